What follows belongs to an exercise in optimizing a design on an open flow for small area, a short achievable clock period and few clock cycles per item; a production flow would make more cautious choices. At most, simulation tests tie the RTL to the original design; equivalence was not proved. The runs stand in the order in which they began. Some may have run side by side, so a run need not build on the results above it, and the first need not be the original design. The series may have gaps, and a smaller design here may also do less where the tests do not look. Only the layout flow was run in runs 3, 4 and 6 to 9; the RTL was not checked for function there. Power is estimated from default activity; no workload was simulated.

$ cat flow/config.mk
export PLATFORM = sky130hd
export DESIGN_NAME = lamp_ctrl
export DESIGN_NICKNAME = lamp_ctrl
export VERILOG_FILES = /design/flow/design.v
export SDC_FILE = /design/flow/constraint.sdc
export NUM_CORES = 4
export LEC_CHECK = 0
export CAP_MARGIN = 20
export CORE_MARGIN = 2
export CORE_UTILIZATION = 40
export SLEW_MARGIN = 20
$ cat flow/constraint.sdc
create_clock -name core_clock -period 12.0 [get_ports {clk}]
set_input_delay 2.4000 -clock core_clock [delete_from_list [all_inputs] [get_ports {clk}]]
set_output_delay 2.4000 -clock core_clock [all_outputs]
set_load 0.01 [all_outputs]
$ cat flow/design.v
module lamp_div (
    input  wire        clk,
    input  wire        rst,
    input  wire        start,
    input  wire [31:0] dividend,
    input  wire [15:0] divisor,
    output reg         done,
    output reg  [31:0] quotient,
    output reg  [15:0] remainder
);
    reg        busy;
    reg [5:0]  count;
    reg [31:0] dvd;
    reg [15:0] dvs;
    reg [16:0] rem;
    wire [16:0] rem_shift = {rem[15:0], dvd[31]};
    wire        ge        = rem_shift >= {1'b0, dvs};
    wire [16:0] rem_next  = ge ? rem_shift - {1'b0, dvs} : rem_shift;
    always @(posedge clk) begin
        if (rst) begin
            busy      <= 1'b0;
            done      <= 1'b0;
            count     <= 6'd0;
            dvd       <= 32'd0;
            dvs       <= 16'd0;
            rem       <= 17'd0;
            quotient  <= 32'd0;
            remainder <= 16'd0;
        end else begin
            done <= 1'b0;
            if (start && !busy) begin
                busy     <= 1'b1;
                count    <= 6'd0;
                dvd      <= dividend;
                dvs      <= divisor;
                rem      <= 17'd0;
                quotient <= 32'd0;
            end else if (busy) begin
                rem      <= rem_next;
                dvd      <= {dvd[30:0], 1'b0};
                quotient <= {quotient[30:0], ge};
                count    <= count + 6'd1;
                if (count == 6'd31) begin
                    busy      <= 1'b0;
                    done      <= 1'b1;
                    remainder <= rem_next[15:0];
                end
            end
        end
    end
endmodule
module lamp_ctrl (
    input  wire        clk,
    input  wire        rst,
    input  wire        cmd_valid,
    output wire        cmd_ready,
    input  wire [3:0]  cmd_op,
    input  wire [7:0]  cmd_a,
    input  wire [7:0]  cmd_b,
    input  wire [7:0]  cmd_c,
    input  wire [15:0] cmd_m,
    input  wire [31:0] cmd_t,
    output reg         rsp_valid,
    output reg  [15:0] rsp_data
);
    localparam NBANK        = 8;
    localparam NLAMP        = 64;
    localparam FLASH_UNIT   = 50;
    localparam FLASH_MIN    = 1;
    localparam FLASH_MAX    = 250;
    localparam FLASH_ALL_P  = 10;
    localparam DIM1_RESET   = 2;
    localparam DIM2_RESET   = 3;
    localparam OP_SET_LAMP   = 4'd0;
    localparam OP_READ_STATE = 4'd1;
    localparam OP_READ_DIM   = 4'd2;
    localparam OP_READ_FLASH = 4'd3;
    localparam OP_OFF_ALL    = 4'd4;
    localparam OP_FLASH_ALL  = 4'd5;
    localparam OP_SET_DIV    = 4'd6;
    localparam OP_APPLY      = 4'd7;
    localparam OP_STROBE     = 4'd8;
    localparam OP_LOAD_CYCLE = 4'd9;
    localparam S_IDLE      = 3'd0;
    localparam S_STB_DIV1  = 3'd1;
    localparam S_STB_DIV2  = 3'd2;
    localparam S_STB_OUT   = 3'd3;
    localparam S_FL_NEXT   = 3'd4;
    localparam S_FL_WAIT   = 3'd5;
    reg [7:0]  lamp_state [0:NBANK-1];    
    reg [7:0]  lamp_dim1  [0:NBANK-1];
    reg [7:0]  lamp_dim2  [0:NBANK-1];
    reg [7:0]  flash_p    [0:NLAMP-1];    
    reg [7:0]  dim_div1;
    reg [7:0]  dim_div2;
    reg [2:0]  lamp_bank;
    reg [31:0] lamp_cycle;
    reg [2:0]  state;
    reg [31:0] cur_t;
    reg [6:0]  lamp_idx;
    reg [15:0] rem1;
    reg         div_start;
    reg  [31:0] div_dividend;
    reg  [15:0] div_divisor;
    wire        div_done;
    wire [31:0] div_quot;
    wire [15:0] div_rem;
    lamp_div u_div (
        .clk       (clk),
        .rst       (rst),
        .start     (div_start),
        .dividend  (div_dividend),
        .divisor   (div_divisor),
        .done      (div_done),
        .quotient  (div_quot),
        .remainder (div_rem)
    );
    assign cmd_ready = (state == S_IDLE);
    wire   accept    = cmd_valid && cmd_ready;
    wire [15:0] ms_units = cmd_m / FLASH_UNIT;
    reg  [7:0]  flash_units;
    always @(*) begin
        if (cmd_m == 16'd0)
            flash_units = 8'd0;
        else if (ms_units < FLASH_MIN)
            flash_units = FLASH_MIN;
        else if (ms_units > FLASH_MAX)
            flash_units = FLASH_MAX;
        else
            flash_units = ms_units[7:0];
    end
    wire [2:0] id_bank = cmd_a[5:3];
    wire [2:0] id_bit  = cmd_a[2:0];
    wire       id_ok   = (cmd_a < NLAMP);
    wire [7:0] cur_p = flash_p[lamp_idx[5:0]];
    integer i;
    always @(posedge clk) begin
        if (rst) begin
            for (i = 0; i < NBANK; i = i + 1) begin
                lamp_state[i] <= 8'hFF;
                lamp_dim1[i]  <= 8'h00;
                lamp_dim2[i]  <= 8'h00;
            end
            for (i = 0; i < NLAMP; i = i + 1)
                flash_p[i] <= 8'd0;
            dim_div1     <= DIM1_RESET;
            dim_div2     <= DIM2_RESET;
            lamp_bank    <= 3'd0;
            lamp_cycle   <= 32'd0;
            state        <= S_IDLE;
            cur_t        <= 32'd0;
            lamp_idx     <= 7'd0;
            rem1         <= 16'd0;
            div_start    <= 1'b0;
            div_dividend <= 32'd0;
            div_divisor  <= 16'd1;
            rsp_valid    <= 1'b0;
            rsp_data     <= 16'd0;
        end else begin
            rsp_valid <= 1'b0;
            div_start <= 1'b0;
            case (state)
            S_IDLE: begin
                if (accept) begin
                    rsp_data <= 16'd0;
                    case (cmd_op)
                    OP_SET_LAMP: begin
                        if (id_ok && cmd_c <= 8'd2) begin
                            lamp_state[id_bank][id_bit] <= (cmd_b == 8'd0);
                            lamp_dim1[id_bank][id_bit]  <= (cmd_c == 8'd1);
                            lamp_dim2[id_bank][id_bit]  <= (cmd_c == 8'd2);
                            flash_p[cmd_a[5:0]]         <= flash_units;
                        end
                        rsp_valid <= 1'b1;
                    end
                    OP_READ_STATE: begin
                        if (id_ok)
                            rsp_data <= {15'd0, ~lamp_state[id_bank][id_bit]};
                        rsp_valid <= 1'b1;
                    end
                    OP_READ_DIM: begin
                        if (id_ok)
                            rsp_data <= {14'd0, lamp_dim2[id_bank][id_bit],
                                         lamp_dim1[id_bank][id_bit]};
                        rsp_valid <= 1'b1;
                    end
                    OP_READ_FLASH: begin
                        if (id_ok)
                            rsp_data <= {8'd0, flash_p[cmd_a[5:0]]};
                        rsp_valid <= 1'b1;
                    end
                    OP_OFF_ALL: begin
                        for (i = 0; i < NBANK; i = i + 1) begin
                            lamp_state[i] <= 8'hFF;
                            lamp_dim1[i]  <= 8'h00;
                            lamp_dim2[i]  <= 8'h00;
                        end
                        for (i = 0; i < NLAMP; i = i + 1)
                            flash_p[i] <= 8'd0;
                        rsp_valid <= 1'b1;
                    end
                    OP_FLASH_ALL: begin
                        for (i = 0; i < NBANK; i = i + 1) begin
                            lamp_dim1[i] <= 8'h00;
                            lamp_dim2[i] <= 8'h00;
                        end
                        for (i = 0; i < NLAMP; i = i + 1)
                            flash_p[i] <= FLASH_ALL_P;
                        cur_t    <= cmd_t;
                        lamp_idx <= 7'd0;
                        state    <= S_FL_NEXT;
                    end
                    OP_SET_DIV: begin
                        if (cmd_a != 8'd0 && cmd_b != 8'd0) begin
                            dim_div1 <= cmd_a;
                            dim_div2 <= cmd_b;
                        end
                        rsp_valid <= 1'b1;
                    end
                    OP_APPLY: begin
                        cur_t    <= cmd_t;
                        lamp_idx <= 7'd0;
                        state    <= S_FL_NEXT;
                    end
                    OP_STROBE: begin
                        div_start    <= 1'b1;
                        div_dividend <= lamp_cycle;
                        div_divisor  <= {8'd0, dim_div1};
                        state        <= S_STB_DIV1;
                    end
                    OP_LOAD_CYCLE: begin
                        lamp_cycle <= cmd_t;
                        lamp_bank  <= 3'd0;
                        rsp_valid  <= 1'b1;
                    end
                    default: begin
                        rsp_valid <= 1'b1;
                    end
                    endcase
                end
            end
            S_STB_DIV1: begin
                if (div_done) begin
                    rem1         <= div_rem;
                    div_start    <= 1'b1;
                    div_dividend <= lamp_cycle;
                    div_divisor  <= {8'd0, dim_div2};
                    state        <= S_STB_DIV2;
                end
            end
            S_STB_DIV2: begin
                if (div_done)
                    state <= S_STB_OUT;
            end
            S_STB_OUT: begin
                rsp_data <= {5'd0, lamp_bank,
                             lamp_state[lamp_bank]
                             | ((rem1 != 16'd0)    ? lamp_dim1[lamp_bank] : 8'h00)
                             | ((div_rem != 16'd0) ? lamp_dim2[lamp_bank] : 8'h00)};
                rsp_valid <= 1'b1;
                if (lamp_bank == NBANK - 1) begin
                    lamp_bank  <= 3'd0;
                    lamp_cycle <= lamp_cycle + 32'd1;
                end else begin
                    lamp_bank <= lamp_bank + 3'd1;
                end
                state <= S_IDLE;
            end
            S_FL_NEXT: begin
                if (lamp_idx == NLAMP) begin
                    rsp_data  <= 16'd0;
                    rsp_valid <= 1'b1;
                    state     <= S_IDLE;
                end else if (cur_p == 8'd0) begin
                    lamp_idx <= lamp_idx + 7'd1;
                end else begin
                    div_start    <= 1'b1;
                    div_dividend <= cur_t;
                    div_divisor  <= cur_p * FLASH_UNIT;
                    state        <= S_FL_WAIT;
                end
            end
            S_FL_WAIT: begin
                if (div_done) begin
                    lamp_state[lamp_idx[5:3]][lamp_idx[2:0]] <= ~div_quot[0];
                    lamp_idx <= lamp_idx + 7'd1;
                    state    <= S_FL_NEXT;
                end
            end
            default: state <= S_IDLE;
            endcase
        end
    end
endmodule
$ cat flow/run.sh
#!/bin/bash
# synth_recipe.tcl (not shown) runs the flow's synth.tcl, then flattens the netlist and writes it again
# the make line also repeats each setting of config.mk as NAME=value (left out here)
make -C /OpenROAD-flow-scripts/flow DESIGN_CONFIG=/design/flow/config.mk WORK_HOME=/design/flow/orfs CLKGATE_MAP_FILE= SYNTH_SCRIPT=/design/flow/synth_recipe.tcl finish
==> results of run 1 <==
layer usage:
layer | up-vias | wire length (µm)
li1 | 17200 | -
met1 | 19400 | 64400
met2 | 1854 | 77200
met3 | 404 | 14800
met4 | 8 | 8980
met5 | - | 45
path summary, 6_finish.rpt:
path	start	slack, ns	endpoint	cells past startpoint
worst max-delay path	cmd_m[11]	1.25	flash_p[3][0]$_SDFFCE_PN0P_	29
worst min-delay path	div_divisor[8]$_SDFFE_PP0P_	0.45	u_div.dvs[8]$_SDFFE_PP0P_	2
worst max register to register	register	5.76	div_divisor[13]$_SDFFE_PP0P_	21
worst min register to register	div_divisor[8]$_SDFFE_PP0P_	0.45	u_div.dvs[8]$_SDFFE_PP0P_	2
cell families (layout without fill, tap and decap cells):
group                    Yosys count  after routing
AND/OR/NAND/NOR                 1578           1578
AO/OA/AOI/OAI                   1049           1049
flip-flops                       968            968
buffers and inverters            497            429
multiplexers                     481            481
adder cells (fa/ha/maj)           68             68
XOR/XNOR                          43             43
other                              1              8
area by class of cell:
| class | count | area [µm²] |
|---|---|---|
| Antenna cell | 3 | 7.51 |
| Timing Repair Buffer | 177 | 1650 |
| Inverter | 58 | 218 |
| Multi-Input combinational cell | 3224 | 23700 |
| Clock buffer | 136 | 2820 |
| Sequential cell | 968 | 26400 |
| Tap cell | 1742 | 2180 |
| Fill cell | 12000 | 71500 |
| Clock inverter | 58 | 636 |
report_power, final:
part / internal [mW] / switching, mW
combinational: 0.689 / 1.18
clock: 1.88 / 1.41
sequential: 3.71 / 0.0768
registers in the layout, summed over array words and instances, names as in the netlist, 6 cells and up, named ones only:
register	flops
u_div.dvd	32
cur_t	32
div_dividend	32
u_div.count	6
lamp_state	64
u_div.remainder	16
dim_div2	8
div_divisor	14
lamp_idx	7
lamp_dim1	64
dim_div1	8
rsp_data	11
lamp_dim2	64
lamp_cycle	32
u_div.rem	16
u_div.dvs	14
flash_p	512
rem1	16
worst max-delay path: cells and delay by family:
kind                     cells  cell delay (ns)
AO/OA/AOI/OAI               17             5.31
adder cells (fa/ha/maj)      1             0.18
buffers and inverters        2             0.85
multiplexers                 1             0.36
AND/OR/NAND/NOR              8             1.99
layout by cell type, fill, tap and decap left out, types with 13 or more instances in the layout:
cell type and count:
xor2_1 13, inv_1 56, nor2b_1 17, a21o_1 30
nor3_1 37, and2_1 19, mux2i_1 112, nor4_1 19
a21oi_1 333, ha_1 57, a22o_1 15, dfxtp_1 257
clkinv_1 16, clkinv_2 20, a211oi_1 107, nor2_1 772
and3_1 29, a22oi_1 90, o21ai_0 289, edfxtp_1 704
buf_4 80, nand2_1 504, mux4_2 351, clkbuf_16 105
clkbuf_1 23, a31oi_1 15, or3_1 13, nand3_1 49
o211ai_1 16, nand2b_1 24, o22ai_1 15, mux2_2 17
nand4_1 30, xnor2_1 30, a221oi_1 22, clkdlybuf4s50_1 85
through the flow:
step	utilization	worst slack (ns)
3_3_place_gp	0.419	0.732
6_report	0.447	1.25
5_1_grt	0.447	0.520
2_1_floorplan	-	2.51
3_5_place_dp	0.419	0.683
4_1_cts	0.446	1.42
==> results_dict.tcl, run 1 <==
set metrics [dict create \
    drive_gt1_frac 0.146 \
    ys_warn_count 2 \
    final_antenna_net_count 0 \
    ys_seq_elements 968 \
    num_vias 39000 \
    synth.area.mux_share 0.178 \
    syn_inst 4685 \
    final_cells 6366 \
    cts_resized 0 \
    cts_buffers 104 \
    portBuffers 91 \
    cts_sinks 968 \
    fin_skew_ns 0.0563 \
    io_pins 97 \
    die_w_um 364 \
    irDropWorstVdd_mv 0.224 \
    start_util 0.402 \
    grt_antenna_before_repair 6 \
    synthDistinctLibCells 97 \
    hold_slack_ns 0.446 \
    drt_iter0_drc 4676 \
    area_growth_pct 11.0 \
    worst_setup_path_end_kind "register" \
    critPathMaxStageDelay_ns 0.58 \
    cp_data_required_time_ns 12.42 \
    first_pass_iters 6 \
    die_area_mm2 0.133 \
    cts_setup_buffers 0 \
    hold_viol_final 0 \
    fmax_ghz 0.0930 \
    netlist_top_cells_count "nor2_1 (780), edfxtp_1 (704), nand2_1 (505)" \
    ys.flop_type "edfxtp_1" \
    grt.met3_usage 0.0489 \
    crit_fanout 64 \
    fin_setup_tns_ns 0 \
    worst_slew_pin_slew_ns 1.16 \
    synth_edf_count 704 \
    setup_viol_count_final 0 \
    ys_async_sr_fraction 0 \
    relSlewSlack 0.229 \
    clk_latency_ns 0.74 \
    core.rowCount 132 \
    slowest_stage "clkdlybuf4s50_1" \
    hold_class "reg -> reg" \
    track_usage 0.247 \
    cts_tree "done" \
    cts.clk_slew.worst_paths_ns 0.06 \
    die_h_um 364 \
    yosys-top-cells-area "edfxtp_1 (41%), mux4_2 (15%), dfxtp_1 (10%)" \
    syn_area_mm2 0.0519 \
    wl_per_cell_um 26.0 \
    clock_path_buffers 3 \
    drv_slew 0 \
    syn_area_per_cell_um2 11.1 \
    dpl.hpwl_um 111000 \
    grt_max_degree 170 \
    core_mm2 0.129 \
    synth.top_cell.area_share 0.407 \
    yosys.area_share.adder 0.0166 \
    stdcell_area_mm2 0.0577 \
    synth_most_common_cell "nor2_1" \
    cts_hold_buffers 0 \
    total_power_mw 8.94 \
    globalRouteMet2Util 0.395 \
    placed_area_mm2 0.0542 \
    grt_pass1_wl_um 246000 \
    fin_crit_ns 10.75 \
    grtUsageMet1 0.323 \
    crit_type "in -> reg" \
    synth_xor_area_frac 0.00725 \
    cts_max_level 3 \
    totalWireLength_um 165000 \
    start_kind "input pin" \
    synth_top_area_cell "edfxtp_1" \
    p_leak_nw 19.7 \
    viasPerCell 6.12 \
    rsz0062_at_grt "no" \
    synthSimpleGateAreaFrac 0.127 \
    place_congestion 0.906 \
    synth_comb_area_leader "multiplexers" \
    outcome "finished clean" \
    grt_pass1_vias 37500 \
    synth_compound_area_frac 0.125 \
    overflow 0 \
    fin_crit_sh 0.896 \
    clock-root-buffer "clkbuf_16" \
    max_cap_violations 0 \
    p_per_area_mw_per_mm2 155 \
    dp_cells 6168 \
    synth_seq_area_share 0.509 \
    fin_nets 4673 \
    cp.arrival_ns 11.16 \
    drc 0 \
    grt.busiest_layer "met2" \
]
Testbench counts, summed over its fixed seeds: cycles 678,105, items 3,200.
==> run 2, diff against run 1 <==
==> flow/design.v (replaced) <==
module lamp_div (
    input  wire [7:0]  r_in,     
    input  wire [3:0]  bits,     
    input  wire [7:0]  m1,       
    input  wire [9:0]  m3,       
    input  wire [10:0] m5,       
    input  wire [10:0] m7,       
    input  wire [11:0] m9,       
    input  wire [11:0] m11,      
    input  wire [11:0] m13,      
    input  wire [11:0] m15,      
    output reg  [7:0]  r_out,    
    output reg  [3:0]  q         
);
    wire [11:0] y = {r_in, bits};
    wire [11:0] mk [1:15];
    assign mk[1]  = {4'd0, m1};
    assign mk[2]  = {3'd0, m1, 1'b0};
    assign mk[3]  = {2'd0, m3};
    assign mk[4]  = {2'd0, m1, 2'b00};
    assign mk[5]  = {1'd0, m5};
    assign mk[6]  = {1'd0, m3, 1'b0};
    assign mk[7]  = {1'd0, m7};
    assign mk[8]  = {1'd0, m1, 3'b000};
    assign mk[9]  = m9;
    assign mk[10] = {m5, 1'b0};
    assign mk[11] = m11;
    assign mk[12] = {m3, 2'b00};
    assign mk[13] = m13;
    assign mk[14] = {m7, 1'b0};
    assign mk[15] = m15;
    wire [12:0] s  [0:15];
    assign s[0] = {1'b0, y};
    wire [15:0] ge;
    assign ge[0] = 1'b1;
    genvar k;
    generate
        for (k = 1; k < 16; k = k + 1) begin : cmp
            assign s[k]  = {1'b0, y} - {1'b0, mk[k]};
            assign ge[k] = ~s[k][12];
        end
    endgenerate
    wire [15:0] sel = ge & ~{1'b0, ge[15:1]};
    integer j;
    always @(*) begin
        q     = 4'd0;
        r_out = 8'd0;
        for (j = 0; j < 16; j = j + 1) begin
            q     = q     | ({4{sel[j]}} & j[3:0]);
            r_out = r_out | ({8{sel[j]}} & s[j][7:0]);
        end
    end
endmodule
module lamp_ctrl (
    input  wire        clk,
    input  wire        rst,
    input  wire        cmd_valid,
    output wire        cmd_ready,
    input  wire [3:0]  cmd_op,
    input  wire [7:0]  cmd_a,
    input  wire [7:0]  cmd_b,
    input  wire [7:0]  cmd_c,
    input  wire [15:0] cmd_m,
    input  wire [31:0] cmd_t,
    output reg         rsp_valid,
    output reg  [15:0] rsp_data
);
    localparam OP_SET_LAMP   = 4'd0;
    localparam OP_READ_STATE = 4'd1;
    localparam OP_READ_DIM   = 4'd2;
    localparam OP_READ_FLASH = 4'd3;
    localparam OP_OFF_ALL    = 4'd4;
    localparam OP_FLASH_ALL  = 4'd5;
    localparam OP_SET_DIV    = 4'd6;
    localparam OP_APPLY      = 4'd7;
    localparam OP_STROBE     = 4'd8;
    localparam OP_LOAD_CYCLE = 4'd9;
    reg  [63:0]  st;         
    reg  [63:0]  dm1;        
    reg  [63:0]  dm2;        
    reg  [511:0] fp;         
    reg  [7:0]   div1, div2;
    reg  [2:0]   bank;
    reg  [31:0]  cycle;
    reg  [7:0]   r1;         
    reg  [7:0]   r2;         
    reg rst_q;
    reg         ready_q;
    reg         c_valid;
    reg  [3:0]  c_op;
    reg  [7:0]  c_a, c_b, c_c;
    reg  [5:0]  c_l;         
    reg  [13:0] c_ab;        
    reg         c_m0;        
    reg         c_mlo;       
    reg         c_mhi;       
    reg  [31:0] c_t;
    assign cmd_ready = ready_q;
    wire accept   = cmd_valid && ready_q;
    wire multi_in = (cmd_op == OP_FLASH_ALL) || (cmd_op == OP_APPLY);
    wire strb_in  = (cmd_op == OP_STROBE);
    reg          m_apply;    
    reg          m_mod;      
    reg          first;      
    reg  [1:0]   prep;       
    reg          mprep;      
    reg          tail;       
    reg          wbp;        
    reg          par;        
    reg  [2:0]   acnt;       
    reg  [2:0]   mcnt;       
    reg          mph;        
    reg  [7:0]   M1;         
    reg  [9:0]   M3;
    reg  [10:0]  M5, M7;
    reg  [11:0]  M9, M11, M13, M15;
    reg  [7:0]   P_cmp;      
    reg  [5:0]   idx_q;      
    reg  [7:0]   P_nx;       
    reg          more;       
    reg  [63:0]  pend;       
    reg  [31:0]  Q;          
    reg  [5:0]   r50;        
    reg  [7:0]   RA;         
    wire stall = c_valid && m_mod &&
                 (c_op == OP_STROBE || c_op == OP_FLASH_ALL || c_op == OP_APPLY);
    wire id_ok   = (c_a[7:6] == 2'b00);
    wire x_set   = c_valid && (c_op == OP_SET_LAMP) && id_ok && (c_c <= 8'd2);
    wire x_off   = c_valid && (c_op == OP_OFF_ALL);
    wire x_fall  = c_valid && !m_mod && (c_op == OP_FLASH_ALL);
    wire x_apply = c_valid && !m_mod && (c_op == OP_APPLY);
    wire x_div   = c_valid && (c_op == OP_SET_DIV);
    wire x_load  = c_valid && (c_op == OP_LOAD_CYCLE);
    wire x_strb  = c_valid && !m_mod && (c_op == OP_STROBE);
    function [13:0] fu_tab(input [7:0] h);
        case (h)
            8'd0: fu_tab = {8'd0, 6'd0};
            8'd1: fu_tab = {8'd1, 6'd14};
            8'd2: fu_tab = {8'd2, 6'd28};
            8'd3: fu_tab = {8'd3, 6'd42};
            8'd4: fu_tab = {8'd5, 6'd6};
            8'd5: fu_tab = {8'd6, 6'd20};
            8'd6: fu_tab = {8'd7, 6'd34};
            8'd7: fu_tab = {8'd8, 6'd48};
            8'd8: fu_tab = {8'd10, 6'd12};
            8'd9: fu_tab = {8'd11, 6'd26};
            8'd10: fu_tab = {8'd12, 6'd40};
            8'd11: fu_tab = {8'd14, 6'd4};
            8'd12: fu_tab = {8'd15, 6'd18};
            8'd13: fu_tab = {8'd16, 6'd32};
            8'd14: fu_tab = {8'd17, 6'd46};
            8'd15: fu_tab = {8'd19, 6'd10};
            8'd16: fu_tab = {8'd20, 6'd24};
            8'd17: fu_tab = {8'd21, 6'd38};
            8'd18: fu_tab = {8'd23, 6'd2};
            8'd19: fu_tab = {8'd24, 6'd16};
            8'd20: fu_tab = {8'd25, 6'd30};
            8'd21: fu_tab = {8'd26, 6'd44};
            8'd22: fu_tab = {8'd28, 6'd8};
            8'd23: fu_tab = {8'd29, 6'd22};
            8'd24: fu_tab = {8'd30, 6'd36};
            8'd25: fu_tab = {8'd32, 6'd0};
            8'd26: fu_tab = {8'd33, 6'd14};
            8'd27: fu_tab = {8'd34, 6'd28};
            8'd28: fu_tab = {8'd35, 6'd42};
            8'd29: fu_tab = {8'd37, 6'd6};
            8'd30: fu_tab = {8'd38, 6'd20};
            8'd31: fu_tab = {8'd39, 6'd34};
            8'd32: fu_tab = {8'd40, 6'd48};
            8'd33: fu_tab = {8'd42, 6'd12};
            8'd34: fu_tab = {8'd43, 6'd26};
            8'd35: fu_tab = {8'd44, 6'd40};
            8'd36: fu_tab = {8'd46, 6'd4};
            8'd37: fu_tab = {8'd47, 6'd18};
            8'd38: fu_tab = {8'd48, 6'd32};
            8'd39: fu_tab = {8'd49, 6'd46};
            8'd40: fu_tab = {8'd51, 6'd10};
            8'd41: fu_tab = {8'd52, 6'd24};
            8'd42: fu_tab = {8'd53, 6'd38};
            8'd43: fu_tab = {8'd55, 6'd2};
            8'd44: fu_tab = {8'd56, 6'd16};
            8'd45: fu_tab = {8'd57, 6'd30};
            8'd46: fu_tab = {8'd58, 6'd44};
            8'd47: fu_tab = {8'd60, 6'd8};
            8'd48: fu_tab = {8'd61, 6'd22};
            8'd49: fu_tab = {8'd62, 6'd36};
            8'd50: fu_tab = {8'd64, 6'd0};
            8'd51: fu_tab = {8'd65, 6'd14};
            8'd52: fu_tab = {8'd66, 6'd28};
            8'd53: fu_tab = {8'd67, 6'd42};
            8'd54: fu_tab = {8'd69, 6'd6};
            8'd55: fu_tab = {8'd70, 6'd20};
            8'd56: fu_tab = {8'd71, 6'd34};
            8'd57: fu_tab = {8'd72, 6'd48};
            8'd58: fu_tab = {8'd74, 6'd12};
            8'd59: fu_tab = {8'd75, 6'd26};
            8'd60: fu_tab = {8'd76, 6'd40};
            8'd61: fu_tab = {8'd78, 6'd4};
            8'd62: fu_tab = {8'd79, 6'd18};
            8'd63: fu_tab = {8'd80, 6'd32};
            8'd64: fu_tab = {8'd81, 6'd46};
            8'd65: fu_tab = {8'd83, 6'd10};
            8'd66: fu_tab = {8'd84, 6'd24};
            8'd67: fu_tab = {8'd85, 6'd38};
            8'd68: fu_tab = {8'd87, 6'd2};
            8'd69: fu_tab = {8'd88, 6'd16};
            8'd70: fu_tab = {8'd89, 6'd30};
            8'd71: fu_tab = {8'd90, 6'd44};
            8'd72: fu_tab = {8'd92, 6'd8};
            8'd73: fu_tab = {8'd93, 6'd22};
            8'd74: fu_tab = {8'd94, 6'd36};
            8'd75: fu_tab = {8'd96, 6'd0};
            8'd76: fu_tab = {8'd97, 6'd14};
            8'd77: fu_tab = {8'd98, 6'd28};
            8'd78: fu_tab = {8'd99, 6'd42};
            8'd79: fu_tab = {8'd101, 6'd6};
            8'd80: fu_tab = {8'd102, 6'd20};
            8'd81: fu_tab = {8'd103, 6'd34};
            8'd82: fu_tab = {8'd104, 6'd48};
            8'd83: fu_tab = {8'd106, 6'd12};
            8'd84: fu_tab = {8'd107, 6'd26};
            8'd85: fu_tab = {8'd108, 6'd40};
            8'd86: fu_tab = {8'd110, 6'd4};
            8'd87: fu_tab = {8'd111, 6'd18};
            8'd88: fu_tab = {8'd112, 6'd32};
            8'd89: fu_tab = {8'd113, 6'd46};
            8'd90: fu_tab = {8'd115, 6'd10};
            8'd91: fu_tab = {8'd116, 6'd24};
            8'd92: fu_tab = {8'd117, 6'd38};
            8'd93: fu_tab = {8'd119, 6'd2};
            8'd94: fu_tab = {8'd120, 6'd16};
            8'd95: fu_tab = {8'd121, 6'd30};
            8'd96: fu_tab = {8'd122, 6'd44};
            8'd97: fu_tab = {8'd124, 6'd8};
            8'd98: fu_tab = {8'd125, 6'd22};
            8'd99: fu_tab = {8'd126, 6'd36};
            8'd100: fu_tab = {8'd128, 6'd0};
            8'd101: fu_tab = {8'd129, 6'd14};
            8'd102: fu_tab = {8'd130, 6'd28};
            8'd103: fu_tab = {8'd131, 6'd42};
            8'd104: fu_tab = {8'd133, 6'd6};
            8'd105: fu_tab = {8'd134, 6'd20};
            8'd106: fu_tab = {8'd135, 6'd34};
            8'd107: fu_tab = {8'd136, 6'd48};
            8'd108: fu_tab = {8'd138, 6'd12};
            8'd109: fu_tab = {8'd139, 6'd26};
            8'd110: fu_tab = {8'd140, 6'd40};
            8'd111: fu_tab = {8'd142, 6'd4};
            8'd112: fu_tab = {8'd143, 6'd18};
            8'd113: fu_tab = {8'd144, 6'd32};
            8'd114: fu_tab = {8'd145, 6'd46};
            8'd115: fu_tab = {8'd147, 6'd10};
            8'd116: fu_tab = {8'd148, 6'd24};
            8'd117: fu_tab = {8'd149, 6'd38};
            8'd118: fu_tab = {8'd151, 6'd2};
            8'd119: fu_tab = {8'd152, 6'd16};
            8'd120: fu_tab = {8'd153, 6'd30};
            8'd121: fu_tab = {8'd154, 6'd44};
            8'd122: fu_tab = {8'd156, 6'd8};
            8'd123: fu_tab = {8'd157, 6'd22};
            8'd124: fu_tab = {8'd158, 6'd36};
            8'd125: fu_tab = {8'd160, 6'd0};
            8'd126: fu_tab = {8'd161, 6'd14};
            8'd127: fu_tab = {8'd162, 6'd28};
            8'd128: fu_tab = {8'd163, 6'd42};
            8'd129: fu_tab = {8'd165, 6'd6};
            8'd130: fu_tab = {8'd166, 6'd20};
            8'd131: fu_tab = {8'd167, 6'd34};
            8'd132: fu_tab = {8'd168, 6'd48};
            8'd133: fu_tab = {8'd170, 6'd12};
            8'd134: fu_tab = {8'd171, 6'd26};
            8'd135: fu_tab = {8'd172, 6'd40};
            8'd136: fu_tab = {8'd174, 6'd4};
            8'd137: fu_tab = {8'd175, 6'd18};
            8'd138: fu_tab = {8'd176, 6'd32};
            8'd139: fu_tab = {8'd177, 6'd46};
            8'd140: fu_tab = {8'd179, 6'd10};
            8'd141: fu_tab = {8'd180, 6'd24};
            8'd142: fu_tab = {8'd181, 6'd38};
            8'd143: fu_tab = {8'd183, 6'd2};
            8'd144: fu_tab = {8'd184, 6'd16};
            8'd145: fu_tab = {8'd185, 6'd30};
            8'd146: fu_tab = {8'd186, 6'd44};
            8'd147: fu_tab = {8'd188, 6'd8};
            8'd148: fu_tab = {8'd189, 6'd22};
            8'd149: fu_tab = {8'd190, 6'd36};
            8'd150: fu_tab = {8'd192, 6'd0};
            8'd151: fu_tab = {8'd193, 6'd14};
            8'd152: fu_tab = {8'd194, 6'd28};
            8'd153: fu_tab = {8'd195, 6'd42};
            8'd154: fu_tab = {8'd197, 6'd6};
            8'd155: fu_tab = {8'd198, 6'd20};
            8'd156: fu_tab = {8'd199, 6'd34};
            8'd157: fu_tab = {8'd200, 6'd48};
            8'd158: fu_tab = {8'd202, 6'd12};
            8'd159: fu_tab = {8'd203, 6'd26};
            8'd160: fu_tab = {8'd204, 6'd40};
            8'd161: fu_tab = {8'd206, 6'd4};
            8'd162: fu_tab = {8'd207, 6'd18};
            8'd163: fu_tab = {8'd208, 6'd32};
            8'd164: fu_tab = {8'd209, 6'd46};
            8'd165: fu_tab = {8'd211, 6'd10};
            8'd166: fu_tab = {8'd212, 6'd24};
            8'd167: fu_tab = {8'd213, 6'd38};
            8'd168: fu_tab = {8'd215, 6'd2};
            8'd169: fu_tab = {8'd216, 6'd16};
            8'd170: fu_tab = {8'd217, 6'd30};
            8'd171: fu_tab = {8'd218, 6'd44};
            8'd172: fu_tab = {8'd220, 6'd8};
            8'd173: fu_tab = {8'd221, 6'd22};
            8'd174: fu_tab = {8'd222, 6'd36};
            8'd175: fu_tab = {8'd224, 6'd0};
            8'd176: fu_tab = {8'd225, 6'd14};
            8'd177: fu_tab = {8'd226, 6'd28};
            8'd178: fu_tab = {8'd227, 6'd42};
            8'd179: fu_tab = {8'd229, 6'd6};
            8'd180: fu_tab = {8'd230, 6'd20};
            8'd181: fu_tab = {8'd231, 6'd34};
            8'd182: fu_tab = {8'd232, 6'd48};
            8'd183: fu_tab = {8'd234, 6'd12};
            8'd184: fu_tab = {8'd235, 6'd26};
            8'd185: fu_tab = {8'd236, 6'd40};
            8'd186: fu_tab = {8'd238, 6'd4};
            8'd187: fu_tab = {8'd239, 6'd18};
            8'd188: fu_tab = {8'd240, 6'd32};
            8'd189: fu_tab = {8'd241, 6'd46};
            8'd190: fu_tab = {8'd243, 6'd10};
            8'd191: fu_tab = {8'd244, 6'd24};
            8'd192: fu_tab = {8'd245, 6'd38};
            8'd193: fu_tab = {8'd247, 6'd2};
            8'd194: fu_tab = {8'd248, 6'd16};
            8'd195: fu_tab = {8'd249, 6'd30};
            8'd196: fu_tab = {8'd250, 6'd44};
            default: fu_tab = 14'd0;
        endcase
    endfunction
    wire [13:0] ab_in  = fu_tab(cmd_m[13:6]);
    wire [6:0]  fu_s   = {1'b0, c_ab[5:0]} + {1'b0, c_l};
    wire [1:0]  fu_c   = (fu_s >= 7'd100) ? 2'd2 : (fu_s >= 7'd50) ? 2'd1 : 2'd0;
    wire [7:0]  fu_q   = c_ab[13:6] + {6'd0, fu_c};
    reg  [7:0]  fu;
    always @(*) begin
        if (c_m0)
            fu = 8'd0;
        else if (c_mhi)
            fu = 8'd250;
        else if (c_mlo)
            fu = 8'd1;
        else
            fu = fu_q;
    end
    wire [63:0] nz;
    wire [63:0] match;
    genvar gi;
    generate
        for (gi = 0; gi < 64; gi = gi + 1) begin : g_cmp
            assign nz[gi]    = |fp[8*gi +: 8];
            assign match[gi] = (fp[8*gi +: 8] == P_cmp);
        end
    endgenerate
    wire [63:0] rest = pend & ~match;
    wire [63:0] pe_in = m_apply ? rest : nz;
    wire        pe_any;
    wire [5:0]  pe_idx;
    lamp_pe64 u_pe (.v(pe_in), .any(pe_any), .idx(pe_idx));
    wire [5:0] fp_sel = m_apply ? idx_q : c_a[5:0];
    wire [7:0] fp_rd  = fp[8*fp_sel +: 8];
    wire        t50_wr = x_fall || x_apply ||
                         (m_apply && first && !tail && (prep != 2'd0 || acnt <= 3'd3));
    wire [9:0]  y50    = {r50, c_t[27:24]};
    reg  [5:0]  r50_out;
    reg  [3:0]  q50;
    integer k;
    always @(*) begin
        q50     = 4'd0;
        r50_out = y50[5:0];
        for (k = 1; k < 16; k = k + 1) begin
            if (y50 >= 50 * k) begin
                q50     = k;
                r50_out = y50 - 50 * k;
            end
        end
    end
    wire [7:0] rA_out;
    wire [3:0] qA;
    lamp_div u_lane (
        .r_in(RA), .bits(Q[31:28]),
        .m1(M1), .m3(M3), .m5(M5), .m7(M7), .m9(M9), .m11(M11), .m13(M13), .m15(M15),
        .r_out(rA_out), .q(qA));
    wire round_end = m_apply && (prep == 2'd0) && !tail && (acnt == 3'd6);
    wire mod_half  = m_mod && !mprep && (mcnt == 3'd7);
    wire mod_end   = mod_half && mph;
    wire mod_start = x_div || x_load;
    wire mod_next  = mod_start || (m_mod && !mod_end);
    wire any_nz    = |nz;
    wire go        = x_fall || (x_apply && any_nz);
    wire        div_ok   = x_div && (c_a != 8'd0) && (c_b != 8'd0);
    wire        m_load = (m_mod && (mprep || mod_half)) ||
                         (m_apply && prep == 2'd2) || round_end;
    wire [11:0] m_d    = {4'd0, P_nx};
    reg ready_n;
    always @(*) begin
        if (accept && (multi_in || (strb_in && mod_next)))
            ready_n = 1'b0;
        else if (stall)
            ready_n = mod_end && (c_op == OP_STROBE);
        else if (x_apply)
            ready_n = ~any_nz;
        else if (x_fall)
            ready_n = 1'b0;
        else if (m_apply)
            ready_n = tail || (round_end && !more);
        else
            ready_n = 1'b1;
    end
    wire        clr_all = rst_q || x_off;
    wire        set_any = x_set && !clr_all;
    wire        st_wd   = clr_all || (set_any ? (c_b == 8'd0) : ~par);
    wire        dm1_wd  = set_any && (c_c == 8'd1);
    wire        dm2_wd  = set_any && (c_c == 8'd2);
    wire [7:0]  fp_wd   = set_any ? fu : (x_fall && !clr_all) ? 8'd10 : 8'd0;
    wire [63:0] sel_l   = x_set ? (64'd1 << c_a[5:0]) : 64'd0;
    wire [63:0] st_en   = {64{clr_all}} | sel_l | ({64{wbp}} & pend & match);
    wire [63:0] dm_en   = {64{clr_all || x_fall}} | sel_l;
    wire [63:0] pd_en   = {64{go}} | ({64{wbp}} & match);
    wire [63:0] pd_wd   = {64{go}} & ({64{x_fall}} | nz);
    wire [63:0] lit = st | ({64{r1 != 8'd0}} & dm1) | ({64{r2 != 8'd0}} & dm2);
    wire [7:0]  v   = lit[8*bank +: 8];
    wire [7:0] r1_inc = r1 + 8'd1;
    wire [7:0] r2_inc = r2 + 8'd1;
    wire       wrap   = &cycle;
    integer l;
    always @(posedge clk) begin
        rst_q <= rst;
        if (ready_q) begin
            c_op <= cmd_op;
            c_a  <= cmd_a;
            c_b  <= cmd_b;
            c_c  <= cmd_c;
            c_l  <= cmd_m[5:0];
            c_ab <= ab_in;
            c_m0 <= (cmd_m == 16'd0);
            c_mlo <= (cmd_m < 16'd50);
            c_mhi <= (cmd_m >= 16'd12550);
            c_t  <= cmd_t;
        end else if (t50_wr) begin
            c_t  <= c_t << 4;
        end
        c_valid <= !rst && (accept || stall);
        ready_q <= !rst && ready_n;
        rsp_valid <= c_valid && !stall && !rst;
        rsp_data  <= 16'd0;
        if (c_valid) begin
            case (c_op)
            OP_READ_STATE: if (id_ok) rsp_data <= {15'd0, ~st[c_a[5:0]]};
            OP_READ_DIM:   if (id_ok) rsp_data <= {14'd0, dm2[c_a[5:0]], dm1[c_a[5:0]]};
            OP_READ_FLASH: if (id_ok) rsp_data <= {8'd0, fp_rd};
            OP_STROBE:     rsp_data <= {5'd0, bank, v};
            default:       rsp_data <= 16'd0;
            endcase
        end
        for (l = 0; l < 64; l = l + 1) begin
            if (st_en[l])  st[l]        <= st_wd;
            if (dm_en[l])  dm1[l]       <= dm1_wd;
            if (dm_en[l])  dm2[l]       <= dm2_wd;
            if (dm_en[l])  fp[8*l +: 8] <= fp_wd;
            if (pd_en[l])  pend[l]      <= pd_wd[l];
        end
        if (ready_q)
            r50 <= {2'b00, cmd_t[31:28]};
        else if (t50_wr)
            r50 <= r50_out;
        if (m_mod && (mprep || mod_half))
            Q <= cycle;
        else if (m_mod)
            Q <= Q << 4;
        else if (go)
            Q <= {q50, Q[27:0]};
        else if (m_apply && prep == 2'd1)
            Q <= {Q[31:28], q50, Q[23:0]};
        else if (m_apply && prep == 2'd2)
            Q <= {Q[31:24], q50, Q[19:0]};
        else
            Q <= {Q[27:20], (t50_wr ? q50 : Q[19:16]), Q[15:4], Q[31:28], Q[3:0]};
        P_cmp <= M1;
        idx_q <= pe_idx;
        if (mod_start)
            P_nx <= div_ok ? c_a : div1;
        else if (m_mod && mprep)
            P_nx <= div2;
        else if (!m_mod)
            P_nx <= fp_rd;
        more  <= pe_any;
        if (m_load) begin
            M1  <= P_nx;
            M3  <= (m_d << 1) + m_d;
            M5  <= (m_d << 2) + m_d;
            M7  <= (m_d << 3) - m_d;
            M9  <= (m_d << 3) + m_d;
            M11 <= (m_d << 3) + (m_d << 1) + m_d;
            M13 <= (m_d << 3) + (m_d << 2) + m_d;
            M15 <= (m_d << 4) - m_d;
        end
        wbp <= round_end;
        if (round_end)
            par <= qA[0];
        if (rst) begin
            m_apply <= 1'b0;
            prep    <= 2'd0;
            tail    <= 1'b0;
            first   <= 1'b0;
            acnt    <= 3'd0;
        end else if (go) begin
            m_apply <= 1'b1;
            prep    <= 2'd1;
            tail    <= 1'b0;
            first   <= 1'b1;
        end else if (m_apply) begin
            if (prep == 2'd1) begin
                prep    <= 2'd2;
            end else if (prep == 2'd2) begin
                prep    <= 2'd0;
                acnt    <= 3'd0;
                RA      <= 8'd0;
            end else if (tail) begin
                m_apply <= 1'b0;
                tail    <= 1'b0;
            end else if (round_end) begin
                first   <= 1'b0;
                acnt    <= 3'd0;
                RA      <= 8'd0;
                tail    <= !more;
            end else begin
                acnt    <= acnt + 3'd1;
                RA      <= rA_out;
            end
        end
        if (rst) begin
            m_mod <= 1'b0;
            mprep <= 1'b0;
            mph   <= 1'b0;
            mcnt  <= 3'd0;
        end else if (mod_start) begin
            m_mod <= 1'b1;
            mprep <= 1'b1;
            mph   <= 1'b0;
        end else if (mprep) begin
            mprep <= 1'b0;
            mcnt  <= 3'd0;
            RA    <= 8'd0;
        end else if (m_mod) begin
            mcnt  <= mcnt + 3'd1;
            RA    <= mod_half ? 8'd0 : rA_out;
            if (mod_half)
                mph <= 1'b1;
            if (mod_end)
                m_mod <= 1'b0;
        end
        if (rst_q) begin
            div1  <= 8'd2;
            div2  <= 8'd3;
            bank  <= 3'd0;
            cycle <= 32'd0;
            r1    <= 8'd0;
            r2    <= 8'd0;
        end else begin
            if (div_ok) begin
                div1 <= c_a;
                div2 <= c_b;
            end
            if (x_load) begin
                cycle <= c_t;
                bank  <= 3'd0;
            end
            if (mod_half && !mph)
                r1 <= rA_out;
            if (mod_end)
                r2 <= rA_out;
            if (x_strb) begin
                bank <= bank + 3'd1;
                if (bank == 3'd7) begin
                    cycle <= cycle + 32'd1;
                    r1 <= (wrap || r1_inc == div1) ? 8'd0 : r1_inc;
                    r2 <= (wrap || r2_inc == div2) ? 8'd0 : r2_inc;
                end
            end
        end
    end
endmodule
module lamp_pe64 (
    input  wire [63:0] v,
    output wire        any,
    output wire [5:0]  idx
);
    wire [31:0] a1;
    wire [31:0] i1;
    wire [15:0] a2;
    wire [31:0] i2;
    wire [7:0]  a3;
    wire [23:0] i3;
    wire [3:0]  a4;
    wire [15:0] i4;
    wire [1:0]  a5;
    wire [9:0]  i5;
    genvar g;
    generate
        for (g = 0; g < 32; g = g + 1) begin : l1
            assign a1[g] = v[2*g] | v[2*g+1];
            assign i1[g] = ~v[2*g];
        end
        for (g = 0; g < 16; g = g + 1) begin : l2
            assign a2[g]        = a1[2*g] | a1[2*g+1];
            assign i2[2*g +: 2] = a1[2*g] ? {1'b0, i1[2*g]} : {1'b1, i1[2*g+1]};
        end
        for (g = 0; g < 8; g = g + 1) begin : l3
            assign a3[g]        = a2[2*g] | a2[2*g+1];
            assign i3[3*g +: 3] = a2[2*g] ? {1'b0, i2[4*g +: 2]} : {1'b1, i2[4*g+2 +: 2]};
        end
        for (g = 0; g < 4; g = g + 1) begin : l4
            assign a4[g]        = a3[2*g] | a3[2*g+1];
            assign i4[4*g +: 4] = a3[2*g] ? {1'b0, i3[6*g +: 3]} : {1'b1, i3[6*g+3 +: 3]};
        end
        for (g = 0; g < 2; g = g + 1) begin : l5
            assign a5[g]        = a4[2*g] | a4[2*g+1];
            assign i5[5*g +: 5] = a4[2*g] ? {1'b0, i4[8*g +: 4]} : {1'b1, i4[8*g+4 +: 4]};
        end
    endgenerate
    assign any = a5[0] | a5[1];
    assign idx = a5[0] ? {1'b0, i5[4:0]} : {1'b1, i5[9:5]};
endmodule
==> results_dict.tcl, run 2 <==
set metrics [dict create \
    outcome "finished clean" \
    core_mm2 0.165 \
    final_cells 8380 \
    fin_setup_tns_ns 0 \
    cts_max_level 3 \
    cp_data_required_time_ns 12.45 \
    synth.top_cell.area_share 0.437 \
    wl_per_cell_um 27.0 \
    synth_edf_count 963 \
    overflow 0 \
    relSlewSlack 0.118 \
    synthDistinctLibCells 96 \
    cts_buffers 117 \
    syn_area_per_cell_um2 10.9 \
    dp_cells 8156 \
    seqCellArea_mm2 0.0314 \
    place_congestion 0.994 \
    fmax_ghz 0.171 \
    worst_slew_pin_slew_ns 1.31 \
    drive_gt1_frac 0.102 \
    cp.arrival_ns 6.29 \
    yosys-top-cells-area "edfxtp_1 (44%), xnor2_1 (8.0%), mux4_2 (6.6%)" \
    clock-root-buffer "clkbuf_16" \
    cpMostUsedCell "a211oi_1" \
    synth_most_common_cell "edfxtp_1" \
    cts_sinks 1085 \
    viasPerCell 6.23 \
    synth_seq_area_share 0.474 \
    dpl.hpwl_um 159000 \
    area_growth_pct 11.3 \
    track_usage 0.261 \
    start_kind "register" \
    ys.flop_type "edfxtp_1" \
    crit_type "reg -> reg" \
    hold_viol_final 0 \
    cts_setup_buffers 0 \
    mostFrequentLayoutCells "edfxtp_1 (963), xnor2_1 (608), nand2_1 (565)" \
    drc 0 \
    p_leak_nw 25.6 \
    clock_path_buffers 3 \
    synth_top_area_cell "edfxtp_1" \
    cts_hold_buffers 0 \
    crit_fanout 100 \
    ys_warn_count 2 \
    worst_setup_path_end_kind "register" \
    path_cells "buf_4 -> mux2i_4 -> buf_12 -> mux4_2 -> and2_1 -> a211oi_1 -> a311oi_1 -> a211oi_1 -> a21oi_1 -> nand2_1 -> a22oi_1" \
    portBuffers 91 \
    ys_async_sr_fraction 0 \
    critPathMaxStageDelay_ns 1.13 \
    crit_family "compound AO/OA/AOI/OAI gates" \
    die_area_mm2 0.169 \
    multi_input_area_mm2 0.0326 \
    max_cap_violations 0 \
    top_register "fp" \
    setup_viol_count_final 0 \
    fin_nets 6423 \
    drv_slew 0 \
    cp.buffers_inverters 2 \
    fin_crit_ns 5.84 \
    core.rowCount 149 \
    num_vias 52200 \
    start_util 0.402 \
    first_pass_iters 8 \
    drt_iter0_drc 6262 \
    cts_resized 0 \
    cts.clk_slew.worst_paths_ns 0.07 \
    hold_class "reg -> reg" \
    rsz0062_at_grt "no" \
    grt_max_degree 101 \
    fin_skew_ns 0.0984 \
    io_pins 97 \
    p_per_area_mw_per_mm2 151 \
    cts_tree "done" \
    largest_reg_flops 512 \
    irDropWorstVdd_mv 0.143 \
    syn_area_mm2 0.0662 \
    grt_pass1_vias 50800 \
    die_w_um 411 \
    final_antenna_net_count 0 \
    die_h_um 411 \
    final_common_cell "edfxtp_1" \
    totalWireLength_um 226000 \
    fin_crit_sh 0.487 \
    slowest_stage "a211oi_1" \
    netlist_top_cells_count "edfxtp_1 (963), xnor2_1 (608), nand2_1 (565)" \
    grt_antenna_before_repair 3 \
    grt_pass1_wl_um 334000 \
    clk_latency_ns 0.80 \
    ys_seq_elements 1085 \
    fill_cells 15100 \
    syn_inst 6058 \
]
run 2: cell count changes after synthesis, moves of 113 or more:
cell	change
nand4_1	+119
inv_1	+167
edfxtp_1	+259
ha_1	+175
dfxtp_1	-142
a31oi_1	+119
mux4_2	-157
nor2_1	-445
xnor2_1	+578
nor4_1	+126
clkbuf_1	-113
run 2: logic make-up after synthesis:
kind of cell / Yosys count / synth area share
compound gates: 1467 / 0.145
xor+xnor: 657 / 0.0872
fa+ha+maj: 258 / 0.0516
buf+inv: 587 / 0.0358
flops: 1085 / 0.474
mux: 250 / 0.0751
other cells: 1 / 0.0000567
simple gates: 1753 / 0.132
run 2: final timing paths:
kind | start | end | slack [ns] | cells after the start
min | M1[6]$_DFFE_PP_ | P_cmp[6]$_DFF_P_ | 0.37 | 0
max reg2reg | m_apply$_SDFF_PP0_ | P_nx[0]$_DFFE_PP_ | 6.16 | 11
max | m_apply$_SDFF_PP0_ | P_nx[0]$_DFFE_PP_ | 6.16 | 11
min reg2reg | M1[6]$_DFFE_PP_ | P_cmp[6]$_DFF_P_ | 0.37 | 0
run 2: final cells by class:
class / count / share of cell area
multi-input cells: 4390 / 0.443
flip-flops and latches: 1085 / 0.427
clock buffers: 155 / 0.0418
well taps: 2189 / 0.0372
repair buffers: 263 / 0.0300
inverters: 230 / 0.0117
clock inverters: 63 / 0.00945
diodes: 5 / 0.000170
run 2: stage by stage:
stage | power [mW] | hold slack, ns | util | cell area, µm² | setup slack (ns)
final | 11.1 | 0.369 | 0.447 | 73600 | 6.16
after global routing | 11.6 | 0.392 | 0.447 | 73600 | 6.19
after CTS | 11.1 | 0.375 | 0.447 | 73600 | 6.50
after detailed placement | 7.52 | 0.366 | 0.424 | 69800 | 6.13
after global placement | 7.48 | 0.356 | 0.424 | 69800 | 6.10
after floorplan | 6.55 | 0.348 | - | 66200 | 4.94
run 2: routing by layer:
metal  up-vias  part of all wire  routed length [µm]  GRT usage
met3       539             0.083               18800     0.0425
met5         -           0.00012                  27          0
met2      2598              0.47              105000      0.426
li1      23200                 -                   -          -
met1     25900              0.40               90800      0.341
met4         4             0.050               11200      0.120
run 2: where the power goes:
part           total (mW)  switching (mW)  leakage [nW]  internal, mW
registers            4.49           0.155          10.8          4.34
clock network        3.61            1.58          1.80          2.03
logic                3.01            1.82          13.0          1.19
Testbench counts for the RTL of run 2, summed over its fixed seeds: cycles 12,199, items 3,200.
==> run 3, diff against run 2 <==
--- a/flow/design.v
+++ b/flow/design.v
@@ -88,6 +88,11 @@
     reg         ready_q;
     reg         c_valid;
     reg  [3:0]  c_op;
+    reg  [9:0]  c_fop;       
+    reg         c_setok;     
+    reg         c_divok;     
+    reg  [7:0]  c_abank;     
+    reg  [7:0]  c_abit;      
     reg  [7:0]  c_a, c_b, c_c;
     reg  [5:0]  c_l;         
     reg  [13:0] c_ab;        
@@ -115,7 +120,8 @@
     reg  [10:0]  M5, M7;
     reg  [11:0]  M9, M11, M13, M15;
     reg  [7:0]   P_cmp;      
-    reg  [5:0]   idx_q;      
+    reg  [5:0]   fsel;       
+    reg          fallp;      
     reg  [7:0]   P_nx;       
     reg          more;       
     reg  [63:0]  pend;       
@@ -123,15 +129,15 @@
     reg  [5:0]   r50;        
     reg  [7:0]   RA;         
     wire stall = c_valid && m_mod &&
-                 (c_op == OP_STROBE || c_op == OP_FLASH_ALL || c_op == OP_APPLY);
+                 (c_fop[OP_STROBE] || c_fop[OP_FLASH_ALL] || c_fop[OP_APPLY]);
     wire id_ok   = (c_a[7:6] == 2'b00);
-    wire x_set   = c_valid && (c_op == OP_SET_LAMP) && id_ok && (c_c <= 8'd2);
-    wire x_off   = c_valid && (c_op == OP_OFF_ALL);
-    wire x_fall  = c_valid && !m_mod && (c_op == OP_FLASH_ALL);
-    wire x_apply = c_valid && !m_mod && (c_op == OP_APPLY);
-    wire x_div   = c_valid && (c_op == OP_SET_DIV);
-    wire x_load  = c_valid && (c_op == OP_LOAD_CYCLE);
-    wire x_strb  = c_valid && !m_mod && (c_op == OP_STROBE);
+    wire x_set   = c_valid && c_setok;
+    wire x_off   = c_valid && c_fop[OP_OFF_ALL];
+    wire x_fall  = c_valid && !m_mod && c_fop[OP_FLASH_ALL];
+    wire x_apply = c_valid && !m_mod && c_fop[OP_APPLY];
+    wire x_div   = c_valid && c_fop[OP_SET_DIV];
+    wire x_load  = c_valid && c_fop[OP_LOAD_CYCLE];
+    wire x_strb  = c_valid && !m_mod && c_fop[OP_STROBE];
     function [13:0] fu_tab(input [7:0] h);
         case (h)
             8'd0: fu_tab = {8'd0, 6'd0};
@@ -363,8 +369,7 @@
     wire        pe_any;
     wire [5:0]  pe_idx;
     lamp_pe64 u_pe (.v(pe_in), .any(pe_any), .idx(pe_idx));
-    wire [5:0] fp_sel = m_apply ? idx_q : c_a[5:0];
-    wire [7:0] fp_rd  = fp[8*fp_sel +: 8];
+    wire [7:0] fp_rd  = fp[8*fsel +: 8];
     wire        t50_wr = x_fall || x_apply ||
                          (m_apply && first && !tail && (prep != 2'd0 || acnt <= 3'd3));
     wire [9:0]  y50    = {r50, c_t[27:24]};
@@ -392,9 +397,8 @@
     wire mod_end   = mod_half && mph;
     wire mod_start = x_div || x_load;
     wire mod_next  = mod_start || (m_mod && !mod_end);
-    wire any_nz    = |nz;
-    wire go        = x_fall || (x_apply && any_nz);
-    wire        div_ok   = x_div && (c_a != 8'd0) && (c_b != 8'd0);
+    wire go        = x_fall || x_apply;
+    wire        div_ok   = c_valid && c_divok;
     wire        m_load = (m_mod && (mprep || mod_half)) ||
                          (m_apply && prep == 2'd2) || round_end;
     wire [11:0] m_d    = {4'd0, P_nx};
@@ -404,10 +408,10 @@
             ready_n = 1'b0;
         else if (stall)
             ready_n = mod_end && (c_op == OP_STROBE);
-        else if (x_apply)
-            ready_n = ~any_nz;
-        else if (x_fall)
+        else if (x_apply || x_fall)
             ready_n = 1'b0;
+        else if (m_apply && prep == 2'd1)
+            ready_n = !fallp && !more;
         else if (m_apply)
             ready_n = tail || (round_end && !more);
         else
@@ -419,7 +423,12 @@
     wire        dm1_wd  = set_any && (c_c == 8'd1);
     wire        dm2_wd  = set_any && (c_c == 8'd2);
     wire [7:0]  fp_wd   = set_any ? fu : (x_fall && !clr_all) ? 8'd10 : 8'd0;
-    wire [63:0] sel_l   = x_set ? (64'd1 << c_a[5:0]) : 64'd0;
+    wire [63:0] sel_l;
+    generate
+        for (gi = 0; gi < 64; gi = gi + 1) begin : g_sel
+            assign sel_l[gi] = x_set && c_abank[gi / 8] && c_abit[gi % 8];
+        end
+    endgenerate
     wire [63:0] st_en   = {64{clr_all}} | sel_l | ({64{wbp}} & pend & match);
     wire [63:0] dm_en   = {64{clr_all || x_fall}} | sel_l;
     wire [63:0] pd_en   = {64{go}} | ({64{wbp}} & match);
@@ -434,6 +443,11 @@
         rst_q <= rst;
         if (ready_q) begin
             c_op <= cmd_op;
+            c_fop   <= 10'd1 << cmd_op;
+            c_setok <= (cmd_op == OP_SET_LAMP) && (cmd_a[7:6] == 2'b00) && (cmd_c <= 8'd2);
+            c_divok <= (cmd_op == OP_SET_DIV) && (cmd_a != 8'd0) && (cmd_b != 8'd0);
+            c_abank <= 8'd1 << cmd_a[5:3];
+            c_abit  <= 8'd1 << cmd_a[2:0];
             c_a  <= cmd_a;
             c_b  <= cmd_b;
             c_c  <= cmd_c;
@@ -483,7 +497,7 @@
         else
             Q <= {Q[27:20], (t50_wr ? q50 : Q[19:16]), Q[15:4], Q[31:28], Q[3:0]};
         P_cmp <= M1;
-        idx_q <= pe_idx;
+        fsel  <= (accept && cmd_op == OP_READ_FLASH) ? cmd_a[5:0] : pe_idx;
         if (mod_start)
             P_nx <= div_ok ? c_a : div1;
         else if (m_mod && mprep)
@@ -515,9 +529,12 @@
             prep    <= 2'd1;
             tail    <= 1'b0;
             first   <= 1'b1;
+            fallp   <= x_fall;
         end else if (m_apply) begin
             if (prep == 2'd1) begin
-                prep    <= 2'd2;
+                prep    <= (fallp || more) ? 2'd2 : 2'd0;
+                if (!fallp && !more)
+                    m_apply <= 1'b0;
             end else if (prep == 2'd2) begin
                 prep    <= 2'd0;
                 acnt    <= 3'd0;
--- a/flow/config.mk
+++ b/flow/config.mk
@@ -7,5 +7,5 @@
 export LEC_CHECK = 0
 export CAP_MARGIN = 20
 export CORE_MARGIN = 2
-export CORE_UTILIZATION = 40
+export CORE_UTILIZATION = 60
 export SLEW_MARGIN = 20
==> results_dict.tcl, run 3 <==
set metrics [dict create \
    worst_slack_ns 6.52 \
    cts_buffers 116 \
    ys_async_sr_fraction 0 \
    top_register "fp" \
    hold_viol_final 0 \
    relSlewSlack 0.171 \
    holdCritStartpoint "M1[2]$_DFFE_PP_" \
    clock-root-buffer "clkbuf_16" \
    cts.clk_slew.worst_paths_ns 0.07 \
    p_leak_nw 25.7 \
    ys.flop_type "edfxtp_1" \
    fin_nets 6235 \
    slowest_stage "ha_1" \
    totalWireLength_um 214000 \
    mostFrequentLayoutCells "edfxtp_1 (988), nand2_1 (620), xnor2_1 (534)" \
    syn_area_per_cell_um2 11.2 \
    die_area_mm2 0.113 \
    synthDistinctLibCells 93 \
    fin_setup_tns_ns 0 \
    dpl.hpwl_um 148000 \
    dpl_worst_slack_ns 5.88 \
    cts_setup_buffers 0 \
    final_common_cell "edfxtp_1" \
    grt_pass1_wl_um 313000 \
    utilization 0.657 \
    viasPerCell 6.82 \
    outcome "finished clean" \
    hold_slack_ns 0.392 \
    holdPathEnd "P_cmp[2]$_DFF_P_" \
    die_h_um 337 \
    synth_most_common_cell "edfxtp_1" \
    core_mm2 0.110 \
    cp.buffers_inverters 2 \
    core.rowCount 122 \
    area_growth_pct 8.92 \
    r2r_slack_ns 7.11 \
    final_antenna_net_count 0 \
    clk_latency_ns 0.73 \
    max_cap_violations 0 \
    clock_path_buffers 3 \
    synth_edf_count 988 \
    crit_type "in -> reg" \
    fin_crit_ns 5.48 \
    cp.arrival_ns 5.95 \
    cts_hold_buffers 0 \
    drv_slew 0 \
    track_usage 0.372 \
    ff2ff_path_depth 12 \
    stdcell_area_mm2 0.0724 \
    hold_class "reg -> reg" \
    syn_area_mm2 0.0665 \
    ys_warn_count 2 \
    p_per_area_mw_per_mm2 159 \
    start_util 0.603 \
    cts_tree "done" \
    placed_area_mm2 0.0684 \
    drive_gt1_frac 0.101 \
    largest_reg_flops 512 \
    fmax_ghz 0.182 \
    fin_crit_sh 0.457 \
    ys_seq_elements 1110 \
    syn_inst 5960 \
    netlist_top_cells_count "edfxtp_1 (988), nand2_1 (622), xnor2_1 (534)" \
    synth_top_area_cell "edfxtp_1" \
    irDropWorstVdd_mv 0.135 \
    drt_iter0_drc 6350 \
    crit_fanout 21 \
    first_pass_iters 8 \
    crit_family "buffers and inverters" \
    drc 0 \
    reg2reg_to "fsel[1]$_DFF_P_" \
    cp_data_required_time_ns 12.47 \
    critPathMaxStageDelay_ns 0.84 \
    grt_antenna_before_repair 10 \
    setup_viol_count_final 0 \
    num_vias 51100 \
    worst_setup_path_end_kind "register" \
    path_cells "clkdlybuf4s50_1 -> inv_1 -> ha_1 -> nand2_1 -> and3_1 -> a21oi_1 -> o21ai_0 -> mux4_2 -> o21a_1" \
    place_congestion 1.01 \
    worst_r2r_startpoint "P_cmp[4]$_DFF_P_" \
    portBuffers 91 \
    overflow 0 \
    holdPathStages 0 \
    cts_sinks 1110 \
    cts_max_level 3 \
    synth_seq_area_share 0.483 \
    cts_resized 0 \
    worst_slew_pin_slew_ns 1.24 \
    synth.top_cell.area_share 0.446 \
    yosys-top-cells-area "edfxtp_1 (45%), mux4_2 (8.1%), xnor2_1 (7.0%)" \
    total_power_mw 11.5 \
    io_pins 97 \
    fin_skew_ns 0.0421 \
    wl_per_cell_um 28.6 \
    start_kind "input pin" \
    grt_pass1_vias 48100 \
    grt_max_degree 94 \
    dp_cells 7269 \
    rsz0062_at_grt "no" \
    final_cells 7483 \
    die_w_um 337 \
]
run 3: cell count changes in the layout (fill, tap and decap cells not counted), moves of 44 or more:
cell     before  now
buf_4       169   81
xor2_1       48  125
xnor2_1     608  534
nand2_1     565  620
o21ai_0     323  269
and2_1       78   25
mux4_2      194  238
run 3: worst max-delay path by stage:
stage / start / to / slack [ns] / depth (start not counted)
floorplan: c_ab[6]$_DFFE_PP_ / fp[106]$_DFFE_PP_ / 4.95 / 12
global placement: cmd_m[7] / c_ab[7]$_DFFE_PP_ / 5.83 / 10
detailed placement: cmd_m[6] / c_ab[2]$_DFFE_PP_ / 5.88 / 9
CTS: cmd_m[7] / c_ab[2]$_DFFE_PP_ / 6.62 / 10
global route: cmd_m[6] / c_ab[7]$_DFFE_PP_ / 6.40 / 9
finish: cmd_m[6] / c_ab[7]$_DFFE_PP_ / 6.52 / 9
run 3: cells by family after synthesis:
family | count (synthesis) | synth area share
AND/OR/NAND/NOR | 1826 | 0.133
AO/OA/AOI/OAI | 1242 | 0.121
flip-flops | 1110 | 0.483
XOR/XNOR | 659 | 0.0868
buffers and inverters | 582 | 0.0367
multiplexers | 283 | 0.0880
adder cells (fa/ha/maj) | 257 | 0.0512
other | 1 | 0.0000564
run 3: final cells by class:
cell class | count | area (µm²)
sequential | 1110 | 32200
antenna | 1 | 2.50
inverter | 227 | 852
tap | 1488 | 1860
fill | 8571 | 37800
clock inverter | 75 | 846
timing repair buffer | 172 | 1500
clock buffer | 138 | 3140
multi-input combinational | 4272 | 32000
run 3: power breakdown:
part	leakage [nW]	switching (mW)	internal [mW]
registers	11.1	0.278	4.53
logic	12.7	1.78	1.16
clock network	1.95	1.60	2.19
run 3: layer usage:
metal  part of all wire  global-route usage  wire [µm]  vias to the layer above
met1               0.38               0.496      81100                    24900
met2               0.46               0.586      98200                     3088
met4              0.059               0.193      12600                       12
met3               0.10              0.0690      22300                      670
met5            0.00036                   0         78                        -
li1                   -                   -          -                    22400
run 3: worst reg2reg max path, delay by kind of cell, from the launching register on:
family	cells	cell delay, ns
AND/OR/NAND/NOR	4	0.98
buffers and inverters	2	0.94
flip-flops	1	0.89
XOR/XNOR	1	0.26
AO/OA/AOI/OAI	5	1.75
==> run 4, diff against run 3 <==
==> flow/design.v (replaced) <==
module lamp_div (
    input  wire [7:0]  r_in,     
    input  wire [3:0]  bits,     
    input  wire [7:0]  m1,       
    input  wire [9:0]  m3,       
    input  wire [10:0] m5,       
    input  wire [10:0] m7,       
    input  wire [11:0] m9,       
    input  wire [11:0] m11,      
    input  wire [11:0] m13,      
    input  wire [11:0] m15,      
    output reg  [7:0]  r_out,    
    output reg  [3:0]  q         
);
    wire [11:0] y = {r_in, bits};
    wire [11:0] mk [1:15];
    assign mk[1]  = {4'd0, m1};
    assign mk[2]  = {3'd0, m1, 1'b0};
    assign mk[3]  = {2'd0, m3};
    assign mk[4]  = {2'd0, m1, 2'b00};
    assign mk[5]  = {1'd0, m5};
    assign mk[6]  = {1'd0, m3, 1'b0};
    assign mk[7]  = {1'd0, m7};
    assign mk[8]  = {1'd0, m1, 3'b000};
    assign mk[9]  = m9;
    assign mk[10] = {m5, 1'b0};
    assign mk[11] = m11;
    assign mk[12] = {m3, 2'b00};
    assign mk[13] = m13;
    assign mk[14] = {m7, 1'b0};
    assign mk[15] = m15;
    wire [12:0] s  [0:15];
    assign s[0] = {1'b0, y};
    wire [15:0] ge;
    assign ge[0] = 1'b1;
    genvar k;
    generate
        for (k = 1; k < 16; k = k + 1) begin : cmp
            assign s[k]  = {1'b0, y} - {1'b0, mk[k]};
            assign ge[k] = ~s[k][12];
        end
    endgenerate
    wire [15:0] sel = ge & ~{1'b0, ge[15:1]};
    integer j;
    always @(*) begin
        q     = 4'd0;
        r_out = 8'd0;
        for (j = 0; j < 16; j = j + 1) begin
            q     = q     | ({4{sel[j]}} & j[3:0]);
            r_out = r_out | ({8{sel[j]}} & s[j][7:0]);
        end
    end
endmodule
module lamp_ctrl (
    input  wire        clk,
    input  wire        rst,
    input  wire        cmd_valid,
    output wire        cmd_ready,
    input  wire [3:0]  cmd_op,
    input  wire [7:0]  cmd_a,
    input  wire [7:0]  cmd_b,
    input  wire [7:0]  cmd_c,
    input  wire [15:0] cmd_m,
    input  wire [31:0] cmd_t,
    output reg         rsp_valid,
    output reg  [15:0] rsp_data
);
    localparam OP_SET_LAMP   = 4'd0;
    localparam OP_READ_STATE = 4'd1;
    localparam OP_READ_DIM   = 4'd2;
    localparam OP_READ_FLASH = 4'd3;
    localparam OP_OFF_ALL    = 4'd4;
    localparam OP_FLASH_ALL  = 4'd5;
    localparam OP_SET_DIV    = 4'd6;
    localparam OP_APPLY      = 4'd7;
    localparam OP_STROBE     = 4'd8;
    localparam OP_LOAD_CYCLE = 4'd9;
    reg  [63:0]  st;         
    reg  [63:0]  dm1;        
    reg  [63:0]  dm2;        
    reg  [511:0] fp;         
    reg  [7:0]   div1, div2;
    reg  [2:0]   bank;
    reg  [31:0]  cycle;
    reg  [7:0]   r1;         
    reg  [7:0]   r2;         
    reg rst_q;
    reg         ready_q;
    reg         c_valid;
    reg  [3:0]  c_op;
    reg  [9:0]  c_fop;       
    reg         c_setok;     
    reg         c_divok;     
    reg  [7:0]  c_abank;     
    reg  [7:0]  c_abit;      
    reg  [7:0]  c_a, c_b;
    reg         c_bz;        
    reg         c_c1, c_c2;  
    reg  [7:0]  c_l;         
    reg  [7:0]  c_qh;        
    reg  [5:0]  c_rh;        
    reg         c_m0;        
    reg         c_mlo;       
    reg         c_mhi;       
    reg  [31:0] c_t;
    assign cmd_ready = ready_q;
    wire accept   = cmd_valid && ready_q;
    wire multi_in = (cmd_op == OP_FLASH_ALL) || (cmd_op == OP_APPLY);
    wire strb_in  = (cmd_op == OP_STROBE);
    reg          m_apply;    
    reg          m_mod;      
    reg          first;      
    reg  [1:0]   prep;       
    reg          tail;       
    reg          wbp;        
    reg          par;        
    reg  [2:0]   acnt;       
    reg  [2:0]   mcnt;       
    reg          mph;        
    reg  [7:0]   M1;         
    reg  [9:0]   M3;
    reg  [10:0]  M5, M7;
    reg  [11:0]  M9, M11, M13, M15;
    reg  [7:0]   P_cmp;      
    reg  [63:0]  match;      
    reg          w_v;        
    reg  [7:0]   w_fu;       
    reg  [7:0]   w_bank;     
    reg  [7:0]   w_bit;      
    reg  [5:0]   fsel;       
    reg          fallp;      
    reg  [7:0]   P_nx;       
    reg          more;       
    reg  [63:0]  pend;       
    reg  [31:0]  Q;          
    reg  [5:0]   r50;        
    reg  [7:0]   RA;         
    wire stall = c_valid && m_mod &&
                 (c_fop[OP_STROBE] || c_fop[OP_FLASH_ALL] || c_fop[OP_APPLY]);
    wire id_ok   = (c_a[7:6] == 2'b00);
    wire x_set   = c_valid && c_setok;
    wire x_off   = c_valid && c_fop[OP_OFF_ALL];
    wire x_fall  = c_valid && !m_mod && c_fop[OP_FLASH_ALL];
    wire x_apply = c_valid && !m_mod && c_fop[OP_APPLY];
    wire x_div   = c_valid && c_fop[OP_SET_DIV];
    wire x_load  = c_valid && c_fop[OP_LOAD_CYCLE];
    wire x_strb  = c_valid && !m_mod && c_fop[OP_STROBE];
    function [13:0] fu_tab(input [5:0] h);
        case (h)
            6'd0: fu_tab = {8'd0, 6'd0};
            6'd1: fu_tab = {8'd5, 6'd6};
            6'd2: fu_tab = {8'd10, 6'd12};
            6'd3: fu_tab = {8'd15, 6'd18};
            6'd4: fu_tab = {8'd20, 6'd24};
            6'd5: fu_tab = {8'd25, 6'd30};
            6'd6: fu_tab = {8'd30, 6'd36};
            6'd7: fu_tab = {8'd35, 6'd42};
            6'd8: fu_tab = {8'd40, 6'd48};
            6'd9: fu_tab = {8'd46, 6'd4};
            6'd10: fu_tab = {8'd51, 6'd10};
            6'd11: fu_tab = {8'd56, 6'd16};
            6'd12: fu_tab = {8'd61, 6'd22};
            6'd13: fu_tab = {8'd66, 6'd28};
            6'd14: fu_tab = {8'd71, 6'd34};
            6'd15: fu_tab = {8'd76, 6'd40};
            6'd16: fu_tab = {8'd81, 6'd46};
            6'd17: fu_tab = {8'd87, 6'd2};
            6'd18: fu_tab = {8'd92, 6'd8};
            6'd19: fu_tab = {8'd97, 6'd14};
            6'd20: fu_tab = {8'd102, 6'd20};
            6'd21: fu_tab = {8'd107, 6'd26};
            6'd22: fu_tab = {8'd112, 6'd32};
            6'd23: fu_tab = {8'd117, 6'd38};
            6'd24: fu_tab = {8'd122, 6'd44};
            6'd25: fu_tab = {8'd128, 6'd0};
            6'd26: fu_tab = {8'd133, 6'd6};
            6'd27: fu_tab = {8'd138, 6'd12};
            6'd28: fu_tab = {8'd143, 6'd18};
            6'd29: fu_tab = {8'd148, 6'd24};
            6'd30: fu_tab = {8'd153, 6'd30};
            6'd31: fu_tab = {8'd158, 6'd36};
            6'd32: fu_tab = {8'd163, 6'd42};
            6'd33: fu_tab = {8'd168, 6'd48};
            6'd34: fu_tab = {8'd174, 6'd4};
            6'd35: fu_tab = {8'd179, 6'd10};
            6'd36: fu_tab = {8'd184, 6'd16};
            6'd37: fu_tab = {8'd189, 6'd22};
            6'd38: fu_tab = {8'd194, 6'd28};
            6'd39: fu_tab = {8'd199, 6'd34};
            6'd40: fu_tab = {8'd204, 6'd40};
            6'd41: fu_tab = {8'd209, 6'd46};
            6'd42: fu_tab = {8'd215, 6'd2};
            6'd43: fu_tab = {8'd220, 6'd8};
            6'd44: fu_tab = {8'd225, 6'd14};
            6'd45: fu_tab = {8'd230, 6'd20};
            6'd46: fu_tab = {8'd235, 6'd26};
            6'd47: fu_tab = {8'd240, 6'd32};
            6'd48: fu_tab = {8'd245, 6'd38};
            6'd49: fu_tab = {8'd250, 6'd44};
            6'd50: fu_tab = {8'd0, 6'd0};
            6'd51: fu_tab = {8'd0, 6'd0};
            6'd52: fu_tab = {8'd0, 6'd0};
            6'd53: fu_tab = {8'd0, 6'd0};
            6'd54: fu_tab = {8'd0, 6'd0};
            6'd55: fu_tab = {8'd0, 6'd0};
            6'd56: fu_tab = {8'd0, 6'd0};
            6'd57: fu_tab = {8'd0, 6'd0};
            6'd58: fu_tab = {8'd0, 6'd0};
            6'd59: fu_tab = {8'd0, 6'd0};
            6'd60: fu_tab = {8'd0, 6'd0};
            6'd61: fu_tab = {8'd0, 6'd0};
            6'd62: fu_tab = {8'd0, 6'd0};
            6'd63: fu_tab = {8'd0, 6'd0};
            default: fu_tab = 14'd0;
        endcase
    endfunction
    function [14:0] t50_tab(input [5:0] r);
        case (r)
            6'd0: t50_tab = {4'd0, 4'd1, 6'd0, 1'b0};
            6'd1: t50_tab = {4'd0, 4'd1, 6'd16, 1'b0};
            6'd2: t50_tab = {4'd0, 4'd1, 6'd32, 1'b0};
            6'd3: t50_tab = {4'd0, 4'd1, 6'd48, 1'b1};
            6'd4: t50_tab = {4'd1, 4'd2, 6'd14, 1'b0};
            6'd5: t50_tab = {4'd1, 4'd2, 6'd30, 1'b0};
            6'd6: t50_tab = {4'd1, 4'd2, 6'd46, 1'b1};
            6'd7: t50_tab = {4'd2, 4'd3, 6'd12, 1'b0};
            6'd8: t50_tab = {4'd2, 4'd3, 6'd28, 1'b0};
            6'd9: t50_tab = {4'd2, 4'd3, 6'd44, 1'b1};
            6'd10: t50_tab = {4'd3, 4'd4, 6'd10, 1'b0};
            6'd11: t50_tab = {4'd3, 4'd4, 6'd26, 1'b0};
            6'd12: t50_tab = {4'd3, 4'd4, 6'd42, 1'b1};
            6'd13: t50_tab = {4'd4, 4'd5, 6'd8, 1'b0};
            6'd14: t50_tab = {4'd4, 4'd5, 6'd24, 1'b0};
            6'd15: t50_tab = {4'd4, 4'd5, 6'd40, 1'b1};
            6'd16: t50_tab = {4'd5, 4'd6, 6'd6, 1'b0};
            6'd17: t50_tab = {4'd5, 4'd6, 6'd22, 1'b0};
            6'd18: t50_tab = {4'd5, 4'd6, 6'd38, 1'b1};
            6'd19: t50_tab = {4'd6, 4'd7, 6'd4, 1'b0};
            6'd20: t50_tab = {4'd6, 4'd7, 6'd20, 1'b0};
            6'd21: t50_tab = {4'd6, 4'd7, 6'd36, 1'b1};
            6'd22: t50_tab = {4'd7, 4'd8, 6'd2, 1'b0};
            6'd23: t50_tab = {4'd7, 4'd8, 6'd18, 1'b0};
            6'd24: t50_tab = {4'd7, 4'd8, 6'd34, 1'b0};
            6'd25: t50_tab = {4'd8, 4'd9, 6'd0, 1'b0};
            6'd26: t50_tab = {4'd8, 4'd9, 6'd16, 1'b0};
            6'd27: t50_tab = {4'd8, 4'd9, 6'd32, 1'b0};
            6'd28: t50_tab = {4'd8, 4'd9, 6'd48, 1'b1};
            6'd29: t50_tab = {4'd9, 4'd10, 6'd14, 1'b0};
            6'd30: t50_tab = {4'd9, 4'd10, 6'd30, 1'b0};
            6'd31: t50_tab = {4'd9, 4'd10, 6'd46, 1'b1};
            6'd32: t50_tab = {4'd10, 4'd11, 6'd12, 1'b0};
            6'd33: t50_tab = {4'd10, 4'd11, 6'd28, 1'b0};
            6'd34: t50_tab = {4'd10, 4'd11, 6'd44, 1'b1};
            6'd35: t50_tab = {4'd11, 4'd12, 6'd10, 1'b0};
            6'd36: t50_tab = {4'd11, 4'd12, 6'd26, 1'b0};
            6'd37: t50_tab = {4'd11, 4'd12, 6'd42, 1'b1};
            6'd38: t50_tab = {4'd12, 4'd13, 6'd8, 1'b0};
            6'd39: t50_tab = {4'd12, 4'd13, 6'd24, 1'b0};
            6'd40: t50_tab = {4'd12, 4'd13, 6'd40, 1'b1};
            6'd41: t50_tab = {4'd13, 4'd14, 6'd6, 1'b0};
            6'd42: t50_tab = {4'd13, 4'd14, 6'd22, 1'b0};
            6'd43: t50_tab = {4'd13, 4'd14, 6'd38, 1'b1};
            6'd44: t50_tab = {4'd14, 4'd15, 6'd4, 1'b0};
            6'd45: t50_tab = {4'd14, 4'd15, 6'd20, 1'b0};
            6'd46: t50_tab = {4'd14, 4'd15, 6'd36, 1'b1};
            6'd47: t50_tab = {4'd15, 4'd0, 6'd2, 1'b0};
            6'd48: t50_tab = {4'd15, 4'd0, 6'd18, 1'b0};
            6'd49: t50_tab = {4'd15, 4'd0, 6'd34, 1'b0};
            6'd50: t50_tab = {4'd0, 4'd1, 6'd0, 1'b0};
            6'd51: t50_tab = {4'd0, 4'd1, 6'd0, 1'b0};
            6'd52: t50_tab = {4'd0, 4'd1, 6'd0, 1'b0};
            6'd53: t50_tab = {4'd0, 4'd1, 6'd0, 1'b0};
            6'd54: t50_tab = {4'd0, 4'd1, 6'd0, 1'b0};
            6'd55: t50_tab = {4'd0, 4'd1, 6'd0, 1'b0};
            6'd56: t50_tab = {4'd0, 4'd1, 6'd0, 1'b0};
            6'd57: t50_tab = {4'd0, 4'd1, 6'd0, 1'b0};
            6'd58: t50_tab = {4'd0, 4'd1, 6'd0, 1'b0};
            6'd59: t50_tab = {4'd0, 4'd1, 6'd0, 1'b0};
            6'd60: t50_tab = {4'd0, 4'd1, 6'd0, 1'b0};
            6'd61: t50_tab = {4'd0, 4'd1, 6'd0, 1'b0};
            6'd62: t50_tab = {4'd0, 4'd1, 6'd0, 1'b0};
            6'd63: t50_tab = {4'd0, 4'd1, 6'd0, 1'b0};
            default: t50_tab = 15'd0;
        endcase
    endfunction
    function [3:0] t50_thr(input [5:0] r);
        case (r)
            6'd0: t50_thr = 4'd0;
            6'd1: t50_thr = 4'd0;
            6'd2: t50_thr = 4'd0;
            6'd3: t50_thr = 4'd2;
            6'd4: t50_thr = 4'd0;
            6'd5: t50_thr = 4'd0;
            6'd6: t50_thr = 4'd4;
            6'd7: t50_thr = 4'd0;
            6'd8: t50_thr = 4'd0;
            6'd9: t50_thr = 4'd6;
            6'd10: t50_thr = 4'd0;
            6'd11: t50_thr = 4'd0;
            6'd12: t50_thr = 4'd8;
            6'd13: t50_thr = 4'd0;
            6'd14: t50_thr = 4'd0;
            6'd15: t50_thr = 4'd10;
            6'd16: t50_thr = 4'd0;
            6'd17: t50_thr = 4'd0;
            6'd18: t50_thr = 4'd12;
            6'd19: t50_thr = 4'd0;
            6'd20: t50_thr = 4'd0;
            6'd21: t50_thr = 4'd14;
            6'd22: t50_thr = 4'd0;
            6'd23: t50_thr = 4'd0;
            6'd24: t50_thr = 4'd0;
            6'd25: t50_thr = 4'd0;
            6'd26: t50_thr = 4'd0;
            6'd27: t50_thr = 4'd0;
            6'd28: t50_thr = 4'd2;
            6'd29: t50_thr = 4'd0;
            6'd30: t50_thr = 4'd0;
            6'd31: t50_thr = 4'd4;
            6'd32: t50_thr = 4'd0;
            6'd33: t50_thr = 4'd0;
            6'd34: t50_thr = 4'd6;
            6'd35: t50_thr = 4'd0;
            6'd36: t50_thr = 4'd0;
            6'd37: t50_thr = 4'd8;
            6'd38: t50_thr = 4'd0;
            6'd39: t50_thr = 4'd0;
            6'd40: t50_thr = 4'd10;
            6'd41: t50_thr = 4'd0;
            6'd42: t50_thr = 4'd0;
            6'd43: t50_thr = 4'd12;
            6'd44: t50_thr = 4'd0;
            6'd45: t50_thr = 4'd0;
            6'd46: t50_thr = 4'd14;
            6'd47: t50_thr = 4'd0;
            6'd48: t50_thr = 4'd0;
            6'd49: t50_thr = 4'd0;
            6'd50: t50_thr = 4'd0;
            6'd51: t50_thr = 4'd0;
            6'd52: t50_thr = 4'd0;
            6'd53: t50_thr = 4'd0;
            6'd54: t50_thr = 4'd0;
            6'd55: t50_thr = 4'd0;
            6'd56: t50_thr = 4'd0;
            6'd57: t50_thr = 4'd0;
            6'd58: t50_thr = 4'd0;
            6'd59: t50_thr = 4'd0;
            6'd60: t50_thr = 4'd0;
            6'd61: t50_thr = 4'd0;
            6'd62: t50_thr = 4'd0;
            6'd63: t50_thr = 4'd0;
            default: t50_thr = 4'd0;
        endcase
    endfunction
    wire [13:0] fu_t   = fu_tab(cmd_m[13:8]);
    wire [8:0]  fu_s   = {3'b000, c_rh} + {1'b0, c_l};
    wire [2:0]  fu_c   = (fu_s >= 9'd300) ? 3'd6 : (fu_s >= 9'd250) ? 3'd5 :
                         (fu_s >= 9'd200) ? 3'd4 : (fu_s >= 9'd150) ? 3'd3 :
                         (fu_s >= 9'd100) ? 3'd2 : (fu_s >= 9'd50)  ? 3'd1 : 3'd0;
    wire [7:0]  fu_q   = c_qh + {5'd0, fu_c};
    reg  [7:0]  fu;
    always @(*) begin
        if (c_m0)
            fu = 8'd0;
        else if (c_mhi)
            fu = 8'd250;
        else if (c_mlo)
            fu = 8'd1;
        else
            fu = fu_q;
    end
    wire [63:0] nz;
    wire [63:0] match_d;
    genvar gi;
    generate
        for (gi = 0; gi < 64; gi = gi + 1) begin : g_cmp
            assign nz[gi]    = |fp[8*gi +: 8];
            assign match_d[gi] = (fp[8*gi +: 8] == P_cmp);
        end
    endgenerate
    wire [63:0] rest = pend & ~match;
    wire [63:0] w_hit;
    wire [63:0] nz_eff;
    generate
        for (gi = 0; gi < 64; gi = gi + 1) begin : g_w
            assign w_hit[gi]  = w_v && w_bank[gi / 8] && w_bit[gi % 8];
            assign nz_eff[gi] = w_hit[gi] ? (w_fu != 8'd0) : nz[gi];
        end
    endgenerate
    wire [63:0] pe_in = (m_apply && !tail) ? rest : nz_eff;
    wire        pe_any;
    wire [5:0]  pe_idx;
    lamp_pe64 u_pe (.v(pe_in), .any(pe_any), .idx(pe_idx));
    wire [7:0] fp_rd  = fp[8*fsel +: 8];
    wire        t50_wr = x_fall || x_apply ||
                         (m_apply && first && !tail && (prep != 2'd0 || acnt <= 3'd3));
    wire [14:0] t50_qs  = t50_tab(r50);         
    wire [3:0]  t50_t   = t50_thr(r50);         
    wire [6:0]  t50_u   = {1'b0, t50_qs[6:1]} + {3'b000, c_t[27:24]};
    wire        t50_ex  = t50_qs[0] && (c_t[27:24] >= t50_t);
    wire [3:0]  q50     = t50_ex ? t50_qs[10:7] : t50_qs[14:11];
    wire [5:0]  r50_out = t50_ex ? (t50_u - 7'd50) : t50_u[5:0];
    wire [7:0] rA_out;
    wire [3:0] qA;
    lamp_div u_lane (
        .r_in(RA), .bits(Q[31:28]),
        .m1(M1), .m3(M3), .m5(M5), .m7(M7), .m9(M9), .m11(M11), .m13(M13), .m15(M15),
        .r_out(rA_out), .q(qA));
    wire round_end = m_apply && (prep == 2'd0) && !tail && (acnt == 3'd6);
    wire mod_half  = m_mod && (mcnt == 3'd7);
    wire mod_end   = mod_half && mph;
    wire mod_start = x_div || x_load;
    wire mod_next  = mod_start || (m_mod && !mod_end);
    wire go        = x_fall || x_apply;
    wire        div_ok   = c_valid && c_divok;
    wire        m_first = m_apply && (prep == 2'd2);
    wire        m_load  = mod_start || mod_half || m_first || round_end;
    wire [7:0]  m_src   = mod_start ? (c_divok ? c_a : div1) : P_nx;
    wire [11:0] m_d     = {4'd0, m_src};
    reg ready_n;
    always @(*) begin
        if (accept && (multi_in || (strb_in && mod_next)))
            ready_n = 1'b0;
        else if (stall)
            ready_n = mod_end && (c_op == OP_STROBE);
        else if (x_apply || x_fall)
            ready_n = 1'b0;
        else if (m_apply && prep == 2'd1)
            ready_n = !fallp && !more;
        else if (m_apply)
            ready_n = tail || (prep == 2'd0 && acnt >= 3'd5 && !more);
        else
            ready_n = 1'b1;
    end
    wire        clr_all = rst_q || x_off;
    wire        set_any = x_set && !clr_all;
    wire [63:0] wbm     = {64{wbp}} & pend & match;
    wire [63:0] st_eff  = (st & ~wbm) | (wbm & {64{~par}});
    wire        dm1_wd  = set_any && c_c1;
    wire        dm2_wd  = set_any && c_c2;
    wire [7:0]  fp_wd   = clr_all ? 8'd0 : x_fall ? 8'd10 : w_fu;
    wire [63:0] sel_l;
    generate
        for (gi = 0; gi < 64; gi = gi + 1) begin : g_sel
            assign sel_l[gi] = x_set && c_abank[gi / 8] && c_abit[gi % 8];
        end
    endgenerate
    wire [63:0] st_en   = {64{clr_all}} | sel_l | wbm;
    wire [63:0] dm_en   = {64{clr_all || x_fall}} | sel_l;
    wire [63:0] fp_en   = {64{clr_all || x_fall}} | w_hit;
    wire [63:0] pd_en   = {64{go}} | ({64{wbp}} & match);
    wire [63:0] pd_wd   = {64{go}} & ({64{x_fall}} | nz_eff);
    wire [63:0] lit = st_eff | ({64{r1 != 8'd0}} & dm1) | ({64{r2 != 8'd0}} & dm2);
    wire [7:0]  v   = lit[8*bank +: 8];
    wire [7:0] r1_inc = r1 + 8'd1;
    wire [7:0] r2_inc = r2 + 8'd1;
    wire       wrap   = &cycle;
    wire w_rd_hit = w_v && |(w_bank & c_abank) && |(w_bit & c_abit);
    integer l;
    always @(posedge clk) begin
        rst_q <= rst;
        if (ready_q) begin
            c_op <= cmd_op;
            c_fop   <= 10'd1 << cmd_op;
            c_setok <= (cmd_op == OP_SET_LAMP) && (cmd_a[7:6] == 2'b00) && (cmd_c <= 8'd2);
            c_divok <= (cmd_op == OP_SET_DIV) && (cmd_a != 8'd0) && (cmd_b != 8'd0);
            c_abank <= 8'd1 << cmd_a[5:3];
            c_abit  <= 8'd1 << cmd_a[2:0];
            c_a  <= cmd_a;
            c_b  <= cmd_b;
            c_bz <= (cmd_b == 8'd0);
            c_c1 <= (cmd_c == 8'd1);
            c_c2 <= (cmd_c == 8'd2);
            c_l  <= cmd_m[7:0];
            c_qh <= fu_t[13:6];
            c_rh <= fu_t[5:0];
            c_m0 <= (cmd_m == 16'd0);
            c_mlo <= (cmd_m < 16'd50);
            c_mhi <= (cmd_m >= 16'd12550);
            c_t  <= cmd_t;
        end else if (t50_wr) begin
            c_t  <= c_t << 4;
        end
        c_valid <= !rst && (accept || stall);
        ready_q <= !rst && ready_n;
        rsp_valid <= c_valid && !stall && !rst;
        rsp_data  <= 16'd0;
        if (c_valid) begin
            case (c_op)
            OP_READ_STATE: if (id_ok) rsp_data <= {15'd0, ~st_eff[c_a[5:0]]};
            OP_READ_DIM:   if (id_ok) rsp_data <= {14'd0, dm2[c_a[5:0]], dm1[c_a[5:0]]};
            OP_READ_FLASH: if (id_ok) rsp_data <= {8'd0, w_rd_hit ? w_fu : fp_rd};
            OP_STROBE:     rsp_data <= {5'd0, bank, v};
            default:       rsp_data <= 16'd0;
            endcase
        end
        w_v <= !rst && set_any;
        if (set_any) begin
            w_fu   <= fu;
            w_bank <= c_abank;
            w_bit  <= c_abit;
        end
        match <= match_d;
        for (l = 0; l < 64; l = l + 1) begin
            if (st_en[l])  st[l]        <= clr_all || (sel_l[l] ? c_bz : ~par);
            if (dm_en[l])  dm1[l]       <= dm1_wd;
            if (dm_en[l])  dm2[l]       <= dm2_wd;
            if (fp_en[l])  fp[8*l +: 8] <= fp_wd;
            if (pd_en[l])  pend[l]      <= pd_wd[l];
        end
        if (ready_q)
            r50 <= {2'b00, cmd_t[31:28]};
        else if (t50_wr)
            r50 <= r50_out;
        if (mod_start)
            Q <= x_load ? c_t : cycle;
        else if (mod_half)
            Q <= cycle;
        else if (m_mod)
            Q <= Q << 4;
        else if (go)
            Q <= {q50, Q[27:0]};
        else if (m_apply && prep == 2'd1)
            Q <= {Q[31:28], q50, Q[23:0]};
        else if (m_apply && prep == 2'd2)
            Q <= {Q[31:24], q50, Q[19:0]};
        else
            Q <= {Q[27:20], (t50_wr ? q50 : Q[19:16]), Q[15:4], Q[31:28], Q[3:0]};
        P_cmp <= M1;
        fsel  <= (accept && cmd_op == OP_READ_FLASH) ? cmd_a[5:0] : pe_idx;
        if (mod_start)
            P_nx <= c_divok ? c_b : div2;
        else if (!m_mod)
            P_nx <= fp_rd;
        more  <= pe_any;
        if (m_load) begin
            M1  <= m_src;
            M3  <= (m_d << 1) + m_d;
            M5  <= (m_d << 2) + m_d;
            M7  <= (m_d << 3) - m_d;
            M9  <= (m_d << 3) + m_d;
            M11 <= (m_d << 3) + (m_d << 1) + m_d;
            M13 <= (m_d << 3) + (m_d << 2) + m_d;
            M15 <= (m_d << 4) - m_d;
        end
        wbp <= round_end;
        if (round_end)
            par <= qA[0];
        if (rst) begin
            m_apply <= 1'b0;
            prep    <= 2'd0;
            tail    <= 1'b0;
            first   <= 1'b0;
            acnt    <= 3'd0;
        end else if (go) begin
            m_apply <= 1'b1;
            prep    <= 2'd1;
            tail    <= 1'b0;
            first   <= 1'b1;
            fallp   <= x_fall;
        end else if (m_apply) begin
            if (prep == 2'd1) begin
                prep    <= (fallp || more) ? 2'd2 : 2'd0;
                if (!fallp && !more)
                    m_apply <= 1'b0;
            end else if (prep == 2'd2) begin
                prep    <= 2'd0;
                acnt    <= 3'd0;
                RA      <= 8'd0;
            end else if (tail) begin
                m_apply <= 1'b0;
                tail    <= 1'b0;
            end else if (round_end) begin
                first   <= 1'b0;
                acnt    <= 3'd0;
                RA      <= 8'd0;
                tail    <= !more;
            end else begin
                acnt    <= acnt + 3'd1;
                RA      <= rA_out;
            end
        end
        if (rst) begin
            m_mod <= 1'b0;
            mph   <= 1'b0;
            mcnt  <= 3'd0;
        end else if (mod_start) begin
            m_mod <= 1'b1;
            mph   <= 1'b0;
            mcnt  <= 3'd0;
            RA    <= 8'd0;
        end else if (m_mod) begin
            mcnt  <= mcnt + 3'd1;
            RA    <= mod_half ? 8'd0 : rA_out;
            if (mod_half)
                mph <= 1'b1;
            if (mod_end)
                m_mod <= 1'b0;
        end
        if (rst_q) begin
            div1  <= 8'd2;
            div2  <= 8'd3;
            bank  <= 3'd0;
            cycle <= 32'd0;
            r1    <= 8'd0;
            r2    <= 8'd0;
        end else begin
            if (div_ok) begin
                div1 <= c_a;
                div2 <= c_b;
            end
            if (x_load) begin
                cycle <= c_t;
                bank  <= 3'd0;
            end
            if (mod_half && !mph)
                r1 <= rA_out;
            if (mod_end)
                r2 <= rA_out;
            if (x_strb) begin
                bank <= bank + 3'd1;
                if (bank == 3'd7) begin
                    cycle <= cycle + 32'd1;
                    r1 <= (wrap || r1_inc == div1) ? 8'd0 : r1_inc;
                    r2 <= (wrap || r2_inc == div2) ? 8'd0 : r2_inc;
                end
            end
        end
    end
endmodule
module lamp_pe64 (
    input  wire [63:0] v,
    output wire        any,
    output wire [5:0]  idx
);
    wire [31:0] a1;
    wire [31:0] i1;
    wire [15:0] a2;
    wire [31:0] i2;
    wire [7:0]  a3;
    wire [23:0] i3;
    wire [3:0]  a4;
    wire [15:0] i4;
    wire [1:0]  a5;
    wire [9:0]  i5;
    genvar g;
    generate
        for (g = 0; g < 32; g = g + 1) begin : l1
            assign a1[g] = v[2*g] | v[2*g+1];
            assign i1[g] = ~v[2*g];
        end
        for (g = 0; g < 16; g = g + 1) begin : l2
            assign a2[g]        = a1[2*g] | a1[2*g+1];
            assign i2[2*g +: 2] = a1[2*g] ? {1'b0, i1[2*g]} : {1'b1, i1[2*g+1]};
        end
        for (g = 0; g < 8; g = g + 1) begin : l3
            assign a3[g]        = a2[2*g] | a2[2*g+1];
            assign i3[3*g +: 3] = a2[2*g] ? {1'b0, i2[4*g +: 2]} : {1'b1, i2[4*g+2 +: 2]};
        end
        for (g = 0; g < 4; g = g + 1) begin : l4
            assign a4[g]        = a3[2*g] | a3[2*g+1];
            assign i4[4*g +: 4] = a3[2*g] ? {1'b0, i3[6*g +: 3]} : {1'b1, i3[6*g+3 +: 3]};
        end
        for (g = 0; g < 2; g = g + 1) begin : l5
            assign a5[g]        = a4[2*g] | a4[2*g+1];
            assign i5[5*g +: 5] = a4[2*g] ? {1'b0, i4[8*g +: 4]} : {1'b1, i4[8*g+4 +: 4]};
        end
    endgenerate
    assign any = a5[0] | a5[1];
    assign idx = a5[0] ? {1'b0, i5[4:0]} : {1'b1, i5[9:5]};
endmodule
==> results_dict.tcl, run 4 <==
set metrics [dict create \
    overflow 0 \
    cts_tree "done" \
    clkPwrFrac 0.308 \
    fmax_ghz 0.200 \
    irDropWorstVdd_mv 0.134 \
    fin_crit_sh 0.418 \
    sw_frac_of_total 0.337 \
    reg2reg_to "fp[21]$_DFFE_PP_" \
    syn_inst 6522 \
    worst_slack_ns 6.99 \
    synthDistinctLibCells 99 \
    globalRouteMet2Util 0.623 \
    synth_edf_count 1009 \
    comb_power_share 0.292 \
    drv_slew 0 \
    max_cap_violations 0 \
    hold_viol_final 0 \
    core.rowCount 125 \
    worst_setup_path_end_kind "register" \
    fin_nets 6818 \
    cts_hold_buffers 0 \
    grt_antenna_before_repair 15 \
    holdPathStages 0 \
    crit_fanout 74 \
    ys_async_sr_fraction 0 \
    fill_cells 8922 \
    grt_max_degree 93 \
    synth.top_cell.area_share 0.430 \
    io_pins 97 \
    rsz0062_at_grt "no" \
    start_util 0.606 \
    holdCritStartpoint "M1[5]$_DFFE_PP_" \
    placed_area_mm2 0.0728 \
    die_area_mm2 0.120 \
    syn_area_mm2 0.0704 \
    synth_top_area_cell "edfxtp_1" \
    fin_skew_ns 0.0567 \
    final_common_cell "edfxtp_1" \
    largest_reg_flops 512 \
    area_growth_pct 9.48 \
    grt_pass1_wl_um 353000 \
    drive_gt1_frac 0.102 \
    cp.arrival_ns 5.45 \
    cts_resized 0 \
    synth_seq_area_share 0.483 \
    outcome "finished clean" \
    netlist_top_cells_count "edfxtp_1 (1009), nand2_1 (823), xnor2_1 (614)" \
    mostFrequentLayoutCells "edfxtp_1 (1009), nand2_1 (823), xnor2_1 (614)" \
    ys.flop_type "edfxtp_1" \
    fin_crit_ns 5.01 \
    p_seq_frac 0.400 \
    hold_class "reg -> reg" \
    cts_buffers 132 \
    grt.met3_usage 0.0844 \
    stdcell_area_mm2 0.0771 \
    crit_type "reg -> reg" \
    first_pass_iters 6 \
    p_switching_mw 4.39 \
    dpl_worst_slack_ns 6.86 \
    core_mm2 0.116 \
    drc 0 \
    p_per_area_mw_per_mm2 169 \
    clk_latency_ns 0.79 \
    clock-root-buffer "clkbuf_16" \
    die_w_um 347 \
    ys_warn_count 2 \
    setup_viol_count_final 0 \
    holdPathEnd "P_cmp[5]$_DFF_P_" \
    synth_most_common_cell "edfxtp_1" \
    ys_seq_elements 1195 \
    worst_slew_pin_slew_ns 1.22 \
    cts_max_level 4 \
    final_cells 8127 \
    ff2ff_path_depth 8 \
    totalWireLength_um 242000 \
    cts.clk_slew.worst_paths_ns 0.06 \
    cts_setup_buffers 0 \
    track_usage 0.397 \
    r2r_slack_ns 6.99 \
    grt_pass1_vias 53300 \
    place_congestion 1.01 \
    p_int_mw 8.63 \
    portBuffers 91 \
    dp_cells 7876 \
    final_antenna_net_count 0 \
    grt.busiest_layer "met2" \
    wl_per_cell_um 29.8 \
    die_h_um 347 \
    hold_slack_ns 0.389 \
    drt_iter0_drc 7406 \
    syn_area_per_cell_um2 10.8 \
    num_vias 56100 \
    viasPerCell 6.90 \
    top_register "fp" \
    relSlewSlack 0.185 \
    fin_setup_tns_ns 0 \
    worst_r2r_startpoint "rst_q$_DFF_P_" \
    grtUsageMet1 0.501 \
    start_kind "register" \
    yosys-top-cells-area "edfxtp_1 (43%), xnor2_1 (7.6%), mux4_2 (7.4%)" \
    p_leak_nw 27.5 \
    cp_data_required_time_ns 12.44 \
    clock_path_buffers 3 \
    cts_sinks 1195 \
    dpl.hpwl_um 166000 \
]
==> run 4: cell count changes after synthesis, sizes merged, moves of 44 or more <==
cell / before / now
clkbuf: 228 / 314
buf: 127 / 74
dfxtp: 122 / 186
nand4: 119 / 163
nand3: 137 / 307
xnor2: 534 / 614
xor2: 125 / 58
nand2: 623 / 823
a31oi: 94 / 50
o21ai: 276 / 328
==> run 4: cell families (layout without fill, tap and decap cells) <==
kind of cell | after synthesis | after routing | share of synthesized area
simple gates | 2232 | 2232 | 0.152
other cells | 1 | 10 | 0.0000533
flops | 1195 | 1195 | 0.483
mux | 299 | 299 | 0.0842
xor+xnor | 672 | 672 | 0.0836
compound gates | 1266 | 1266 | 0.116
fa+ha+maj | 252 | 252 | 0.0475
buf+inv | 605 | 677 | 0.0331
==> run 4: power groups by stage <==
stage	registers [mW]	logic [mW]	clock network, mW
detailed placement	5.28	3.69	0
floorplan	5.17	2.61	0
finish	5.20	3.80	4.01
global route	5.22	4.11	4.19
global placement	5.28	3.64	0
CTS	5.19	3.72	4.03
==> run 4: metrics by stage <==
step	utilization	power, mW
global placement	0.626	8.91
detailed placement	0.626	8.97
CTS	0.663	12.9
floorplan	-	7.78
global route	0.663	13.5
finish	0.663	13.0
==> run 4: worst max-delay path by stage <==
stage | slack (ns) | end | start
finish | 6.99 | fp[21]$_DFFE_PP_ | rst_q$_DFF_P_
global route | 6.91 | fp[98]$_DFFE_PP_ | rst_q$_DFF_P_
CTS | 7.03 | rsp_data[1]$_SDFF_PN0_ | fsel[0]$_DFF_P_
detailed placement | 6.86 | c_rh[3]$_DFFE_PP_ | cmd_m[9]
global placement | 6.84 | c_qh[2]$_DFFE_PP_ | cmd_m[9]
floorplan | 7.37 | M13[9]$_DFFE_PP_ | c_a[1]$_DFFE_PP_
==> run 4: final cells by class <==
type | instances | area [µm²] | area share
Clock inverter | 81 | 707 | 0.00917
Clock buffer | 163 | 3510 | 0.0456
Timing Repair Buffer | 216 | 1890 | 0.0246
Antenna cell | 5 | 12.5 | 0.000162
Multi-Input combinational cell | 4726 | 34100 | 0.443
Inverter | 217 | 815 | 0.0106
Tap cell | 1524 | 1910 | 0.0247
Sequential cell | 1195 | 34100 | 0.442
==> run 4: critical path: stages (launching register included) <==
cell and delay (ns):
dfxtp_2 0.31, buf_4 0.29, clkinv_1 0.28, nand2_1 0.52
nor2_4 0.21, buf_4 0.75, buf_4 0.85, and2_2 0.50
buf_4 0.74
==> run 4: layer usage <==
metal | part of all wire | up-vias | routed length, µm
met1 | 0.36 | 27100 | 86600
met4 | 0.076 | 12 | 18400
met2 | 0.46 | 3696 | 110000
met5 | 0.00032 | - | 78
li1 | - | 24400 | -
met3 | 0.11 | 844 | 26700
==> run 5, diff against run 4 <==
--- a/flow/design.v
+++ b/flow/design.v
@@ -387,7 +387,7 @@
             assign nz_eff[gi] = w_hit[gi] ? (w_fu != 8'd0) : nz[gi];
         end
     endgenerate
-    wire [63:0] pe_in = (m_apply && !tail) ? rest : nz_eff;
+    wire [63:0] pe_in = m_apply ? rest : nz_eff;
     wire        pe_any;
     wire [5:0]  pe_idx;
     lamp_pe64 u_pe (.v(pe_in), .any(pe_any), .idx(pe_idx));
@@ -428,14 +428,13 @@
         else if (m_apply && prep == 2'd1)
             ready_n = !fallp && !more;
         else if (m_apply)
-            ready_n = tail || (prep == 2'd0 && acnt >= 3'd5 && !more);
+            ready_n = tail || (round_end && !more);
         else
             ready_n = 1'b1;
     end
     wire        clr_all = rst_q || x_off;
     wire        set_any = x_set && !clr_all;
-    wire [63:0] wbm     = {64{wbp}} & pend & match;
-    wire [63:0] st_eff  = (st & ~wbm) | (wbm & {64{~par}});
+    wire        st_wd   = clr_all || (set_any ? c_bz : ~par);
     wire        dm1_wd  = set_any && c_c1;
     wire        dm2_wd  = set_any && c_c2;
     wire [7:0]  fp_wd   = clr_all ? 8'd0 : x_fall ? 8'd10 : w_fu;
@@ -445,12 +444,12 @@
             assign sel_l[gi] = x_set && c_abank[gi / 8] && c_abit[gi % 8];
         end
     endgenerate
-    wire [63:0] st_en   = {64{clr_all}} | sel_l | wbm;
+    wire [63:0] st_en   = {64{clr_all}} | sel_l | ({64{wbp}} & pend & match);
     wire [63:0] dm_en   = {64{clr_all || x_fall}} | sel_l;
     wire [63:0] fp_en   = {64{clr_all || x_fall}} | w_hit;
     wire [63:0] pd_en   = {64{go}} | ({64{wbp}} & match);
     wire [63:0] pd_wd   = {64{go}} & ({64{x_fall}} | nz_eff);
-    wire [63:0] lit = st_eff | ({64{r1 != 8'd0}} & dm1) | ({64{r2 != 8'd0}} & dm2);
+    wire [63:0] lit = st | ({64{r1 != 8'd0}} & dm1) | ({64{r2 != 8'd0}} & dm2);
     wire [7:0]  v   = lit[8*bank +: 8];
     wire [7:0] r1_inc = r1 + 8'd1;
     wire [7:0] r2_inc = r2 + 8'd1;
@@ -487,7 +486,7 @@
         rsp_data  <= 16'd0;
         if (c_valid) begin
             case (c_op)
-            OP_READ_STATE: if (id_ok) rsp_data <= {15'd0, ~st_eff[c_a[5:0]]};
+            OP_READ_STATE: if (id_ok) rsp_data <= {15'd0, ~st[c_a[5:0]]};
             OP_READ_DIM:   if (id_ok) rsp_data <= {14'd0, dm2[c_a[5:0]], dm1[c_a[5:0]]};
             OP_READ_FLASH: if (id_ok) rsp_data <= {8'd0, w_rd_hit ? w_fu : fp_rd};
             OP_STROBE:     rsp_data <= {5'd0, bank, v};
@@ -502,7 +501,7 @@
         end
         match <= match_d;
         for (l = 0; l < 64; l = l + 1) begin
-            if (st_en[l])  st[l]        <= clr_all || (sel_l[l] ? c_bz : ~par);
+            if (st_en[l])  st[l]        <= st_wd;
             if (dm_en[l])  dm1[l]       <= dm1_wd;
             if (dm_en[l])  dm2[l]       <= dm2_wd;
             if (fp_en[l])  fp[8*l +: 8] <= fp_wd;
==> results_dict.tcl, run 5 <==
set metrics [dict create \
    portBuffers 91 \
    setup_viol_count_final 0 \
    crit_type "reg -> reg" \
    num_vias 53500 \
    fin_skew_ns 0.0358 \
    grtUsageMet1 0.545 \
    cts_setup_buffers 0 \
    outcome "finished clean" \
    synth_most_common_cell "edfxtp_1" \
    die_h_um 343 \
    grt_pass1_wl_um 333000 \
    final_common_cell "edfxtp_1" \
    ys_seq_elements 1195 \
    wl_per_cell_um 29.6 \
    cp.arrival_ns 5.62 \
    r2r_slack_ns 7.02 \
    final_antenna_net_count 0 \
    overflow 0 \
    clock_path_buffers 3 \
    drc 0 \
    seqCellArea_mm2 0.0341 \
    cts_max_level 4 \
    irDropWorstVdd_mv 0.173 \
    fin_nets 6453 \
    grt.busiest_layer "met2" \
    top_register "fp" \
    p_per_area_mw_per_mm2 173 \
    hold_class "reg -> reg" \
    clock-root-buffer "clkbuf_16" \
    worst_setup_path_end_kind "register" \
    utilization 0.661 \
    syn_inst 6155 \
    die_area_mm2 0.118 \
    synth_top_area_cell "edfxtp_1" \
    cts_tree "done" \
    synthDistinctLibCells 98 \
    worst_r2r_startpoint "fsel[0]$_DFF_P_" \
    place_congestion 1.01 \
    totalWireLength_um 229000 \
    ff2ff_path_depth 8 \
    largest_reg_flops 512 \
    area_growth_pct 9.39 \
    hold_slack_ns 0.373 \
    core.rowCount 124 \
    synth_seq_area_share 0.494 \
    netlist_top_cells_count "edfxtp_1 (1009), nand2_1 (625), xnor2_1 (618)" \
    rsz0062_at_grt "no" \
    io_pins 97 \
    relSlewSlack 0.210 \
    yosys-top-cells-area "edfxtp_1 (44%), xnor2_1 (7.9%), mux4_2 (7.6%)" \
    max_cap_violations 0 \
    drive_gt1_frac 0.102 \
    ys_async_sr_fraction 0 \
    start_kind "register" \
    globalRouteMet2Util 0.550 \
    holdCritStartpoint "M1[5]$_DFFE_PP_" \
    die_w_um 343 \
    fill_cells 8826 \
    placed_area_mm2 0.0711 \
    grt_antenna_before_repair 11 \
    fin_crit_sh 0.415 \
    grt_pass1_vias 50400 \
    multi_input_area_mm2 0.0326 \
    grt_max_degree 96 \
    syn_area_per_cell_um2 11.2 \
    viasPerCell 6.91 \
    fmax_ghz 0.201 \
    stdcell_area_mm2 0.0753 \
    first_pass_iters 9 \
    holdPathStages 0 \
    mostFrequentLayoutCells "edfxtp_1 (1009), nand2_1 (625), xnor2_1 (618)" \
    core_mm2 0.114 \
    synth_edf_count 1009 \
    start_util 0.604 \
    cts.clk_slew.worst_paths_ns 0.06 \
    fin_crit_ns 4.98 \
    cts_buffers 133 \
    cts_resized 0 \
    dpl.hpwl_um 160000 \
    cp_data_required_time_ns 12.64 \
    cts_sinks 1195 \
    worst_slew_pin_slew_ns 1.18 \
    cts_hold_buffers 0 \
    fin_setup_tns_ns 0 \
    syn_area_mm2 0.0689 \
    synth.top_cell.area_share 0.440 \
    clk_latency_ns 0.78 \
    holdPathEnd "P_cmp[5]$_DFF_P_" \
    drv_slew 0 \
    ys.flop_type "edfxtp_1" \
    hold_viol_final 0 \
    ys_warn_count 2 \
    reg2reg_to "rsp_data[7]$_SDFF_PN0_" \
    track_usage 0.385 \
    total_power_mw 13.0 \
    crit_fanout 36 \
    drt_iter0_drc 7925 \
    p_leak_nw 26.5 \
    grt.met3_usage 0.130 \
]
-- run 5: cell types whose count changed in the layout (fill, tap and decap cells not counted), sizes merged, moves of 23 or more --
cell and change:
a22o +27, a31oi +23, clkinv -24, o21ai -118, nor3 +39, nand2 -197, a21oi -74, a221oi -50
nor2b -31, nand2b +31, nand3 -24
-- run 5: worst max path at each step --
stage	startpoint	end	slack, ns
after floorplan	c_divok$_DFFE_PP_	M13[9]$_DFFE_PP_	7.48
after global placement	cmd_m[9]	c_rh[3]$_DFFE_PP_	6.64
after detailed placement	cmd_m[9]	c_rh[3]$_DFFE_PP_	6.65
after CTS	fsel[0]$_DFF_P_	rsp_data[1]$_SDFF_PN0_	7.12
after global routing	Q[28]$_DFFE_PP_	RA[3]$_DFF_P_	6.86
final	fsel[0]$_DFF_P_	rsp_data[7]$_SDFF_PN0_	7.02
-- run 5: worst max-delay path: stages (launching register included) --
cell	delay, ns
dfxtp_4	0.81
buf_4	0.61
buf_4	0.68
mux4_2	0.64
mux4_2	0.55
mux4_2	0.57
mux2i_1	0.64
or2_2	0.22
a21oi_1	0.06
-- run 5: final cells by class --
cell class                      instances  area share
Clock buffer                          184      0.0488
Inverter                              231      0.0115
Multi-Input combinational cell       4368       0.433
Tap cell                             1512      0.0251
Timing Repair Buffer                  195      0.0225
Sequential cell                      1195       0.452
Antenna cell                            3   0.0000997
Clock inverter                         56     0.00671
-- run 5: metal layers --
layer / share of wire / vias up
li1: - / 23100
met1: 0.40 / 26200
met2: 0.42 / 3551
met3: 0.14 / 582
met4: 0.040 / 16
met5: 0.0017 / -
-- run 5: kinds of logic (layout without fill, tap and decap cells) --
logic type | count (synthesis) | after routing | share of synthesized area
muxes | 309 | 309 | 0.0879
adders and majority gates | 251 | 251 | 0.0484
and+or+nand+nor | 1995 | 1995 | 0.140
buffers and inverters | 596 | 666 | 0.0338
xor gates and xnor gates | 670 | 670 | 0.0852
other | 1 | 8 | 0.0000545
DFF | 1195 | 1195 | 0.494
AOI/OAI and AO/OA | 1138 | 1138 | 0.110
-- run 5: stage by stage --
stage / cells / setup WS (ns)
finish: 7744 / 7.02
detailed placement: 7501 / 6.65
CTS: 7741 / 7.12
global placement: 7501 / 6.64
global route: 7741 / 6.86
floorplan: 6159 / 7.48
-- run 5: report_power, final --
part           internal, mW  switching [mW]
Clock                  2.28            1.71
Combinational          1.49            2.32
Sequential             4.90           0.310
Total                  8.67            4.34
Testbench counts for the RTL of run 5, summed over its fixed seeds: cycles 12,112, items 3,200.
==> run 6, diff against run 5 <==
--- a/flow/design.v
+++ b/flow/design.v
@@ -111,6 +111,7 @@
     reg          m_mod;      
     reg          first;      
     reg  [1:0]   prep;       
+    reg          mfix;       
     reg          tail;       
     reg          wbp;        
     reg          par;        
@@ -387,13 +388,13 @@
             assign nz_eff[gi] = w_hit[gi] ? (w_fu != 8'd0) : nz[gi];
         end
     endgenerate
-    wire [63:0] pe_in = m_apply ? rest : nz_eff;
+    wire [63:0] pe_in = (m_apply && !tail) ? rest : nz_eff;
     wire        pe_any;
     wire [5:0]  pe_idx;
     lamp_pe64 u_pe (.v(pe_in), .any(pe_any), .idx(pe_idx));
     wire [7:0] fp_rd  = fp[8*fsel +: 8];
     wire        t50_wr = x_fall || x_apply ||
-                         (m_apply && first && !tail && (prep != 2'd0 || acnt <= 3'd3));
+                         (m_apply && first && !tail && !lstall && (prep != 2'd0 || acnt <= 3'd4));
     wire [14:0] t50_qs  = t50_tab(r50);         
     wire [3:0]  t50_t   = t50_thr(r50);         
     wire [6:0]  t50_u   = {1'b0, t50_qs[6:1]} + {3'b000, c_t[27:24]};
@@ -413,8 +414,10 @@
     wire mod_next  = mod_start || (m_mod && !mod_end);
     wire go        = x_fall || x_apply;
     wire        div_ok   = c_valid && c_divok;
-    wire        m_first = m_apply && (prep == 2'd2);
+    wire        m_pre   = m_apply && (prep == 2'd1);
+    wire        m_first = m_apply && (prep == 2'd0) && mfix;
     wire        m_load  = mod_start || mod_half || m_first || round_end;
+    wire        lstall  = m_first && !tail && (acnt == 3'd0) && (M1[7:3] == 5'd0);
     wire [7:0]  m_src   = mod_start ? (c_divok ? c_a : div1) : P_nx;
     wire [11:0] m_d     = {4'd0, m_src};
     reg ready_n;
@@ -428,13 +431,14 @@
         else if (m_apply && prep == 2'd1)
             ready_n = !fallp && !more;
         else if (m_apply)
-            ready_n = tail || (round_end && !more);
+            ready_n = tail || (prep == 2'd0 && acnt >= 3'd5 && !more);
         else
             ready_n = 1'b1;
     end
     wire        clr_all = rst_q || x_off;
     wire        set_any = x_set && !clr_all;
-    wire        st_wd   = clr_all || (set_any ? c_bz : ~par);
+    wire [63:0] wbm     = {64{wbp}} & pend & match;
+    wire [63:0] st_eff  = (st & ~wbm) | (wbm & {64{~par}});
     wire        dm1_wd  = set_any && c_c1;
     wire        dm2_wd  = set_any && c_c2;
     wire [7:0]  fp_wd   = clr_all ? 8'd0 : x_fall ? 8'd10 : w_fu;
@@ -444,13 +448,16 @@
             assign sel_l[gi] = x_set && c_abank[gi / 8] && c_abit[gi % 8];
         end
     endgenerate
-    wire [63:0] st_en   = {64{clr_all}} | sel_l | ({64{wbp}} & pend & match);
+    wire [63:0] st_en   = {64{clr_all}} | sel_l | wbm;
     wire [63:0] dm_en   = {64{clr_all || x_fall}} | sel_l;
     wire [63:0] fp_en   = {64{clr_all || x_fall}} | w_hit;
     wire [63:0] pd_en   = {64{go}} | ({64{wbp}} & match);
     wire [63:0] pd_wd   = {64{go}} & ({64{x_fall}} | nz_eff);
-    wire [63:0] lit = st | ({64{r1 != 8'd0}} & dm1) | ({64{r2 != 8'd0}} & dm2);
-    wire [7:0]  v   = lit[8*bank +: 8];
+    wire [2:0]  bsel = c_fop[OP_STROBE] ? bank : c_a[5:3];
+    wire [7:0]  b_st = st_eff[8*bsel +: 8];
+    wire [7:0]  b_d1 = dm1[8*bsel +: 8];
+    wire [7:0]  b_d2 = dm2[8*bsel +: 8];
+    wire [7:0]  v    = b_st | ({8{r1 != 8'd0}} & b_d1) | ({8{r2 != 8'd0}} & b_d2);
     wire [7:0] r1_inc = r1 + 8'd1;
     wire [7:0] r2_inc = r2 + 8'd1;
     wire       wrap   = &cycle;
@@ -486,8 +493,8 @@
         rsp_data  <= 16'd0;
         if (c_valid) begin
             case (c_op)
-            OP_READ_STATE: if (id_ok) rsp_data <= {15'd0, ~st[c_a[5:0]]};
-            OP_READ_DIM:   if (id_ok) rsp_data <= {14'd0, dm2[c_a[5:0]], dm1[c_a[5:0]]};
+            OP_READ_STATE: if (id_ok) rsp_data <= {15'd0, ~b_st[c_a[2:0]]};
+            OP_READ_DIM:   if (id_ok) rsp_data <= {14'd0, b_d2[c_a[2:0]], b_d1[c_a[2:0]]};
             OP_READ_FLASH: if (id_ok) rsp_data <= {8'd0, w_rd_hit ? w_fu : fp_rd};
             OP_STROBE:     rsp_data <= {5'd0, bank, v};
             default:       rsp_data <= 16'd0;
@@ -501,7 +508,7 @@
         end
         match <= match_d;
         for (l = 0; l < 64; l = l + 1) begin
-            if (st_en[l])  st[l]        <= st_wd;
+            if (st_en[l])  st[l]        <= clr_all || (sel_l[l] ? c_bz : ~par);
             if (dm_en[l])  dm1[l]       <= dm1_wd;
             if (dm_en[l])  dm2[l]       <= dm2_wd;
             if (fp_en[l])  fp[8*l +: 8] <= fp_wd;
@@ -521,10 +528,8 @@
             Q <= {q50, Q[27:0]};
         else if (m_apply && prep == 2'd1)
             Q <= {Q[31:28], q50, Q[23:0]};
-        else if (m_apply && prep == 2'd2)
-            Q <= {Q[31:24], q50, Q[19:0]};
-        else
-            Q <= {Q[27:20], (t50_wr ? q50 : Q[19:16]), Q[15:4], Q[31:28], Q[3:0]};
+        else if (!lstall)
+            Q <= {Q[27:24], (t50_wr ? q50 : Q[23:20]), Q[19:4], Q[31:28], Q[3:0]};
         P_cmp <= M1;
         fsel  <= (accept && cmd_op == OP_READ_FLASH) ? cmd_a[5:0] : pe_idx;
         if (mod_start)
@@ -532,7 +537,16 @@
         else if (!m_mod)
             P_nx <= fp_rd;
         more  <= pe_any;
-        if (m_load) begin
+        if (m_pre) begin
+            M1  <= fp_rd;
+            M3  <= 10'h3FF;
+            M5  <= 11'h7FF;
+            M7  <= 11'h7FF;
+            M9  <= 12'hFFF;
+            M11 <= 12'hFFF;
+            M13 <= 12'hFFF;
+            M15 <= 12'hFFF;
+        end else if (m_load) begin
             M1  <= m_src;
             M3  <= (m_d << 1) + m_d;
             M5  <= (m_d << 2) + m_d;
@@ -559,13 +573,12 @@
             fallp   <= x_fall;
         end else if (m_apply) begin
             if (prep == 2'd1) begin
-                prep    <= (fallp || more) ? 2'd2 : 2'd0;
-                if (!fallp && !more)
-                    m_apply <= 1'b0;
-            end else if (prep == 2'd2) begin
                 prep    <= 2'd0;
                 acnt    <= 3'd0;
                 RA      <= 8'd0;
+                mfix    <= 1'b1;
+                if (!fallp && !more)
+                    m_apply <= 1'b0;
             end else if (tail) begin
                 m_apply <= 1'b0;
                 tail    <= 1'b0;
@@ -574,7 +587,10 @@
                 acnt    <= 3'd0;
                 RA      <= 8'd0;
                 tail    <= !more;
+            end else if (lstall) begin
+                mfix    <= 1'b0;
             end else begin
+                mfix    <= 1'b0;
                 acnt    <= acnt + 3'd1;
                 RA      <= rA_out;
             end
==> results_dict.tcl, run 6 <==
set metrics [dict create \
    outcome "finished clean" \
    ys_warn_count 2 \
    final_cells 8246 \
    dpl.hpwl_um 162000 \
    synth_edf_count 947 \
    grt_pass1_wl_um 351000 \
    crit_fanout 56 \
    syn_area_per_cell_um2 10.5 \
    crit_type "reg -> out" \
    path_cells "clkdlybuf4s50_1" \
    start_util 0.604 \
    fin_nets 6945 \
    die_h_um 346 \
    cts_tree "done" \
    area_growth_pct 9.36 \
    grt_pass1_vias 53500 \
    track_usage 0.391 \
    synth_seq_area_share 0.476 \
    p_int_mw 9.38 \
    hold_viol_final 0 \
    relSlewSlack 0.174 \
    viasPerCell 6.88 \
    clock-root-buffer "clkbuf_16" \
    die_w_um 346 \
    largest_reg_flops 512 \
    overflow 0 \
    cp.arrival_ns 2.48 \
    ys.flop_type "edfxtp_1" \
    synth_most_common_cell "edfxtp_1" \
    cts.clk_slew.worst_paths_ns 0.06 \
    top_register "fp" \
    num_vias 56800 \
    fill_cells 9142 \
    worst_setup_path_end_kind "output port" \
    dp_cells 7998 \
    start_kind "register" \
    drive_gt1_frac 0.0903 \
    p_per_area_mw_per_mm2 191 \
    syn_area_mm2 0.0702 \
    final_common_cell "edfxtp_1" \
    cp_data_required_time_ns 9.60 \
    sw_frac_of_total 0.360 \
    core.rowCount 125 \
    cts_resized 0 \
    cts_hold_buffers 0 \
    worst_slew_pin_slew_ns 1.24 \
    p_switching_mw 5.27 \
    io_pins 97 \
    syn_inst 6710 \
    mostFrequentLayoutCells "edfxtp_1 (947), nand2_1 (841), xnor2_1 (603)" \
    grt_max_degree 141 \
    drv_slew 0 \
    clock_path_buffers 3 \
    drc 0 \
    grt_antenna_before_repair 14 \
    p_seq_frac 0.361 \
    rsz0062_at_grt "no" \
    clkPwrFrac 0.289 \
    clk_latency_ns 0.79 \
    max_cap_violations 0 \
    netlist_top_cells_count "edfxtp_1 (947), nand2_1 (843), xnor2_1 (603)" \
    wl_per_cell_um 28.9 \
    drt_iter0_drc 8311 \
    fmax_ghz 0.205 \
    slowest_stage "dfxtp_4" \
    comb_power_share 0.349 \
    fin_crit_ns 4.88 \
    final_antenna_net_count 0 \
    portBuffers 91 \
    fin_setup_tns_ns 0 \
    totalWireLength_um 238000 \
    crit_family "flip-flops" \
    cts_buffers 132 \
    critPathMaxStageDelay_ns 0.85 \
    p_leak_nw 27.6 \
    synth.top_cell.area_share 0.405 \
    synthDistinctLibCells 94 \
    die_area_mm2 0.120 \
    fin_skew_ns 0.0426 \
    fin_crit_sh 0.407 \
    cts_setup_buffers 0 \
    cp.buffers_inverters 1 \
    utilization 0.661 \
    hold_class "reg -> reg" \
    ys_async_sr_fraction 0 \
    cts_sinks 1198 \
    cts_max_level 4 \
    core_mm2 0.116 \
    ys_seq_elements 1198 \
    synth_top_area_cell "edfxtp_1" \
    irDropWorstVdd_mv 0.196 \
    setup_viol_count_final 0 \
    yosys-top-cells-area "edfxtp_1 (40%), xnor2_1 (7.5%), dfxtp_1 (7.2%)" \
    place_congestion 0.994 \
    first_pass_iters 8 \
]
[run 6: changes by cell type in the layout (fill, tap and decap cells not counted), sizes merged, moves of 46 or more]
| cell | previous run | this run |
|---|---|---|
| mux2i | 40 | 100 |
| mux4 | 233 | 173 |
| nand3 | 283 | 406 |
| edfxtp | 1009 | 947 |
| nand4 | 151 | 201 |
| dfxtp | 186 | 251 |
| nand2 | 626 | 843 |
| nand2b | 78 | 32 |
| o21ai | 210 | 301 |
[run 6: per-stage QoR]
| stage | setup slack [ns] | cell area [µm²] | power (mW) | hold WS, ns |
|---|---|---|---|---|
| after global placement | 6.69 | 72300 | 10.2 | 0.386 |
| after CTS | 7.06 | 76800 | 14.5 | 0.405 |
| after global routing | 6.94 | 76800 | 15.3 | 0.408 |
| after detailed placement | 6.72 | 72300 | 10.3 | 0.368 |
| after floorplan | 7.39 | 70300 | 8.67 | 0.348 |
| final | 7.12 | 76800 | 14.7 | 0.406 |
[run 6: power groups by stage]
stage          clock, mW  combinational, mW  sequential, mW
3_5_place_dp           0               4.91            5.37
2_1_floorplan          0               3.44            5.23
3_3_place_gp           0               4.85            5.36
5_1_grt             4.43               5.51            5.33
6_report            4.24               5.12            5.29
4_1_cts             4.26               4.95            5.28
[run 6: cells by family after synthesis]
logic type / after synthesis / synth area share
muxes: 322 / 0.0776
other: 1 / 0.0000534
and+or+nand+nor: 2407 / 0.164
AOI/OAI and AO/OA: 1225 / 0.114
adders and majority gates: 259 / 0.0491
buffers and inverters: 639 / 0.0361
DFF: 1198 / 0.476
xor gates and xnor gates: 659 / 0.0824
[run 6: area by class of cell]
cell class              instances  area, µm²  area share
repair buffers                192       1680      0.0219
well taps                    1524       1910      0.0248
inverters                     208        781      0.0102
flip-flops and latches       1198      33500       0.436
clock inverters                65        791      0.0103
clock buffers                 180       3720      0.0484
multi-input cells            4877      34400       0.448
diodes                          2       5.00   0.0000652
[run 6: routing by layer]
layer,track usage,vias up,part of all wire
met3,0.115,648,0.14
met5,0,-,0.00039
met2,0.556,3876,0.42
met1,0.560,27400,0.40
met4,0.163,14,0.045
li1,-,24800,-
[run 6: final timing paths]
kind                   start               end  slack [ns]  cells past startpoint
max reg2reg  Q[28]$_DFFE_PP_  r1[1]$_SDFF_PP0_        7.15                     13
min          M1[2]$_DFFE_PP_  P_cmp[2]$_DFF_P_        0.41                      0
min reg2reg  M1[2]$_DFFE_PP_  P_cmp[2]$_DFF_P_        0.41                      0
max          ready_q$_DFF_P_         cmd_ready        7.12                      1
==> run 7, diff against run 6 <==
--- a/flow/design.v
+++ b/flow/design.v
@@ -418,6 +418,7 @@
     wire        m_first = m_apply && (prep == 2'd0) && mfix;
     wire        m_load  = mod_start || mod_half || m_first || round_end;
     wire        lstall  = m_first && !tail && (acnt == 3'd0) && (M1[7:3] == 5'd0);
+    wire        skipn   = round_end && more && (P_nx[7:3] != 5'd0);
     wire [7:0]  m_src   = mod_start ? (c_divok ? c_a : div1) : P_nx;
     wire [11:0] m_d     = {4'd0, m_src};
     reg ready_n;
@@ -528,6 +529,8 @@
             Q <= {q50, Q[27:0]};
         else if (m_apply && prep == 2'd1)
             Q <= {Q[31:28], q50, Q[23:0]};
+        else if (skipn)
+            Q <= {Q[23:4], Q[31:24], Q[3:0]};
         else if (!lstall)
             Q <= {Q[27:24], (t50_wr ? q50 : Q[23:20]), Q[19:4], Q[31:28], Q[3:0]};
         P_cmp <= M1;
@@ -584,8 +587,8 @@
                 tail    <= 1'b0;
             end else if (round_end) begin
                 first   <= 1'b0;
-                acnt    <= 3'd0;
-                RA      <= 8'd0;
+                acnt    <= skipn ? 3'd1 : 3'd0;
+                RA      <= skipn ? {4'b0000, Q[27:24]} : 8'd0;
                 tail    <= !more;
             end else if (lstall) begin
                 mfix    <= 1'b0;
==> results_dict.tcl, run 7 <==
set metrics [dict create \
    fin_crit_ns 5.05 \
    slowest_stage "buf_4" \
    path_cells "buf_4 -> buf_4 -> buf_16 -> mux4_2 -> mux4_2 -> mux4_2 -> a311o_1 -> o41ai_1 -> a21oi_1" \
    cts.clk_slew.worst_paths_ns 0.06 \
    die_area_mm2 0.121 \
    start_util 0.607 \
    hold_class "reg -> reg" \
    wl_per_cell_um 29.6 \
    drv_slew 0 \
    first_pass_iters 7 \
    fmax_ghz 0.198 \
    netlist_top_cells_count "edfxtp_1 (947), nand2_1 (819), xnor2_1 (609)" \
    drc 0 \
    io_pins 97 \
    grt_pass1_wl_um 358000 \
    die_w_um 347 \
    final_antenna_net_count 0 \
    largest_reg_flops 512 \
    synth_top_area_cell "edfxtp_1" \
    start_kind "register" \
    placed_area_mm2 0.0728 \
    ys_seq_elements 1198 \
    clk_latency_ns 0.80 \
    place_congestion 1.06 \
    syn_area_mm2 0.0707 \
    stdcell_area_mm2 0.0772 \
    cts_sinks 1198 \
    top_register "fp" \
    ff2ff_path_depth 9 \
    p_per_area_mw_per_mm2 181 \
    ys.flop_type "edfxtp_1" \
    crit_cells 9 \
    cp.arrival_ns 5.71 \
    synth_most_common_cell "edfxtp_1" \
    mostFrequentLayoutCells "edfxtp_1 (947), nand2_1 (818), xnor2_1 (609)" \
    overflow 0 \
    irDropWorstVdd_mv 0.169 \
    p_leak_nw 27.7 \
    grt_pass1_vias 53700 \
    worst_slew_pin_slew_ns 1.31 \
    fill_cells 9068 \
    crit_family "multiplexers" \
    cp_data_required_time_ns 12.66 \
    core_mm2 0.117 \
    fin_crit_sh 0.421 \
    final_cells 8306 \
    cpMostUsedCell "mux4_2" \
    synth_seq_area_share 0.473 \
    die_h_um 347 \
    syn_inst 6756 \
    cp.buffers_inverters 3 \
    fin_skew_ns 0.0393 \
    viasPerCell 6.93 \
    num_vias 57600 \
    synth_edf_count 947 \
    portBuffers 91 \
    cts_setup_buffers 0 \
    grt_antenna_before_repair 18 \
    final_common_cell "edfxtp_1" \
    cts_hold_buffers 0 \
    cts_resized 0 \
    dpl.hpwl_um 172000 \
    synth.top_cell.area_share 0.402 \
    hold_viol_final 0 \
    ys_async_sr_fraction 0 \
    critPathMaxStageDelay_ns 0.79 \
    setup_viol_count_final 0 \
    drive_gt1_frac 0.0934 \
    holdPathStages 0 \
    clock_path_buffers 3 \
    outcome "finished clean" \
    totalWireLength_um 246000 \
    crit_type "reg -> reg" \
    drt_iter0_drc 8876 \
    cts_buffers 133 \
    core.rowCount 125 \
    crit_fanout 43 \
    dp_cells 8047 \
    area_growth_pct 9.22 \
    ys_warn_count 2 \
    worst_setup_path_end_kind "register" \
    rsz0062_at_grt "no" \
    cts_tree "done" \
    yosys-top-cells-area "edfxtp_1 (40%), xnor2_1 (7.5%), dfxtp_1 (7.1%)" \
    fin_setup_tns_ns 0 \
    relSlewSlack 0.128 \
    syn_area_per_cell_um2 10.5 \
    fin_nets 6995 \
    track_usage 0.401 \
    clock-root-buffer "clkbuf_16" \
    max_cap_violations 0 \
    synthDistinctLibCells 97 \
    hold_slack_ns 0.393 \
    cts_max_level 4 \
    grt_max_degree 90 \
]
-- run 7: metal layers --
metal  part of all wire  up-vias  GRT usage
li1                   -    25000          -
met1               0.39    27800      0.561
met4              0.051       24      0.177
met5             0.0019        -     0.0180
met2               0.41     3975      0.556
met3               0.15      774      0.145
-- run 7: final cells by class --
class / count / area [µm²] / area share
diodes: 12 / 30.0 / 0.000389
clock inverters: 58 / 572 / 0.00740
clock buffers: 187 / 3760 / 0.0487
well taps: 1524 / 1910 / 0.0247
inverters: 206 / 773 / 0.0100
flip-flops and latches: 1198 / 33500 / 0.434
multi-input cells: 4934 / 35000 / 0.453
repair buffers: 187 / 1670 / 0.0216
-- run 7: stage by stage --
stage | total power [mW] | worst slack, ns | util
2_1_floorplan | 8.32 | 7.39 | -
5_1_grt | 14.5 | 6.66 | 0.663
3_3_place_gp | 9.70 | 6.76 | 0.625
4_1_cts | 13.8 | 6.77 | 0.662
6_report | 14.0 | 6.95 | 0.663
3_5_place_dp | 9.77 | 6.77 | 0.625
-- run 7: worst paths after layout --
| check | to | slack (ns) | startpoint |
|---|---|---|---|
| setup / recovery | rsp_data[0]$_SDFF_PN0_ | 6.95 | fsel[0]$_DFF_P_ |
| hold / removal | P_cmp[2]$_DFF_P_ | 0.39 | M1[2]$_DFFE_PP_ |
| setup reg to reg | rsp_data[0]$_SDFF_PN0_ | 6.95 | fsel[0]$_DFF_P_ |
| hold reg to reg | P_cmp[2]$_DFF_P_ | 0.39 | M1[2]$_DFFE_PP_ |
-- run 7: power breakdown --
part	internal, mW	switching, mW
Sequential	4.91	0.370
Combinational	1.76	2.85
Clock	2.37	1.73
-- run 7: cells by family (layout without fill, tap and decap cells) --
| kind of cell | after synthesis | in the layout | synth area share |
|---|---|---|---|
| xor+xnor | 659 | 659 | 0.0816 |
| mux | 382 | 382 | 0.0862 |
| compound gates | 1316 | 1316 | 0.119 |
| flops | 1198 | 1198 | 0.473 |
| other cells | 1 | 17 | 0.0000530 |
| simple gates | 2315 | 2315 | 0.158 |
| fa+ha+maj | 257 | 257 | 0.0484 |
| buf+inv | 628 | 638 | 0.0342 |
==> run 8, diff against run 7 <==
--- a/flow/design.v
+++ b/flow/design.v
@@ -13,7 +13,8 @@
     output reg  [3:0]  q         
 );
     wire [11:0] y = {r_in, bits};
-    wire [11:0] mk [1:15];
+    wire [11:0] mk [0:15];
+    assign mk[0]  = 12'd0;
     assign mk[1]  = {4'd0, m1};
     assign mk[2]  = {3'd0, m1, 1'b0};
     assign mk[3]  = {2'd0, m3};
@@ -29,15 +30,34 @@
     assign mk[13] = m13;
     assign mk[14] = {m7, 1'b0};
     assign mk[15] = m15;
-    wire [12:0] s  [0:15];
-    assign s[0] = {1'b0, y};
+    function ge12(input [11:0] a, input [11:0] b);
+        reg [11:0] g, e;
+        reg [5:0]  g1, e1;
+        reg [2:0]  g2, e2;
+        integer i;
+        begin
+            g = a & ~b;
+            e = ~(a ^ b);
+            for (i = 0; i < 6; i = i + 1) begin
+                g1[i] = g[2*i+1] | (e[2*i+1] & g[2*i]);
+                e1[i] = e[2*i+1] & e[2*i];
+            end
+            for (i = 0; i < 3; i = i + 1) begin
+                g2[i] = g1[2*i+1] | (e1[2*i+1] & g1[2*i]);
+                e2[i] = e1[2*i+1] & e1[2*i];
+            end
+            ge12 = g2[2] | (e2[2] & (g2[1] | (e2[1] & (g2[0] | e2[0]))));
+        end
+    endfunction
     wire [15:0] ge;
+    wire [7:0]  dl [0:15];
     assign ge[0] = 1'b1;
+    assign dl[0] = y[7:0];
     genvar k;
     generate
         for (k = 1; k < 16; k = k + 1) begin : cmp
-            assign s[k]  = {1'b0, y} - {1'b0, mk[k]};
-            assign ge[k] = ~s[k][12];
+            assign ge[k] = ge12(y, mk[k]);
+            assign dl[k] = y[7:0] - mk[k][7:0];
         end
     endgenerate
     wire [15:0] sel = ge & ~{1'b0, ge[15:1]};
@@ -47,7 +67,7 @@
         r_out = 8'd0;
         for (j = 0; j < 16; j = j + 1) begin
             q     = q     | ({4{sel[j]}} & j[3:0]);
-            r_out = r_out | ({8{sel[j]}} & s[j][7:0]);
+            r_out = r_out | ({8{sel[j]}} & dl[j]);
         end
     end
 endmodule
@@ -86,6 +106,7 @@
     reg  [7:0]   r2;         
     reg rst_q;
     reg         ready_q;
+    reg         cap_q;       
     reg         c_valid;
     reg  [3:0]  c_op;
     reg  [9:0]  c_fop;       
@@ -118,6 +139,7 @@
     reg  [2:0]   acnt;       
     reg  [2:0]   mcnt;       
     reg          mph;        
+    reg          mprep;      
     reg  [7:0]   M1;         
     reg  [9:0]   M3;
     reg  [10:0]  M5, M7;
@@ -408,7 +430,7 @@
         .m1(M1), .m3(M3), .m5(M5), .m7(M7), .m9(M9), .m11(M11), .m13(M13), .m15(M15),
         .r_out(rA_out), .q(qA));
     wire round_end = m_apply && (prep == 2'd0) && !tail && (acnt == 3'd6);
-    wire mod_half  = m_mod && (mcnt == 3'd7);
+    wire mod_half  = m_mod && !mprep && (mcnt == 3'd7);
     wire mod_end   = mod_half && mph;
     wire mod_start = x_div || x_load;
     wire mod_next  = mod_start || (m_mod && !mod_end);
@@ -416,10 +438,10 @@
     wire        div_ok   = c_valid && c_divok;
     wire        m_pre   = m_apply && (prep == 2'd1);
     wire        m_first = m_apply && (prep == 2'd0) && mfix;
-    wire        m_load  = mod_start || mod_half || m_first || round_end;
+    wire        m_load  = mprep || mod_half || m_first || round_end;
     wire        lstall  = m_first && !tail && (acnt == 3'd0) && (M1[7:3] == 5'd0);
     wire        skipn   = round_end && more && (P_nx[7:3] != 5'd0);
-    wire [7:0]  m_src   = mod_start ? (c_divok ? c_a : div1) : P_nx;
+    wire [7:0]  m_src   = P_nx;
     wire [11:0] m_d     = {4'd0, m_src};
     reg ready_n;
     always @(*) begin
@@ -466,7 +488,7 @@
     integer l;
     always @(posedge clk) begin
         rst_q <= rst;
-        if (ready_q) begin
+        if (cap_q) begin
             c_op <= cmd_op;
             c_fop   <= 10'd1 << cmd_op;
             c_setok <= (cmd_op == OP_SET_LAMP) && (cmd_a[7:6] == 2'b00) && (cmd_c <= 8'd2);
@@ -490,6 +512,7 @@
         end
         c_valid <= !rst && (accept || stall);
         ready_q <= !rst && ready_n;
+        cap_q   <= rst || ready_n;
         rsp_valid <= c_valid && !stall && !rst;
         rsp_data  <= 16'd0;
         if (c_valid) begin
@@ -515,13 +538,11 @@
             if (fp_en[l])  fp[8*l +: 8] <= fp_wd;
             if (pd_en[l])  pend[l]      <= pd_wd[l];
         end
-        if (ready_q)
+        if (cap_q)
             r50 <= {2'b00, cmd_t[31:28]};
         else if (t50_wr)
             r50 <= r50_out;
-        if (mod_start)
-            Q <= x_load ? c_t : cycle;
-        else if (mod_half)
+        if (mprep || mod_half)
             Q <= cycle;
         else if (m_mod)
             Q <= Q << 4;
@@ -536,7 +557,9 @@
         P_cmp <= M1;
         fsel  <= (accept && cmd_op == OP_READ_FLASH) ? cmd_a[5:0] : pe_idx;
         if (mod_start)
-            P_nx <= c_divok ? c_b : div2;
+            P_nx <= c_divok ? c_a : div1;
+        else if (mprep)
+            P_nx <= div2;
         else if (!m_mod)
             P_nx <= fp_rd;
         more  <= pe_any;
@@ -600,11 +623,15 @@
         end
         if (rst) begin
             m_mod <= 1'b0;
+            mprep <= 1'b0;
             mph   <= 1'b0;
             mcnt  <= 3'd0;
         end else if (mod_start) begin
             m_mod <= 1'b1;
+            mprep <= 1'b1;
             mph   <= 1'b0;
+        end else if (mprep) begin
+            mprep <= 1'b0;
             mcnt  <= 3'd0;
             RA    <= 8'd0;
         end else if (m_mod) begin
--- a/flow/config.mk
+++ b/flow/config.mk
@@ -8,4 +8,5 @@
 export CAP_MARGIN = 20
 export CORE_MARGIN = 2
 export CORE_UTILIZATION = 60
+export CTS_BUF_LIST = sky130_fd_sc_hd__clkbuf_4 sky130_fd_sc_hd__clkbuf_8
 export SLEW_MARGIN = 20
==> results_dict.tcl, run 8 <==
set metrics [dict create \
    outcome "finished clean" \
    worst_setup_path_end_kind "register" \
    irDropWorstVdd_mv 0.129 \
    area_growth_pct 8.87 \
    drc 0 \
    viasPerCell 6.69 \
    start_util 0.602 \
    synth_most_common_cell "edfxtp_1" \
    utilization 0.656 \
    relSlewSlack 0.227 \
    synthDistinctLibCells 87 \
    cpMostUsedCell "mux4_2" \
    cts_hold_buffers 0 \
    stdcell_area_mm2 0.0759 \
    first_pass_iters 8 \
    ys_seq_elements 1200 \
    fin_setup_tns_ns 0 \
    die_area_mm2 0.119 \
    place_congestion 1.02 \
    top_register "fp" \
    slowest_stage "buf_4" \
    rsz0062_at_grt "no" \
    clock_path_buffers 3 \
    grt_pass1_wl_um 346000 \
    p_leak_nw 27.3 \
    die_w_um 345 \
    placed_area_mm2 0.0717 \
    grt_pass1_vias 53600 \
    max_cap_violations 0 \
    routed.top_layer "met5" \
    fin_skew_ns 0.0632 \
    setup_viol_count_final 0 \
    yosys-top-cells-area "edfxtp_1 (41%), xnor2_1 (7.7%), dfxtp_1 (7.3%)" \
    drv_slew 0 \
    crit_type "reg -> reg" \
    crit_family "multiplexers" \
    crit_fanout 49 \
    cp.arrival_ns 5.92 \
    synth_seq_area_share 0.481 \
    critPathMaxStageDelay_ns 0.82 \
    synth_top_area_cell "edfxtp_1" \
    ys_warn_count 2 \
    track_usage 0.395 \
    die_h_um 345 \
    cts_sinks 1200 \
    overflow 0 \
    final_common_cell "edfxtp_1" \
    cts_buffers 195 \
    dr_wl_met2_um 109000 \
    dpl_worst_slack_ns 6.83 \
    syn_area_mm2 0.0697 \
    totalWireLength_um 237000 \
    synth.top_cell.area_share 0.408 \
    portBuffers 91 \
    worst_slack_ns 6.90 \
    cts_tree "done" \
    drt_iter0_drc 7323 \
    worst_slew_pin_slew_ns 1.16 \
    cts_max_level 4 \
    fin_nets 7054 \
    hold_slack_ns 0.389 \
    dpl.hpwl_um 162000 \
    clock-root-buffer "clkbuf_8" \
    path_cells "buf_4 -> buf_4 -> mux4_2 -> mux4_2 -> mux4_2 -> nand3_1 -> o21ai_0 -> o31a_1" \
    hold_viol_final 0 \
    syn_inst 6751 \
    fin_crit_sh 0.425 \
    ys.flop_type "edfxtp_1" \
    synth_edf_count 947 \
    grt_antenna_before_repair 20 \
    wl_per_cell_um 28.3 \
    hold_class "reg -> reg" \
    core.rowCount 125 \
    num_vias 56200 \
    final_antenna_net_count 0 \
    syn_area_per_cell_um2 10.3 \
    clk_latency_ns 0.97 \
    core_mm2 0.116 \
    drive_gt1_frac 0.103 \
    cts_setup_buffers 0 \
    start_kind "register" \
    fmax_ghz 0.196 \
    cts.clk_slew.worst_paths_ns 0.07 \
    grt_max_degree 90 \
    dr_wl_met3_um 24800 \
    io_pins 97 \
    p_per_area_mw_per_mm2 176 \
    ys_async_sr_fraction 0 \
    wirelength_met1_um 87200 \
    fin_crit_ns 5.10 \
    cp_data_required_time_ns 12.82 \
    mostFrequentLayoutCells "edfxtp_1 (947), nand2_1 (908), xnor2_1 (609)" \
    largest_reg_flops 512 \
    netlist_top_cells_count "edfxtp_1 (947), nand2_1 (910), xnor2_1 (609)" \
    cts_resized 0 \
    cp.buffers_inverters 2 \
]
==> run 8: cell types whose count changed after synthesis, moves of 20 or more <==
cell / change
buf_2: -21
nand3_1: +36
o22ai_1: -20
nor2_1: +61
or3_1: -34
nand2_1: +91
mux2i_1: -97
mux2_2: -34
==> run 8: kinds of logic (layout without fill, tap and decap cells) <==
| logic type | after synthesis | count (layout) | synth area share |
|---|---|---|---|
| buf+inv | 614 | 733 | 0.0335 |
| mux | 252 | 252 | 0.0683 |
| xor+xnor | 663 | 663 | 0.0833 |
| other cells | 1 | 13 | 0.0000538 |
| compound gates | 1284 | 1284 | 0.116 |
| simple gates | 2471 | 2471 | 0.167 |
| flops | 1200 | 1200 | 0.481 |
| fa+ha+maj | 266 | 266 | 0.0507 |
==> run 8: power by group <==
part | total (mW) | internal (mW) | switching (mW)
sequential | 5.20 | 4.87 | 0.335
combinational | 4.36 | 1.69 | 2.68
clock | 3.80 | 2.05 | 1.75
==> run 8: cell type report <==
cell class / count / area, µm²
Sequential cell: 1200 / 33600
Clock inverter: 90 / 752
Inverter: 197 / 739
Timing Repair Buffer: 175 / 1550
Antenna cell: 8 / 20.0
Clock buffer: 271 / 3350
Fill cell: 9283 / 39900
Tap cell: 1524 / 1910
Multi-Input combinational cell: 4941 / 34000
==> run 8: final timing paths <==
path	to	from	depth (start not counted)	slack, ns
setup / recovery	rsp_data[0]$_SDFF_PN0_	fsel[0]$_DFF_P_	8	6.90
hold / removal	P_cmp[4]$_DFF_P_	M1[4]$_DFFE_PP_	0	0.39
setup reg to reg	rsp_data[0]$_SDFF_PN0_	fsel[0]$_DFF_P_	8	6.90
hold reg to reg	P_cmp[4]$_DFF_P_	M1[4]$_DFFE_PP_	0	0.39
==> run 8: routing by layer <==
layer / GRT usage / vias up
met3: 0.0898 / 860
met5: 0 / -
met2: 0.624 / 3435
met1: 0.494 / 27000
li1: - / 24900
met4: 0.246 / 12
==> run 8: through the flow <==
step | instances | total power, mW
6_report | 8406 | 13.4
5_1_grt | 8400 | 13.9
3_3_place_gp | 8036 | 9.47
2_1_floorplan | 6755 | 8.10
4_1_cts | 8397 | 13.3
3_5_place_dp | 8036 | 9.51
==> run 9, diff against run 8 <==
--- a/flow/design.v
+++ b/flow/design.v
@@ -150,7 +150,8 @@
     reg  [7:0]   w_fu;       
     reg  [7:0]   w_bank;     
     reg  [7:0]   w_bit;      
-    reg  [5:0]   fsel;       
+    reg  [63:0]  fsel;       
+    reg          w_nz;       
     reg          fallp;      
     reg  [7:0]   P_nx;       
     reg          more;       
@@ -158,8 +159,10 @@
     reg  [31:0]  Q;          
     reg  [5:0]   r50;        
     reg  [7:0]   RA;         
+    wire strb_wait = (bank == 3'd7) || (|dm2[8*bank +: 8]) ||
+                     (!mph && (|dm1[8*bank +: 8]));
     wire stall = c_valid && m_mod &&
-                 (c_fop[OP_STROBE] || c_fop[OP_FLASH_ALL] || c_fop[OP_APPLY]);
+                 ((c_fop[OP_STROBE] && strb_wait) || c_fop[OP_FLASH_ALL] || c_fop[OP_APPLY]);
     wire id_ok   = (c_a[7:6] == 2'b00);
     wire x_set   = c_valid && c_setok;
     wire x_off   = c_valid && c_fop[OP_OFF_ALL];
@@ -167,7 +170,7 @@
     wire x_apply = c_valid && !m_mod && c_fop[OP_APPLY];
     wire x_div   = c_valid && c_fop[OP_SET_DIV];
     wire x_load  = c_valid && c_fop[OP_LOAD_CYCLE];
-    wire x_strb  = c_valid && !m_mod && c_fop[OP_STROBE];
+    wire x_strb  = c_valid && !stall && c_fop[OP_STROBE];
     function [13:0] fu_tab(input [5:0] h);
         case (h)
             6'd0: fu_tab = {8'd0, 6'd0};
@@ -407,14 +410,27 @@
     generate
         for (gi = 0; gi < 64; gi = gi + 1) begin : g_w
             assign w_hit[gi]  = w_v && w_bank[gi / 8] && w_bit[gi % 8];
-            assign nz_eff[gi] = w_hit[gi] ? (w_fu != 8'd0) : nz[gi];
+            assign nz_eff[gi] = w_hit[gi] ? w_nz : nz[gi];
         end
     endgenerate
     wire [63:0] pe_in = (m_apply && !tail) ? rest : nz_eff;
-    wire        pe_any;
-    wire [5:0]  pe_idx;
-    lamp_pe64 u_pe (.v(pe_in), .any(pe_any), .idx(pe_idx));
-    wire [7:0] fp_rd  = fp[8*fsel +: 8];
+    wire [63:0] pe_low;      
+    lamp_pfx64 u_pfx (.v(pe_in), .o(pe_low));
+    wire [63:0] pe_oh  = pe_in & ~pe_low;
+    wire        pe_any = pe_low[63] | pe_in[63];
+    wire [63:0] a_oh;
+    generate
+        for (gi = 0; gi < 64; gi = gi + 1) begin : g_aoh
+            assign a_oh[gi] = (cmd_a[5:3] == gi / 8) && (cmd_a[2:0] == gi % 8);
+        end
+    endgenerate
+    reg  [7:0] fp_rd;
+    integer fj;
+    always @(*) begin
+        fp_rd = 8'd0;
+        for (fj = 0; fj < 64; fj = fj + 1)
+            fp_rd = fp_rd | ({8{fsel[fj]}} & fp[8*fj +: 8]);
+    end
     wire        t50_wr = x_fall || x_apply ||
                          (m_apply && first && !tail && !lstall && (prep != 2'd0 || acnt <= 3'd4));
     wire [14:0] t50_qs  = t50_tab(r50);         
@@ -527,6 +543,7 @@
         w_v <= !rst && set_any;
         if (set_any) begin
             w_fu   <= fu;
+            w_nz   <= !c_m0;           
             w_bank <= c_abank;
             w_bit  <= c_abit;
         end
@@ -555,7 +572,8 @@
         else if (!lstall)
             Q <= {Q[27:24], (t50_wr ? q50 : Q[23:20]), Q[19:4], Q[31:28], Q[3:0]};
         P_cmp <= M1;
-        fsel  <= (accept && cmd_op == OP_READ_FLASH) ? cmd_a[5:0] : pe_idx;
+        fsel  <= (accept && cmd_op == OP_READ_FLASH) ? a_oh :
+                 x_fall ? 64'd1 : pe_oh;
         if (mod_start)
             P_nx <= c_divok ? c_a : div1;
         else if (mprep)
@@ -673,44 +691,23 @@
         end
     end
 endmodule
-module lamp_pe64 (
+module lamp_pfx64 (
     input  wire [63:0] v,
-    output wire        any,
-    output wire [5:0]  idx
+    output wire [63:0] o
 );
-    wire [31:0] a1;
-    wire [31:0] i1;
-    wire [15:0] a2;
-    wire [31:0] i2;
-    wire [7:0]  a3;
-    wire [23:0] i3;
-    wire [3:0]  a4;
-    wire [15:0] i4;
-    wire [1:0]  a5;
-    wire [9:0]  i5;
-    genvar g;
+    wire [63:0] p [0:6];
+    assign p[0] = {v[62:0], 1'b0};
+    genvar l, j;
     generate
-        for (g = 0; g < 32; g = g + 1) begin : l1
-            assign a1[g] = v[2*g] | v[2*g+1];
-            assign i1[g] = ~v[2*g];
-        end
-        for (g = 0; g < 16; g = g + 1) begin : l2
-            assign a2[g]        = a1[2*g] | a1[2*g+1];
-            assign i2[2*g +: 2] = a1[2*g] ? {1'b0, i1[2*g]} : {1'b1, i1[2*g+1]};
-        end
-        for (g = 0; g < 8; g = g + 1) begin : l3
-            assign a3[g]        = a2[2*g] | a2[2*g+1];
-            assign i3[3*g +: 3] = a2[2*g] ? {1'b0, i2[4*g +: 2]} : {1'b1, i2[4*g+2 +: 2]};
-        end
-        for (g = 0; g < 4; g = g + 1) begin : l4
-            assign a4[g]        = a3[2*g] | a3[2*g+1];
-            assign i4[4*g +: 4] = a3[2*g] ? {1'b0, i3[6*g +: 3]} : {1'b1, i3[6*g+3 +: 3]};
-        end
-        for (g = 0; g < 2; g = g + 1) begin : l5
-            assign a5[g]        = a4[2*g] | a4[2*g+1];
-            assign i5[5*g +: 5] = a4[2*g] ? {1'b0, i4[8*g +: 4]} : {1'b1, i4[8*g+4 +: 4]};
+        for (l = 0; l < 6; l = l + 1) begin : lv
+            for (j = 0; j < 64; j = j + 1) begin : b
+                if (j >= (1 << l)) begin : o
+                    assign p[l+1][j] = p[l][j] | p[l][j - (1 << l)];
+                end else begin : c
+                    assign p[l+1][j] = p[l][j];
+                end
+            end
         end
     endgenerate
-    assign any = a5[0] | a5[1];
-    assign idx = a5[0] ? {1'b0, i5[4:0]} : {1'b1, i5[9:5]};
+    assign o = p[6];
 endmodule
==> results_dict.tcl, run 9 <==
set metrics [dict create \
    wl_per_cell_um 35.4 \
    ys_warn_count 3 \
    portBuffers 91 \
    clock-root-buffer "clkbuf_8" \
    relSlewSlack 0.0912 \
    grt_antenna_before_repair 41 \
    fmax_ghz 0.200 \
    p_leak_nw 28.2 \
    cts_setup_buffers 0 \
    cts.clk_slew.worst_paths_ns 0.06 \
    clock_path_buffers 3 \
    cts_hold_buffers 0 \
    irDropWorstVdd_mv 0.139 \
    largest_reg_flops 512 \
    fin_crit_sh 0.416 \
    holdPathStages 0 \
    p_per_area_mw_per_mm2 183 \
    grt.busiest_layer "met2" \
    final_antenna_net_count 0 \
    start_util 0.602 \
    synth_top_area_cell "edfxtp_1" \
    holdCritStartpoint "M1[2]$_DFFE_PP_" \
    globalRouteMet2Util 0.663 \
    synth_most_common_cell "edfxtp_1" \
    syn_area_mm2 0.0708 \
    syn_inst 6963 \
    syn_area_per_cell_um2 10.2 \
    start_kind "register" \
    grt_pass1_vias 57900 \
    grt.met3_usage 0.258 \
    synth.top_cell.area_share 0.402 \
    worst_slew_pin_slew_ns 1.36 \
    grtUsageMet1 0.629 \
    ys.flop_type "edfxtp_1" \
    setup_viol_count_final 0 \
    top_register "fp" \
    track_usage 0.495 \
    ys_seq_elements 1259 \
    utilization 0.660 \
    hold_slack_ns 0.415 \
    synth_edf_count 948 \
    synth_seq_area_share 0.490 \
    cts_sinks 1259 \
    cp.arrival_ns 5.83 \
    worst_setup_path_end_kind "register" \
    hold_viol_final 0 \
    reg2reg_to "r50[5]$_SDFFE_PP0N_" \
    max_cap_violations 0 \
    core_mm2 0.118 \
    grt_max_degree 104 \
    worst_r2r_startpoint "r50[4]$_SDFFE_PP0N_" \
    viasPerCell 7.33 \
    io_pins 97 \
    fin_skew_ns 0.0676 \
    ff2ff_path_depth 13 \
    first_pass_iters 10 \
    netlist_top_cells_count "edfxtp_1 (948), nand2_1 (868), xnor2_1 (629)" \
    final_common_cell "edfxtp_1" \
    total_power_mw 14.2 \
    overflow 0 \
    cts_max_level 4 \
    rsz0062_at_grt "no" \
    area_growth_pct 9.58 \
    placed_area_mm2 0.0730 \
    core.rowCount 126 \
    crit_type "reg -> reg" \
    die_area_mm2 0.121 \
    yosys-top-cells-area "edfxtp_1 (40%), dfxtp_1 (8.8%), xnor2_1 (7.8%)" \
    drive_gt1_frac 0.0880 \
    fin_crit_ns 5.00 \
    die_h_um 347 \
    clk_latency_ns 0.97 \
    cts_resized 0 \
    drt_iter0_drc 12400 \
    r2r_slack_ns 7.00 \
    drv_slew 0 \
    fin_nets 7287 \
    cp_data_required_time_ns 12.83 \
    place_congestion 1.12 \
    cts_buffers 207 \
    crit_fanout 28 \
    hold_class "reg -> reg" \
    synthDistinctLibCells 96 \
    grt_pass1_wl_um 425000 \
    drc 0 \
    die_w_um 347 \
    dpl.hpwl_um 222000 \
    cts_tree "done" \
    totalWireLength_um 308000 \
    num_vias 63700 \
    holdPathEnd "P_cmp[2]$_DFF_P_" \
    ys_async_sr_fraction 0 \
    stdcell_area_mm2 0.0776 \
    mostFrequentLayoutCells "edfxtp_1 (948), nand2_1 (867), xnor2_1 (629)" \
    fin_setup_tns_ns 0 \
    outcome "finished clean" \
]
==> run 9: worst max path at each step <==
stage                              from                  end  slack (ns)  cells past startpoint
finish              r50[4]$_SDFFE_PP0N_  r50[5]$_SDFFE_PP0N_        7.00                     13
global route        r50[4]$_SDFFE_PP0N_  r50[5]$_SDFFE_PP0N_        6.62                     13
CTS                 r50[4]$_SDFFE_PP0N_  r50[5]$_SDFFE_PP0N_        7.11                     13
detailed placement            cmd_op[2]     fsel[58]$_DFF_P_        6.83                     10
global placement              cmd_op[2]     fsel[60]$_DFF_P_        6.89                     10
floorplan                      cmd_m[9]    c_rh[3]$_DFFE_PP_        7.75                      8
==> run 9: per-layer routing <==
layer | wire length (µm) | vias up
met1 | 110000 | 30400
met4 | 23400 | 40
met3 | 54300 | 1432
met2 | 119000 | 5793
li1 | - | 26100
met5 | 678 | -
==> run 9: power breakdown <==
| part | internal (mW) | switching (mW) |
|---|---|---|
| Combinational | 1.70 | 2.86 |
| Sequential | 5.07 | 0.424 |
| Clock | 2.25 | 1.88 |
| Total | 9.01 | 5.16 |
==> run 9: per-stage QoR <==
step / setup WS, ns / instances
floorplan: 7.75 / 6967
global placement: 6.89 / 8265
detailed placement: 6.83 / 8266
CTS: 7.11 / 8650
global route: 6.62 / 8665
finish: 7.00 / 8686
==> run 9: worst max-delay path, cell delays in order, from the launching register on <==
cell,delay [ns]
dfxtp_1,0.94
clkinv_1,0.72
mux4_2,0.63
o21ai_0,0.45
ha_1,0.29
inv_1,0.07
fa_1,0.43
xor2_1,0.28
nand2_1,0.13
a211oi_1,0.25
a41oi_1,0.11
xor2_1,0.24
a21oi_1,0.08
a311oi_1,0.27
==> run 9: kinds of logic (layout without fill, tap and decap cells) <==
family,Yosys count,count (layout),synth area share
flops,1259,1259,0.490
mux,122,122,0.0226
xor+xnor,675,675,0.0837
other cells,1,38,0.0000530
simple gates,2461,2461,0.171
fa+ha+maj,266,266,0.0500
compound gates,1527,1527,0.147
buf+inv,652,802,0.0353
==> run 9: cell type report <==
cell class / instances / area (µm²)
timing repair buffer: 205 / 1760
clock inverter: 80 / 719
fill: 9117 / 40000
inverter: 213 / 800
antenna: 33 / 82.6
clock buffer: 304 / 3750
tap: 1536 / 1920
multi-input combinational: 5056 / 33800
sequential: 1259 / 34700
==> run 10, diff against run 9 <==
--- a/flow/design.v
+++ b/flow/design.v
@@ -159,10 +159,8 @@
     reg  [31:0]  Q;          
     reg  [5:0]   r50;        
     reg  [7:0]   RA;         
-    wire strb_wait = (bank == 3'd7) || (|dm2[8*bank +: 8]) ||
-                     (!mph && (|dm1[8*bank +: 8]));
     wire stall = c_valid && m_mod &&
-                 ((c_fop[OP_STROBE] && strb_wait) || c_fop[OP_FLASH_ALL] || c_fop[OP_APPLY]);
+                 (c_fop[OP_STROBE] || c_fop[OP_FLASH_ALL] || c_fop[OP_APPLY]);
     wire id_ok   = (c_a[7:6] == 2'b00);
     wire x_set   = c_valid && c_setok;
     wire x_off   = c_valid && c_fop[OP_OFF_ALL];
@@ -170,7 +168,7 @@
     wire x_apply = c_valid && !m_mod && c_fop[OP_APPLY];
     wire x_div   = c_valid && c_fop[OP_SET_DIV];
     wire x_load  = c_valid && c_fop[OP_LOAD_CYCLE];
-    wire x_strb  = c_valid && !stall && c_fop[OP_STROBE];
+    wire x_strb  = c_valid && !m_mod && c_fop[OP_STROBE];
     function [13:0] fu_tab(input [5:0] h);
         case (h)
             6'd0: fu_tab = {8'd0, 6'd0};
--- a/flow/config.mk
+++ b/flow/config.mk
@@ -8,5 +8,4 @@
 export CAP_MARGIN = 20
 export CORE_MARGIN = 2
 export CORE_UTILIZATION = 60
-export CTS_BUF_LIST = sky130_fd_sc_hd__clkbuf_4 sky130_fd_sc_hd__clkbuf_8
 export SLEW_MARGIN = 20
==> results_dict.tcl, run 10 <==
set metrics [dict create \
    cp.arrival_ns 5.41 \
    drt_iter0_drc 11700 \
    start_util 0.605 \
    cp_data_required_time_ns 12.71 \
    path_cells "clkdlybuf4s50_1 -> nand2_1 -> nor4_2 -> buf_4 -> or4_1 -> nor4_4 -> nor2b_1 -> nand4_1 -> o32ai_1" \
    relSlewSlack 0.0797 \
    synth.area.mux_share 0.0203 \
    track_usage 0.483 \
    synthDistinctLibCells 107 \
    fmax_ghz 0.213 \
    wl_per_cell_um 34.9 \
    cts_buffers 137 \
    crit_type "in -> reg" \
    rsz0062_at_grt "no" \
    worst_slew_pin_slew_ns 1.37 \
    ys_seq_elements 1259 \
    io_pins 97 \
    drive_gt1_frac 0.0704 \
    syn_inst 7063 \
    ys.flop_type "edfxtp_1" \
    grt_antenna_before_repair 42 \
    final_antenna_net_count 0 \
    cts_setup_buffers 0 \
    core.rowCount 126 \
    fin_crit_sh 0.392 \
    max_cap_violations 0 \
    p_per_area_mw_per_mm2 185 \
    netlist_top_cells_count "edfxtp_1 (948), nand2_1 (837), xnor2_1 (601)" \
    clk_latency_ns 0.81 \
    cts_sinks 1259 \
    totalWireLength_um 302000 \
    grt_pass1_vias 57200 \
    grt_max_degree 101 \
    mostFrequentLayoutCells "edfxtp_1 (948), nand2_1 (836), xnor2_1 (601)" \
    synth_xor_area_frac 0.0798 \
    cts.clk_slew.worst_paths_ns 0.06 \
    overflow 0 \
    drv_slew 0 \
    synth.top_cell.area_share 0.398 \
    synth_compound_area_frac 0.146 \
    die_w_um 349 \
    first_pass_iters 9 \
    ys_warn_count 3 \
    synth_most_common_cell "edfxtp_1" \
    fin_setup_tns_ns 0 \
    p_leak_nw 28.5 \
    slowest_stage "or4_1" \
    fin_skew_ns 0.0435 \
    hold_class "reg -> reg" \
    top_register "fp" \
    grt_pass1_wl_um 418000 \
    start_kind "input pin" \
    drc 0 \
    syn_area_mm2 0.0714 \
    cts_max_level 4 \
    synth_seq_area_share 0.486 \
    synthSimpleGateAreaFrac 0.183 \
    cts_resized 0 \
    outcome "finished clean" \
    place_congestion 1.15 \
    portBuffers 91 \
    dpl_worst_slack_ns 6.61 \
    viasPerCell 7.37 \
    worst_setup_path_end_kind "register" \
    synth_comb_area_leader "simple AND/OR/NAND/NOR gates" \
    die_h_um 349 \
    irDropWorstVdd_mv 0.182 \
    fin_nets 7306 \
    core_mm2 0.118 \
    crit_family "simple AND/OR/NAND/NOR gates" \
    clock_path_buffers 3 \
    synth_edf_count 948 \
    ys_async_sr_fraction 0 \
    clock-root-buffer "clkbuf_16" \
    cts_hold_buffers 0 \
    largest_reg_flops 512 \
    hold_viol_final 0 \
    final_common_cell "edfxtp_1" \
    dpl.hpwl_um 219000 \
    yosys-top-cells-area "edfxtp_1 (40%), dfxtp_1 (8.7%), xnor2_1 (7.4%)" \
    syn_area_per_cell_um2 10.1 \
    critPathMaxStageDelay_ns 0.71 \
    fin_crit_ns 4.70 \
    utilization 0.663 \
    cp.buffers_inverters 2 \
    die_area_mm2 0.122 \
    setup_viol_count_final 0 \
    num_vias 63700 \
    yosys.area_share.adder 0.0493 \
    area_growth_pct 9.62 \
    worst_slack_ns 7.30 \
    cts_tree "done" \
    hold_slack_ns 0.383 \
    synth_top_area_cell "edfxtp_1" \
    crit_fanout 13 \
]
## run 10: changes by cell type in the layout (fill, tap and decap cells not counted), moves of 21 or more
cell / delta
clkbuf_8: -227
clkbuf_1: +28
nand2_1: -31
o21ai_0: -39
clkbuf_16: +145
nand4_1: +21
a221oi_1: -56
clkbuf_4: -71
nor2_1: +64
a22oi_1: +147
xnor2_1: -28
and4b_1: +26
a22o_1: -69
a21oi_1: -44
## run 10: where the power goes
part	switching [mW]	internal, mW
Clock	1.86	2.49
Sequential	0.380	5.07
Combinational	2.92	1.78
## run 10: area by class of cell
| class | count | area [µm²] |
|---|---|---|
| fill | 9074 | 39800 |
| sequential | 1259 | 34700 |
| multi-input combinational | 5154 | 34400 |
| clock buffer | 180 | 3830 |
| tap | 1536 | 1920 |
| timing repair buffer | 201 | 1760 |
| inverter | 210 | 788 |
| clock inverter | 70 | 748 |
| antenna | 36 | 90.1 |
## run 10: per-layer routing
metal	up-vias	GRT usage	wire length [µm]
met5	-	0.0600	1010
met4	42	0.287	22600
met3	1273	0.248	53000
met2	5507	0.638	116000
met1	30500	0.620	109000
li1	26300	-	-
## run 10: cells by family after synthesis
| group | after synthesis |
|---|---|
| adders and majority gates | 265 |
| AOI/OAI and AO/OA | 1510 |
| DFF | 1259 |
| and+or+nand+nor | 2614 |
| muxes | 112 |
| other | 1 |
| xor gates and xnor gates | 648 |
| buffers and inverters | 654 |
## run 10: worst register-to-register path, stage by stage, from the launching register on
cell,delay (ns)
edfxtp_1,0.99
inv_1,0.27
ha_1,0.35
mux4_2,0.45
a2bb2oi_1,0.26
ha_1,0.22
inv_1,0.06
fa_1,0.43
xor2_1,0.28
nand2_1,0.12
a2111oi_0,0.44
a41o_1,0.20
mux2i_1,0.08
a2111oi_0,0.38
## run 10: path summary, 6_finish.rpt
kind                     from             endpoint  cells past startpoint  slack, ns
max                 cmd_op[1]     fsel[30]$_DFF_P_                      9       7.30
min           M1[1]$_DFFE_PP_     P_cmp[1]$_DFF_P_                      0       0.38
max reg2reg  r50[2]$_DFFE_PP_  r50[5]$_SDFFE_PP0N_                     13       7.34
min reg2reg   M1[1]$_DFFE_PP_     P_cmp[1]$_DFF_P_                      0       0.38
## run 10: per-stage QoR
step | instances | total power, mW | area (µm²)
after global placement | 8357 | 9.86 | 73600
final | 8646 | 14.5 | 78300
after global routing | 8626 | 15.0 | 78300
after CTS | 8607 | 14.2 | 78200
after detailed placement | 8357 | 9.96 | 73600
after floorplan | 7067 | 8.46 | 71500
Testbench counts for the RTL of run 10, summed over its fixed seeds: cycles 11,155, items 3,200.
==> run 11, diff against run 10 <==
--- a/flow/design.v
+++ b/flow/design.v
@@ -157,10 +157,12 @@
     reg          more;       
     reg  [63:0]  pend;       
     reg  [31:0]  Q;          
-    reg  [5:0]   r50;        
+    reg  [4:0]   r50;        
     reg  [7:0]   RA;         
+    wire strb_wait = (bank == 3'd7) || (|dm2[8*bank +: 8]) ||
+                     (!mph && (|dm1[8*bank +: 8]));
     wire stall = c_valid && m_mod &&
-                 (c_fop[OP_STROBE] || c_fop[OP_FLASH_ALL] || c_fop[OP_APPLY]);
+                 ((c_fop[OP_STROBE] && strb_wait) || c_fop[OP_FLASH_ALL] || c_fop[OP_APPLY]);
     wire id_ok   = (c_a[7:6] == 2'b00);
     wire x_set   = c_valid && c_setok;
     wire x_off   = c_valid && c_fop[OP_OFF_ALL];
@@ -168,7 +170,7 @@
     wire x_apply = c_valid && !m_mod && c_fop[OP_APPLY];
     wire x_div   = c_valid && c_fop[OP_SET_DIV];
     wire x_load  = c_valid && c_fop[OP_LOAD_CYCLE];
-    wire x_strb  = c_valid && !m_mod && c_fop[OP_STROBE];
+    wire x_strb  = c_valid && !stall && c_fop[OP_STROBE];
     function [13:0] fu_tab(input [5:0] h);
         case (h)
             6'd0: fu_tab = {8'd0, 6'd0};
@@ -238,142 +240,78 @@
             default: fu_tab = 14'd0;
         endcase
     endfunction
-    function [14:0] t50_tab(input [5:0] r);
+    function [13:0] t25_tab(input [4:0] r);
         case (r)
-            6'd0: t50_tab = {4'd0, 4'd1, 6'd0, 1'b0};
-            6'd1: t50_tab = {4'd0, 4'd1, 6'd16, 1'b0};
-            6'd2: t50_tab = {4'd0, 4'd1, 6'd32, 1'b0};
-            6'd3: t50_tab = {4'd0, 4'd1, 6'd48, 1'b1};
-            6'd4: t50_tab = {4'd1, 4'd2, 6'd14, 1'b0};
-            6'd5: t50_tab = {4'd1, 4'd2, 6'd30, 1'b0};
-            6'd6: t50_tab = {4'd1, 4'd2, 6'd46, 1'b1};
-            6'd7: t50_tab = {4'd2, 4'd3, 6'd12, 1'b0};
-            6'd8: t50_tab = {4'd2, 4'd3, 6'd28, 1'b0};
-            6'd9: t50_tab = {4'd2, 4'd3, 6'd44, 1'b1};
-            6'd10: t50_tab = {4'd3, 4'd4, 6'd10, 1'b0};
-            6'd11: t50_tab = {4'd3, 4'd4, 6'd26, 1'b0};
-            6'd12: t50_tab = {4'd3, 4'd4, 6'd42, 1'b1};
-            6'd13: t50_tab = {4'd4, 4'd5, 6'd8, 1'b0};
-            6'd14: t50_tab = {4'd4, 4'd5, 6'd24, 1'b0};
-            6'd15: t50_tab = {4'd4, 4'd5, 6'd40, 1'b1};
-            6'd16: t50_tab = {4'd5, 4'd6, 6'd6, 1'b0};
-            6'd17: t50_tab = {4'd5, 4'd6, 6'd22, 1'b0};
-            6'd18: t50_tab = {4'd5, 4'd6, 6'd38, 1'b1};
-            6'd19: t50_tab = {4'd6, 4'd7, 6'd4, 1'b0};
-            6'd20: t50_tab = {4'd6, 4'd7, 6'd20, 1'b0};
-            6'd21: t50_tab = {4'd6, 4'd7, 6'd36, 1'b1};
-            6'd22: t50_tab = {4'd7, 4'd8, 6'd2, 1'b0};
-            6'd23: t50_tab = {4'd7, 4'd8, 6'd18, 1'b0};
-            6'd24: t50_tab = {4'd7, 4'd8, 6'd34, 1'b0};
-            6'd25: t50_tab = {4'd8, 4'd9, 6'd0, 1'b0};
-            6'd26: t50_tab = {4'd8, 4'd9, 6'd16, 1'b0};
-            6'd27: t50_tab = {4'd8, 4'd9, 6'd32, 1'b0};
-            6'd28: t50_tab = {4'd8, 4'd9, 6'd48, 1'b1};
-            6'd29: t50_tab = {4'd9, 4'd10, 6'd14, 1'b0};
-            6'd30: t50_tab = {4'd9, 4'd10, 6'd30, 1'b0};
-            6'd31: t50_tab = {4'd9, 4'd10, 6'd46, 1'b1};
-            6'd32: t50_tab = {4'd10, 4'd11, 6'd12, 1'b0};
-            6'd33: t50_tab = {4'd10, 4'd11, 6'd28, 1'b0};
-            6'd34: t50_tab = {4'd10, 4'd11, 6'd44, 1'b1};
-            6'd35: t50_tab = {4'd11, 4'd12, 6'd10, 1'b0};
-            6'd36: t50_tab = {4'd11, 4'd12, 6'd26, 1'b0};
-            6'd37: t50_tab = {4'd11, 4'd12, 6'd42, 1'b1};
-            6'd38: t50_tab = {4'd12, 4'd13, 6'd8, 1'b0};
-            6'd39: t50_tab = {4'd12, 4'd13, 6'd24, 1'b0};
-            6'd40: t50_tab = {4'd12, 4'd13, 6'd40, 1'b1};
-            6'd41: t50_tab = {4'd13, 4'd14, 6'd6, 1'b0};
-            6'd42: t50_tab = {4'd13, 4'd14, 6'd22, 1'b0};
-            6'd43: t50_tab = {4'd13, 4'd14, 6'd38, 1'b1};
-            6'd44: t50_tab = {4'd14, 4'd15, 6'd4, 1'b0};
-            6'd45: t50_tab = {4'd14, 4'd15, 6'd20, 1'b0};
-            6'd46: t50_tab = {4'd14, 4'd15, 6'd36, 1'b1};
-            6'd47: t50_tab = {4'd15, 4'd0, 6'd2, 1'b0};
-            6'd48: t50_tab = {4'd15, 4'd0, 6'd18, 1'b0};
-            6'd49: t50_tab = {4'd15, 4'd0, 6'd34, 1'b0};
-            6'd50: t50_tab = {4'd0, 4'd1, 6'd0, 1'b0};
-            6'd51: t50_tab = {4'd0, 4'd1, 6'd0, 1'b0};
-            6'd52: t50_tab = {4'd0, 4'd1, 6'd0, 1'b0};
-            6'd53: t50_tab = {4'd0, 4'd1, 6'd0, 1'b0};
-            6'd54: t50_tab = {4'd0, 4'd1, 6'd0, 1'b0};
-            6'd55: t50_tab = {4'd0, 4'd1, 6'd0, 1'b0};
-            6'd56: t50_tab = {4'd0, 4'd1, 6'd0, 1'b0};
-            6'd57: t50_tab = {4'd0, 4'd1, 6'd0, 1'b0};
-            6'd58: t50_tab = {4'd0, 4'd1, 6'd0, 1'b0};
-            6'd59: t50_tab = {4'd0, 4'd1, 6'd0, 1'b0};
-            6'd60: t50_tab = {4'd0, 4'd1, 6'd0, 1'b0};
-            6'd61: t50_tab = {4'd0, 4'd1, 6'd0, 1'b0};
-            6'd62: t50_tab = {4'd0, 4'd1, 6'd0, 1'b0};
-            6'd63: t50_tab = {4'd0, 4'd1, 6'd0, 1'b0};
-            default: t50_tab = 15'd0;
+            5'd0: t25_tab = {4'd0, 4'd1, 5'd0, 1'b0};
+            5'd1: t25_tab = {4'd0, 4'd1, 5'd16, 1'b1};
+            5'd2: t25_tab = {4'd1, 4'd2, 5'd7, 1'b0};
+            5'd3: t25_tab = {4'd1, 4'd2, 5'd23, 1'b1};
+            5'd4: t25_tab = {4'd2, 4'd3, 5'd14, 1'b1};
+            5'd5: t25_tab = {4'd3, 4'd4, 5'd5, 1'b0};
+            5'd6: t25_tab = {4'd3, 4'd4, 5'd21, 1'b1};
+            5'd7: t25_tab = {4'd4, 4'd5, 5'd12, 1'b1};
+            5'd8: t25_tab = {4'd5, 4'd6, 5'd3, 1'b0};
+            5'd9: t25_tab = {4'd5, 4'd6, 5'd19, 1'b1};
+            5'd10: t25_tab = {4'd6, 4'd7, 5'd10, 1'b1};
+            5'd11: t25_tab = {4'd7, 4'd8, 5'd1, 1'b0};
+            5'd12: t25_tab = {4'd7, 4'd8, 5'd17, 1'b1};
+            5'd13: t25_tab = {4'd8, 4'd9, 5'd8, 1'b0};
+            5'd14: t25_tab = {4'd8, 4'd9, 5'd24, 1'b1};
+            5'd15: t25_tab = {4'd9, 4'd10, 5'd15, 1'b1};
+            5'd16: t25_tab = {4'd10, 4'd11, 5'd6, 1'b0};
+            5'd17: t25_tab = {4'd10, 4'd11, 5'd22, 1'b1};
+            5'd18: t25_tab = {4'd11, 4'd12, 5'd13, 1'b1};
+            5'd19: t25_tab = {4'd12, 4'd13, 5'd4, 1'b0};
+            5'd20: t25_tab = {4'd12, 4'd13, 5'd20, 1'b1};
+            5'd21: t25_tab = {4'd13, 4'd14, 5'd11, 1'b1};
+            5'd22: t25_tab = {4'd14, 4'd15, 5'd2, 1'b0};
+            5'd23: t25_tab = {4'd14, 4'd15, 5'd18, 1'b1};
+            5'd24: t25_tab = {4'd15, 4'd0, 5'd9, 1'b0};
+            5'd25: t25_tab = {4'd0, 4'd1, 5'd0, 1'b0};
+            5'd26: t25_tab = {4'd0, 4'd1, 5'd0, 1'b0};
+            5'd27: t25_tab = {4'd0, 4'd1, 5'd0, 1'b0};
+            5'd28: t25_tab = {4'd0, 4'd1, 5'd0, 1'b0};
+            5'd29: t25_tab = {4'd0, 4'd1, 5'd0, 1'b0};
+            5'd30: t25_tab = {4'd0, 4'd1, 5'd0, 1'b0};
+            5'd31: t25_tab = {4'd0, 4'd1, 5'd0, 1'b0};
+            default: t25_tab = 14'd0;
         endcase
     endfunction
-    function [3:0] t50_thr(input [5:0] r);
+    function [3:0] t25_thr(input [4:0] r);
         case (r)
-            6'd0: t50_thr = 4'd0;
-            6'd1: t50_thr = 4'd0;
-            6'd2: t50_thr = 4'd0;
-            6'd3: t50_thr = 4'd2;
-            6'd4: t50_thr = 4'd0;
-            6'd5: t50_thr = 4'd0;
-            6'd6: t50_thr = 4'd4;
-            6'd7: t50_thr = 4'd0;
-            6'd8: t50_thr = 4'd0;
-            6'd9: t50_thr = 4'd6;
-            6'd10: t50_thr = 4'd0;
-            6'd11: t50_thr = 4'd0;
-            6'd12: t50_thr = 4'd8;
-            6'd13: t50_thr = 4'd0;
-            6'd14: t50_thr = 4'd0;
-            6'd15: t50_thr = 4'd10;
-            6'd16: t50_thr = 4'd0;
-            6'd17: t50_thr = 4'd0;
-            6'd18: t50_thr = 4'd12;
-            6'd19: t50_thr = 4'd0;
-            6'd20: t50_thr = 4'd0;
-            6'd21: t50_thr = 4'd14;
-            6'd22: t50_thr = 4'd0;
-            6'd23: t50_thr = 4'd0;
-            6'd24: t50_thr = 4'd0;
-            6'd25: t50_thr = 4'd0;
-            6'd26: t50_thr = 4'd0;
-            6'd27: t50_thr = 4'd0;
-            6'd28: t50_thr = 4'd2;
-            6'd29: t50_thr = 4'd0;
-            6'd30: t50_thr = 4'd0;
-            6'd31: t50_thr = 4'd4;
-            6'd32: t50_thr = 4'd0;
-            6'd33: t50_thr = 4'd0;
-            6'd34: t50_thr = 4'd6;
-            6'd35: t50_thr = 4'd0;
-            6'd36: t50_thr = 4'd0;
-            6'd37: t50_thr = 4'd8;
-            6'd38: t50_thr = 4'd0;
-            6'd39: t50_thr = 4'd0;
-            6'd40: t50_thr = 4'd10;
-            6'd41: t50_thr = 4'd0;
-            6'd42: t50_thr = 4'd0;
-            6'd43: t50_thr = 4'd12;
-            6'd44: t50_thr = 4'd0;
-            6'd45: t50_thr = 4'd0;
-            6'd46: t50_thr = 4'd14;
-            6'd47: t50_thr = 4'd0;
-            6'd48: t50_thr = 4'd0;
-            6'd49: t50_thr = 4'd0;
-            6'd50: t50_thr = 4'd0;
-            6'd51: t50_thr = 4'd0;
-            6'd52: t50_thr = 4'd0;
-            6'd53: t50_thr = 4'd0;
-            6'd54: t50_thr = 4'd0;
-            6'd55: t50_thr = 4'd0;
-            6'd56: t50_thr = 4'd0;
-            6'd57: t50_thr = 4'd0;
-            6'd58: t50_thr = 4'd0;
-            6'd59: t50_thr = 4'd0;
-            6'd60: t50_thr = 4'd0;
-            6'd61: t50_thr = 4'd0;
-            6'd62: t50_thr = 4'd0;
-            6'd63: t50_thr = 4'd0;
-            default: t50_thr = 4'd0;
+            5'd0: t25_thr = 4'd0;
+            5'd1: t25_thr = 4'd9;
+            5'd2: t25_thr = 4'd0;
+            5'd3: t25_thr = 4'd2;
+            5'd4: t25_thr = 4'd11;
+            5'd5: t25_thr = 4'd0;
+            5'd6: t25_thr = 4'd4;
+            5'd7: t25_thr = 4'd13;
+            5'd8: t25_thr = 4'd0;
+            5'd9: t25_thr = 4'd6;
+            5'd10: t25_thr = 4'd15;
+            5'd11: t25_thr = 4'd0;
+            5'd12: t25_thr = 4'd8;
+            5'd13: t25_thr = 4'd0;
+            5'd14: t25_thr = 4'd1;
+            5'd15: t25_thr = 4'd10;
+            5'd16: t25_thr = 4'd0;
+            5'd17: t25_thr = 4'd3;
+            5'd18: t25_thr = 4'd12;
+            5'd19: t25_thr = 4'd0;
+            5'd20: t25_thr = 4'd5;
+            5'd21: t25_thr = 4'd14;
+            5'd22: t25_thr = 4'd0;
+            5'd23: t25_thr = 4'd7;
+            5'd24: t25_thr = 4'd0;
+            5'd25: t25_thr = 4'd0;
+            5'd26: t25_thr = 4'd0;
+            5'd27: t25_thr = 4'd0;
+            5'd28: t25_thr = 4'd0;
+            5'd29: t25_thr = 4'd0;
+            5'd30: t25_thr = 4'd0;
+            5'd31: t25_thr = 4'd0;
+            default: t25_thr = 4'd0;
         endcase
     endfunction
     wire [13:0] fu_t   = fu_tab(cmd_m[13:8]);
@@ -431,12 +369,12 @@
     end
     wire        t50_wr = x_fall || x_apply ||
                          (m_apply && first && !tail && !lstall && (prep != 2'd0 || acnt <= 3'd4));
-    wire [14:0] t50_qs  = t50_tab(r50);         
-    wire [3:0]  t50_t   = t50_thr(r50);         
-    wire [6:0]  t50_u   = {1'b0, t50_qs[6:1]} + {3'b000, c_t[27:24]};
-    wire        t50_ex  = t50_qs[0] && (c_t[27:24] >= t50_t);
-    wire [3:0]  q50     = t50_ex ? t50_qs[10:7] : t50_qs[14:11];
-    wire [5:0]  r50_out = t50_ex ? (t50_u - 7'd50) : t50_u[5:0];
+    wire [13:0] t50_qs  = t25_tab(r50);         
+    wire [3:0]  t50_t   = t25_thr(r50);         
+    wire [5:0]  t50_u   = {1'b0, t50_qs[5:1]} + {2'b00, c_t[28:25]};
+    wire        t50_ex  = t50_qs[0] && (c_t[28:25] >= t50_t);
+    wire [3:0]  q50     = t50_ex ? t50_qs[9:6] : t50_qs[13:10];
+    wire [4:0]  r50_out = t50_ex ? (t50_u - 6'd25) : t50_u[4:0];
     wire [7:0] rA_out;
     wire [3:0] qA;
     lamp_div u_lane (
@@ -554,7 +492,7 @@
             if (pd_en[l])  pend[l]      <= pd_wd[l];
         end
         if (cap_q)
-            r50 <= {2'b00, cmd_t[31:28]};
+            r50 <= {2'b00, cmd_t[31:29]};
         else if (t50_wr)
             r50 <= r50_out;
         if (mprep || mod_half)
--- a/flow/config.mk
+++ b/flow/config.mk
@@ -8,4 +8,5 @@
 export CAP_MARGIN = 20
 export CORE_MARGIN = 2
 export CORE_UTILIZATION = 60
+export CTS_BUF_LIST = sky130_fd_sc_hd__clkbuf_4 sky130_fd_sc_hd__clkbuf_8
 export SLEW_MARGIN = 20
==> results_dict.tcl, run 11 <==
set metrics [dict create \
    synth.area.mux_share 0.0251 \
    drv_slew 0 \
    start_kind "register" \
    cts_resized 0 \
    p_switching_mw 5.11 \
    syn_area_per_cell_um2 10.2 \
    start_util 0.607 \
    crit_type "reg -> reg" \
    portBuffers 91 \
    track_usage 0.479 \
    worst_slew_pin_slew_ns 1.31 \
    yosys.area_share.adder 0.0502 \
    io_pins 97 \
    drive_gt1_frac 0.0888 \
    synthSimpleGateAreaFrac 0.170 \
    ys_seq_elements 1259 \
    routed.top_layer "met5" \
    drc 0 \
    die_w_um 347 \
    hold_viol_final 0 \
    synth_seq_area_share 0.491 \
    comb_power_share 0.324 \
    worst_setup_path_end_kind "register" \
    fmax_ghz 0.214 \
    cts_sinks 1259 \
    cts_max_level 4 \
    dpl.hpwl_um 207000 \
    grt_pass1_vias 57000 \
    p_per_area_mw_per_mm2 181 \
    max_cap_violations 0 \
    die_area_mm2 0.121 \
    wirelength_met1_um 99000 \
    holdPathEnd "P_cmp[2]$_DFF_P_" \
    mostFrequentLayoutCells "edfxtp_1 (948), nand2_1 (808), xnor2_1 (619)" \
    worst_r2r_startpoint "m_mod$_SDFFE_PP0P_" \
    core_mm2 0.117 \
    synth_compound_area_frac 0.144 \
    fin_crit_ns 4.66 \
    largest_reg_flops 512 \
    irDropWorstVdd_mv 0.147 \
    top_register "fp" \
    relSlewSlack 0.123 \
    synth_comb_area_leader "simple AND/OR/NAND/NOR gates" \
    outcome "finished clean" \
    cts.clk_slew.worst_paths_ns 0.07 \
    totalWireLength_um 293000 \
    cts_tree "done" \
    sw_frac_of_total 0.365 \
    final_common_cell "edfxtp_1" \
    cts_hold_buffers 0 \
    synth_edf_count 948 \
    syn_area_mm2 0.0707 \
    ys_async_sr_fraction 0 \
    area_growth_pct 9.27 \
    wl_per_cell_um 33.9 \
    cts_setup_buffers 0 \
    hold_slack_ns 0.393 \
    ys_warn_count 3 \
    clock-root-buffer "clkbuf_8" \
    dr_wl_met2_um 122000 \
    p_int_mw 8.90 \
    cp.arrival_ns 5.25 \
    stdcell_area_mm2 0.0773 \
    die_h_um 347 \
    synth_top_area_cell "edfxtp_1" \
    first_pass_iters 13 \
    clkPwrFrac 0.287 \
    yosys-top-cells-area "edfxtp_1 (40%), dfxtp_1 (8.8%), xnor2_1 (7.7%)" \
    p_seq_frac 0.389 \
    rsz0062_at_grt "no" \
    final_antenna_net_count 0 \
    place_congestion 1.10 \
    synthDistinctLibCells 99 \
    fin_skew_ns 0.0611 \
    core.rowCount 125 \
    hold_class "reg -> reg" \
    num_vias 62400 \
    viasPerCell 7.20 \
    grt_max_degree 93 \
    syn_inst 6958 \
    ff2ff_path_depth 7 \
    holdPathStages 0 \
    fin_setup_tns_ns 0 \
    cts_buffers 203 \
    synth_most_common_cell "edfxtp_1" \
    reg2reg_to "fp[444]$_DFFE_PP_" \
    dr_wl_met3_um 44200 \
    cp_data_required_time_ns 12.58 \
    fill_cells 9191 \
    crit_fanout 68 \
    multi_input_area_mm2 0.0337 \
    clock_path_buffers 3 \
    fin_crit_sh 0.389 \
    fin_nets 7290 \
    grt_pass1_wl_um 411000 \
    holdCritStartpoint "M1[2]$_DFFE_PP_" \
    synth_xor_area_frac 0.0835 \
    synth.top_cell.area_share 0.403 \
    netlist_top_cells_count "edfxtp_1 (948), nand2_1 (809), xnor2_1 (619)" \
    drt_iter0_drc 10500 \
    clk_latency_ns 1.00 \
    seqCellArea_mm2 0.0347 \
    placed_area_mm2 0.0727 \
    grt_antenna_before_repair 21 \
    p_leak_nw 28.3 \
    overflow 0 \
    ys.flop_type "edfxtp_1" \
    setup_viol_count_final 0 \
    r2r_slack_ns 7.34 \
]
==> run 11: area by class of cell <==
cell class / count / area share
sequential: 1259 / 0.449
multi-input combinational: 5062 / 0.436
clock buffer: 286 / 0.0458
tap: 1524 / 0.0247
timing repair buffer: 206 / 0.0234
inverter: 212 / 0.0103
clock inverter: 94 / 0.0103
antenna: 19 / 0.000615
==> run 11: stage by stage <==
| step | worst slack [ns] | utilization | power [mW] | std cells |
|---|---|---|---|---|
| global placement | 6.78 | 0.624 | 9.81 | 8254 |
| finish | 7.34 | 0.663 | 14.0 | 8662 |
| detailed placement | 6.74 | 0.624 | 9.88 | 8254 |
| global route | 7.30 | 0.663 | 14.5 | 8649 |
| floorplan | 8.02 | - | 8.37 | 6962 |
| CTS | 7.61 | 0.661 | 13.8 | 8634 |
==> run 11: cells by family (layout without fill, tap and decap cells) <==
kind of cell | Yosys count | in the layout
buf+inv | 641 | 798
simple gates | 2455 | 2455
other cells | 1 | 24
flops | 1259 | 1259
compound gates | 1531 | 1531
mux | 130 | 130
xor+xnor | 674 | 674
fa+ha+maj | 267 | 267
==> run 11: how the worst max path moves through the flow <==
stage,startpoint,endpoint,depth (start not counted)
global route,m_mod$_SDFFE_PP0P_,fp[440]$_DFFE_PP_,7
global placement,cmd_op[1],fsel[40]$_DFF_P_,11
detailed placement,cmd_op[1],fsel[40]$_DFF_P_,11
floorplan,cmd_valid,fsel[61]$_DFF_P_,10
finish,m_mod$_SDFFE_PP0P_,fp[444]$_DFFE_PP_,7
CTS,m_mod$_SDFFE_PP0P_,fp[442]$_DFFE_PP_,7
==> run 11: critical path, cell delays in order (launching register included) <==
cell and delay (ns):
dfxtp_1 0.94, nor2b_1 0.27, and2_0 0.24, buf_4 0.20, nor2b_4 0.26, buf_4 0.74, buf_4 1.01, nand2_1 0.55
==> run 11: routing by layer <==
layer | track usage | up-vias
met2 | 0.687 | 5347
met3 | 0.197 | 1402
met4 | 0.351 | 16
li1 | - | 25900
met5 | 0.0236 | -
met1 | 0.576 | 29700
==> run 11: power groups by stage <==
stage / logic (mW) / registers (mW) / clock network (mW)
floorplan: 2.99 / 5.38 / 0
detailed placement: 4.36 / 5.51 / 0
CTS: 4.40 / 5.42 / 4.00
finish: 4.54 / 5.45 / 4.02
global placement: 4.31 / 5.50 / 0
global route: 4.86 / 5.46 / 4.18
Testbench counts for the RTL of run 11, summed over its fixed seeds: cycles 10,866, items 3,200.
==> run 12, diff against run 11 <==
--- a/flow/design.v
+++ b/flow/design.v
@@ -354,10 +354,11 @@
     lamp_pfx64 u_pfx (.v(pe_in), .o(pe_low));
     wire [63:0] pe_oh  = pe_in & ~pe_low;
     wire        pe_any = pe_low[63] | pe_in[63];
+    wire        rf_in = (cmd_op == OP_READ_FLASH);
     wire [63:0] a_oh;
     generate
         for (gi = 0; gi < 64; gi = gi + 1) begin : g_aoh
-            assign a_oh[gi] = (cmd_a[5:3] == gi / 8) && (cmd_a[2:0] == gi % 8);
+            assign a_oh[gi] = rf_in && (cmd_a[5:3] == gi / 8) && (cmd_a[2:0] == gi % 8);
         end
     endgenerate
     reg  [7:0] fp_rd;
@@ -508,8 +509,7 @@
         else if (!lstall)
             Q <= {Q[27:24], (t50_wr ? q50 : Q[23:20]), Q[19:4], Q[31:28], Q[3:0]};
         P_cmp <= M1;
-        fsel  <= (accept && cmd_op == OP_READ_FLASH) ? a_oh :
-                 x_fall ? 64'd1 : pe_oh;
+        fsel  <= ready_q ? a_oh : x_fall ? 64'd1 : pe_oh;
         if (mod_start)
             P_nx <= c_divok ? c_a : div1;
         else if (mprep)
==> results_dict.tcl, run 12 <==
set metrics [dict create \
    die_h_um 348 \
    cts_sinks 1259 \
    hold_slack_ns 0.387 \
    cp.arrival_ns 5.63 \
    fin_crit_ns 4.80 \
    overflow 0 \
    yosys-top-cells-area "edfxtp_1 (40%), dfxtp_1 (8.8%), xnor2_1 (7.5%)" \
    io_pins 97 \
    fin_crit_sh 0.400 \
    portBuffers 91 \
    drc 0 \
    worst_setup_path_end_kind "register" \
    fin_skew_ns 0.0836 \
    sw_frac_of_total 0.364 \
    start_kind "register" \
    track_usage 0.485 \
    setup_viol_count_final 0 \
    stdcell_area_mm2 0.0776 \
    irDropWorstVdd_mv 0.130 \
    clock_path_buffers 3 \
    hold_class "reg -> reg" \
    syn_inst 7004 \
    ys_seq_elements 1259 \
    cts_buffers 208 \
    p_int_mw 8.94 \
    crit_fanout 55 \
    p_seq_frac 0.387 \
    fin_setup_tns_ns 0 \
    dr_wl_met3_um 44600 \
    start_util 0.603 \
    p_leak_nw 28.5 \
    comb_power_share 0.326 \
    crit_type "reg -> reg" \
    syn_area_per_cell_um2 10.1 \
    mostFrequentLayoutCells "edfxtp_1 (948), nand2_1 (845), xnor2_1 (608)" \
    ys_warn_count 3 \
    synth_most_common_cell "edfxtp_1" \
    top_register "fp" \
    ys.flop_type "edfxtp_1" \
    die_w_um 348 \
    grt_antenna_before_repair 39 \
    p_switching_mw 5.12 \
    cts_hold_buffers 0 \
    synth.top_cell.area_share 0.401 \
    final_antenna_net_count 0 \
    totalWireLength_um 299000 \
    outcome "finished clean" \
    max_cap_violations 0 \
    hold_viol_final 0 \
    utilization 0.660 \
    worst_slew_pin_slew_ns 1.35 \
    ys_async_sr_fraction 0 \
    dpl.hpwl_um 212000 \
    relSlewSlack 0.100 \
    synth_seq_area_share 0.489 \
    drive_gt1_frac 0.0874 \
    die_area_mm2 0.121 \
    drv_slew 0 \
    cp_data_required_time_ns 12.83 \
    wl_per_cell_um 34.2 \
    rsz0062_at_grt "no" \
    routed.top_layer "met5" \
    viasPerCell 7.22 \
    cts_tree "done" \
    grt_max_degree 108 \
    final_cells 8729 \
    first_pass_iters 10 \
    cts.clk_slew.worst_paths_ns 0.06 \
    clock-root-buffer "clkbuf_8" \
    clk_latency_ns 0.99 \
    dr_wl_met2_um 124000 \
    wirelength_met1_um 99900 \
    netlist_top_cells_count "edfxtp_1 (948), nand2_1 (846), xnor2_1 (608)" \
    synth_edf_count 948 \
    cts_max_level 4 \
    core.rowCount 126 \
    syn_area_mm2 0.0710 \
    cts_setup_buffers 0 \
    p_per_area_mw_per_mm2 181 \
    num_vias 63100 \
    grt_pass1_vias 58200 \
    synth_top_area_cell "edfxtp_1" \
    dp_cells 8313 \
    core_mm2 0.118 \
    fill_cells 9236 \
    clkPwrFrac 0.287 \
    cts_resized 0 \
    largest_reg_flops 512 \
    synthDistinctLibCells 102 \
    fin_nets 7337 \
    grt_pass1_wl_um 417000 \
    final_common_cell "edfxtp_1" \
    placed_area_mm2 0.0730 \
    fmax_ghz 0.208 \
    drt_iter0_drc 11000 \
    area_growth_pct 9.35 \
    place_congestion 1.13 \
]
==> run 12: critical path: stages, from the launching register on <==
cell,delay [ns]
dfxtp_2,0.31
buf_4,0.47
buf_4,0.72
and4b_1,0.30
a31oi_1,0.17
a2111oi_2,0.79
nand3_1,0.30
nor4_2,0.49
and2_4,0.27
nand2_4,0.11
or2_1,0.40
o32ai_2,0.24
==> run 12: worst paths after layout <==
kind                    from                to  cells past startpoint  slack [ns]
max reg2reg      w_v$_DFF_P_  fsel[49]$_DFF_P_                     11        7.20
max              w_v$_DFF_P_  fsel[49]$_DFF_P_                     11        7.20
min reg2reg  M1[1]$_DFFE_PP_  P_cmp[1]$_DFF_P_                      0        0.39
min          M1[1]$_DFFE_PP_  P_cmp[1]$_DFF_P_                      0        0.39
==> run 12: final cells by class <==
class	instances	area, µm²	area share
diodes	32	80.1	0.00103
repair buffers	198	1760	0.0227
multi-input cells	5122	33900	0.437
well taps	1536	1920	0.0248
inverters	202	758	0.00977
clock buffers	319	3900	0.0502
clock inverters	61	515	0.00664
flip-flops and latches	1259	34700	0.448
==> run 12: power by group through the flow <==
stage	registers (mW)	clock network (mW)	logic, mW
global route	5.45	4.22	4.88
finish	5.44	4.04	4.58
floorplan	5.39	0	3.03
CTS	5.41	4.02	4.45
detailed placement	5.50	0	4.42
global placement	5.49	0	4.33
==> run 12: cell families (layout without fill, tap and decap cells) <==
kind of cell             count (synthesis)  count (layout)  synth area share
multiplexers                           108             108            0.0201
other                                    1              37         0.0000528
AO/OA/AOI/OAI                         1482            1482             0.144
buffers and inverters                  627             780            0.0355
flip-flops                            1259            1259             0.489
AND/OR/NAND/NOR                       2597            2597             0.179
adder cells (fa/ha/maj)                268             268            0.0502
XOR/XNOR                               662             662            0.0817
==> run 12: metrics by stage <==
stage	worst slack [ns]	total power, mW
final	7.20	14.1
after floorplan	7.76	8.41
after CTS	7.49	13.9
after global placement	6.89	9.82
after global routing	7.17	14.5
after detailed placement	6.93	9.92
==> run 12: routing by layer <==
metal | track usage | vias to the layer above
li1 | - | 26200
met1 | 0.580 | 30000
met2 | 0.697 | 5440
met3 | 0.195 | 1449
met4 | 0.378 | 28
met5 | 0.00680 | -
Testbench counts for the RTL of run 12, summed over its fixed seeds: cycles 10,866, items 3,200.

## port drivers added, routing unchanged
How much do the figures lean on ideal ports? The routed layouts below were timed once more, with nothing changed but the port constraints. Step 1 assumes that a clkbuf_16 drives the clock port and a buf_2 every other input. Step 2, shift: input delay + t, output delay - t, t = (earliest + latest rising clock arrival at the registers) / 2. This alone moves slack from input paths to output paths. a / b / c = no drivers / after step 1 / after step 2; a / b = the first two.
run | t, ns | setup slack, ns | slew at the worst register clock pin (ns) | worst data-port slew with drivers (ns)
run 1 | 0.795 | 1.253 / 1.293 / 0.498 | 0.07 / 0.07 | 0.11
run 2 | 0.840 | 6.157 / 6.157 / 6.051 | 0.07 / 0.07 | 0.07
run 3 | 0.788 | 6.520 / 6.571 / 5.783 | 0.07 / 0.07 | 0.12
run 4 | 0.847 | 6.988 / 6.988 / 6.818 | 0.07 / 0.07 | 0.12
run 5 | 0.835 | 7.023 / 7.023 / 6.602 | 0.07 / 0.07 | 0.20
run 6 | 0.847 | 7.118 / 7.043 / 6.650 | 0.07 / 0.07 | 0.21
run 7 | 0.859 | 6.953 / 6.953 / 6.751 | 0.07 / 0.07 | 0.21
run 8 | 1.014 | 6.903 / 6.903 / 6.747 | 0.07 / 0.07 | 0.11
run 9 | 1.018 | 7.003 / 7.003 / 6.700 | 0.07 / 0.07 | 0.08
run 10 | 0.869 | 7.299 / 7.343 / 6.483 | 0.07 / 0.07 | 0.08
run 11 | 1.058 | 7.337 / 7.337 / 6.591 | 0.08 / 0.08 | 0.10
run 12 | 1.030 | 7.197 / 7.197 / 6.872 | 0.07 / 0.07 | 0.14
After both steps every run listed still meets setup and hold. For run 10, which loses most, drivers alone change the setup slack by +0.044 ns; drivers and shift together by -0.816 ns.
